Source: an optimization exercise on an open RTL-to-GDS flow (aim: small area). Production flows keep margins and buffers that such runs may drop.
At most, simulation tests tie the RTL to the original design; equivalence was not proved.
Order is by start time. A run may have started before the one above it ended, and the first run may already hold edits.
Some runs may be left out. An edit can pass the tests and still lose a function that they never use.
For runs 10 to 12, only the layout was checked, not whether the RTL still works.
Power figures rest on the tool's default switching activity, not on a simulated workload.

### flow/run.sh
#!/bin/bash
# synth_recipe.tcl (not shown) runs the flow's synth.tcl, then flattens the netlist and writes it again
# the make line also repeats each setting of config.mk as NAME=value (left out here)
make -C /OpenROAD-flow-scripts/flow DESIGN_CONFIG=/design/flow/config.mk WORK_HOME=/design/flow/orfs CLKGATE_MAP_FILE= SYNTH_SCRIPT=/design/flow/synth_recipe.tcl finish
### flow/config.mk
export PLATFORM = sky130hd
export DESIGN_NAME = kstc_rx
export DESIGN_NICKNAME = kstc_rx
export VERILOG_FILES = /design/flow/design.v
export SDC_FILE = /design/flow/constraint.sdc
export NUM_CORES = 4
export LEC_CHECK = 0
export CAP_MARGIN = 20
export CORE_MARGIN = 2
export CORE_UTILIZATION = 40
export SLEW_MARGIN = 20
### flow/constraint.sdc
create_clock -name core_clock -period 5.0 [get_ports {clk}]
set_input_delay 1.0000 -clock core_clock [delete_from_list [all_inputs] [get_ports {clk}]]
set_output_delay 1.0000 -clock core_clock [all_outputs]
set_load 0.01 [all_outputs]
### flow/design.v
module kstc_crc32c_step #(
    parameter [31:0] POLY = 32'h82F63B78
) (
    input  wire [31:0] crc_in,
    input  wire [7:0]  data,
    output reg  [31:0] crc_out
);
    integer i;
    always @* begin
        crc_out = crc_in ^ {24'd0, data};
        for (i = 0; i < 8; i = i + 1)
            crc_out = crc_out[0] ? ((crc_out >> 1) ^ POLY) : (crc_out >> 1);
    end
endmodule
module kstc_rx #(
    parameter MAX_PAYLOAD = 64
) (
    input  wire                     clk,
    input  wire                     rst,
    input  wire                     in_valid,
    input  wire [7:0]               in_byte,
    output reg                      out_valid,
    output reg  [7:0]               out_pri,
    output reg  [15:0]              out_src,
    output reg  [15:0]              out_dst,
    output reg  [15:0]              out_dspec,
    output reg  [63:0]              out_tid,
    output reg  [6:0]               out_len,
    output reg  [8*MAX_PAYLOAD-1:0] out_payload
);
    localparam [7:0]  DELIM      = 8'h9E;
    localparam [7:0]  ESC        = 8'h8E;
    localparam [31:0] CRC_INIT   = 32'hFFFFFFFF;
    localparam [31:0] CRC_RESIDUE = 32'hB798B438;
    localparam        HDR        = 32;
    localparam        BUF_CAP    = MAX_PAYLOAD + 4;
    localparam        OFF_W      = 7;    
    reg             in_frame;
    reg             unesc;
    reg [OFF_W-1:0] offset;
    reg [31:0]      crc;
    reg [7:0]       pri;
    reg [15:0]      src;
    reg [15:0]      dst;
    reg [15:0]      dspec;
    reg [63:0]      tid;
    reg [7:0]       buffer [0:BUF_CAP-1];
    wire [7:0]  eff = unesc ? ~in_byte : in_byte;
    wire [31:0] crc_next;
    kstc_crc32c_step u_crc (
        .crc_in  (crc),
        .data    (eff),
        .crc_out (crc_next)
    );
    wire is_delim = (in_byte == DELIM);
    wire is_esc   = (in_byte == ESC);
    wire emit = in_valid && is_delim && in_frame &&
                (offset >= HDR + 4) && (crc == CRC_RESIDUE);
    reg bad_data;
    always @* begin
        bad_data = 1'b0;
        if (offset == 0 && eff != 8'h00)
            bad_data = 1'b1;                         
        if (offset >= 24 && offset <= 26 && eff != 8'h00)
            bad_data = 1'b1;                         
        if (offset == 27 && eff != 8'h80)
            bad_data = 1'b1;
        if (offset == HDR - 1 && crc_next != CRC_RESIDUE)
            bad_data = 1'b1;                         
        if (offset >= HDR + BUF_CAP)
            bad_data = 1'b1;                         
    end
    wire take_delim = in_valid && is_delim;
    wire take_esc   = in_valid && !is_delim && in_frame && is_esc;
    wire take_data  = in_valid && !is_delim && in_frame && !is_esc;
    wire clear = rst || take_delim || (take_esc && unesc) || (take_data && bad_data);
    always @(posedge clk) begin
        if (clear) begin
            in_frame <= take_delim && !rst;
            unesc    <= 1'b0;
            offset   <= {OFF_W{1'b0}};
            crc      <= CRC_INIT;
            pri      <= 8'd7;
            src      <= 16'hFFFF;
            dst      <= 16'hFFFF;
            dspec    <= 16'h0000;
            tid      <= 64'd0;
        end else if (take_esc) begin
            unesc <= 1'b1;
        end else if (take_data) begin
            unesc  <= 1'b0;
            offset <= offset + 1'b1;
            crc    <= (offset == HDR - 1) ? CRC_INIT : crc_next;
            case (offset)
                7'd1:  pri         <= eff;
                7'd2:  src[7:0]    <= eff;
                7'd3:  src[15:8]   <= eff;
                7'd4:  dst[7:0]    <= eff;
                7'd5:  dst[15:8]   <= eff;
                7'd6:  dspec[7:0]  <= eff;
                7'd7:  dspec[15:8] <= eff;
                7'd16: tid[7:0]    <= eff;
                7'd17: tid[15:8]   <= eff;
                7'd18: tid[23:16]  <= eff;
                7'd19: tid[31:24]  <= eff;
                7'd20: tid[39:32]  <= eff;
                7'd21: tid[47:40]  <= eff;
                7'd22: tid[55:48]  <= eff;
                7'd23: tid[63:56]  <= eff;
                default: ;
            endcase
        end
    end
    always @(posedge clk) begin
        if (!clear && take_data && offset >= HDR)
            buffer[offset - HDR] <= eff;
    end
    integer k;
    always @(posedge clk) begin
        if (rst)
            out_valid <= 1'b0;
        else
            out_valid <= emit;
    end
    always @(posedge clk) begin
        if (emit) begin
            out_pri   <= pri;
            out_src   <= src;
            out_dst   <= dst;
            out_dspec <= dspec;
            out_tid   <= tid;
            out_len   <= offset - (HDR + 4);
            for (k = 0; k < MAX_PAYLOAD; k = k + 1)
                out_payload[8*k +: 8] <= buffer[k];
        end
    end
endmodule
==> results of run 1 <==
synthesized netlist by cell type (10+ instances only):
| library cell | number |
|---|---|
| a211o_1 | 35 |
| a211oi_1 | 18 |
| a211oi_2 | 67 |
| a21oi_1 | 10 |
| clkbuf_1 | 42 |
| dfxtp_1 | 161 |
| edfxtp_1 | 1152 |
| inv_1 | 14 |
| nand2_1 | 57 |
| nand3_1 | 21 |
| nand4_1 | 10 |
| nor2_1 | 216 |
| o21ai_0 | 14 |
| o22ai_1 | 23 |
| xnor2_1 | 61 |
| xnor3_1 | 13 |
| xor2_1 | 27 |
registers in the layout, summed over array words and instances, names as in the netlist:
register,cells
crc,32
out_dspec,16
out_payload,512
out_pri,8
unesc,1
in_frame,1
out_tid,64
dst,16
out_len,7
src,16
out_valid,1
tid,64
pri,8
out_dst,16
out_src,16
offset,7
buffer,512
dspec,16
power by group through the flow:
stage,logic [mW],registers (mW),clock network [mW]
after global placement,2.74,12.3,0
after detailed placement,2.69,12.3,0
after floorplan,1.89,12.2,0
final,2.71,12.0,9.52
after CTS,2.71,12.0,9.74
after global routing,2.89,12.0,10.2
area by class of cell:
cell class	count	area (µm²)
timing repair buffer	734	7387
antenna	1	2.502
fill	8301	50590
inverter	15	61.31
sequential	1313	37820
clock buffer	161	3453
multi-input combinational	659	4796
tap	1403	1755
clock inverter	77	740.7
cell families after synthesis:
logic type                 share of synthesized area
DFF                                           0.8833
and+or+nand+nor                              0.03600
AOI/OAI and AO/OA                            0.03849
xor gates and xnor gates                     0.03220
buffers and inverters                       0.007189
adders and majority gates                   0.002630
muxes                                      0.0002338
worst max-delay path by stage:
stage               start  cells after the start  slack (ns)                 endpoint
3_3_place_gp   in_byte[2]                     10        0.25  buffer[19][0]$_DFFE_PP_
4_1_cts        in_byte[2]                     11        0.97     tid[11]$_SDFFE_PP0P_
5_1_grt        in_byte[2]                      9        0.75  buffer[18][6]$_DFFE_PP_
6_report       in_byte[2]                     11        0.88     tid[11]$_SDFFE_PP0P_
3_5_place_dp   in_byte[2]                     11        0.20     tid[11]$_SDFFE_PP0P_
2_1_floorplan  in_byte[6]                      4      -17.50   out_dspec[0]$_DFFE_PP_
routing by layer:
layer | GRT usage | share of wire
met1 | 0.2588 | 0.41
met5 | 0 | 0.00031
met2 | 0.3265 | 0.49
met3 | 0.05435 | 0.077
met4 | 0.05778 | 0.022
worst max-delay path: cells and delay by family:
family / cells / cell delay (ns)
buf+inv: 3 / 1.09
simple gates: 1 / 0.58
xor+xnor: 3 / 1.27
compound gates: 4 / 0.77
stage by stage:
step	hold slack [ns]	area (µm²)
2_1_floorplan	0.4003	42850
3_3_place_gp	0.4002	51810
3_5_place_dp	0.4045	51810
4_1_cts	0.3998	56010
5_1_grt	0.4140	56010
6_report	0.4018	56010
layout by cell type, fill, tap and decap left out, drive strengths merged, types with 56 or more instances in the layout:
master | netlist | routed
xnor2 | 68 | 68
nor2 | 216 | 216
dfxtp | 161 | 161
buf | 18 | 84
clkbuf | 42 | 161
a211oi | 85 | 85
edfxtp | 1152 | 1152
nand2 | 57 | 57
clkdlybuf4s50 | 0 | 650
clkinv | 1 | 56
==> flow_metrics.py, run 1 <==
metrics = {
    "synth": {
        "syn_area_um2": 42810,
        "syn_inst": 2047,
        "ys_top_cells_by_area": "edfxtp_1, dfxtp_1, a211oi_2",
        "synth_fp_nets": 2067,
        "avgSynthCellArea_um2": 20.92,
        "synth_flop_cell": "edfxtp_1",
        "synth_edf_count": 1152,
        "ys_ff_latch": 1313,
        "yosys_warnings": 2,
        "yosysUniqueCellTypes": 52,
        "synth_top_area_share": 0.8080,
        "yosys.area.top_type": "edfxtp_1",
        "ys_seq_area_frac": 0.8833,
        "synth-async-reset-ratio": 0,
    },
    "cts": {
        "root_buffer": "clkbuf_16",
        "clk-insertion-delay-late_ns": 0.73,
        "post-cts-setup-buffers": 0,
        "htreeDepth": 4,
        "clkTransAtPathRegs_ns": 0.06,
        "clk_path_buf_depth": 3,
        "cts_sinks": 1313,
        "cts_inserted_buffers": 131,
        "ctsResizeCount": 0,
        "cts_tree": "done",
        "cts_hold_buf": 0,
    },
    "floorplanning": {
        "num_io_pins": 651,
        "rows": 120,
        "initial_utilization": 0.4016,
        "coreArea_um2": 106600,
        "die_area_um2": 109700,
        "dieWidth_um": 331.2,
        "die_height_um": 331.2,
    },
    "critical_path": {
        "cpPeakStageDelay_ns": 0.69,
        "crit_fanout": 51,
        "reg2reg_slack_ns": 1.25,
        "slowest_stage": "clkdlybuf4s50_1",
        "endpoint_kind": "flop",
        "cpMostUsedCell": "xnor3_2",
        "critPathLaunchType": "primary input",
        "worstSetupPathType": "primary input to flop",
        "reg2reg_depth": 11,
        "r2r_end": "tid[11]$_SDFFE_PP0P_",
        "cp_data_arrival_time_ns": 4.74,
        "r2r-start": "unesc$_SDFFE_PP0P_",
        "crit_required_ns": 5.63,
        "cp_cell_sequence": "clkdlybuf4s50_1 -> xor2_1 -> xnor3_2 -> xnor3_2 -> or4_1 -> a2bb2oi_1 -> o2111a_1 -> a21oi_4 -> buf_12 -> buf_4 -> a211oi_1",
    },
    "power_and_ir_drop": {
        "combPwrFrac": 0.112,
        "switching_share": 0.2316,
        "p_seq_frac": 0.496,
        "internal_power_mw": 18.63,
        "power_frac_clock": 0.392,
        "power.switching_mw": 5.616,
        "pwr_density_cell_nw_per_um2": 432.9,
        "peakVddDrop_v": 0.0002598,
        "power_mw": 24.25,
        "leakage_nw": 18.17,
    },
    "hold_path": {
        "min_path_cells": 0,
        "hold_start": "buffer[34][4]$_DFFE_PP_",
        "min_path_type": "flop to flop",
        "worstHoldEndpoint": "out_payload[276]$_DFFE_PP_",
    },
    "detailed_routing": {
        "routed_via_density": 4.885,
        "post_drt_wl_per_cell_um": 25.53,
        "drtIter0Drc": 1984,
        "drc": 0,
        "ant_nets": 0,
        "detail_route.wirelength_um": 111400,
        "dr.pass1.iters": 6,
        "num_vias": 21310,
    },
    "grt": {
        "grt_max_degree": 83,
        "grt_pass1_vias": 20990,
        "grt_overflow_total": 0,
        "grt_pass1_wl_um": 152700,
        "antenna_found_initial": 9,
        "grtUsageTotal": 0.1985,
    },
    "timing": {
        "drv_slew": 0,
        "tightest_slew_ns": 1.125,
        "fmax_mhz": 243.0,
        "rsz0062_at_grt": "false",
        "setup_viol_count_final": 0,
        "fin_crit_ns": 4.116,
        "finClkSkew_ns": 0.02763,
        "hold_violations": 0,
        "setup_ws_ns": 0.8844,
        "finalSetupTns_ns": 0,
        "finalCritPeriodShare": 0.8231,
        "relSlewSlack": 0.2502,
    },
    "placed_design": {
        "port_buffers": 650,
        "placedCellCount": 4124,
        "place_congestion": 0.8383,
        "dpl.hpwl_um": 72780,
        "dp_slack_ns": 0.1990,
    },
    "run": {
        "max_cap_viol_count": 0,
    },
    "layout": {
        "final_net_count": 2874,
        "fin_util": 0.5254,
        "drive_above_1_share": 0.1254,
        "area_delta_synth_final_pct": 30.83,
        "finalNonFillerCells": 4363,
    },
    "status": {
        "outcome": "finished clean",
    },
}
==> run 2: changes to the inputs <==
==> flow/design.v (replaced) <==
module kstc_crc32c_step #(
    parameter [31:0] POLY = 32'h82F63B78
) (
    input  wire [31:0] crc_in,
    input  wire [7:0]  data,
    output reg  [31:0] crc_out
);
    integer i;
    always @* begin
        crc_out = crc_in ^ {24'd0, data};
        for (i = 0; i < 8; i = i + 1)
            crc_out = crc_out[0] ? ((crc_out >> 1) ^ POLY) : (crc_out >> 1);
    end
endmodule
module kstc_rx #(
    parameter MAX_PAYLOAD = 64
) (
    input  wire                     clk,
    input  wire                     rst,
    input  wire                     in_valid,
    input  wire [7:0]               in_byte,
    output reg                      out_valid,
    output wire [7:0]               out_pri,
    output wire [15:0]              out_src,
    output wire [15:0]              out_dst,
    output wire [15:0]              out_dspec,
    output wire [63:0]              out_tid,
    output wire [6:0]               out_len,
    output wire [8*MAX_PAYLOAD-1:0] out_payload
);
    localparam [7:0]  DELIM       = 8'h9E;
    localparam [7:0]  ESC         = 8'h8E;
    localparam [31:0] CRC_INIT    = 32'hFFFFFFFF;
    localparam [31:0] CRC_RESIDUE = 32'hB798B438;
    reg        in_frame;    
    reg        fresh;       
    reg        unesc;       
    reg [6:0]  cnt;         
    reg [31:0] crc;
    reg [8*24-1:8]          hdr;       
    reg [8*MAX_PAYLOAD-1:0] buffer;    
    wire [7:0]  eff = unesc ? ~in_byte : in_byte;
    wire [31:0] crc_next;
    kstc_crc32c_step u_crc (
        .crc_in  (crc),
        .data    (eff),
        .crc_out (crc_next)
    );
    wire is_delim = (in_byte == DELIM);
    wire is_esc   = (in_byte == ESC);
    wire data     = in_valid && !is_delim && !is_esc;
    wire at_hdr_end = !fresh && (cnt == 7'd123);             
    wire at_ovf     = cnt[6] && !cnt[5] && !cnt[4];          
    wire len_ok     = !cnt[6] || at_ovf;                     
    reg bad_data;
    always @* begin
        bad_data = 1'b0;
        if (fresh && eff != 8'h00)
            bad_data = 1'b1;                                 
        if (!fresh && cnt >= 7'd116 && cnt <= 7'd118 && eff != 8'h00)
            bad_data = 1'b1;                                 
        if (!fresh && cnt == 7'd119 && eff != 8'h80)
            bad_data = 1'b1;
        if (at_hdr_end && crc_next != CRC_RESIDUE)
            bad_data = 1'b1;                                 
        if (!fresh && at_ovf)
            bad_data = 1'b1;                                 
    end
    wire take_delim = in_valid && is_delim;
    wire emit = take_delim && in_frame && !fresh && len_ok && (crc == CRC_RESIDUE);
    always @(posedge clk) begin
        if (rst)
            in_frame <= 1'b0;
        else if (take_delim)
            in_frame <= 1'b1;
        else if (in_valid && is_esc && unesc)
            in_frame <= 1'b0;                                
        else if (data && bad_data)
            in_frame <= 1'b0;
    end
    always @(posedge clk) begin
        if (in_valid)
            unesc <= is_esc;
        if (take_delim)
            fresh <= 1'b1;
        else if (data)
            fresh <= 1'b0;
        if (data)
            cnt <= fresh ? 7'd93 : cnt + 7'd1;
        if (take_delim || (data && at_hdr_end))
            crc <= CRC_INIT;
        else if (data)
            crc <= crc_next;
    end
    always @(posedge clk) begin
        if (rst)
            out_valid <= 1'b0;
        else
            out_valid <= emit;
    end
    integer k;
    always @(posedge clk) begin
        for (k = 1; k <= 23; k = k + 1)
            if ((k <= 7 || k >= 16) && cnt == k - 36 + 128)
                hdr[8*k +: 8] <= eff;
        for (k = 0; k < MAX_PAYLOAD; k = k + 1)
            if (cnt == ((k - 4 + 128) % 128))
                buffer[8*k +: 8] <= eff;
    end
    assign out_pri     = hdr[15:8];
    assign out_src     = hdr[31:16];
    assign out_dst     = hdr[47:32];
    assign out_dspec   = hdr[63:48];
    assign out_tid     = hdr[191:128];
    assign out_len     = cnt;
    assign out_payload = buffer;
endmodule
==> run 2 against run 1 <==
Against the previous run: combinational power up 69%; clock skew fell by 0.0043 ns; critical path depth fell by 3; area after synthesis is 47% lower; utilization is 5.7 points higher; flip-flop and latch count shrank 638; routed wire length decreased by 31%; first-iteration DRC count is 54% lower; via count fell by 39%; cell area fell by 41%; count of clock-buffer cells in the layout shrank 79; total power fell by 32%.
==> flow_metrics.py, run 2 <==
metrics = {
    "timing": {
        "fin_crit_ns": 3.694,
        "finalSetupTns_ns": 0,
        "rsz0062_at_grt": "false",
        "hold_ws_ns": 0.5109,
        "finClkSkew_ns": 0.02336,
        "hold_violations": 0,
        "fmax_mhz": 270.7,
        "relSlewSlack": 0.2751,
        "drv_slew": 0,
        "tightest_slew_ns": 1.087,
        "setup_viol_count_final": 0,
        "finalCritPeriodShare": 0.7387,
    },
    "layout": {
        "top_register": "buffer",
        "area_delta_synth_final_pct": 43.70,
        "largest_reg_flops": 512,
        "drive_above_1_share": 0.08512,
        "layout_common_cells": "clkdlybuf4s50_1, edfxtp_1, nor2_1, clkbuf_16, nand2_1",
        "largest_registers": "buffer x512, hdr x120, crc x32",
        "final_net_count": 1824,
        "finalInstanceArea_um2": 32820,
        "final_common_cell": "clkdlybuf4s50_1",
        "finalNonFillerCells": 2625,
    },
    "synth": {
        "synth_flop_cell": "edfxtp_1",
        "synth.most_common_cell": "edfxtp_1",
        "syn_inst": 1088,
        "yosys.area.top_type": "edfxtp_1",
        "synth_fp_nets": 1103,
        "ys_seq_area_frac": 0.8722,
        "ys_ff_latch": 675,
        "synth_top_area_share": 0.8416,
        "synth-async-reset-ratio": 0,
        "yosysUniqueCellTypes": 50,
        "ys_top_cells_by_area": "edfxtp_1, dfxtp_1, xnor3_1",
        "syn_area_um2": 22840,
        "avgSynthCellArea_um2": 20.99,
        "synth_edf_count": 640,
        "yosys_warnings": 2,
        "synth_commonest_cells": "edfxtp_1, nor2_1, nand2_1",
    },
    "critical_path": {
        "reg2reg_slack_ns": 1.32,
        "crit_required_ns": 5.51,
        "endpoint_kind": "flop",
        "cpPeakStageDelay_ns": 0.73,
        "reg2reg_depth": 7,
        "r2r-start": "unesc$_DFFE_PP_",
        "cp_data_arrival_time_ns": 4.20,
        "crit_fanout": 7,
        "cpMostUsedCell": "xnor3_1",
        "r2r_end": "in_frame$_SDFFE_PP0P_",
        "worstSetupPathType": "primary input to flop",
        "slowest_stage": "xnor3_1",
        "critPathLaunchType": "primary input",
        "cp_cell_sequence": "clkdlybuf4s50_1 -> xor2_4 -> xnor3_1 -> xnor3_1 -> or3_1 -> a22oi_1 -> o2111ai_1 -> o31ai_2",
    },
    "power_and_ir_drop": {
        "internal_power_mw": 11.58,
        "pwr_density_cell_nw_per_um2": 499.8,
        "p_seq_frac": 0.411,
        "peakVddDrop_v": 0.0003337,
        "power_frac_clock": 0.310,
        "power.switching_mw": 4.824,
        "combPwrFrac": 0.279,
        "switching_share": 0.2941,
        "leakage_nw": 10.99,
        "power_mw": 16.40,
    },
    "floorplanning": {
        "initial_utilization": 0.4050,
        "die_height_um": 242.9,
        "die_area_um2": 59020,
        "rows": 87,
        "coreArea_um2": 56390,
        "dieWidth_um": 242.9,
        "num_io_pins": 651,
    },
    "detailed_routing": {
        "drc": 0,
        "post_drt_wl_per_cell_um": 29.33,
        "detail_route.wirelength_um": 76980,
        "dr.pass1.iters": 5,
        "num_vias": 13100,
        "drtIter0Drc": 917,
        "routed_via_density": 4.992,
        "ant_nets": 0,
    },
    "grt": {
        "grt.met1_usage": 0.3106,
        "grt_pass1_wl_um": 105200,
        "busiest_layer": "met2",
        "grtUsageTotal": 0.2560,
        "grt_overflow_total": 0,
        "grt_use_met3": 0.05462,
        "grt_max_degree": 78,
        "grt_pass1_vias": 12580,
        "grt.met2_usage": 0.4537,
        "antenna_found_initial": 0,
    },
    "placed_design": {
        "dpl.hpwl_um": 54920,
        "place_congestion": 0.8787,
        "place_area_um2": 30560,
        "port_buffers": 650,
        "placedCellCount": 2492,
    },
    "cts": {
        "cts_tree": "done",
        "clkTransAtPathRegs_ns": 0.05,
        "post-cts-setup-buffers": 0,
        "cts_sinks": 675,
        "cts_hold_buf": 0,
        "clk-insertion-delay-late_ns": 0.60,
        "root_buffer": "clkbuf_16",
        "clk_path_buf_depth": 3,
        "cts_inserted_buffers": 71,
        "htreeDepth": 3,
        "ctsResizeCount": 0,
    },
    "run": {
        "max_cap_viol_count": 0,
    },
    "hold_path": {
        "min_path_type": "flop to flop",
        "min_path_cells": 2,
        "hold_start": "crc[28]$_SDFFE_PP1P_",
        "worstHoldEndpoint": "crc[28]$_SDFFE_PP1P_",
    },
    "status": {
        "outcome": "finished clean",
    },
}
[run 2: cell count changes in the layout (fill, tap and decap cells not counted), moves of 35 or more]
| cell | before | now |
|---|---|---|
| edfxtp_1 | 1152 | 640 |
| dfxtp_1 | 161 | 35 |
| nor2_1 | 214 | 88 |
| a211oi_2 | 67 | 0 |
| clkbuf_16 | 133 | 72 |
| a211o_1 | 35 | 0 |
| buf_4 | 64 | 29 |
[run 2: stage by stage]
step,worst slack [ns],utilization
2_1_floorplan,0.4560,-
3_3_place_gp,0.7029,0.5419
3_5_place_dp,0.7117,0.5419
4_1_cts,1.315,0.5819
5_1_grt,1.182,0.5819
6_report,1.306,0.5820
[run 2: cells by family after synthesis]
family	Yosys count	synth area share
adders and majority gates	4	0.002192
buffers and inverters	38	0.006903
muxes	2	0.0009314
xor gates and xnor gates	104	0.05873
AOI/OAI and AO/OA	46	0.01457
DFF	675	0.8722
and+or+nand+nor	219	0.04443
[run 2: layer usage]
layer / wire, µm / vias up
met2: 40540 / 538
li1: - / 5613
met5: 0 / -
met3: 4534 / 114
met4: 2472 / 0
met1: 29430 / 6838
[run 2: how the worst max path moves through the flow]
| stage | end | start | slack, ns |
|---|---|---|---|
| 3_5_place_dp | in_frame$_SDFFE_PP0P_ | in_byte[0] | 0.71 |
| 3_3_place_gp | in_frame$_SDFFE_PP0P_ | in_byte[0] | 0.70 |
| 6_report | in_frame$_SDFFE_PP0P_ | in_byte[0] | 1.31 |
| 2_1_floorplan | in_frame$_SDFFE_PP0P_ | in_byte[5] | 0.46 |
| 4_1_cts | in_frame$_SDFFE_PP0P_ | unesc$_DFFE_PP_ | 1.31 |
| 5_1_grt | in_frame$_SDFFE_PP0P_ | unesc$_DFFE_PP_ | 1.18 |
[run 2: final cells by class]
| class | count | area [µm²] |
|---|---|---|
| diodes | 1 | 2.502 |
| flip-flops and latches | 675 | 19920 |
| repair buffers | 681 | 6764 |
| fillers | 4335 | 23570 |
| clock buffers | 82 | 1839 |
| inverters | 5 | 18.77 |
| clock inverters | 50 | 414.1 |
| well taps | 756 | 945.9 |
| multi-input cells | 375 | 2913 |
[run 2: critical path: cells and delay by family]
kind | cells | cell delay, ns
xor gates and xnor gates | 3 | 1.56
buffers and inverters | 1 | 0.59
AOI/OAI and AO/OA | 3 | 0.71
and+or+nand+nor | 1 | 0.33
[run 2: power groups by stage]
stage	Combinational (mW)	Clock [mW]	Sequential [mW]
after floorplan	3.46	0	6.77
after global placement	4.60	0	6.87
after detailed placement	4.58	0	6.85
after CTS	4.61	5.18	6.74
after global routing	4.95	5.41	6.75
final	4.57	5.09	6.74
==> run 3: changes to the inputs <==
==> flow/flow/run.sh (new file) <==
#!/bin/bash
# Standard ORFS layout with two changes: the port buffers use the smallest
# buffer cell, and CTS uses smaller clock buffers and no dummy loads.
set -euo pipefail
cat >> config.mk <<'EOF'
export BUFFER_PORTS_ARGS = -buffer_cell sky130_fd_sc_hd__buf_1
export CTS_ARGS = -sink_clustering_enable -repair_clock_nets -dont_use_dummy_load -buf_list {sky130_fd_sc_hd__clkbuf_4 sky130_fd_sc_hd__clkbuf_8}
EOF
bash standard.sh > standard_make.log 2>&1
==> flow/standard.sh (new file) <==
#!/bin/bash
# synth_recipe.tcl (not shown) runs the flow's synth.tcl, then flattens the netlist and writes it again
# the make line also repeats each setting of config.mk as NAME=value (left out here)
make -C /OpenROAD-flow-scripts/flow DESIGN_CONFIG=/design/flow/config.mk WORK_HOME=/design/flow/orfs CLKGATE_MAP_FILE= SYNTH_SCRIPT=/design/flow/synth_recipe.tcl "${@:-finish}"
--- a/flow/config.mk
+++ b/flow/config.mk
@@ -11 +11,3 @@
 export SLEW_MARGIN = 20
+export BUFFER_PORTS_ARGS = -buffer_cell sky130_fd_sc_hd__buf_1
+export CTS_ARGS = -sink_clustering_enable -repair_clock_nets -dont_use_dummy_load -buf_list {sky130_fd_sc_hd__clkbuf_4 sky130_fd_sc_hd__clkbuf_8}
removed: flow/run.sh
==> run 3 against run 2 <==
Against the previous run: via count fell by 1.0%; utilization shrank 8.7 points; count of clock-buffer cells in the layout increased by 24; critical endpoint unchanged; highest routed layer unchanged.
==> flow_metrics.py, run 3 <==
metrics = {
    "floorplanning": {
        "num_io_pins": 651,
        "dieWidth_um": 242.9,
        "initial_utilization": 0.4050,
        "rows": 87,
        "die_area_um2": 59020,
        "die_height_um": 242.9,
        "coreArea_um2": 56390,
    },
    "power_and_ir_drop": {
        "power_frac_clock": 0.247,
        "leakage_nw": 8.842,
        "switching_share": 0.2969,
        "p_seq_frac": 0.452,
        "combPwrFrac": 0.300,
        "pwr_density_cell_nw_per_um2": 533.1,
        "internal_power_mw": 10.46,
        "peakVddDrop_v": 0.0004005,
        "power.switching_mw": 4.416,
    },
    "placed_design": {
        "placedCellCount": 2488,
        "dpl.hpwl_um": 48170,
        "place_congestion": 0.8820,
        "port_buffers": 650,
    },
    "grt": {
        "grtUsageTotal": 0.2281,
        "grt_max_degree": 57,
        "grt_pass1_vias": 12240,
        "antenna_found_initial": 0,
        "grt_overflow_total": 0,
        "grt_pass1_wl_um": 95350,
    },
    "cts": {
        "cts_hold_buf": 0,
        "cts_sinks": 675,
        "clkTransAtPathRegs_ns": 0.05,
        "cts_inserted_buffers": 106,
        "cts_tree": "done",
        "htreeDepth": 3,
        "post-cts-setup-buffers": 0,
        "ctsResizeCount": 0,
        "root_buffer": "clkbuf_8",
        "clk_path_buf_depth": 3,
        "clk-insertion-delay-late_ns": 0.71,
    },
    "critical_path": {
        "cpMostUsedCell": "xnor3_1",
        "cp_top_family": "XOR/XNOR gates",
        "cp_cell_sequence": "buf_1 -> xor2_4 -> xnor3_1 -> xnor3_1 -> or3_1 -> a22oi_1 -> o2111ai_1 -> o31ai_2",
        "critPathBufInv": 1,
        "slowest_stage": "xnor3_1",
        "cpPeakStageDelay_ns": 0.79,
        "cp_data_arrival_time_ns": 4.07,
        "reg2reg_slack_ns": 1.59,
        "critPathLaunchType": "primary input",
        "worstSetupPathType": "primary input to flop",
        "crit_fanout": 9,
        "crit_required_ns": 5.55,
        "endpoint_kind": "flop",
    },
    "timing": {
        "fmax_mhz": 284.4,
        "rsz0062_at_grt": "false",
        "finalSetupTns_ns": 0,
        "fin_crit_ns": 3.516,
        "tightest_slew_ns": 1.015,
        "drv_slew": 0,
        "hold_violations": 0,
        "finalCritPeriodShare": 0.7033,
        "relSlewSlack": 0.3208,
        "finClkSkew_ns": 0.08910,
        "setup_viol_count_final": 0,
        "hold_ws_ns": 0.5000,
    },
    "layout": {
        "regArea_um2": 19920,
        "final_common_cell": "buf_1",
        "drive_above_1_share": 0.08324,
        "largest_reg_flops": 512,
        "layout_common_cells": "buf_1, edfxtp_1, clkbuf_8, nor2_1, nand2_1",
        "top_register": "buffer",
        "nFillCells": 4793,
        "finalNonFillerCells": 2595,
        "multi_input_area_um2": 2915,
        "area_delta_synth_final_pct": 22.18,
        "largest_registers": "buffer x512, hdr x120, crc x32",
        "final_net_count": 1855,
    },
    "synth": {
        "yosys_warnings": 2,
        "ys_top_cells_by_area": "edfxtp_1, dfxtp_1, xnor3_1",
        "yosys.area.top_type": "edfxtp_1",
        "synth_top_area_share": 0.8416,
        "ys_ff_latch": 675,
        "synth.most_common_cell": "edfxtp_1",
        "yosysUniqueCellTypes": 50,
        "syn_inst": 1088,
        "ys_seq_area_frac": 0.8722,
        "avgSynthCellArea_um2": 20.99,
        "synth-async-reset-ratio": 0,
        "syn_area_um2": 22840,
        "synth_edf_count": 640,
        "synth_fp_nets": 1103,
        "synth_flop_cell": "edfxtp_1",
        "synth_commonest_cells": "edfxtp_1, nor2_1, nand2_1",
    },
    "detailed_routing": {
        "ant_nets": 0,
        "dr.pass1.iters": 5,
        "detail_route.wirelength_um": 69140,
        "drtIter0Drc": 942,
        "post_drt_wl_per_cell_um": 26.64,
        "num_vias": 12970,
        "drc": 0,
        "routed_via_density": 4.997,
    },
    "hold_path": {
        "min_path_type": "flop to flop",
    },
    "status": {
        "outcome": "finished clean",
    },
    "run": {
        "max_cap_viol_count": 0,
    },
}
-- run 3: cell counts after synthesis --
No cell type changed its count.
-- run 3: final timing paths --
check | from | end | cells past startpoint
setup / recovery | in_byte[0] | in_frame$_SDFFE_PP0P_ | 8
setup reg to reg | unesc$_DFFE_PP_ | in_frame$_SDFFE_PP0P_ | 8
hold / removal | crc[28]$_SDFFE_PP1P_ | crc[28]$_SDFFE_PP1P_ | 2
hold reg to reg | crc[28]$_SDFFE_PP1P_ | crc[28]$_SDFFE_PP1P_ | 2
-- run 3: cell families after synthesis --
| logic type | after synthesis | share of synthesized area |
|---|---|---|
| muxes | 2 | 0.0009314 |
| and+or+nand+nor | 219 | 0.04443 |
| DFF | 675 | 0.8722 |
| xor gates and xnor gates | 104 | 0.05873 |
| adders and majority gates | 4 | 0.002192 |
| AOI/OAI and AO/OA | 46 | 0.01457 |
| buffers and inverters | 38 | 0.006903 |
-- run 3: area by class of cell --
| cell class | instances | share of cell area |
|---|---|---|
| diodes | 1 | 0.00008968 |
| inverters | 5 | 0.0006726 |
| flip-flops and latches | 675 | 0.7139 |
| well taps | 756 | 0.03390 |
| repair buffers | 677 | 0.09470 |
| multi-input cells | 375 | 0.1045 |
| clock buffers | 106 | 0.05228 |
-- run 3: worst min-delay path, cell delays in order (launching register included) --
cell and delay (ns):
dfxtp_1 0.32, nand2_1 0.06, nand3_1 0.06
-- run 3: power by group through the flow --
stage	clock, mW	combinational, mW	sequential [mW]
2_1_floorplan	0	3.46	6.77
3_3_place_gp	0	4.49	6.85
3_5_place_dp	0	4.42	6.84
4_1_cts	3.77	4.46	6.73
5_1_grt	4.00	4.79	6.75
6_report	3.68	4.47	6.73
-- run 3: through the flow --
step	util	power (mW)	setup WS, ns	instance area [µm²]
after global placement	0.4688	11.34	0.8453	26440
after floorplan	-	10.23	0.4560	22840
final	0.4949	14.88	1.484	27900
after global routing	0.4948	15.53	1.301	27900
after CTS	0.4947	14.96	1.511	27900
after detailed placement	0.4688	11.26	0.8179	26440
-- run 3: metal layers --
metal  global-route usage  vias to the layer above  wire, µm
met3              0.05075                       94      5029
met1               0.2853                     6676     26420
met5                    0                        -         0
met2               0.3989                      601     36300
li1                     -                     5597         -
met4              0.06478                        0      1393
==> run 4: changes to the inputs <==
--- a/flow/flow/run.sh
+++ b/flow/flow/run.sh
@@ -6,3 +6,3 @@
 export BUFFER_PORTS_ARGS = -buffer_cell sky130_fd_sc_hd__buf_1
-export CTS_ARGS = -sink_clustering_enable -repair_clock_nets -dont_use_dummy_load -buf_list {sky130_fd_sc_hd__clkbuf_4 sky130_fd_sc_hd__clkbuf_8}
+export CTS_ARGS = -sink_clustering_enable -repair_clock_nets -dont_use_dummy_load -buf_list {sky130_fd_sc_hd__clkbuf_8} -sink_clustering_size 20 -sink_clustering_max_diameter 50
 EOF
--- a/flow/config.mk
+++ b/flow/config.mk
@@ -12,2 +12,2 @@
 export BUFFER_PORTS_ARGS = -buffer_cell sky130_fd_sc_hd__buf_1
-export CTS_ARGS = -sink_clustering_enable -repair_clock_nets -dont_use_dummy_load -buf_list {sky130_fd_sc_hd__clkbuf_4 sky130_fd_sc_hd__clkbuf_8}
+export CTS_ARGS = -sink_clustering_enable -repair_clock_nets -dont_use_dummy_load -buf_list {sky130_fd_sc_hd__clkbuf_8} -sink_clustering_size 20 -sink_clustering_max_diameter 50
==> run 4 against run 3 <==
Against the previous run: combinational power about the same; clock power fell by 26%; cell area fell by 2.3%; critical path depth did not move; sequential power about the same; non-clock buffer count did not move; area after synthesis unchanged; largest cell class unchanged; critical path type unchanged; hold slack improved by 0.0020 ns; critical endpoint unchanged.
==> flow_metrics.py, run 4 <==
metrics = {
    "status": {
        "outcome": "finished clean",
    },
    "grt": {
        "grt_max_degree": 57,
        "grt_pass1_wl_um": 94230,
        "grt_pass1_vias": 11840,
        "grtUsageTotal": 0.2249,
        "grt_overflow_total": 0,
        "antenna_found_initial": 0,
    },
    "synth": {
        "ys_top_cells_by_area": "edfxtp_1, dfxtp_1, xnor3_1",
        "synth_commonest_cells": "edfxtp_1, nor2_1, nand2_1",
        "synthAdderAreaFrac": 0.002192,
        "synth-xor-area-share": 0.05873,
        "ys_ff_latch": 675,
        "synth_flop_cell": "edfxtp_1",
        "synth_top_area_share": 0.8416,
        "synth_edf_count": 640,
        "synth.most_common_cell": "edfxtp_1",
        "avgSynthCellArea_um2": 20.99,
        "yosys.area.top_type": "edfxtp_1",
        "synth_fp_nets": 1103,
        "synth_comb_area_leader": "XOR/XNOR gates",
        "synth-async-reset-ratio": 0,
        "yosysUniqueCellTypes": 50,
        "syn_inst": 1088,
        "synth_compound_area_frac": 0.01457,
        "synth_mux_area_frac": 0.0009314,
        "syn_area_um2": 22840,
        "yosys_warnings": 2,
        "ys_seq_area_frac": 0.8722,
        "synthSimpleGateAreaFrac": 0.04443,
    },
    "critical_path": {
        "cp_cell_sequence": "buf_1 -> xor2_4 -> xnor3_1 -> xnor3_1 -> or3_1 -> a22oi_1 -> o2111ai_1 -> o31ai_2",
        "cp_data_arrival_time_ns": 4.07,
        "crit_fanout": 9,
        "slowest_stage": "xnor3_1",
        "worstSetupPathType": "primary input to flop",
        "cpPeakStageDelay_ns": 0.90,
        "endpoint_kind": "flop",
        "cpMostUsedCell": "xnor3_1",
        "crit_required_ns": 5.56,
        "critPathLaunchType": "primary input",
    },
    "cts": {
        "post-cts-setup-buffers": 0,
        "htreeDepth": 2,
        "cts_tree": "done",
        "clk_path_buf_depth": 3,
        "root_buffer": "clkbuf_8",
        "clk-insertion-delay-late_ns": 0.70,
        "ctsResizeCount": 0,
        "clkTransAtPathRegs_ns": 0.07,
        "cts_hold_buf": 0,
        "cts_sinks": 675,
        "cts_inserted_buffers": 60,
    },
    "timing": {
        "finClkSkew_ns": 0.09445,
        "relSlewSlack": 0.3296,
        "fmax_mhz": 284.9,
        "drv_slew": 0,
        "setup_viol_count_final": 0,
        "finalSetupTns_ns": 0,
        "finalCritPeriodShare": 0.7021,
        "tightest_slew_ns": 1.002,
        "fin_crit_ns": 3.511,
        "rsz0062_at_grt": "false",
        "hold_violations": 0,
    },
    "layout": {
        "largest_reg_flops": 512,
        "final_common_cell": "buf_1",
        "n_antenna_cell": 0,
        "area_delta_synth_final_pct": 19.40,
        "final_net_count": 1809,
        "largest_registers": "buffer x512, hdr x120, crc x32",
        "finalInstanceArea_um2": 27270,
        "layout_common_cells": "buf_1, edfxtp_1, nor2_1, clkbuf_8, nand2_1",
        "top_register": "buffer",
        "drive_above_1_share": 0.05971,
    },
    "detailed_routing": {
        "drtIter0Drc": 1150,
        "routed_via_density": 5.016,
        "post_drt_wl_per_cell_um": 26.96,
        "drc": 0,
        "dr.pass1.iters": 5,
        "detail_route.wirelength_um": 68680,
        "num_vias": 12780,
        "ant_nets": 0,
    },
    "floorplanning": {
        "coreArea_um2": 56390,
        "initial_utilization": 0.4050,
        "num_io_pins": 651,
        "die_height_um": 242.9,
        "die_area_um2": 59020,
        "rows": 87,
        "dieWidth_um": 242.9,
    },
    "placed_design": {
        "place_area_um2": 26440,
        "port_buffers": 650,
        "place_congestion": 0.8820,
        "dpl.hpwl_um": 48170,
    },
    "power_and_ir_drop": {
        "pwr_density_cell_nw_per_um2": 509.3,
        "leakage_nw": 8.511,
        "peakVddDrop_v": 0.0004074,
    },
    "hold_path": {
        "min_path_type": "flop to flop",
    },
    "run": {
        "max_cap_viol_count": 0,
    },
}
[run 4: cell count changes in the layout (fill, tap and decap cells not counted), sizes merged]
cell	previous run	this run
clkbuf	106	60
diode	1	0
[run 4: final cells by class]
| cell class | instances | area (µm²) |
|---|---|---|
| Fill cell | 4855 | 29120 |
| Sequential cell | 675 | 19920 |
| Multi-Input combinational cell | 375 | 2915 |
| Timing Repair Buffer | 677 | 2643 |
| Tap cell | 756 | 945.9 |
| Clock buffer | 60 | 825.8 |
| Inverter | 5 | 18.77 |
[run 4: critical path, delay by kind of cell]
family	cells	cell delay [ns]
AND/OR/NAND/NOR	1	0.33
AO/OA/AOI/OAI	3	0.62
XOR/XNOR	3	1.62
buffers and inverters	1	0.48
[run 4: path summary, 6_finish.rpt]
path | start | to | slack (ns) | depth (start not counted)
max | in_byte[0] | in_frame$_SDFFE_PP0P_ | 1.49 | 8
min | crc[28]$_SDFFE_PP1P_ | crc[28]$_SDFFE_PP1P_ | 0.50 | 2
max reg2reg | unesc$_DFFE_PP_ | in_frame$_SDFFE_PP0P_ | 1.57 | 8
min reg2reg | crc[28]$_SDFFE_PP1P_ | crc[28]$_SDFFE_PP1P_ | 0.50 | 2
[run 4: layer usage]
layer	vias to the layer above	routed length, µm	track usage
li1	5501	-	-
met1	6588	26060	0.2872
met2	604	35970	0.3940
met3	88	5278	0.04799
met4	0	1374	0.05215
met5	-	0	0
[run 4: logic make-up after synthesis]
kind of cell	count (synthesis)
buffers and inverters	38
xor gates and xnor gates	104
AOI/OAI and AO/OA	46
DFF	675
adders and majority gates	4
muxes	2
and+or+nand+nor	219
[run 4: power by group]
group / switching, mW / leakage [nW] / internal (mW)
clock: 1.65 / 0.431 / 1.06
sequential: 0.221 / 6.06 / 6.49
combinational: 2.37 / 2.02 / 2.10
total: 4.24 / 8.51 / 9.65
[run 4: metrics by stage]
step                      instances  power (mW)  worst slack (ns)  hold slack [ns]    util
after detailed placement       2488       11.26            0.8179           0.4940  0.4688
after floorplan                1088       10.23            0.4560           0.4502       -
after CTS                      2548       13.95             1.521           0.5056  0.4835
after global placement         2488       11.34            0.8453           0.5039  0.4688
after global routing           2548       14.49             1.325           0.5459  0.4836
final                          2548       13.89             1.489           0.5019  0.4836
==> run 5: changes to the inputs <==
==> flow/flow/run.sh (replaced) <==
#!/bin/bash
# Standard ORFS layout with two changes: the port buffers use the smallest
# buffer cell, and CTS uses smaller clock buffers and no dummy loads.
set -euo pipefail
cat >> config.mk <<'EOF'
export BUFFER_PORTS_ARGS = -buffer_cell sky130_fd_sc_hd__buf_1
export CTS_ARGS = -sink_clustering_enable -repair_clock_nets -dont_use_dummy_load -buf_list {sky130_fd_sc_hd__clkbuf_8} -sink_clustering_size 16 -sink_clustering_max_diameter 50
EOF
bash standard.sh > standard_make.log 2>&1
--- a/flow/config.mk
+++ b/flow/config.mk
@@ -12,2 +12,2 @@
 export BUFFER_PORTS_ARGS = -buffer_cell sky130_fd_sc_hd__buf_1
-export CTS_ARGS = -sink_clustering_enable -repair_clock_nets -dont_use_dummy_load -buf_list {sky130_fd_sc_hd__clkbuf_8} -sink_clustering_size 20 -sink_clustering_max_diameter 50
+export CTS_ARGS = -sink_clustering_enable -repair_clock_nets -dont_use_dummy_load -buf_list {sky130_fd_sc_hd__clkbuf_8} -sink_clustering_size 16 -sink_clustering_max_diameter 50
==> run 5 against run 4 <==
Against the previous run: final cell count increased by 0.24%; clock power grew 6%; register-to-register slack is essentially flat; fmax fell by 0.70%; flip-flop and latch count is the same; sequential share of layout area decreased by 0.22 points; die area unchanged; sequential power about the same; area after synthesis stayed put; largest power group unchanged; highest routed layer unchanged.
==> flow_metrics.py, run 5 <==
metrics = {
    "cts": {
        "cts_sinks": 675,
        "ctsResizeCount": 0,
        "cts_inserted_buffers": 66,
        "post-cts-setup-buffers": 0,
        "clk_path_buf_depth": 3,
        "clkTransAtPathRegs_ns": 0.07,
        "cts_tree": "done",
        "root_buffer": "clkbuf_8",
        "cts_hold_buf": 0,
        "clk-insertion-delay-late_ns": 0.66,
        "htreeDepth": 3,
    },
    "synth": {
        "synth.most_common_cell": "edfxtp_1",
        "synth_edf_count": 640,
        "ys_seq_area_frac": 0.8722,
        "syn_area_um2": 22840,
        "synth-async-reset-ratio": 0,
        "syn_inst": 1088,
        "ys_top_cells_by_area": "edfxtp_1, dfxtp_1, xnor3_1",
        "yosys.area.top_type": "edfxtp_1",
        "ys_ff_latch": 675,
        "synth_flop_cell": "edfxtp_1",
        "yosysUniqueCellTypes": 50,
        "synth_top_area_share": 0.8416,
        "synth_fp_nets": 1103,
        "avgSynthCellArea_um2": 20.99,
        "yosys_warnings": 2,
        "synth_commonest_cells": "edfxtp_1, nor2_1, nand2_1",
    },
    "power_and_ir_drop": {
        "peakVddDrop_v": 0.0004045,
        "leakage_nw": 8.554,
        "pwr_density_cell_nw_per_um2": 513.9,
    },
    "placed_design": {
        "place_congestion": 0.8820,
        "port_buffers": 650,
        "dpl.hpwl_um": 48170,
        "place_area_um2": 26440,
        "placedCellCount": 2488,
    },
    "timing": {
        "fmax_mhz": 282.9,
        "relSlewSlack": 0.3319,
        "finalCritPeriodShare": 0.7070,
        "hold_ws_ns": 0.5025,
        "hold_violations": 0,
        "finalSetupTns_ns": 0,
        "setup_viol_count_final": 0,
        "fin_crit_ns": 3.535,
        "tightest_slew_ns": 0.9985,
        "drv_slew": 0,
        "rsz0062_at_grt": "false",
        "finClkSkew_ns": 0.09355,
    },
    "floorplanning": {
        "rows": 87,
        "dieWidth_um": 242.9,
        "die_height_um": 242.9,
        "coreArea_um2": 56390,
        "die_area_um2": 59020,
        "initial_utilization": 0.4050,
        "num_io_pins": 651,
    },
    "critical_path": {
        "r2r-start": "unesc$_DFFE_PP_",
        "critPathLaunchType": "primary input",
        "crit_required_ns": 5.53,
        "cpMostUsedCell": "xnor3_1",
        "cp_cell_sequence": "buf_1 -> xor2_4 -> xnor3_1 -> xnor3_1 -> or3_1 -> a22oi_1 -> o2111ai_1 -> o31ai_2",
        "reg2reg_slack_ns": 1.58,
        "reg2reg_depth": 8,
        "slowest_stage": "xnor3_1",
        "endpoint_kind": "flop",
        "r2r_end": "in_frame$_SDFFE_PP0P_",
        "worstSetupPathType": "primary input to flop",
        "crit_fanout": 9,
        "cpPeakStageDelay_ns": 0.78,
        "cp_top_family": "XOR/XNOR gates",
        "cp_data_arrival_time_ns": 4.07,
        "crit_cells": 8,
        "critPathBufInv": 1,
    },
    "layout": {
        "layout_common_cells": "buf_1, edfxtp_1, nor2_1, clkbuf_8, nand2_1",
        "finalInstanceArea_um2": 27350,
        "n_antenna_cell": 0,
        "area_delta_synth_final_pct": 19.76,
        "top_register": "buffer",
        "drive_above_1_share": 0.06285,
        "largest_registers": "buffer x512, hdr x120, crc x32",
        "finalNonFillerCells": 2554,
        "final_net_count": 1815,
        "final_common_cell": "buf_1",
        "largest_reg_flops": 512,
    },
    "grt": {
        "antenna_found_initial": 0,
        "grt_max_degree": 57,
        "grtUsageTotal": 0.2264,
        "grt_overflow_total": 0,
        "grt.met1_usage": 0.2846,
        "grt.met2_usage": 0.3966,
        "grt_pass1_vias": 11910,
        "busiest_layer": "met2",
        "grt_use_met3": 0.04810,
        "grt_pass1_wl_um": 94390,
    },
    "detailed_routing": {
        "dr.pass1.iters": 5,
        "drc": 0,
        "ant_nets": 0,
        "drtIter0Drc": 1045,
        "routed_via_density": 5.038,
        "detail_route.wirelength_um": 68760,
        "post_drt_wl_per_cell_um": 26.92,
        "num_vias": 12870,
    },
    "hold_path": {
        "worstHoldEndpoint": "crc[28]$_SDFFE_PP1P_",
        "min_path_type": "flop to flop",
        "min_path_cells": 2,
        "hold_start": "crc[28]$_SDFFE_PP1P_",
    },
    "status": {
        "outcome": "finished clean",
    },
    "run": {
        "max_cap_viol_count": 0,
    },
}
[run 5: layout make-up]
cell class / instances / area [µm²]
multi-input cells: 375 / 2915
flip-flops and latches: 675 / 19920
well taps: 756 / 945.9
fillers: 4842 / 29040
inverters: 5 / 18.77
clock buffers: 66 / 908.4
repair buffers: 677 / 2643
[run 5: report_power, final]
group	leakage, nW	switching (mW)	total, mW	internal (mW)
Sequential	6.06	0.224	6.72	6.49
Combinational	2.02	2.38	4.48	2.10
Clock	0.475	1.69	2.86	1.18
Total	8.55	4.29	14.1	9.77
[run 5: tightest hold or removal path, cell delays in order (launching register included)]
cell and delay [ns]:
dfxtp_1 0.33, nand2_1 0.06, nand3_1 0.06
[run 5: kinds of logic (layout without fill, tap and decap cells)]
kind of cell,count (synthesis),count (layout),share of synthesized area
buffers and inverters,38,748,0.006903
adder cells (fa/ha/maj),4,4,0.002192
XOR/XNOR,104,104,0.05873
multiplexers,2,2,0.0009314
AND/OR/NAND/NOR,219,219,0.04443
flip-flops,675,675,0.8722
AO/OA/AOI/OAI,46,46,0.01457
[run 5: metrics by stage]
step | util | power (mW) | worst slack (ns)
after floorplan | - | 10.23 | 0.4560
after global placement | 0.4688 | 11.34 | 0.8453
after detailed placement | 0.4688 | 11.26 | 0.8179
after CTS | 0.4850 | 14.11 | 1.487
after global routing | 0.4850 | 14.65 | 1.272
final | 0.4850 | 14.06 | 1.465
[run 5: worst max-delay path by stage]
stage | startpoint | endpoint
2_1_floorplan | in_byte[5] | in_frame$_SDFFE_PP0P_
3_3_place_gp | in_byte[0] | in_frame$_SDFFE_PP0P_
4_1_cts | in_byte[0] | in_frame$_SDFFE_PP0P_
5_1_grt | in_byte[0] | in_frame$_SDFFE_PP0P_
3_5_place_dp | in_byte[0] | in_frame$_SDFFE_PP0P_
6_report | in_byte[0] | in_frame$_SDFFE_PP0P_
[run 5: layer usage]
layer,vias up,wire length (µm)
li1,5509,-
met1,6672,26020
met2,587,36070
met3,98,5109
met4,0,1549
met5,-,0
==> run 6: changes to the inputs <==
==> flow/flow/run.sh (replaced) <==
#!/bin/bash
# Standard ORFS layout (standard.sh) with the settings in
# flow/extra.mk added to config.mk: smallest buffer cell for the port
# buffers, CTS with smaller clock buffers and no dummy loads, and power
# recovery (downsizing of non-critical gates) after global routing.
set -euo pipefail
cat flow/extra.mk >> config.mk
bash standard.sh > standard_make.log 2>&1
==> flow/flow/extra.mk (new file) <==
export BUFFER_PORTS_ARGS = -buffer_cell sky130_fd_sc_hd__buf_1
export CTS_ARGS = -sink_clustering_enable -repair_clock_nets -dont_use_dummy_load -buf_list {sky130_fd_sc_hd__clkbuf_8} -sink_clustering_size 20 -sink_clustering_max_diameter 50
export RECOVER_POWER = 100
==> flow/config.mk (replaced) <==
export PLATFORM = sky130hd
export DESIGN_NAME = kstc_rx
export DESIGN_NICKNAME = kstc_rx
export VERILOG_FILES = /design/flow/design.v
export SDC_FILE = /design/flow/constraint.sdc
export NUM_CORES = 4
export LEC_CHECK = 0
export CAP_MARGIN = 20
export CORE_MARGIN = 2
export CORE_UTILIZATION = 70
export SLEW_MARGIN = 20
export BUFFER_PORTS_ARGS = -buffer_cell sky130_fd_sc_hd__buf_1
export CTS_ARGS = -sink_clustering_enable -repair_clock_nets -dont_use_dummy_load -buf_list {sky130_fd_sc_hd__clkbuf_8} -sink_clustering_size 20 -sink_clustering_max_diameter 50
export RECOVER_POWER = 100
==> run 6 against run 5 <==
Against the previous run: critical endpoint is now hdr[187]$_DFFE_PN_; routed wire length is 5.0% lower; the layout now fails its checks (max-capacitance violations, max-slew violations); area after synthesis unchanged; final cell count decreased by 13%; critical path type is now flop to flop; clock power decreased by 17%; utilization grew 33 points; hold slack better by 0.0066 ns; critical path depth fell by 5; count of clock-buffer cells in the layout shrank 20; flip-flop and latch count unchanged; cell area down 3.1%; sequential power about the same; largest cell class unchanged.
==> flow_metrics.py, run 6 <==
metrics = {
    "status": {
        "outcome": "complete, but fails checks",
        "failed_checks": "max-capacitance violations, max-slew violations",
    },
    "critical_path": {
        "slowest_stage": "xor2_1",
        "reg2reg_depth": 3,
        "worstSetupPathType": "flop to flop",
        "critPathLaunchType": "flop",
        "crit_fanout": 30,
        "cp_data_arrival_time_ns": 4.45,
        "cpPeakStageDelay_ns": 2.34,
        "crit_required_ns": 5.35,
        "cpMostUsedCell": "buf_4",
        "endpoint_kind": "flop",
        "cp_cell_sequence": "buf_4 -> xor2_1 -> buf_4",
    },
    "floorplanning": {
        "initial_utilization": 0.7055,
        "dieWidth_um": 184.6,
        "die_area_um2": 34080,
        "coreArea_um2": 32370,
        "rows": 66,
        "num_io_pins": 651,
        "die_height_um": 184.6,
    },
    "detailed_routing": {
        "num_vias": 13340,
        "detail_route.wirelength_um": 65290,
        "dr.pass1.iters": 5,
        "drc": 0,
        "post_drt_wl_per_cell_um": 29.45,
        "drtIter0Drc": 1375,
        "routed_via_density": 6.019,
        "ant_nets": 0,
    },
    "timing": {
        "setup_viol_count_final": 0,
        "relSlewSlack": -1.070,
        "rsz0062_at_grt": "false",
        "finalSetupTns_ns": 0,
        "fmax_mhz": 243.9,
        "fin_crit_ns": 4.100,
        "drv_slew": 569,
        "finClkSkew_ns": 0.04845,
        "finalCritPeriodShare": 0.8200,
        "tightest_slew_ns": 3.095,
        "hold_violations": 0,
    },
    "cts": {
        "clk_path_buf_depth": 3,
        "cts_hold_buf": 0,
        "cts_inserted_buffers": 46,
        "root_buffer": "clkbuf_8",
        "cts_tree": "done",
        "post-cts-setup-buffers": 0,
        "htreeDepth": 2,
        "cts_sinks": 675,
        "clkTransAtPathRegs_ns": 0.11,
        "ctsResizeCount": 0,
        "clk-insertion-delay-late_ns": 0.60,
    },
    "synth": {
        "avgSynthCellArea_um2": 20.99,
        "synth_fp_nets": 1103,
        "synth.most_common_cell": "edfxtp_1",
        "synth-async-reset-ratio": 0,
        "ys_top_cells_by_area": "edfxtp_1, dfxtp_1, xnor3_1",
        "yosys_warnings": 2,
        "ys_seq_area_frac": 0.8722,
        "syn_inst": 1088,
        "synth_edf_count": 640,
        "syn_area_um2": 22840,
        "ys_ff_latch": 675,
        "synth_top_area_share": 0.8416,
        "yosys.area.top_type": "edfxtp_1",
        "synth_commonest_cells": "edfxtp_1, nor2_1, nand2_1",
        "synth_flop_cell": "edfxtp_1",
        "yosysUniqueCellTypes": 50,
    },
    "layout": {
        "multi_input_area_um2": 2816,
        "layout_common_cells": "edfxtp_1, buf_1, nor2_1, nand2_1, clkbuf_8",
        "regArea_um2": 19920,
        "largest_reg_flops": 512,
        "top_register": "buffer",
        "final_common_cell": "edfxtp_1",
        "fin_util": 0.8190,
        "area_delta_synth_final_pct": 16.09,
        "nFillCells": 1603,
        "largest_registers": "buffer x512, hdr x120, crc x32",
        "drive_above_1_share": 0.03833,
        "final_net_count": 1791,
    },
    "hold_path": {
        "min_path_cells": 2,
        "min_path_type": "flop to flop",
    },
    "grt": {
        "grt_pass1_vias": 12310,
        "grtUsageTotal": 0.3761,
        "antenna_found_initial": 1,
        "grt_pass1_wl_um": 89080,
        "grt_overflow_total": 0,
        "grt_max_degree": 80,
    },
    "placed_design": {
        "dpl.hpwl_um": 44740,
        "place_congestion": 0.9411,
        "port_buffers": 650,
    },
    "run": {
        "max_cap_viol_count": 13,
    },
    "power_and_ir_drop": {
        "power_mw": 13.47,
        "leakage_nw": 8.330,
        "power.switching_mw": 4.074,
        "p_seq_frac": 0.500,
        "pwr_density_cell_nw_per_um2": 508.3,
        "power_frac_clock": 0.175,
        "peakVddDrop_v": 0.0004490,
        "switching_share": 0.3024,
        "internal_power_mw": 9.400,
        "combPwrFrac": 0.325,
    },
}
[run 6: cell counts after synthesis]
No cell type changed its count.
[run 6: cells by family (layout without fill, tap and decap cells)]
| kind of cell | after synthesis | in the layout | synth area share |
|---|---|---|---|
| muxes | 2 | 2 | 0.0009314 |
| and+or+nand+nor | 219 | 219 | 0.04443 |
| xor gates and xnor gates | 104 | 104 | 0.05873 |
| DFF | 675 | 675 | 0.8722 |
| buffers and inverters | 38 | 724 | 0.006903 |
| adders and majority gates | 4 | 4 | 0.002192 |
| AOI/OAI and AO/OA | 46 | 46 | 0.01457 |
| other | 0 | 1 | 0 |
[run 6: area by class of cell]
type / count / share of cell area
Tap cell: 442 / 0.02086
Inverter: 5 / 0.0007079
Clock buffer: 46 / 0.02388
Sequential cell: 675 / 0.7514
Timing Repair Buffer: 673 / 0.09685
Multi-Input combinational cell: 375 / 0.1062
Antenna cell: 1 / 0.00009439
[run 6: per-stage QoR]
stage	hold slack [ns]	instances	setup WS [ns]	area, µm²
2_1_floorplan	0.4502	1088	0.4560	22840
3_3_place_gp	0.4879	2170	0.9305	26030
3_5_place_dp	0.4950	2170	0.8402	26030
4_1_cts	0.5105	2216	1.432	26660
5_1_grt	0.5320	2217	0.7992	26510
6_report	0.5091	2217	0.9000	26510
[run 6: routing by layer]
| metal | routed length (µm) | global-route usage | part of all wire |
|---|---|---|---|
| met5 | 0 | 0 | 0 |
| met3 | 7300 | 0.09405 | 0.11 |
| met2 | 32660 | 0.6226 | 0.50 |
| met1 | 22580 | 0.5004 | 0.35 |
| met4 | 2753 | 0.1235 | 0.042 |
[run 6: critical path, delay by kind of cell, from the launching register on]
| family | cells | cell delay, ns |
|---|---|---|
| XOR/XNOR | 1 | 2.34 |
| buffers and inverters | 2 | 1.01 |
| flip-flops | 1 | 0.51 |
[run 6: worst paths after layout]
check,start,to,slack [ns]
setup / recovery,unesc$_DFFE_PP_,hdr[187]$_DFFE_PN_,0.90
hold / removal,crc[29]$_SDFFE_PP1P_,crc[29]$_SDFFE_PP1P_,0.51
setup reg to reg,unesc$_DFFE_PP_,hdr[187]$_DFFE_PN_,0.90
hold reg to reg,crc[29]$_SDFFE_PP1P_,crc[29]$_SDFFE_PP1P_,0.51
[run 6: power by group through the flow]
| stage | combinational, mW | clock [mW] | sequential [mW] |
|---|---|---|---|
| 2_1_floorplan | 3.46 | 0 | 6.77 |
| 3_3_place_gp | 4.31 | 0 | 6.85 |
| 3_5_place_dp | 4.33 | 0 | 6.84 |
| 4_1_cts | 4.35 | 2.36 | 6.71 |
| 5_1_grt | 4.70 | 2.52 | 6.75 |
| 6_report | 4.38 | 2.36 | 6.74 |
==> run 7: changes to the inputs <==
==> flow/flow/run.sh (replaced) <==
#!/bin/bash
# Standard ORFS layout (standard.sh) with these changes:
# - synthesis is the standard flow's synthesis script with only the ABC mapping script
#   replaced by flow/area.abc (area-oriented mapping); flip-flop mapping,
#   flattening and renaming are unchanged;
# - flow/extra.mk is added to config.mk: smallest buffer cell for the port
#   buffers, and CTS with smaller clock buffers and no dummy loads.
set -euo pipefail
W=$PWD
cat flow/extra.mk >> config.mk
sed '/source \$::env(SCRIPTS_DIR)\/synth_preamble.tcl/a set abc_args [lreplace $abc_args 1 1 '"$W"'/flow/area.abc]' \
    "$FLOW_HOME/scripts/synth.tcl" > flow_synth.tcl
grep -q 'flow/area.abc' flow_synth.tcl
sed "s#source \$::env(SCRIPTS_DIR)/synth.tcl#source $W/flow_synth.tcl#" synth_recipe.tcl > flow_synth_recipe.tcl
grep -q 'flow_synth.tcl' flow_synth_recipe.tcl
bash standard.sh synth SYNTH_SCRIPT="$W/flow_synth_recipe.tcl" > synth_make.log 2>&1
bash standard.sh > standard_make.log 2>&1
==> flow/flow/area.abc (new file) <==
strash
dc2
dch -f
amap
strash
dch -f
amap
strash
dch -f
amap
topo
==> flow/flow/extra.mk (replaced) <==
export BUFFER_PORTS_ARGS = -buffer_cell sky130_fd_sc_hd__buf_1
export CTS_ARGS = -sink_clustering_enable -repair_clock_nets -dont_use_dummy_load -buf_list {sky130_fd_sc_hd__clkbuf_8} -sink_clustering_size 20 -sink_clustering_max_diameter 50
--- a/flow/config.mk
+++ b/flow/config.mk
@@ -13,2 +13 @@
 export CTS_ARGS = -sink_clustering_enable -repair_clock_nets -dont_use_dummy_load -buf_list {sky130_fd_sc_hd__clkbuf_8} -sink_clustering_size 20 -sink_clustering_max_diameter 50
-export RECOVER_POWER = 100
==> run 7 against run 6 <==
Against the previous run: the flow now stops in I/O pin placement (3_2_place_iop); synthesized cell count increased by 0.46%; area after synthesis is 3.6% lower.
==> flow_metrics.py, run 7 <==
metrics = {
    "status": {
        "outcome": "aborted with a tool error",
        "haltStage": "I/O pin placement (3_2_place_iop)",
        "stop_error": "[ERROR PPL-0024] Number of IO pins (651) exceeds maximum number of available positions (648). Increase the die perimeter from 725.34um to 885.36um.",
    },
    "synth": {
        "ys_seq_area_frac": 0.9049,
        "yosysUniqueCellTypes": 23,
        "ys_top_cells_by_area": "edfxtp_1, dfxtp_1, nor2_1",
        "syn_area_um2": 22010,
        "synth_top_area_share": 0.8730,
        "synth_edf_count": 640,
        "synth_fp_nets": 1108,
        "synth_commonest_cells": "edfxtp_1, nor2_1, clkinv_1",
        "yosys.area.top_type": "edfxtp_1",
        "syn_inst": 1093,
        "synth-async-reset-ratio": 0,
        "synth.most_common_cell": "edfxtp_1",
        "avgSynthCellArea_um2": 20.14,
        "synth_flop_cell": "edfxtp_1",
        "ys_ff_latch": 675,
        "yosys_warnings": 2,
    },
    "floorplanning": {
        "initial_utilization": 0.7159,
        "dieWidth_um": 181.3,
        "rows": 64,
        "die_height_um": 181.3,
    },
}
[run 7: cell types whose count changed after synthesis, sizes merged, moves of 30 or more]
cell | previous run | this run
clkinv | 0 | 71
o22ai | 0 | 47
xnor2 | 47 | 0
nor2 | 89 | 126
a21oi | 3 | 38
nand2 | 57 | 25
xor2 | 32 | 2
[run 7: logic make-up after synthesis]
group,after synthesis,share of synthesized area
flip-flops,675,0.9049
AND/OR/NAND/NOR,200,0.03882
AO/OA/AOI/OAI,141,0.04115
buffers and inverters,71,0.01211
adder cells (fa/ha/maj),4,0.002274
XOR/XNOR,2,0.0007959
==> run 8: changes to the inputs <==
==> flow/flow/run.sh (replaced) <==
#!/bin/bash
# Standard ORFS layout (standard.sh) with the settings in
# flow/extra.mk added to config.mk: smallest buffer cell for the port
# buffers, and CTS with smaller clock buffers and no dummy loads.
set -euo pipefail
cat flow/extra.mk >> config.mk
bash standard.sh > standard_make.log 2>&1
--- a/flow/config.mk
+++ b/flow/config.mk
@@ -9,3 +9,3 @@
 export CORE_MARGIN = 2
-export CORE_UTILIZATION = 70
+export CORE_UTILIZATION = 46
 export SLEW_MARGIN = 20
removed: flow/flow/area.abc
==> run 8 against run 7 <==
Against the previous run: the run now finishes clean; synthesized cell count shrank 0.46%; area after synthesis up 3.7%.
==> flow_metrics.py, run 8 <==
metrics = {
    "status": {
        "outcome": "finished clean",
    },
    "synth": {
        "ys_seq_area_frac": 0.8722,
        "synth_fp_nets": 1103,
        "syn_inst": 1088,
        "synth_flop_cell": "edfxtp_1",
        "synth.most_common_cell": "edfxtp_1",
        "yosysUniqueCellTypes": 50,
        "avgSynthCellArea_um2": 20.99,
        "synth_edf_count": 640,
        "synth_commonest_cells": "edfxtp_1, nor2_1, nand2_1",
        "synth-async-reset-ratio": 0,
        "ys_ff_latch": 675,
        "synth_top_area_share": 0.8416,
        "ys_top_cells_by_area": "edfxtp_1, dfxtp_1, xnor3_1",
        "yosys_warnings": 2,
        "syn_area_um2": 22840,
        "yosys.area.top_type": "edfxtp_1",
    },
    "power_and_ir_drop": {
        "power_mw": 13.68,
        "peakVddDrop_v": 0.0003936,
        "pwr_density_cell_nw_per_um2": 505.8,
        "leakage_nw": 8.457,
    },
    "floorplanning": {
        "initial_utilization": 0.4665,
        "num_io_pins": 651,
        "die_height_um": 226.8,
        "rows": 81,
        "dieWidth_um": 226.8,
        "die_area_um2": 51440,
        "coreArea_um2": 48950,
    },
    "placed_design": {
        "placedCellCount": 2394,
        "port_buffers": 650,
        "dpl.hpwl_um": 48070,
        "place_congestion": 0.8800,
    },
    "grt": {
        "antenna_found_initial": 0,
        "grt_overflow_total": 0,
        "grt_pass1_vias": 12090,
        "grt_max_degree": 80,
        "grt_pass1_wl_um": 92010,
        "grtUsageTotal": 0.2580,
    },
    "run": {
        "max_cap_viol_count": 0,
    },
    "cts": {
        "ctsResizeCount": 0,
        "clkTransAtPathRegs_ns": 0.05,
        "htreeDepth": 2,
        "post-cts-setup-buffers": 0,
        "root_buffer": "clkbuf_8",
        "clk_path_buf_depth": 3,
        "cts_tree": "done",
        "cts_sinks": 675,
        "cts_hold_buf": 0,
        "clk-insertion-delay-late_ns": 0.68,
        "cts_inserted_buffers": 53,
    },
    "timing": {
        "fin_crit_ns": 3.522,
        "setup_viol_count_final": 0,
        "drv_slew": 0,
        "finalCritPeriodShare": 0.7045,
        "tightest_slew_ns": 1.103,
        "fmax_mhz": 283.9,
        "hold_ws_ns": 0.5182,
        "relSlewSlack": 0.2644,
        "finalSetupTns_ns": 0,
        "hold_violations": 0,
        "rsz0062_at_grt": "false",
        "finClkSkew_ns": 0.07529,
    },
    "critical_path": {
        "crit_required_ns": 5.56,
        "crit_fanout": 9,
        "worstSetupPathType": "primary input to flop",
        "crit_end": "in_frame$_SDFFE_PP0P_",
        "r2r-start": "unesc$_DFFE_PP_",
        "reg2reg_depth": 7,
        "critPathLaunch": "in_byte[1]",
        "cp_data_arrival_time_ns": 4.09,
        "reg2reg_slack_ns": 1.65,
        "r2r_end": "in_frame$_SDFFE_PP0P_",
        "slowest_stage": "xnor3_1",
        "critPathLaunchType": "primary input",
        "cpMostUsedCell": "xnor3_1",
        "endpoint_kind": "flop",
        "cpPeakStageDelay_ns": 0.73,
        "cp_cell_sequence": "buf_1 -> xor3_1 -> xnor3_1 -> xnor3_1 -> or3_1 -> a22oi_1 -> o2111ai_1 -> o31ai_2",
    },
    "layout": {
        "finalNonFillerCells": 2447,
        "final_common_cell": "buf_1",
        "n_antenna_cell": 0,
        "largest_registers": "buffer x512, hdr x120, crc x32",
        "fin_util": 0.5527,
        "final_net_count": 1800,
        "top_register": "buffer",
        "layout_common_cells": "buf_1, edfxtp_1, nor2_1, nand2_1, clkbuf_8",
        "nFillCells": 3927,
        "area_delta_synth_final_pct": 18.46,
        "drive_above_1_share": 0.05440,
        "largest_reg_flops": 512,
    },
    "detailed_routing": {
        "drc": 0,
        "detail_route.wirelength_um": 68530,
        "dr.pass1.iters": 5,
        "drtIter0Drc": 982,
        "num_vias": 12720,
        "routed_via_density": 5.200,
        "post_drt_wl_per_cell_um": 28.01,
        "ant_nets": 0,
    },
    "hold_path": {
        "min_path_type": "flop to flop",
    },
}
run 8: cell types whose count changed after synthesis, moves of 26 or more:
cell and delta:
clkinv_1 -71, o22ai_1 -47, xnor2_1 +45, nor2_1 -37
a21oi_1 -35, nand2_1 +32, xor2_1 +26
run 8: cell families after synthesis:
kind of cell	after synthesis	share of synthesized area
AND/OR/NAND/NOR	219	0.04443
adder cells (fa/ha/maj)	4	0.002192
AO/OA/AOI/OAI	46	0.01457
XOR/XNOR	104	0.05873
multiplexers	2	0.0009314
flip-flops	675	0.8722
buffers and inverters	38	0.006903
run 8: worst min-delay path by stage:
stage	startpoint	end	slack [ns]	cells after the start
after floorplan	crc[12]$_SDFFE_PP1P_	out_valid$_SDFF_PP0_	0.45	2
after global placement	crc[11]$_SDFFE_PP1P_	crc[11]$_SDFFE_PP1P_	0.50	2
after detailed placement	crc[28]$_SDFFE_PP1P_	crc[28]$_SDFFE_PP1P_	0.50	2
after CTS	crc[23]$_SDFFE_PP1P_	crc[23]$_SDFFE_PP1P_	0.52	2
after global routing	crc[11]$_SDFFE_PP1P_	crc[11]$_SDFFE_PP1P_	0.55	2
final	crc[23]$_SDFFE_PP1P_	crc[23]$_SDFFE_PP1P_	0.52	2
run 8: through the flow:
stage	setup WS (ns)	cell area (µm²)
3_5_place_dp	0.8402	26320
6_report	1.478	27050
3_3_place_gp	0.8859	26320
2_1_floorplan	0.4560	22840
5_1_grt	1.434	27050
4_1_cts	1.542	27050
run 8: layer usage:
layer | part of all wire | global-route usage
met5 | 0 | 0
met4 | 0.034 | 0.08468
met3 | 0.068 | 0.05831
met2 | 0.53 | 0.4539
met1 | 0.37 | 0.3154
run 8: cell type report:
class / count / area [µm²] / share of cell area
Clock buffer: 53 / 729.5 / 0.02696
Timing Repair Buffer: 675 / 2640 / 0.09759
Sequential cell: 675 / 19920 / 0.7363
Multi-Input combinational cell: 375 / 2915 / 0.1078
Inverter: 5 / 18.77 / 0.0006937
Tap cell: 664 / 830.8 / 0.03071
run 8: worst max-delay path: cells and delay by family:
| family | cells | cell delay (ns) |
|---|---|---|
| XOR/XNOR | 3 | 1.74 |
| AO/OA/AOI/OAI | 3 | 0.58 |
| AND/OR/NAND/NOR | 1 | 0.37 |
| buffers and inverters | 1 | 0.39 |
run 8: power breakdown:
group	internal [mW]	switching (mW)
registers	6.49	0.227
logic	2.08	2.31
clock network	0.944	1.63
==> run 9: changes to the inputs <==
==> flow/flow/run.sh (replaced) <==
#!/bin/bash
# Standard ORFS layout (standard.sh) with these changes:
# - synthesis is the standard flow's synthesis script with only the ABC mapping script
#   replaced by flow/area.abc (area-oriented mapping); flip-flop mapping,
#   flattening and renaming are unchanged;
# - flow/extra.mk is added to config.mk: smallest buffer cell for the port
#   buffers, and CTS with smaller clock buffers and no dummy loads.
set -euo pipefail
W=$PWD
cat flow/extra.mk >> config.mk
sed '/source \$::env(SCRIPTS_DIR)\/synth_preamble.tcl/a set abc_args [lreplace $abc_args 1 1 '"$W"'/flow/area.abc]' \
    "$FLOW_HOME/scripts/synth.tcl" > flow_synth.tcl
grep -q 'flow/area.abc' flow_synth.tcl
sed "s#source \$::env(SCRIPTS_DIR)/synth.tcl#source $W/flow_synth.tcl#" synth_recipe.tcl > flow_synth_recipe.tcl
grep -q 'flow_synth.tcl' flow_synth_recipe.tcl
bash standard.sh synth SYNTH_SCRIPT="$W/flow_synth_recipe.tcl" > synth_make.log 2>&1
bash standard.sh > standard_make.log 2>&1
==> flow/flow/area.abc (new file) <==
strash
dc2
dch -f
amap
strash
dch -f
amap
strash
dch -f
amap
topo
==> run 9 against run 8 <==
Against the previous run: hold slack got worse by 0.050 ns; die area fell by 3.5%; cell area fell by 2.1%; combinational power fell by 42%; critical path type is now flop to flop; largest power group unchanged.
==> flow_metrics.py, run 9 <==
metrics = {
    "status": {
        "outcome": "finished clean",
    },
    "power_and_ir_drop": {
        "power.switching_mw": 3.330,
        "pwr_density_cell_nw_per_um2": 437.7,
        "switching_share": 0.2873,
        "power_frac_clock": 0.214,
        "power_mw": 11.59,
        "p_seq_frac": 0.566,
        "combPwrFrac": 0.219,
        "peakVddDrop_v": 0.0003039,
        "internal_power_mw": 8.259,
        "leakage_nw": 8.104,
    },
    "floorplanning": {
        "dieWidth_um": 222.8,
        "initial_utilization": 0.4640,
        "die_height_um": 222.8,
        "rows": 80,
        "num_io_pins": 651,
        "coreArea_um2": 47450,
        "die_area_um2": 49620,
    },
    "critical_path": {
        "cp_top_family": "compound AO/OA/AOI/OAI gates",
        "endpoint_kind": "flop",
        "cpMostUsedCell": "o22ai_1",
        "cp_cell_sequence": "buf_4 -> o22ai_1 -> clkinv_2 -> o22ai_1 -> clkinv_1 -> o22ai_1 -> clkinv_1 -> o22ai_1 -> clkinv_1 -> o22ai_1 -> clkinv_1 -> a21oi_1 -> nor2_1 -> a21oi_1 -> nor4b_2 -> nand3_1 -> nor3_1 -> nand3_1 -> a31oi_1 -> nor2_1 -> a31oi_1 -> nand2_1 -> a21oi_1",
        "cp_data_arrival_time_ns": 5.06,
        "worstSetupPathType": "flop to flop",
        "cpPeakStageDelay_ns": 0.39,
        "crit_fanout": 11,
        "crit_required_ns": 5.59,
        "critPathBufInv": 6,
        "slowest_stage": "edfxtp_1",
        "critPathLaunchType": "flop",
    },
    "detailed_routing": {
        "num_vias": 13290,
        "dr.pass1.iters": 5,
        "drtIter0Drc": 1137,
        "post_drt_wl_per_cell_um": 27.93,
        "detail_route.wirelength_um": 69130,
        "drc": 0,
        "routed_via_density": 5.369,
        "ant_nets": 0,
    },
    "placed_design": {
        "port_buffers": 650,
        "place_area_um2": 25790,
        "dpl.hpwl_um": 48870,
        "place_congestion": 0.9702,
        "dp_slack_ns": -0.03040,
        "placedCellCount": 2426,
    },
    "cts": {
        "clkTransAtPathRegs_ns": 0.08,
        "cts_hold_buf": 0,
        "cts_sinks": 675,
        "cts_inserted_buffers": 49,
        "clk-insertion-delay-late_ns": 0.68,
        "htreeDepth": 2,
        "root_buffer": "clkbuf_8",
        "clk_path_buf_depth": 3,
        "post-cts-setup-buffers": 0,
        "cts_tree": "done",
    },
    "layout": {
        "area_delta_synth_final_pct": 20.27,
        "fin_util": 0.5580,
        "n_antenna_cell": 0,
        "largest_reg_flops": 512,
        "nFillCells": 3881,
        "top_register": "buffer",
        "finalInstanceArea_um2": 26480,
        "multi_input_area_um2": 1881,
        "finalNonFillerCells": 2475,
        "final_net_count": 1877,
        "regArea_um2": 19920,
        "largest_registers": "buffer x512, hdr x120, crc x32",
        "final_common_cell": "buf_1",
        "layout_common_cells": "buf_1, edfxtp_1, nor2_1, buf_4, clkinv_1",
        "drive_above_1_share": 0.06935,
    },
    "synth": {
        "ys_seq_area_frac": 0.9049,
        "ys_ff_latch": 675,
        "yosysUniqueCellTypes": 23,
        "yosys_warnings": 2,
        "ys_top_cells_by_area": "edfxtp_1, dfxtp_1, nor2_1",
        "synth_top_area_share": 0.8730,
        "synthAdderAreaFrac": 0.002274,
        "syn_inst": 1093,
        "synth_commonest_cells": "edfxtp_1, nor2_1, clkinv_1",
        "yosys.area.top_type": "edfxtp_1",
        "syn_area_um2": 22010,
        "synth_flop_cell": "edfxtp_1",
        "synth_edf_count": 640,
        "synthSimpleGateAreaFrac": 0.03882,
        "synth-xor-area-share": 0.0007957,
        "synth.most_common_cell": "edfxtp_1",
        "synth-async-reset-ratio": 0,
        "synth_compound_area_frac": 0.04115,
        "synth_mux_area_frac": 0,
        "synth_fp_nets": 1108,
        "synth_comb_area_leader": "compound AO/OA/AOI/OAI gates",
        "avgSynthCellArea_um2": 20.14,
    },
    "timing": {
        "rsz0062_at_grt": "false",
        "fin_crit_ns": 4.471,
        "hold_ws_ns": 0.4680,
        "setup_ws_ns": 0.5289,
        "finalSetupTns_ns": 0,
        "finClkSkew_ns": 0.07942,
        "drv_slew": 0,
        "relSlewSlack": 0.3427,
        "hold_violations": 0,
        "fmax_mhz": 223.7,
        "tightest_slew_ns": 0.9823,
        "finalCritPeriodShare": 0.8942,
        "setup_viol_count_final": 0,
    },
    "grt": {
        "antenna_found_initial": 0,
        "grt_pass1_vias": 12570,
        "grt_overflow_total": 0,
        "grtUsageTotal": 0.2702,
        "grt_pass1_wl_um": 94510,
        "grt_max_degree": 54,
    },
    "run": {
        "max_cap_viol_count": 0,
    },
    "hold_path": {
        "min_path_type": "flop to flop",
    },
}
[run 9: changes by cell type in the layout (fill, tap and decap cells not counted), moves of 31 or more]
cell	before	now
buf_4	24	67
xnor2_1	45	0
o22ai_1	0	46
nand2_1	57	25
a21oi_1	3	34
nor2_1	89	126
clkinv_1	0	66
[run 9: routing by layer]
layer  global-route usage  vias up  routed length, µm
li1                     -     5757                  -
met1               0.3335     6758              25420
met2               0.4702      660              35890
met3              0.05660      113               5327
met4               0.1026        0               2494
met5                    0        -                  0
[run 9: power by group through the flow]
stage	clock network, mW	registers (mW)	logic [mW]
3_3_place_gp	0	6.69	2.48
6_report	2.48	6.56	2.54
2_1_floorplan	0	6.65	1.29
4_1_cts	2.53	6.56	2.48
3_5_place_dp	0	6.68	2.47
5_1_grt	2.72	6.58	2.75
[run 9: area by class of cell]
class / instances / area share
flip-flops and latches: 675 / 0.7523
repair buffers: 718 / 0.1119
multi-input cells: 347 / 0.07103
well taps: 615 / 0.02906
clock buffers: 49 / 0.02547
inverters: 71 / 0.01021
[run 9: final timing paths]
kind                                       startpoint                     to  slack [ns]  cells past startpoint
worst max-delay path                  unesc$_DFFE_PP_  in_frame$_SDFFE_PP0P_        0.53                     23
worst min register to register  in_frame$_SDFFE_PP0P_  in_frame$_SDFFE_PP0P_        0.47                      2
worst min-delay path            in_frame$_SDFFE_PP0P_  in_frame$_SDFFE_PP0P_        0.47                      2
worst max register to register        unesc$_DFFE_PP_  in_frame$_SDFFE_PP0P_        0.53                     23
[run 9: logic make-up after synthesis]
| logic type | count (synthesis) |
|---|---|
| compound gates | 141 |
| xor+xnor | 2 |
| fa+ha+maj | 4 |
| buf+inv | 71 |
| flops | 675 |
| simple gates | 200 |
[run 9: timing repair]
item                                    4_1_cts  5_1_grt
gates resized for setup                       0        2
hold endpoints to repair                      0        0
endpoints found under the setup margin        0        1
[run 9: worst register-to-register path, cell delays in order, from the launching register on]
cell and delay (ns):
edfxtp_1 0.39, buf_4 0.22, o22ai_1 0.27, clkinv_2 0.09, o22ai_1 0.22, clkinv_1 0.13
o22ai_1 0.26, clkinv_1 0.18, o22ai_1 0.23, clkinv_1 0.22, o22ai_1 0.32, clkinv_1 0.16
a21oi_1 0.19, nor2_1 0.05, a21oi_1 0.20, nor4b_2 0.25, nand3_1 0.11, nor3_1 0.22
nand3_1 0.13, a31oi_1 0.19, nor2_1 0.06, a31oi_1 0.18, nand2_1 0.07, a21oi_1 0.13
==> run 10: changes to the inputs <==
--- a/flow/design.v
+++ b/flow/design.v
@@ -100,11 +100,25 @@
     end
-    integer k;
-    always @(posedge clk) begin
-        for (k = 1; k <= 23; k = k + 1)
-            if ((k <= 7 || k >= 16) && cnt == k - 36 + 128)
-                hdr[8*k +: 8] <= eff;
-        for (k = 0; k < MAX_PAYLOAD; k = k + 1)
-            if (cnt == ((k - 4 + 128) % 128))
-                buffer[8*k +: 8] <= eff;
-    end
+    wire [23:1]            hdr_we;
+    wire [MAX_PAYLOAD-1:0] buf_we;
+    genvar g;
+    generate
+        for (g = 1; g <= 23; g = g + 1) begin : g_hdr
+            if (g <= 7 || g >= 16) begin : g_used
+                localparam [6:0] P = g - 36 + 128;
+                wire keep = (cnt[6:3] != P[6:3]) || (cnt[2:0] != P[2:0]);
+                assign hdr_we[g] = (cnt == P);
+                always @(posedge clk)
+                    hdr[8*g +: 8] <= ({8{hdr_we[g]}} & eff) | ({8{keep}} & hdr[8*g +: 8]);
+            end else begin : g_unused
+                assign hdr_we[g] = 1'b0;
+            end
+        end
+        for (g = 0; g < MAX_PAYLOAD; g = g + 1) begin : g_buf
+            localparam [6:0] P = (g - 4 + 128) % 128;
+            wire keep = (cnt[6:3] != P[6:3]) || (cnt[2:0] != P[2:0]);
+            assign buf_we[g] = (cnt == P);
+            always @(posedge clk)
+                buffer[8*g +: 8] <= ({8{buf_we[g]}} & eff) | ({8{keep}} & buffer[8*g +: 8]);
+        end
+    endgenerate
     assign out_pri     = hdr[15:8];
--- a/flow/config.mk
+++ b/flow/config.mk
@@ -7,6 +7,6 @@
 export LEC_CHECK = 0
-export CAP_MARGIN = 20
+export CAP_MARGIN = 0
 export CORE_MARGIN = 2
 export CORE_UTILIZATION = 46
-export SLEW_MARGIN = 20
+export SLEW_MARGIN = 0
 export BUFFER_PORTS_ARGS = -buffer_cell sky130_fd_sc_hd__buf_1
==> run 10 against run 9 <==
Against the previous run: cell area down 1.1%; final cell count increased by 52%; total power up 39%; highest routed layer unchanged; combinational power up 130%; largest power group unchanged.
==> flow_metrics.py, run 10 <==
metrics = {
    "critical_path": {
        "cp_data_arrival_time_ns": 5.00,
        "critPathBufInv": 5,
        "crit_required_ns": 5.60,
        "crit_cells": 21,
        "r2r-start": "unesc$_DFFE_PP_",
        "cpPeakStageDelay_ns": 0.42,
        "crit_fanout": 5,
        "cpMostUsedCell": "o22ai_1",
        "slowest_stage": "edfxtp_1",
        "cp_cell_sequence": "clkinv_1 -> o22ai_1 -> clkinv_2 -> o22ai_1 -> clkinv_1 -> o22ai_2 -> clkinv_1 -> o22ai_1 -> o22ai_1 -> buf_4 -> o21ai_0 -> nand3_1 -> nor3_1 -> nand3_1 -> nor2_1 -> nand2_1 -> o31a_1 -> o21ai_0 -> o311a_1 -> nor2_1 -> nor2_1",
        "worstSetupPathType": "flop to flop",
        "critPathLaunch": "unesc$_DFFE_PP_",
        "critPathLaunchType": "flop",
        "endpoint_kind": "flop",
        "cp_top_family": "compound AO/OA/AOI/OAI gates",
        "reg2reg_depth": 21,
    },
    "cts": {
        "cts_hold_buf": 0,
        "ctsResizeCount": 0,
        "clkTransAtPathRegs_ns": 0.09,
        "htreeDepth": 2,
        "clk-insertion-delay-late_ns": 0.69,
        "post-cts-setup-buffers": 0,
        "cts_tree": "done",
        "clk_path_buf_depth": 3,
        "cts_sinks": 675,
        "root_buffer": "clkbuf_8",
        "cts_inserted_buffers": 50,
    },
    "floorplanning": {
        "initial_utilization": 0.4653,
        "dieWidth_um": 221.0,
        "die_area_um2": 48840,
        "coreArea_um2": 46560,
        "num_io_pins": 651,
        "rows": 79,
        "die_height_um": 221.0,
    },
    "detailed_routing": {
        "drc": 0,
        "wl_met3_um": 6473,
        "routed_via_density": 5.429,
        "drt-met1-wl_um": 36070,
        "dr.pass1.iters": 6,
        "ant_nets": 0,
        "num_vias": 20430,
        "wl_met2_um": 39750,
        "drtIter0Drc": 1525,
        "post_drt_wl_per_cell_um": 22.69,
        "top_layer": "met4",
        "detail_route.wirelength_um": 85350,
    },
    "synth": {
        "ys_seq_area_frac": 0.6275,
        "synth.most_common_cell": "dfxtp_1",
        "synth_flop_cell": "dfxtp_1",
        "yosys_warnings": 2,
        "avgSynthCellArea_um2": 9.011,
        "synth_commonest_cells": "dfxtp_1, nor2_1, a21oi_1",
        "ys_ff_latch": 675,
        "syn_area_um2": 21660,
        "yosysUniqueCellTypes": 28,
        "synth_top_area_share": 0.6164,
        "synth-async-reset-ratio": 0,
        "synth_fp_nets": 2421,
        "yosys.area.top_type": "dfxtp_1",
        "ys_top_cells_by_area": "dfxtp_1, a21oi_1, nor2_1",
        "syn_inst": 2404,
        "synth_edf_count": 8,
    },
    "layout": {
        "drive_above_1_share": 0.04311,
        "n_antenna_cell": 0,
        "layout_common_cells": "dfxtp_1, buf_1, nor2_1, a21oi_1, clkinv_1",
        "multi_input_area_um2": 7375,
        "largest_registers": "buffer x512, hdr x120, crc x32",
        "regArea_um2": 13590,
        "nFillCells": 4443,
        "largest_reg_flops": 512,
        "final_common_cell": "dfxtp_1",
        "area_delta_synth_final_pct": 20.83,
        "finalNonFillerCells": 3762,
        "top_register": "buffer",
        "finalInstanceArea_um2": 26180,
        "final_net_count": 3174,
    },
    "timing": {
        "hold_violations": 0,
        "relSlewSlack": 0.1596,
        "setup_viol_count_final": 0,
        "finalSetupTns_ns": 0,
        "rsz0062_at_grt": "false",
        "fin_crit_ns": 4.409,
        "drv_slew": 0,
        "finalCritPeriodShare": 0.8818,
        "finClkSkew_ns": 0.05065,
        "fmax_mhz": 226.8,
        "tightest_slew_ns": 1.256,
    },
    "grt": {
        "grt_pass1_vias": 18530,
        "grt_pass1_wl_um": 125000,
        "antenna_found_initial": 0,
        "grtUsageTotal": 0.3349,
        "grt_max_degree": 58,
        "grt_overflow_total": 0,
    },
    "hold_path": {
        "min_path_type": "flop to flop",
        "hold_start": "buffer[445]$_DFF_P_",
        "min_path_cells": 2,
    },
    "placed_design": {
        "place_congestion": 0.9712,
        "dpl.hpwl_um": 61520,
        "place_area_um2": 25480,
        "port_buffers": 650,
        "placedCellCount": 3711,
    },
    "power_and_ir_drop": {
        "pwr_density_cell_nw_per_um2": 614.2,
        "peakVddDrop_v": 0.0003345,
        "internal_power_mw": 9.682,
        "p_seq_frac": 0.477,
        "combPwrFrac": 0.363,
        "power_frac_clock": 0.160,
        "switching_share": 0.3978,
        "power.switching_mw": 6.395,
        "leakage_nw": 9.754,
    },
    "run": {
        "max_cap_viol_count": 0,
    },
    "status": {
        "outcome": "finished clean",
    },
}
==> run 10: cell types whose count changed after synthesis, moves of 5 or more <==
cell / before / now
dfxtp_1: 35 / 667
nor2_1: 126 / 606
clkinv_1: 71 / 238
a21oi_1: 38 / 514
nand3_1: 18 / 8
o221ai_1: 24 / 29
nand2_1: 25 / 32
or3_1: 0 / 9
a221o_1: 8 / 1
o22ai_1: 47 / 208
nand4_1: 5 / 29
edfxtp_1: 640 / 8
==> run 10: layout make-up <==
cell class | count | share of cell area
Clock buffer | 50 | 0.02629
Inverter | 238 | 0.03580
Multi-Input combinational cell | 1491 | 0.2817
Sequential cell | 675 | 0.5193
Tap cell | 607 | 0.02902
Timing Repair Buffer | 701 | 0.1078
==> run 10: metal layers <==
layer  vias to the layer above  global-route usage
met5                         -                   0
met4                         0              0.1126
met3                       137             0.07423
met2                       805              0.5481
met1                      9721              0.4387
li1                       9762                   -
==> run 10: stage by stage <==
| stage | util | total power [mW] | hold slack (ns) | worst slack, ns |
|---|---|---|---|---|
| global placement | 0.5473 | 13.49 | 0.4544 | 0.1224 |
| floorplan | - | 10.95 | 0.4693 | -0.1302 |
| global route | 0.5622 | 16.93 | 0.4823 | 0.2061 |
| finish | 0.5622 | 16.08 | 0.4681 | 0.5909 |
| detailed placement | 0.5473 | 13.55 | 0.4560 | 0.1102 |
| CTS | 0.5621 | 16.08 | 0.4687 | 0.3849 |
==> run 10: final timing paths <==
path                      endpoint  slack, ns
min reg2reg    buffer[445]$_DFF_P_       0.47
max          in_frame$_SDFFE_PP0P_       0.59
max reg2reg  in_frame$_SDFFE_PP0P_       0.59
min            buffer[445]$_DFF_P_       0.47
==> run 10: power by group through the flow <==
stage / combinational, mW / sequential [mW] / clock [mW]
after CTS: 5.80 / 7.66 / 2.62
after global placement: 5.77 / 7.72 / 0
after detailed placement: 5.79 / 7.76 / 0
final: 5.83 / 7.67 / 2.57
after floorplan: 2.69 / 8.26 / 0
after global routing: 6.29 / 7.82 / 2.81
==> run 10: logic make-up (layout without fill, tap and decap cells) <==
group	after synthesis	after routing	share of synthesized area
DFF	675	675	0.6275
and+or+nand+nor	703	703	0.1286
xor gates and xnor gates	1	1	0.0004044
AOI/OAI and AO/OA	781	781	0.1988
buffers and inverters	238	989	0.04124
adders and majority gates	6	6	0.003466
==> run 10: worst min-delay path, cell delays in order (launching register included) <==
cell and delay, ns:
dfxtp_1 0.31, clkinv_1 0.04, o22ai_1 0.07
==> run 11: changes to the inputs <==
--- a/flow/config.mk
+++ b/flow/config.mk
@@ -7,6 +7,6 @@
 export LEC_CHECK = 0
-export CAP_MARGIN = 0
+export CAP_MARGIN = 20
 export CORE_MARGIN = 2
 export CORE_UTILIZATION = 46
-export SLEW_MARGIN = 0
+export SLEW_MARGIN = 20
 export BUFFER_PORTS_ARGS = -buffer_cell sky130_fd_sc_hd__buf_1
==> run 11 against run 10 <==
Against the previous run: sequential share of layout area fell by 0.14 points; total power grew 0.59%; largest cell class unchanged; still clean on timing, DRC and antenna; fmax is 0.52% higher; synthesized cell count unchanged.
==> flow_metrics.py, run 11 <==
metrics = {
    "status": {
        "outcome": "finished clean",
    },
    "grt": {
        "grt_max_degree": 58,
        "grt_pass1_wl_um": 125300,
        "grt_pass1_vias": 18530,
        "antenna_found_initial": 0,
        "grtUsageTotal": 0.3367,
        "grt_overflow_total": 0,
    },
    "synth": {
        "syn_area_um2": 21660,
        "ys_top_cells_by_area": "dfxtp_1, a21oi_1, nor2_1",
        "synth.most_common_cell": "dfxtp_1",
        "ys_ff_latch": 675,
        "synth_commonest_cells": "dfxtp_1, nor2_1, a21oi_1",
        "avgSynthCellArea_um2": 9.011,
        "synth_flop_cell": "dfxtp_1",
        "yosys.area.top_type": "dfxtp_1",
        "synth_edf_count": 8,
        "yosysUniqueCellTypes": 28,
        "synth_top_area_share": 0.6164,
        "synth_fp_nets": 2421,
        "yosys_warnings": 2,
        "syn_inst": 2404,
        "ys_seq_area_frac": 0.6275,
        "synth-async-reset-ratio": 0,
    },
    "detailed_routing": {
        "detail_route.wirelength_um": 85530,
        "post_drt_wl_per_cell_um": 22.70,
        "drc": 0,
        "dr.pass1.iters": 5,
        "routed_via_density": 5.424,
        "drtIter0Drc": 1530,
        "ant_nets": 0,
        "num_vias": 20440,
    },
    "floorplanning": {
        "die_area_um2": 48840,
        "initial_utilization": 0.4653,
        "dieWidth_um": 221.0,
        "num_io_pins": 651,
        "die_height_um": 221.0,
        "coreArea_um2": 46560,
        "rows": 79,
    },
    "cts": {
        "htreeDepth": 2,
        "root_buffer": "clkbuf_8",
        "cts_tree": "done",
        "clk-insertion-delay-late_ns": 0.69,
        "cts_inserted_buffers": 54,
        "cts_hold_buf": 0,
        "clkTransAtPathRegs_ns": 0.08,
        "cts_sinks": 675,
        "clk_path_buf_depth": 3,
    },
    "power_and_ir_drop": {
        "peakVddDrop_v": 0.0003675,
        "pwr_density_cell_nw_per_um2": 616.1,
        "leakage_nw": 9.787,
    },
    "layout": {
        "fin_util": 0.5638,
        "final_net_count": 3179,
        "area_delta_synth_final_pct": 21.17,
        "nFillCells": 4455,
        "final_common_cell": "dfxtp_1",
        "finalNonFillerCells": 3768,
        "regArea_um2": 13590,
        "drive_above_1_share": 0.04557,
        "multi_input_area_um2": 7382,
        "largest_reg_flops": 512,
        "layout_common_cells": "dfxtp_1, buf_1, nor2_1, a21oi_1, clkinv_1",
        "largest_registers": "buffer x512, hdr x120, crc x32",
        "top_register": "buffer",
    },
    "timing": {
        "relSlewSlack": 0.2290,
        "setup_viol_count_final": 0,
        "tightest_slew_ns": 1.154,
        "finClkSkew_ns": 0.08044,
        "finalSetupTns_ns": 0,
        "fin_crit_ns": 4.386,
        "rsz0062_at_grt": "false",
        "fmax_mhz": 228.0,
        "hold_violations": 0,
        "drv_slew": 0,
        "finalCritPeriodShare": 0.8773,
    },
    "critical_path": {
        "worstSetupPathType": "flop to flop",
        "r2r_end": "in_frame$_SDFFE_PP0P_",
        "cp_data_arrival_time_ns": 4.98,
        "endpoint_kind": "flop",
        "critPathLaunchType": "flop",
        "crit_required_ns": 5.59,
        "r2r-start": "unesc$_DFFE_PP_",
        "reg2reg_depth": 22,
        "reg2reg_slack_ns": 0.61,
        "crit_fanout": 9,
    },
    "run": {
        "max_cap_viol_count": 0,
    },
    "placed_design": {
        "port_buffers": 650,
        "placedCellCount": 3711,
        "place_congestion": 0.9712,
        "dpl.hpwl_um": 61510,
    },
    "hold_path": {
        "min_path_cells": 2,
        "worstHoldEndpoint": "buffer[409]$_DFF_P_",
        "hold_start": "buffer[409]$_DFF_P_",
        "min_path_type": "flop to flop",
    },
}
run 11: cell counts after synthesis:
Identical to the previous run, type by type.
run 11: layout make-up:
| type | count | share of cell area |
|---|---|---|
| antenna | 1 | 0.00009534 |
| clock buffer | 54 | 0.02832 |
| inverter | 238 | 0.03570 |
| multi-input combinational | 1491 | 0.2812 |
| sequential | 675 | 0.5179 |
| tap | 607 | 0.02894 |
| timing repair buffer | 702 | 0.1078 |
run 11: cells by family (layout without fill, tap and decap cells):
kind of cell	Yosys count	after routing	share of synthesized area
compound gates	781	781	0.1988
other cells	0	1	0
fa+ha+maj	6	6	0.003466
xor+xnor	1	1	0.0004044
simple gates	703	703	0.1286
flops	675	675	0.6275
buf+inv	238	994	0.04124
run 11: how the worst max path moves through the flow:
| stage | from | to | cells past startpoint |
|---|---|---|---|
| 2_1_floorplan | in_byte[0] | in_frame$_SDFFE_PP0P_ | 22 |
| 3_3_place_gp | in_byte[5] | in_frame$_SDFFE_PP0P_ | 23 |
| 3_5_place_dp | in_byte[3] | in_frame$_SDFFE_PP0P_ | 21 |
| 4_1_cts | unesc$_DFFE_PP_ | in_frame$_SDFFE_PP0P_ | 21 |
| 5_1_grt | unesc$_DFFE_PP_ | in_frame$_SDFFE_PP0P_ | 23 |
| 6_report | unesc$_DFFE_PP_ | in_frame$_SDFFE_PP0P_ | 22 |
run 11: per-stage QoR:
stage	setup slack, ns	hold slack [ns]	cell area [µm²]	power, mW
floorplan	-0.1302	0.4693	21900	10.95
global placement	0.1224	0.4544	25480	13.49
detailed placement	0.08300	0.4560	25480	13.55
CTS	0.3952	0.4682	26230	16.18
global route	0.2823	0.4864	26250	17.04
finish	0.6135	0.4667	26250	16.17
run 11: where the power goes:
group	switching, mW	internal (mW)	total (mW)
Sequential	0.850	6.82	7.67
Combinational	3.87	1.97	5.83
Clock	1.70	0.963	2.67
Total	6.42	9.75	16.2
run 11: worst max-delay path, stage by stage (launching register included):
cell and delay (ns):
edfxtp_1 0.43, buf_4 0.19, a21oi_2 0.40, clkinv_8 0.08, o22ai_4 0.11, clkinv_1 0.12
o21ai_1 0.19, clkinv_1 0.14, a21oi_1 0.31, nor2_1 0.13, a21oi_4 0.15, clkinv_2 0.16
o22ai_4 0.28, a21oi_1 0.22, nor3_1 0.21, nand3_1 0.11, nor2_1 0.15, nand2_1 0.10
o31a_1 0.35, o21ai_0 0.19, o311a_1 0.19, nor2_1 0.04, nor2_1 0.08
run 11: timing repair:
item,4_1_cts,5_1_grt
resized for setup,0,0
setup buffers,0,2
setup endpoints to repair,0,1
run 11: layer usage:
layer / share of wire / vias up / wire length [µm] / track usage
met5: 0 / - / 0 / 0
met4: 0.028 / 0 / 2402 / 0.09786
met3: 0.072 / 116 / 6171 / 0.07024
met2: 0.48 / 758 / 40770 / 0.5652
met1: 0.42 / 9783 / 36190 / 0.4383
li1: - / 9781 / - / -
==> run 12: changes to the inputs <==
--- a/flow/design.v
+++ b/flow/design.v
@@ -42,2 +42,3 @@
     wire [7:0]  eff = unesc ? ~in_byte : in_byte;
+    wire [7:0]  eff_n = ~eff;
     wire [31:0] crc_next;
@@ -110,3 +111,3 @@
                 always @(posedge clk)
-                    hdr[8*g +: 8] <= ({8{hdr_we[g]}} & eff) | ({8{keep}} & hdr[8*g +: 8]);
+                    hdr[8*g +: 8] <= ~(({8{hdr_we[g]}} & eff_n) | ~(hdr[8*g +: 8] | {8{!keep}}));
             end else begin : g_unused
@@ -120,3 +121,3 @@
             always @(posedge clk)
-                buffer[8*g +: 8] <= ({8{buf_we[g]}} & eff) | ({8{keep}} & buffer[8*g +: 8]);
+                buffer[8*g +: 8] <= ~(({8{buf_we[g]}} & eff_n) | ~(buffer[8*g +: 8] | {8{!keep}}));
         end
==> flow/flow/area.abc (replaced) <==
strash
&get -n
&fraig -x
&put
scorr
dc2
dch
amap
topo
--- a/flow/config.mk
+++ b/flow/config.mk
@@ -7,6 +7,6 @@
 export LEC_CHECK = 0
-export CAP_MARGIN = 20
+export CAP_MARGIN = 0
 export CORE_MARGIN = 2
 export CORE_UTILIZATION = 46
-export SLEW_MARGIN = 20
+export SLEW_MARGIN = 0
 export BUFFER_PORTS_ARGS = -buffer_cell sky130_fd_sc_hd__buf_1
==> run 12 against run 11 <==
Against the previous run: critical endpoint unchanged; still clean on timing, DRC and antenna; first-iteration DRC count down 11%; total power down 3.5%; synthesized cell count down 6.5%; highest routed layer unchanged; clock skew down 0.029 ns.
==> flow_metrics.py, run 12 <==
metrics = {
    "timing": {
        "tightest_slew_ns": 1.181,
        "finClkSkew_ns": 0.05122,
        "relSlewSlack": 0.2098,
        "fin_crit_ns": 4.461,
        "hold_violations": 0,
        "finalSetupTns_ns": 0,
        "setup_viol_count_final": 0,
        "fmax_mhz": 224.2,
        "drv_slew": 0,
        "rsz0062_at_grt": "false",
        "finalCritPeriodShare": 0.8922,
    },
    "synth": {
        "ys_seq_area_frac": 0.6341,
        "syn_inst": 2247,
        "ys_ff_latch": 675,
        "synth_commonest_cells": "dfxtp_1, nor2_1, a21oi_1",
        "synth_edf_count": 8,
        "yosys.area.top_type": "dfxtp_1",
        "yosysUniqueCellTypes": 26,
        "synth_fp_nets": 2264,
        "synth-async-reset-ratio": 0,
        "ys_top_cells_by_area": "dfxtp_1, a21oi_1, nor2_1",
        "synth_top_area_share": 0.6229,
        "synth.most_common_cell": "dfxtp_1",
        "yosys_warnings": 2,
        "synth_flop_cell": "dfxtp_1",
        "avgSynthCellArea_um2": 9.541,
        "syn_area_um2": 21440,
    },
    "placed_design": {
        "dpl.hpwl_um": 60230,
        "placedCellCount": 3562,
        "place_congestion": 0.9186,
        "port_buffers": 650,
    },
    "layout": {
        "n_antenna_cell": 0,
        "drive_above_1_share": 0.04789,
        "multi_input_area_um2": 7759,
        "final_common_cell": "dfxtp_1",
        "fin_util": 0.5628,
        "nFillCells": 4423,
        "finalNonFillerCells": 3614,
        "regArea_um2": 13590,
        "largest_reg_flops": 512,
        "final_net_count": 3026,
        "area_delta_synth_final_pct": 21.45,
        "layout_common_cells": "dfxtp_1, buf_1, nor2_1, a21oi_1, o22a_1",
        "top_register": "buffer",
        "largest_registers": "buffer x512, hdr x120, crc x32",
    },
    "cts": {
        "htreeDepth": 2,
        "cts_hold_buf": 0,
        "ctsResizeCount": 0,
        "cts_sinks": 675,
        "post-cts-setup-buffers": 0,
        "clk-insertion-delay-late_ns": 0.69,
        "cts_inserted_buffers": 52,
        "cts_tree": "done",
        "clkTransAtPathRegs_ns": 0.08,
        "clk_path_buf_depth": 3,
        "root_buffer": "clkbuf_8",
    },
    "detailed_routing": {
        "detail_route.wirelength_um": 83920,
        "drtIter0Drc": 1367,
        "dr.pass1.iters": 5,
        "num_vias": 19600,
        "drc": 0,
        "ant_nets": 0,
        "routed_via_density": 5.423,
        "post_drt_wl_per_cell_um": 23.22,
    },
    "critical_path": {
        "worstSetupPathType": "flop to flop",
        "reg2reg_depth": 23,
        "crit_required_ns": 5.61,
        "critPathLaunchType": "flop",
        "crit_fanout": 7,
        "reg2reg_slack_ns": 0.54,
        "cp_data_arrival_time_ns": 5.07,
        "endpoint_kind": "flop",
    },
    "grt": {
        "grtUsageTotal": 0.3326,
        "grt_pass1_vias": 17770,
        "grt_pass1_wl_um": 120000,
        "grt_overflow_total": 0,
        "antenna_found_initial": 1,
        "grt_max_degree": 62,
    },
    "run": {
        "max_cap_viol_count": 0,
    },
    "floorplanning": {
        "die_height_um": 219.9,
        "num_io_pins": 651,
        "coreArea_um2": 46260,
        "rows": 79,
        "dieWidth_um": 219.9,
        "die_area_um2": 48350,
        "initial_utilization": 0.4634,
    },
    "status": {
        "outcome": "finished clean",
    },
    "power_and_ir_drop": {
        "leakage_nw": 9.675,
        "peakVddDrop_v": 0.0003425,
        "pwr_density_cell_nw_per_um2": 599.7,
        "power_mw": 15.61,
    },
    "hold_path": {
        "min_path_type": "flop to flop",
        "min_path_cells": 1,
    },
}
-- run 12: cell count changes in the layout (fill, tap and decap cells not counted), moves of 7 or more --
cell / delta
o22a_1: +152
o22ai_1: -163
or3_1: -7
nand4_1: -21
or2_0: +14
nand3_1: +13
a21oi_1: +9
nor2_1: +12
clkinv_1: -168
-- run 12: stage by stage --
stage          setup slack, ns  hold WS (ns)  cell area, µm²
5_1_grt                0.09600        0.5000           26040
2_1_floorplan          0.04177        0.4908           21670
3_5_place_dp           0.04782        0.4629           25320
3_3_place_gp            0.1461        0.4590           25320
6_report                0.5390        0.4813           26040
4_1_cts                 0.6296        0.4827           26040
-- run 12: final timing paths --
path / startpoint / end
worst max-delay path: unesc$_DFFE_PP_ / in_frame$_SDFFE_PP0P_
worst min-delay path: hdr[31]$_DFF_P_ / hdr[31]$_DFF_P_
worst max register to register: unesc$_DFFE_PP_ / in_frame$_SDFFE_PP0P_
worst min register to register: hdr[31]$_DFF_P_ / hdr[31]$_DFF_P_
-- run 12: cell type report --
class,count,area share
clock buffer,52,0.02749
inverter,68,0.01283
multi-input combinational,1504,0.2980
sequential,675,0.5221
tap,607,0.02917
timing repair buffer,708,0.1104
-- run 12: critical path, stage by stage, from the launching register on --
cell and delay, ns:
edfxtp_1 0.52, buf_4 0.22, nor2_1 0.06, a21oi_2 0.24
clkinv_4 0.07, o22ai_1 0.33, clkinv_1 0.21, o22ai_2 0.28
clkinv_2 0.17, o21ai_2 0.23, clkinv_1 0.13, o22ai_1 0.22
nor2_1 0.08, a21oi_1 0.24, nand3_1 0.13, nor4b_1 0.35
buf_4 0.17, nand3_1 0.11, nand2_1 0.10, nand3_1 0.10
nand2_1 0.08, o311ai_0 0.13, nand2_1 0.11, nor2b_1 0.12
-- run 12: report_power, final --
part / switching, mW / total (mW) / internal [mW]
registers: 0.806 / 7.55 / 6.74
logic: 3.47 / 5.44 / 1.98
clock network: 1.70 / 2.62 / 0.929
-- run 12: kinds of logic (layout without fill, tap and decap cells) --
logic type,after synthesis,count (layout),synth area share
xor gates and xnor gates,2,2,0.0008172
adders and majority gates,6,6,0.003502
and+or+nand+nor,718,718,0.1331
buffers and inverters,68,828,0.01191
DFF,675,675,0.6341
AOI/OAI and AO/OA,778,778,0.2166
-- run 12: routing by layer --
layer	vias up	share of wire	routed length, µm	global-route usage
li1	9436	-	-	-
met1	9319	0.41	34700	0.4236
met2	717	0.48	39990	0.5553
met3	126	0.080	6751	0.08571
met4	0	0.030	2481	0.09776
met5	-	0	0	0
==> run 13: changes to the inputs <==
--- a/flow/design.v
+++ b/flow/design.v
@@ -42,3 +42,2 @@
     wire [7:0]  eff = unesc ? ~in_byte : in_byte;
-    wire [7:0]  eff_n = ~eff;
     wire [31:0] crc_next;
@@ -111,3 +110,3 @@
                 always @(posedge clk)
-                    hdr[8*g +: 8] <= ~(({8{hdr_we[g]}} & eff_n) | ~(hdr[8*g +: 8] | {8{!keep}}));
+                    hdr[8*g +: 8] <= ({8{keep}} | eff) & (hdr[8*g +: 8] | {8{hdr_we[g]}});
             end else begin : g_unused
@@ -121,3 +120,3 @@
             always @(posedge clk)
-                buffer[8*g +: 8] <= ~(({8{buf_we[g]}} & eff_n) | ~(buffer[8*g +: 8] | {8{!keep}}));
+                buffer[8*g +: 8] <= ({8{keep}} | eff) & (buffer[8*g +: 8] | {8{buf_we[g]}});
         end
==> run 13 against run 12 <==
Against the previous run: still clean; worst setup slack got worse by 0.17 ns; final cell count fell by 0.53%; global-route usage fell by 0.44 points; flip-flop and latch count did not move; clock power barely moved; register-to-register slack got worse by 0.17 ns; sequential share of layout area rose by 0.19 points; sequential power barely moved; via count rose by 0.72%; hold slack improved by 0.00086 ns; cell area fell by 0.36%; total power fell by 0.30%; largest cell class unchanged.
==> flow_metrics.py, run 13 <==
metrics = {
    "critical_path": {
        "critPathLaunch": "unesc$_DFFE_PP_",
        "cp_cell_sequence": "buf_4 -> a21oi_2 -> clkinv_2 -> o22ai_1 -> clkinv_1 -> o21ai_0 -> clkinv_1 -> o22ai_1 -> o21ai_0 -> nor4_1 -> nand4_1 -> nor3b_1 -> nand4b_1 -> a222oi_1 -> o211ai_1 -> a21oi_1",
        "critPathBufInv": 4,
        "critPathLaunchType": "flop",
        "r2r-start": "unesc$_DFFE_PP_",
        "worstSetupPathType": "flop to flop",
        "crit_required_ns": 5.55,
        "cpPeakStageDelay_ns": 0.61,
        "cp_data_arrival_time_ns": 5.18,
        "crit_fanout": 10,
        "endpoint_kind": "flop",
        "slowest_stage": "edfxtp_1",
        "cp_top_family": "compound AO/OA/AOI/OAI gates",
    },
    "layout": {
        "largest_registers": "buffer x512, hdr x120, crc x32",
        "largest_reg_flops": 512,
        "layout_common_cells": "dfxtp_1, buf_1, nor2_1, a21oi_1, o22a_1",
        "drive_above_1_share": 0.04587,
        "area_delta_synth_final_pct": 20.99,
        "top_register": "buffer",
        "finalInstanceArea_um2": 25940,
        "final_common_cell": "dfxtp_1",
        "final_net_count": 3006,
    },
    "synth": {
        "yosys.area.top_type": "dfxtp_1",
        "ys_seq_area_frac": 0.6339,
        "ys_top_cells_by_area": "dfxtp_1, a21oi_1, nor2_1",
        "yosysUniqueCellTypes": 30,
        "syn_inst": 2237,
        "synth-async-reset-ratio": 0,
        "ys_ff_latch": 675,
        "synth_edf_count": 8,
        "avgSynthCellArea_um2": 9.585,
        "synth_commonest_cells": "dfxtp_1, nor2_1, a21oi_1",
        "yosys_warnings": 2,
        "synth_top_area_share": 0.6227,
        "synth.most_common_cell": "dfxtp_1",
        "synth_fp_nets": 2254,
        "synth_flop_cell": "dfxtp_1",
        "syn_area_um2": 21440,
    },
    "timing": {
        "relSlewSlack": 0.2264,
        "hold_ws_ns": 0.4822,
        "setup_viol_count_final": 0,
        "rsz0062_at_grt": "false",
        "drv_slew": 0,
        "fin_crit_ns": 4.631,
        "finClkSkew_ns": 0.06048,
        "finalCritPeriodShare": 0.9261,
        "tightest_slew_ns": 1.157,
        "hold_violations": 0,
        "fmax_mhz": 216.0,
        "setup_ws_ns": 0.3695,
    },
    "cts": {
        "cts_sinks": 675,
        "clk-insertion-delay-late_ns": 0.68,
        "clkTransAtPathRegs_ns": 0.08,
        "post-cts-setup-buffers": 0,
        "ctsResizeCount": 0,
        "root_buffer": "clkbuf_8",
        "cts_hold_buf": 0,
        "clk_path_buf_depth": 3,
        "cts_tree": "done",
        "cts_inserted_buffers": 52,
        "htreeDepth": 2,
    },
    "floorplanning": {
        "die_height_um": 219.9,
        "dieWidth_um": 219.9,
        "die_area_um2": 48360,
        "num_io_pins": 651,
        "rows": 79,
        "initial_utilization": 0.4635,
        "coreArea_um2": 46260,
    },
    "grt": {
        "grt_max_degree": 60,
        "grtUsageTotal": 0.3282,
        "antenna_found_initial": 0,
        "grt_overflow_total": 0,
        "grt_pass1_vias": 17870,
        "grt_pass1_wl_um": 118800,
    },
    "placed_design": {
        "dpl.hpwl_um": 59300,
        "port_buffers": 650,
        "place_area_um2": 25220,
        "dp_slack_ns": -0.03021,
        "place_congestion": 0.9757,
    },
    "power_and_ir_drop": {
        "pwr_density_cell_nw_per_um2": 600.0,
        "peakVddDrop_v": 0.0003602,
        "leakage_nw": 9.598,
    },
    "detailed_routing": {
        "drtIter0Drc": 1568,
        "dr.pass1.iters": 5,
        "post_drt_wl_per_cell_um": 23.19,
        "routed_via_density": 5.491,
        "num_vias": 19740,
        "drc": 0,
        "ant_nets": 0,
        "detail_route.wirelength_um": 83360,
    },
    "run": {
        "max_cap_viol_count": 0,
    },
    "hold_path": {
        "hold_start": "buffer[504]$_DFF_P_",
        "min_path_type": "flop to flop",
    },
    "status": {
        "outcome": "finished clean",
    },
}
run 13: cell count changes in the layout (fill, tap and decap cells not counted), moves of 4 or more:
cell      previous run  this run
nand4_1              8        18
clkinv_2             3         8
nor2_1             613       604
or4_1                5         0
nand2_1             33        29
a21oi_1            520       511
nand3_1             21         7
o22a_1             152       160
buf_4               58        48
run 13: cells by family after synthesis:
| kind of cell | share of synthesized area |
|---|---|
| fa+ha+maj | 0.003501 |
| compound gates | 0.2192 |
| simple gates | 0.1301 |
| buf+inv | 0.01278 |
| xor+xnor | 0.0004085 |
| flops | 0.6340 |
run 13: path summary, 6_finish.rpt:
check,endpoint,slack (ns),cells after the start
min,buffer[504]$_DFF_P_,0.48,1
min reg2reg,buffer[504]$_DFF_P_,0.48,1
max reg2reg,in_frame$_SDFFE_PP0P_,0.37,16
max,in_frame$_SDFFE_PP0P_,0.37,16
run 13: area by class of cell:
class,instances,area (µm²)
Clock buffer,52,715.7
Tap cell,607,759.5
Fill cell,4368,20320
Timing Repair Buffer,698,2800
Antenna cell,1,2.502
Sequential cell,675,13590
Multi-Input combinational cell,1489,7742
Inverter,73,329.1
run 13: layer usage:
layer  vias up  share of wire  wire (µm)  global-route usage
met5         -              0          0                   0
met1      9348           0.40      33600              0.4065
met4         0          0.032       2674              0.1000
met2       817           0.48      39890              0.5581
met3       154          0.086       7202             0.08723
li1       9420              -          -                   -
run 13: worst register-to-register path: stages, from the launching register on:
cell and delay [ns]:
edfxtp_1 0.61, buf_4 0.27, a21oi_2 0.25, clkinv_2 0.10
o22ai_1 0.22, clkinv_1 0.18, o21ai_0 0.36, clkinv_1 0.36
o22ai_1 0.28, o21ai_0 0.17, nor4_1 0.35, nand4_1 0.14
nor3b_1 0.38, nand4b_1 0.27, a222oi_1 0.29, o211ai_1 0.15
a21oi_1 0.16
run 13: metrics by stage:
step | TNS (ns) | power [mW] | util | instances
floorplan | -0.3498 | 10.58 | - | 2237
global placement | 0 | 12.95 | 0.5453 | 3542
detailed placement | -0.03021 | 13.00 | 0.5453 | 3542
CTS | 0 | 15.56 | 0.5607 | 3594
global route | 0 | 16.41 | 0.5607 | 3594
finish | 0 | 15.57 | 0.5608 | 3595
run 13: power by group:
group | switching (mW) | internal [mW]
Clock | 1.68 | 0.929
Sequential | 0.811 | 6.74
Combinational | 3.48 | 1.92
Total | 5.97 | 9.60
==> run 14: changes to the inputs <==
==> flow/flow/extra.mk (replaced) <==
export BUFFER_PORTS_ARGS = -buffer_cell sky130_fd_sc_hd__buf_1
export CTS_ARGS = -sink_clustering_enable -repair_clock_nets -dont_use_dummy_load -buf_list {sky130_fd_sc_hd__clkbuf_8} -sink_clustering_size 20 -sink_clustering_max_diameter 50
export REMOVE_ABC_BUFFERS = 1
--- a/flow/config.mk
+++ b/flow/config.mk
@@ -13 +13,2 @@
 export CTS_ARGS = -sink_clustering_enable -repair_clock_nets -dont_use_dummy_load -buf_list {sky130_fd_sc_hd__clkbuf_8} -sink_clustering_size 20 -sink_clustering_max_diameter 50
+export REMOVE_ABC_BUFFERS = 1
==> run 14 against run 13 <==
Against the previous run: area after synthesis stayed put; worst setup slack better by 0.18 ns; routed wire length rose by 0.34%; register-to-register slack improved by 0.18 ns; first-iteration DRC count shrank 16%; count of clock-buffer cells in the layout is 1 lower; critical path depth rose by 6; global-route usage about the same; cell area rose by 0.28%; clock skew rose by 0.014 ns; hold slack better by 0.0020 ns; highest routed layer unchanged.
==> flow_metrics.py, run 14 <==
metrics = {
    "layout": {
        "finalNonFillerCells": 3625,
        "top_register": "buffer",
        "area_delta_synth_final_pct": 21.33,
        "largest_registers": "buffer x512, hdr x120, crc x32",
        "layout_common_cells": "dfxtp_1, buf_1, nor2_1, a21oi_1, o22a_1",
        "n_antenna_cell": 0,
        "final_common_cell": "dfxtp_1",
        "fin_util": 0.5624,
        "final_net_count": 3037,
        "drive_above_1_share": 0.05036,
        "largest_reg_flops": 512,
        "nFillCells": 4336,
    },
    "power_and_ir_drop": {
        "peakVddDrop_v": 0.0003028,
        "pwr_density_cell_nw_per_um2": 606.2,
        "leakage_nw": 9.698,
        "power_mw": 15.77,
    },
    "critical_path": {
        "endpoint_kind": "flop",
        "cp_data_arrival_time_ns": 5.00,
        "reg2reg_depth": 22,
        "r2r_end": "in_frame$_SDFFE_PP0P_",
        "worstSetupPathType": "flop to flop",
        "critPathLaunchType": "flop",
        "crit_required_ns": 5.55,
        "crit_fanout": 7,
        "reg2reg_slack_ns": 0.55,
        "r2r-start": "unesc$_DFFE_PP_",
    },
    "synth": {
        "synth_edf_count": 8,
        "syn_area_um2": 21440,
        "ys_top_cells_by_area": "dfxtp_1, a21oi_1, nor2_1",
        "synthSimpleGateAreaFrac": 0.1301,
        "yosys.area.top_type": "dfxtp_1",
        "synth_comb_area_leader": "compound AO/OA/AOI/OAI gates",
        "synth.most_common_cell": "dfxtp_1",
        "synth_commonest_cells": "dfxtp_1, nor2_1, a21oi_1",
        "synth_compound_area_frac": 0.2192,
        "synth_flop_cell": "dfxtp_1",
        "ys_seq_area_frac": 0.6339,
        "synth-xor-area-share": 0.0004085,
        "yosys_warnings": 2,
        "synthAdderAreaFrac": 0.003501,
        "synth-async-reset-ratio": 0,
        "ys_ff_latch": 675,
        "synth_mux_area_frac": 0,
        "avgSynthCellArea_um2": 9.585,
        "yosysUniqueCellTypes": 30,
        "syn_inst": 2237,
        "synth_top_area_share": 0.6227,
    },
    "timing": {
        "setup_viol_count_final": 0,
        "finClkSkew_ns": 0.07480,
        "hold_violations": 0,
        "fmax_mhz": 224.7,
        "finalCritPeriodShare": 0.8902,
        "setup_ws_ns": 0.5489,
        "finalSetupTns_ns": 0,
        "fin_crit_ns": 4.451,
        "drv_slew": 0,
        "relSlewSlack": 0.08256,
        "tightest_slew_ns": 1.371,
        "rsz0062_at_grt": "false",
    },
    "cts": {
        "cts_inserted_buffers": 51,
        "clk-insertion-delay-late_ns": 0.70,
        "root_buffer": "clkbuf_8",
        "cts_sinks": 675,
        "clkTransAtPathRegs_ns": 0.09,
        "htreeDepth": 2,
        "cts_tree": "done",
        "clk_path_buf_depth": 3,
    },
    "grt": {
        "grt_overflow_total": 0,
        "grt.met2_usage": 0.5539,
        "grt_pass1_vias": 17660,
        "grt_use_met3": 0.08406,
        "busiest_layer": "met2",
        "grt.met1_usage": 0.4025,
        "grt_pass1_wl_um": 118100,
        "grtUsageTotal": 0.3285,
        "grt_max_degree": 60,
        "antenna_found_initial": 1,
    },
    "floorplanning": {
        "initial_utilization": 0.4635,
        "num_io_pins": 651,
        "coreArea_um2": 46260,
        "rows": 79,
        "die_height_um": 219.9,
        "dieWidth_um": 219.9,
        "die_area_um2": 48360,
    },
    "detailed_routing": {
        "num_vias": 19570,
        "post_drt_wl_per_cell_um": 23.08,
        "detail_route.wirelength_um": 83650,
        "ant_nets": 0,
        "drtIter0Drc": 1316,
        "routed_via_density": 5.398,
        "dr.pass1.iters": 5,
        "drc": 0,
    },
    "placed_design": {
        "dp_slack_ns": -0.08302,
        "dpl.hpwl_um": 59450,
        "placedCellCount": 3570,
        "port_buffers": 650,
        "place_congestion": 1.010,
    },
    "hold_path": {
        "min_path_type": "flop to flop",
        "hold_start": "hdr[29]$_DFF_P_",
        "min_path_cells": 1,
        "worstHoldEndpoint": "hdr[29]$_DFF_P_",
    },
    "status": {
        "outcome": "finished clean",
    },
    "run": {
        "max_cap_viol_count": 0,
    },
}
-- run 14: cell types whose count changed in the layout (fill, tap and decap cells not counted), moves of 2 or more --
| cell | change |
|---|---|
| a21oi_1 | +2 |
| a21oi_4 | -3 |
| buf_4 | +32 |
| clkinv_1 | +8 |
| clkinv_2 | -8 |
| clkinv_4 | -4 |
| clkinv_8 | -2 |
| inv_2 | +6 |
| o22ai_1 | +6 |
| o22ai_2 | -3 |
| o22ai_4 | -3 |
-- run 14: through the flow --
| stage | instance area [µm²] | hold slack [ns] |
|---|---|---|
| after floorplan | 21440 | 0.4696 |
| after global placement | 25260 | 0.4566 |
| after detailed placement | 25260 | 0.4630 |
| after CTS | 25960 | 0.4838 |
| after global routing | 26020 | 0.4998 |
| final | 26020 | 0.4841 |
-- run 14: timing repair --
action | 4_1_cts | 5_1_grt
gates resized for setup | 0 | 4
hold buffers | 0 | 0
setup buffers | 0 | 4
endpoints found under the setup margin | 0 | 1
-- run 14: cell type report --
type,instances,area [µm²],share of cell area
multi-input combinational,1489,7647,0.2939
sequential,675,13590,0.5225
tap,607,759.5,0.02919
timing repair buffer,730,3040,0.1169
inverter,73,274.0,0.01053
clock buffer,51,701.9,0.02698
-- run 14: worst max-delay path by stage --
stage | cells after the start | slack [ns] | startpoint | endpoint
3_5_place_dp | 22 | -0.08 | in_byte[2] | in_frame$_SDFFE_PP0P_
4_1_cts | 20 | 0.19 | unesc$_DFFE_PP_ | in_frame$_SDFFE_PP0P_
5_1_grt | 23 | 0.03 | unesc$_DFFE_PP_ | in_frame$_SDFFE_PP0P_
3_3_place_gp | 22 | -0.0003 | in_byte[2] | in_frame$_SDFFE_PP0P_
2_1_floorplan | 21 | -3.98 | in_byte[0] | in_frame$_SDFFE_PP0P_
6_report | 22 | 0.55 | unesc$_DFFE_PP_ | in_frame$_SDFFE_PP0P_
-- run 14: critical path: stages, from the launching register on --
cell,delay [ns]
edfxtp_1,0.49
buf_4,0.20
o22ai_4,0.18
clkinv_1,0.13
a21oi_1,0.17
buf_4,0.17
clkinv_1,0.08
o22ai_1,0.20
nand2_1,0.07
o21ai_0,0.12
clkinv_1,0.16
o21ai_0,0.32
clkinv_1,0.18
buf_4,0.19
o22ai_1,0.23
nor2_1,0.07
a21oi_1,0.17
nor4b_2,0.24
nand3_1,0.12
nand4b_1,0.29
a222oi_1,0.32
o211ai_1,0.13
a21oi_1,0.14
-- run 14: metal layers --
metal / wire [µm] / part of all wire
met5: 0 / 0
met4: 3269 / 0.039
met3: 6863 / 0.082
met2: 39710 / 0.47
met1: 33800 / 0.40
-- run 14: cell families (layout without fill, tap and decap cells) --
kind of cell / Yosys count / in the layout
AOI/OAI and AO/OA: 780 / 780
and+or+nand+nor: 702 / 702
DFF: 675 / 675
buffers and inverters: 73 / 854
adders and majority gates: 6 / 6
xor gates and xnor gates: 1 / 1
-- run 14: where the power goes --
part	internal [mW]	leakage, nW	switching, mW
registers	6.74	5.60	0.795
logic	2.13	3.73	3.51
clock network	0.913	0.367	1.68
total	9.78	9.70	5.99
==> run 15: changes to the inputs <==
==> flow/flow/extra.mk (replaced) <==
export BUFFER_PORTS_ARGS = -buffer_cell sky130_fd_sc_hd__buf_1
export CTS_ARGS = -sink_clustering_enable -repair_clock_nets -dont_use_dummy_load -buf_list {sky130_fd_sc_hd__clkbuf_16} -sink_clustering_size 30 -sink_clustering_max_diameter 70
export REMOVE_ABC_BUFFERS = 1
--- a/flow/config.mk
+++ b/flow/config.mk
@@ -12,3 +12,3 @@
 export BUFFER_PORTS_ARGS = -buffer_cell sky130_fd_sc_hd__buf_1
-export CTS_ARGS = -sink_clustering_enable -repair_clock_nets -dont_use_dummy_load -buf_list {sky130_fd_sc_hd__clkbuf_8} -sink_clustering_size 20 -sink_clustering_max_diameter 50
+export CTS_ARGS = -sink_clustering_enable -repair_clock_nets -dont_use_dummy_load -buf_list {sky130_fd_sc_hd__clkbuf_16} -sink_clustering_size 30 -sink_clustering_max_diameter 70
 export REMOVE_ABC_BUFFERS = 1
==> run 15 against run 14 <==
Against the previous run: fmax fell by 0.41%; largest power group unchanged; clock power up 13%; critical endpoint unchanged; register-to-register slack got worse by 0.02 ns; die area unchanged; global-route usage decreased by 0.15 points; final cell count decreased by 0.44%; largest cell class unchanged.
==> flow_metrics.py, run 15 <==
metrics = {
    "status": {
        "outcome": "finished clean",
    },
    "synth": {
        "avgSynthCellArea_um2": 9.585,
        "yosysUniqueCellTypes": 30,
        "synth.most_common_cell": "dfxtp_1",
        "synth_flop_cell": "dfxtp_1",
        "ys_seq_area_frac": 0.6339,
        "synth_commonest_cells": "dfxtp_1, nor2_1, a21oi_1",
        "yosys_warnings": 2,
        "syn_area_um2": 21440,
        "ys_top_cells_by_area": "dfxtp_1, a21oi_1, nor2_1",
        "synth_top_area_share": 0.6227,
        "syn_inst": 2237,
        "ys_ff_latch": 675,
        "yosys.area.top_type": "dfxtp_1",
        "synth_edf_count": 8,
        "synth-async-reset-ratio": 0,
    },
    "power_and_ir_drop": {
        "leakage_nw": 9.763,
        "power_mw": 16.12,
        "peakVddDrop_v": 0.0003789,
        "pwr_density_cell_nw_per_um2": 615.4,
    },
    "detailed_routing": {
        "routed_via_density": 5.433,
        "detail_route.wirelength_um": 83330,
        "ant_nets": 0,
        "num_vias": 19610,
        "drc": 0,
        "post_drt_wl_per_cell_um": 23.09,
        "drtIter0Drc": 1408,
        "dr.pass1.iters": 6,
    },
    "critical_path": {
        "endpoint_kind": "flop",
        "r2r-start": "unesc$_DFFE_PP_",
        "crit_fanout": 7,
        "crit_required_ns": 5.46,
        "cp_data_arrival_time_ns": 4.93,
        "reg2reg_depth": 22,
        "worstSetupPathType": "flop to flop",
        "critPathLaunchType": "flop",
        "critPathLaunch": "unesc$_DFFE_PP_",
    },
    "floorplanning": {
        "dieWidth_um": 219.9,
        "die_height_um": 219.9,
        "num_io_pins": 651,
        "die_area_um2": 48360,
        "coreArea_um2": 46260,
        "initial_utilization": 0.4635,
        "rows": 79,
    },
    "layout": {
        "finalInstanceArea_um2": 26190,
        "n_antenna_cell": 0,
        "drive_above_1_share": 0.04530,
        "layout_common_cells": "dfxtp_1, buf_1, nor2_1, a21oi_1, o22a_1",
        "fin_util": 0.5662,
        "largest_reg_flops": 512,
        "finalNonFillerCells": 3609,
        "area_delta_synth_final_pct": 22.14,
        "final_net_count": 3021,
        "nFillCells": 4305,
        "regArea_um2": 13590,
        "multi_input_area_um2": 7647,
        "largest_registers": "buffer x512, hdr x120, crc x32",
        "final_common_cell": "dfxtp_1",
        "top_register": "buffer",
    },
    "hold_path": {
        "hold_start": "buffer[348]$_DFF_P_",
        "min_path_cells": 1,
        "min_path_type": "flop to flop",
    },
    "timing": {
        "drv_slew": 0,
        "fin_crit_ns": 4.470,
        "setup_viol_count_final": 0,
        "rsz0062_at_grt": "false",
        "relSlewSlack": 0.1389,
        "finClkSkew_ns": 0.04531,
        "fmax_mhz": 223.7,
        "tightest_slew_ns": 1.287,
        "hold_violations": 0,
        "hold_ws_ns": 0.4834,
        "finalCritPeriodShare": 0.8939,
    },
    "grt": {
        "grt_max_degree": 60,
        "grt_pass1_wl_um": 117700,
        "grt_overflow_total": 0,
        "grtUsageTotal": 0.3271,
        "antenna_found_initial": 1,
        "grt_pass1_vias": 17460,
    },
    "placed_design": {
        "place_congestion": 1.010,
        "place_area_um2": 25260,
        "dpl.hpwl_um": 59450,
        "port_buffers": 650,
        "placedCellCount": 3570,
    },
    "cts": {
        "cts_tree": "done",
        "cts_inserted_buffers": 35,
        "clkTransAtPathRegs_ns": 0.08,
        "root_buffer": "clkbuf_16",
        "cts_sinks": 675,
        "clk-insertion-delay-late_ns": 0.57,
        "htreeDepth": 2,
        "cts_hold_buf": 0,
        "clk_path_buf_depth": 3,
    },
    "run": {
        "max_cap_viol_count": 0,
    },
}
[run 15: cell type report]
cell class / count / area share
flip-flops and latches: 675 / 0.5190
multi-input cells: 1489 / 0.2920
repair buffers: 730 / 0.1161
well taps: 607 / 0.02900
clock buffers: 35 / 0.03344
inverters: 73 / 0.01046
[run 15: metal layers]
metal  vias to the layer above  global-route usage  share of wire
met4                         0              0.1101          0.036
met1                      9316              0.4036           0.41
met3                       140             0.08944          0.081
met2                       716              0.5508           0.48
met5                         -                   0              0
li1                       9435                   -              -
[run 15: cells by family (layout without fill, tap and decap cells)]
kind of cell / Yosys count / after routing / share of synthesized area
AOI/OAI and AO/OA: 780 / 780 / 0.2192
DFF: 675 / 675 / 0.6340
buffers and inverters: 73 / 838 / 0.01278
and+or+nand+nor: 702 / 702 / 0.1301
adders and majority gates: 6 / 6 / 0.003501
xor gates and xnor gates: 1 / 1 / 0.0004085
[run 15: through the flow]
step                      setup WS (ns)  setup TNS, ns
after floorplan                  -3.982         -81.15
after global placement       -0.0002545     -0.0002545
after detailed placement       -0.08302       -0.08302
after CTS                        0.1727              0
after global routing            0.02485              0
final                            0.5304              0
[run 15: critical path: stages (launching register included)]
cell      delay (ns)
edfxtp_1        0.49
buf_4           0.20
o22ai_4         0.18
clkinv_1        0.13
a21oi_1         0.17
buf_4           0.17
clkinv_1        0.08
o22ai_1         0.20
nand2_1         0.07
o21ai_0         0.12
clkinv_1        0.16
o21ai_0         0.33
clkinv_1        0.18
buf_4           0.19
o22ai_1         0.22
nor2_1          0.07
a21oi_1         0.17
nor4b_2         0.24
nand3_1         0.12
nand4b_1        0.30
a222oi_1        0.33
o211ai_1        0.13
a21oi_1         0.14
[run 15: worst paths after layout]
kind,endpoint,slack [ns]
hold reg to reg,buffer[348]$_DFF_P_,0.48
setup reg to reg,in_frame$_SDFFE_PP0P_,0.53
hold / removal,buffer[348]$_DFF_P_,0.48
setup / recovery,in_frame$_SDFFE_PP0P_,0.53
[run 15: timing repair]
item / in CTS / in global routing
setup buffers: 0 / 4
endpoints found under the setup margin: 0 / 1
hold endpoints to repair: 0 / 0
resized for setup: 0 / 4
[run 15: power by group]
group	internal, mW	leakage, nW	total, mW	switching (mW)
Combinational	2.13	3.73	5.63	3.51
Sequential	6.74	5.60	7.54	0.794
Clock	1.26	0.431	2.94	1.69
Total	10.1	9.76	16.1	5.99
==> run 16: changes to the inputs <==
--- a/flow/design.v
+++ b/flow/design.v
@@ -42,5 +42,7 @@
     wire [7:0]  eff = unesc ? ~in_byte : in_byte;
+    wire        at_pay0  = !fresh && (cnt == 7'd124);            
+    wire [31:0] crc_in   = (fresh || at_pay0) ? CRC_INIT : crc;
     wire [31:0] crc_next;
     kstc_crc32c_step u_crc (
-        .crc_in  (crc),
+        .crc_in  (crc_in),
         .data    (eff),
@@ -51,3 +53,3 @@
     wire data     = in_valid && !is_delim && !is_esc;
-    wire at_hdr_end = !fresh && (cnt == 7'd123);             
+    wire crc_ok   = (crc == CRC_RESIDUE);
     wire at_ovf     = cnt[6] && !cnt[5] && !cnt[4];          
@@ -63,3 +65,3 @@
             bad_data = 1'b1;
-        if (at_hdr_end && crc_next != CRC_RESIDUE)
+        if (at_pay0 && !crc_ok)
             bad_data = 1'b1;                                 
@@ -69,3 +71,3 @@
     wire take_delim = in_valid && is_delim;
-    wire emit = take_delim && in_frame && !fresh && len_ok && (crc == CRC_RESIDUE);
+    wire emit = take_delim && in_frame && !fresh && len_ok && crc_ok;
     always @(posedge clk) begin
@@ -89,5 +91,3 @@
             cnt <= fresh ? 7'd93 : cnt + 7'd1;
-        if (take_delim || (data && at_hdr_end))
-            crc <= CRC_INIT;
-        else if (data)
+        if (data)
             crc <= crc_next;
==> flow/flow/extra.mk (replaced) <==
export BUFFER_PORTS_ARGS = -buffer_cell sky130_fd_sc_hd__buf_1
export CTS_ARGS = -sink_clustering_enable -repair_clock_nets -dont_use_dummy_load -buf_list {sky130_fd_sc_hd__clkbuf_8} -sink_clustering_size 20 -sink_clustering_max_diameter 50
export REMOVE_ABC_BUFFERS = 1
--- a/flow/config.mk
+++ b/flow/config.mk
@@ -12,3 +12,3 @@
 export BUFFER_PORTS_ARGS = -buffer_cell sky130_fd_sc_hd__buf_1
-export CTS_ARGS = -sink_clustering_enable -repair_clock_nets -dont_use_dummy_load -buf_list {sky130_fd_sc_hd__clkbuf_16} -sink_clustering_size 30 -sink_clustering_max_diameter 70
+export CTS_ARGS = -sink_clustering_enable -repair_clock_nets -dont_use_dummy_load -buf_list {sky130_fd_sc_hd__clkbuf_8} -sink_clustering_size 20 -sink_clustering_max_diameter 50
 export REMOVE_ABC_BUFFERS = 1
==> run 16 against run 15 <==
Against the previous run: still clean on timing, DRC and antenna; non-clock buffer count is 37 lower; highest routed layer unchanged; hold slack worse by 0.0036 ns; count of clock-buffer cells in the layout rose by 15.
==> flow_metrics.py, run 16 <==
metrics = {
    "power_and_ir_drop": {
        "leakage_nw": 9.573,
        "pwr_density_cell_nw_per_um2": 573.9,
        "power_mw": 14.81,
        "peakVddDrop_v": 0.0003343,
    },
    "synth": {
        "syn_inst": 2213,
        "yosys_warnings": 2,
        "syn_area_um2": 21490,
        "yosys.area.top_type": "dfxtp_1",
        "synth_top_area_share": 0.5917,
        "synth_flop_cell": "dfxtp_1",
        "yosysUniqueCellTypes": 27,
        "avgSynthCellArea_um2": 9.709,
        "ys_seq_area_frac": 0.6476,
        "synth_edf_count": 40,
        "ys_ff_latch": 675,
        "synth_commonest_cells": "nor2_1, dfxtp_1, a21oi_1",
        "synth.most_common_cell": "nor2_1",
        "ys_top_cells_by_area": "dfxtp_1, a21oi_1, nor2_1",
        "synth-async-reset-ratio": 0,
    },
    "grt": {
        "grt_max_degree": 62,
        "grt_pass1_vias": 16890,
        "grt_pass1_wl_um": 111500,
        "grtUsageTotal": 0.3075,
        "grt_overflow_total": 0,
        "antenna_found_initial": 0,
    },
    "critical_path": {
        "r2r-start": "unesc$_DFFE_PP_",
        "slowest_stage": "edfxtp_1",
        "reg2reg_slack_ns": 0.55,
        "worstSetupPathType": "flop to flop",
        "reg2reg_depth": 17,
        "cp_cell_sequence": "clkinv_1 -> buf_4 -> nor2_1 -> a21oi_4 -> clkinv_1 -> nor2_1 -> a21oi_1 -> buf_4 -> clkinv_1 -> o22ai_1 -> clkinv_1 -> o22ai_2 -> clkinv_1 -> o22ai_1 -> clkinv_1 -> o22ai_1 -> a21oi_1",
        "endpoint_kind": "flop",
        "cp_data_arrival_time_ns": 4.83,
        "crit_required_ns": 5.38,
        "crit_fanout": 8,
        "r2r_end": "crc[21]$_DFFE_PP_",
        "cpMostUsedCell": "clkinv_1",
        "critPathLaunchType": "flop",
        "cpPeakStageDelay_ns": 0.49,
    },
    "detailed_routing": {
        "drtIter0Drc": 1220,
        "post_drt_wl_per_cell_um": 21.96,
        "routed_via_density": 5.301,
        "ant_nets": 0,
        "detail_route.wirelength_um": 78260,
        "num_vias": 18890,
        "drc": 0,
        "dr.pass1.iters": 5,
    },
    "run": {
        "max_cap_viol_count": 0,
    },
    "cts": {
        "clkTransAtPathRegs_ns": 0.08,
        "root_buffer": "clkbuf_8",
        "clk-insertion-delay-late_ns": 0.68,
        "htreeDepth": 2,
        "cts_sinks": 675,
        "clk_path_buf_depth": 3,
        "cts_tree": "done",
        "cts_inserted_buffers": 50,
        "post-cts-setup-buffers": 0,
        "cts_hold_buf": 0,
    },
    "layout": {
        "finalNonFillerCells": 3563,
        "top_register": "buffer",
        "drive_above_1_share": 0.03518,
        "area_delta_synth_final_pct": 20.10,
        "layout_common_cells": "nor2_1, buf_1, dfxtp_1, a21oi_1, o22a_1",
        "final_net_count": 2975,
        "largest_registers": "buffer x512, hdr x120, crc x32",
        "n_antenna_cell": 0,
        "fin_util": 0.5566,
        "largest_reg_flops": 512,
        "final_common_cell": "nor2_1",
    },
    "floorplanning": {
        "initial_utilization": 0.4635,
        "die_height_um": 220.1,
        "die_area_um2": 48450,
        "num_io_pins": 651,
        "coreArea_um2": 46360,
        "dieWidth_um": 220.1,
        "rows": 79,
    },
    "timing": {
        "finalCritPeriodShare": 0.8898,
        "setup_viol_count_final": 0,
        "finClkSkew_ns": 0.04504,
        "fin_crit_ns": 4.449,
        "relSlewSlack": 0.2256,
        "rsz0062_at_grt": "false",
        "fmax_mhz": 224.8,
        "tightest_slew_ns": 1.157,
        "hold_violations": 0,
        "drv_slew": 0,
    },
    "status": {
        "outcome": "finished clean",
    },
    "hold_path": {
        "hold_start": "hdr[27]$_DFF_P_",
        "worstHoldEndpoint": "hdr[27]$_DFF_P_",
        "min_path_cells": 1,
        "min_path_type": "flop to flop",
    },
    "placed_design": {
        "placedCellCount": 3513,
        "dpl.hpwl_um": 56400,
        "port_buffers": 650,
        "place_congestion": 0.9217,
    },
}
[run 16: changes by cell type after synthesis, sizes merged, moves of 17 or more]
cell,before,now
nor2,605,651
dfxtp,667,635
edfxtp,8,40
clkinv,73,47
o221ai,25,2
o22ai,47,26
a21oi,520,537
[run 16: timing repair]
item | 4_1_cts | 5_1_grt
gates resized for setup | 0 | 2
endpoints found under the hold margin | 0 | 0
endpoints found under the setup margin | 0 | 2
[run 16: kinds of logic after synthesis]
group                      synth area share
AOI/OAI and AO/OA                    0.2044
adders and majority gates          0.003494
buffers and inverters              0.008211
DFF                                  0.6476
and+or+nand+nor                      0.1363
[run 16: metrics by stage]
step	area, µm²	setup TNS (ns)	worst slack (ns)	hold slack [ns]
finish	25800	0	0.5511	0.4798
global route	25800	0	0.09323	0.4911
CTS	25800	0	0.4250	0.4810
detailed placement	25110	0	0.3011	0.4638
global placement	25110	0	0.3820	0.4578
floorplan	21490	-75.23	-3.149	0.5077
[run 16: worst max-delay path by stage]
stage | end | startpoint | slack, ns | cells after the start
floorplan | crc[3]$_DFFE_PP_ | in_byte[1] | -3.15 | 15
global placement | crc[4]$_DFFE_PP_ | in_byte[1] | 0.38 | 14
detailed placement | crc[20]$_DFFE_PP_ | in_byte[1] | 0.30 | 18
CTS | crc[21]$_DFFE_PP_ | unesc$_DFFE_PP_ | 0.43 | 17
global route | crc[5]$_DFFE_PP_ | cnt[5]$_SDFFCE_PP0P_ | 0.09 | 17
finish | crc[21]$_DFFE_PP_ | unesc$_DFFE_PP_ | 0.55 | 17
[run 16: cell type report]
type                    instances  area (µm²)
well taps                     607       759.5
fillers                      4438       20550
repair buffers                693        2763
inverters                      47       176.4
multi-input cells            1491        7505
clock buffers                  50       688.2
flip-flops and latches        675       13910
[run 16: worst max-delay path, delay by kind of cell, from the launching register on]
family          cells  cell delay [ns]
compound gates      7             1.60
buf+inv             8             1.83
flops               1             0.49
simple gates        2             0.24
[run 16: layer usage]
layer	share of wire	track usage
met1	0.41	0.3856
met2	0.47	0.5112
met3	0.077	0.07122
met4	0.042	0.1262
met5	0	0
[run 16: power breakdown]
group	internal [mW]	switching (mW)	leakage (nW)
clock	0.896	1.66	0.359
combinational	1.56	3.00	3.57
sequential	6.92	0.772	5.64
==> run 17: changes to the inputs <==
==> flow/flow/extra.mk (replaced) <==
export BUFFER_PORTS_ARGS = -buffer_cell sky130_fd_sc_hd__buf_1
export CTS_ARGS = -sink_clustering_enable -repair_clock_nets -dont_use_dummy_load -buf_list {sky130_fd_sc_hd__clkbuf_16} -sink_clustering_size 36 -sink_clustering_max_diameter 60
export REMOVE_ABC_BUFFERS = 1
--- a/flow/config.mk
+++ b/flow/config.mk
@@ -12,3 +12,3 @@
 export BUFFER_PORTS_ARGS = -buffer_cell sky130_fd_sc_hd__buf_1
-export CTS_ARGS = -sink_clustering_enable -repair_clock_nets -dont_use_dummy_load -buf_list {sky130_fd_sc_hd__clkbuf_8} -sink_clustering_size 20 -sink_clustering_max_diameter 50
+export CTS_ARGS = -sink_clustering_enable -repair_clock_nets -dont_use_dummy_load -buf_list {sky130_fd_sc_hd__clkbuf_16} -sink_clustering_size 36 -sink_clustering_max_diameter 60
 export REMOVE_ABC_BUFFERS = 1
==> run 17 against run 16 <==
Against the previous run: still clean; clock skew rose by 0.0049 ns; cell area rose by 1.3%; fmax fell by 2.7%.
==> flow_metrics.py, run 17 <==
metrics = {
    "power_and_ir_drop": {
        "peakVddDrop_v": 0.0003319,
        "leakage_nw": 9.716,
        "pwr_density_cell_nw_per_um2": 590.1,
    },
    "timing": {
        "setup_ws_ns": 0.4276,
        "relSlewSlack": 0.2487,
        "drv_slew": 0,
        "finClkSkew_ns": 0.04994,
        "finalCritPeriodShare": 0.9145,
        "finalSetupTns_ns": 0,
        "setup_viol_count_final": 0,
        "hold_ws_ns": 0.4774,
        "fin_crit_ns": 4.572,
        "fmax_mhz": 218.7,
        "tightest_slew_ns": 1.123,
        "hold_violations": 0,
        "rsz0062_at_grt": "false",
    },
    "critical_path": {
        "critPathBufInv": 8,
        "critPathLaunchType": "flop",
        "endpoint_kind": "flop",
        "reg2reg_slack_ns": 0.43,
        "cp_data_arrival_time_ns": 4.89,
        "cpPeakStageDelay_ns": 0.49,
        "r2r_end": "crc[21]$_DFFE_PP_",
        "cpMostUsedCell": "clkinv_1",
        "slowest_stage": "edfxtp_1",
        "cp_cell_sequence": "clkinv_1 -> buf_4 -> nor2_1 -> a21oi_4 -> clkinv_1 -> nor2_1 -> a21oi_1 -> buf_4 -> clkinv_1 -> o22ai_1 -> clkinv_1 -> o22ai_1 -> clkinv_1 -> o22ai_1 -> clkinv_1 -> o22ai_1 -> a21oi_1",
        "r2r-start": "unesc$_DFFE_PP_",
        "crit_required_ns": 5.31,
        "reg2reg_depth": 17,
        "worstSetupPathType": "flop to flop",
        "cp_top_family": "buffers and inverters",
        "crit_fanout": 8,
    },
    "detailed_routing": {
        "drc": 0,
        "ant_nets": 0,
        "wl_met3_um": 5699,
        "drt-met1-wl_um": 32250,
        "detail_route.wirelength_um": 78280,
        "dr.pass1.iters": 5,
        "drtIter0Drc": 1314,
        "post_drt_wl_per_cell_um": 22.03,
        "num_vias": 18880,
        "wl_met2_um": 37160,
        "routed_via_density": 5.313,
        "top_layer": "met4",
    },
    "synth": {
        "ys_top_cells_by_area": "dfxtp_1, a21oi_1, nor2_1",
        "synth_commonest_cells": "nor2_1, dfxtp_1, a21oi_1",
        "synth_edf_count": 40,
        "synth_flop_cell": "dfxtp_1",
        "synth_top_area_share": 0.5917,
        "ys_ff_latch": 675,
        "ys_seq_area_frac": 0.6476,
        "syn_area_um2": 21490,
        "synth-async-reset-ratio": 0,
        "yosys_warnings": 2,
        "syn_inst": 2213,
        "yosysUniqueCellTypes": 27,
        "yosys.area.top_type": "dfxtp_1",
        "avgSynthCellArea_um2": 9.709,
        "synth.most_common_cell": "nor2_1",
    },
    "placed_design": {
        "place_area_um2": 25110,
        "port_buffers": 650,
        "dpl.hpwl_um": 56400,
        "place_congestion": 0.9217,
        "dp_slack_ns": 0.3011,
        "placedCellCount": 3513,
    },
    "cts": {
        "post-cts-setup-buffers": 0,
        "ctsResizeCount": 0,
        "htreeDepth": 2,
        "cts_hold_buf": 0,
        "clkTransAtPathRegs_ns": 0.07,
        "clk-insertion-delay-late_ns": 0.60,
        "cts_tree": "done",
        "cts_sinks": 675,
        "root_buffer": "clkbuf_16",
        "cts_inserted_buffers": 41,
        "clk_path_buf_depth": 3,
    },
    "floorplanning": {
        "initial_utilization": 0.4635,
        "num_io_pins": 651,
        "coreArea_um2": 46360,
        "die_height_um": 220.1,
        "dieWidth_um": 220.1,
        "rows": 79,
        "die_area_um2": 48450,
    },
    "grt": {
        "grt_pass1_wl_um": 111600,
        "grt_max_degree": 62,
        "grtUsageTotal": 0.3075,
        "grt_pass1_vias": 16850,
        "antenna_found_initial": 0,
        "grt_overflow_total": 0,
    },
    "layout": {
        "top_register": "buffer",
        "largest_registers": "buffer x512, hdr x120, crc x32",
        "drive_above_1_share": 0.03190,
        "final_net_count": 2966,
        "finalInstanceArea_um2": 26140,
        "largest_reg_flops": 512,
        "final_common_cell": "nor2_1",
        "n_antenna_cell": 0,
        "finalNonFillerCells": 3554,
        "area_delta_synth_final_pct": 21.65,
        "layout_common_cells": "nor2_1, buf_1, dfxtp_1, a21oi_1, o22a_1",
        "nFillCells": 4379,
    },
    "hold_path": {
        "worstHoldEndpoint": "buffer[254]$_DFF_P_",
        "min_path_type": "flop to flop",
        "hold_start": "buffer[254]$_DFF_P_",
        "min_path_cells": 1,
    },
    "run": {
        "max_cap_viol_count": 0,
    },
    "status": {
        "outcome": "finished clean",
    },
}
-- run 17: cell count changes in the layout (fill, tap and decap cells not counted) --
| cell | change |
|---|---|
| clkbuf_8 | -50 |
| clkbuf_16 | +41 |
| o22ai_1 | +1 |
| o22ai_2 | -1 |
-- run 17: stage by stage --
stage,util,power (mW)
after detailed placement,0.5417,12.34
after floorplan,-,10.23
after global placement,0.5417,12.25
final,0.5638,15.42
after global routing,0.5638,16.23
after CTS,0.5638,15.47
-- run 17: area by class of cell --
cell class	count	area, µm²	share of cell area
flip-flops and latches	675	13910	0.5323
multi-input cells	1491	7498	0.2869
repair buffers	693	2763	0.1057
clock buffers	41	1026	0.03925
well taps	607	759.5	0.02906
inverters	47	176.4	0.006750
-- run 17: per-layer routing --
metal / vias to the layer above / GRT usage
met5: - / 0
met4: 0 / 0.1181
met3: 140 / 0.06791
met2: 679 / 0.5138
met1: 8827 / 0.3885
li1: 9237 / -
-- run 17: worst max-delay path by stage --
stage	start	to	depth (start not counted)
CTS	unesc$_DFFE_PP_	crc[21]$_DFFE_PP_	17
global placement	in_byte[1]	crc[4]$_DFFE_PP_	14
finish	unesc$_DFFE_PP_	crc[21]$_DFFE_PP_	17
detailed placement	in_byte[1]	crc[20]$_DFFE_PP_	18
global route	unesc$_DFFE_PP_	crc[4]$_DFFE_PP_	17
floorplan	in_byte[1]	crc[3]$_DFFE_PP_	15
-- run 17: cells by family (layout without fill, tap and decap cells) --
logic type | count (synthesis) | count (layout) | synth area share
AO/OA/AOI/OAI | 746 | 746 | 0.2044
adder cells (fa/ha/maj) | 6 | 6 | 0.003494
buffers and inverters | 47 | 781 | 0.008211
flip-flops | 675 | 675 | 0.6476
AND/OR/NAND/NOR | 739 | 739 | 0.1363
-- run 17: power breakdown --
part / internal (mW) / total, mW / leakage, nW / switching [mW]
clock: 1.46 / 3.17 / 0.505 / 1.71
combinational: 1.55 / 4.56 / 3.57 / 3.00
sequential: 6.92 / 7.69 / 5.64 / 0.772
==> run 18: changes to the inputs <==
--- a/flow/design.v
+++ b/flow/design.v
@@ -42,7 +42,5 @@
     wire [7:0]  eff = unesc ? ~in_byte : in_byte;
-    wire        at_pay0  = !fresh && (cnt == 7'd124);            
-    wire [31:0] crc_in   = (fresh || at_pay0) ? CRC_INIT : crc;
     wire [31:0] crc_next;
     kstc_crc32c_step u_crc (
-        .crc_in  (crc_in),
+        .crc_in  (crc),
         .data    (eff),
@@ -53,3 +51,3 @@
     wire data     = in_valid && !is_delim && !is_esc;
-    wire crc_ok   = (crc == CRC_RESIDUE);
+    wire at_hdr_end = !fresh && (cnt == 7'd123);             
     wire at_ovf     = cnt[6] && !cnt[5] && !cnt[4];          
@@ -65,3 +63,3 @@
             bad_data = 1'b1;
-        if (at_pay0 && !crc_ok)
+        if (at_hdr_end && crc_next != CRC_RESIDUE)
             bad_data = 1'b1;                                 
@@ -71,3 +69,3 @@
     wire take_delim = in_valid && is_delim;
-    wire emit = take_delim && in_frame && !fresh && len_ok && crc_ok;
+    wire emit = take_delim && in_frame && !fresh && len_ok && (crc == CRC_RESIDUE);
     always @(posedge clk) begin
@@ -91,3 +89,5 @@
             cnt <= fresh ? 7'd93 : cnt + 7'd1;
-        if (data)
+        if (take_delim || (data && at_hdr_end))
+            crc <= CRC_INIT;
+        else if (data)
             crc <= crc_next;
==> flow/flow/extra.mk (replaced) <==
export BUFFER_PORTS_ARGS = -buffer_cell sky130_fd_sc_hd__buf_1
export CTS_ARGS = -sink_clustering_enable -repair_clock_nets -dont_use_dummy_load -buf_list {sky130_fd_sc_hd__clkbuf_8} -sink_clustering_size 20 -sink_clustering_max_diameter 80
export REMOVE_ABC_BUFFERS = 1
--- a/flow/config.mk
+++ b/flow/config.mk
@@ -12,3 +12,3 @@
 export BUFFER_PORTS_ARGS = -buffer_cell sky130_fd_sc_hd__buf_1
-export CTS_ARGS = -sink_clustering_enable -repair_clock_nets -dont_use_dummy_load -buf_list {sky130_fd_sc_hd__clkbuf_16} -sink_clustering_size 36 -sink_clustering_max_diameter 60
+export CTS_ARGS = -sink_clustering_enable -repair_clock_nets -dont_use_dummy_load -buf_list {sky130_fd_sc_hd__clkbuf_8} -sink_clustering_size 20 -sink_clustering_max_diameter 80
 export REMOVE_ABC_BUFFERS = 1
==> run 18 against run 17 <==
Against the previous run: sequential power is 2% lower; combinational power grew 23%; still clean on timing, DRC and antenna; cell area fell by 0.99%; worst setup slack better by 0.11 ns; critical path depth increased by 5; non-clock buffer count grew 37; fmax rose by 2.4%; global-route usage increased by 2.0 points; die area decreased by 0.20%; register-to-register slack gained 0.11 ns; synthesized cell count increased by 1.1%.
==> flow_metrics.py, run 18 <==
metrics = {
    "synth": {
        "synth_edf_count": 8,
        "ys_seq_area_frac": 0.6339,
        "synth.most_common_cell": "dfxtp_1",
        "avgSynthCellArea_um2": 9.585,
        "ys_ff_latch": 675,
        "synth_commonest_cells": "dfxtp_1, nor2_1, a21oi_1",
        "ys_top_cells_by_area": "dfxtp_1, a21oi_1, nor2_1",
        "yosysUniqueCellTypes": 30,
        "syn_area_um2": 21440,
        "synth_flop_cell": "dfxtp_1",
        "syn_inst": 2237,
        "synth-async-reset-ratio": 0,
        "synth_top_area_share": 0.6227,
        "yosys.area.top_type": "dfxtp_1",
        "yosys_warnings": 2,
    },
    "timing": {
        "drv_slew": 0,
        "finalSetupTns_ns": 0,
        "fin_crit_ns": 4.466,
        "rsz0062_at_grt": "false",
        "relSlewSlack": 0.08759,
        "hold_violations": 0,
        "finClkSkew_ns": 0.06779,
        "setup_viol_count_final": 0,
        "finalCritPeriodShare": 0.8932,
        "hold_ws_ns": 0.4734,
        "tightest_slew_ns": 1.364,
        "fmax_mhz": 223.9,
    },
    "grt": {
        "grt_max_degree": 60,
        "grt_pass1_wl_um": 118000,
        "antenna_found_initial": 1,
        "grtUsageTotal": 0.3279,
        "grt_pass1_vias": 17560,
        "grt_overflow_total": 0,
    },
    "cts": {
        "clk_path_buf_depth": 3,
        "cts_inserted_buffers": 41,
        "htreeDepth": 2,
        "root_buffer": "clkbuf_8",
        "cts_sinks": 675,
        "clkTransAtPathRegs_ns": 0.12,
        "cts_tree": "done",
        "cts_hold_buf": 0,
        "clk-insertion-delay-late_ns": 0.66,
    },
    "power_and_ir_drop": {
        "switching_share": 0.3810,
        "leakage_nw": 9.626,
        "power.switching_mw": 5.917,
        "pwr_density_cell_nw_per_um2": 600.1,
        "peakVddDrop_v": 0.0003911,
        "p_seq_frac": 0.485,
        "combPwrFrac": 0.362,
        "power_frac_clock": 0.152,
        "internal_power_mw": 9.612,
    },
    "critical_path": {
        "reg2reg_depth": 22,
        "cpPeakStageDelay_ns": 0.50,
        "cp_top_family": "compound AO/OA/AOI/OAI gates",
        "crit_required_ns": 5.56,
        "cpMostUsedCell": "clkinv_1",
        "critPathLaunchType": "flop",
        "worstSetupPathType": "flop to flop",
        "crit_fanout": 7,
        "slowest_stage": "edfxtp_1",
        "endpoint_kind": "flop",
        "cp_data_arrival_time_ns": 5.03,
        "cp_cell_sequence": "buf_4 -> o22ai_4 -> clkinv_1 -> a21oi_1 -> buf_4 -> clkinv_1 -> o22ai_1 -> nand2_1 -> o21ai_0 -> clkinv_1 -> o21ai_0 -> clkinv_1 -> buf_4 -> o22ai_1 -> nor2_1 -> a21oi_1 -> nor4b_2 -> nand3_1 -> nand4b_1 -> a222oi_1 -> o211ai_1 -> a21oi_1",
        "crit_cells": 22,
        "critPathBufInv": 7,
    },
    "layout": {
        "top_register": "buffer",
        "finalNonFillerCells": 3615,
        "n_antenna_cell": 0,
        "final_common_cell": "dfxtp_1",
        "area_delta_synth_final_pct": 20.69,
        "fin_util": 0.5594,
        "largest_registers": "buffer x512, hdr x120, crc x32",
        "finalInstanceArea_um2": 25880,
        "final_net_count": 3027,
        "largest_reg_flops": 512,
        "drive_above_1_share": 0.04721,
        "layout_common_cells": "dfxtp_1, buf_1, nor2_1, a21oi_1, o22a_1",
    },
    "detailed_routing": {
        "post_drt_wl_per_cell_um": 23.05,
        "num_vias": 19620,
        "dr.pass1.iters": 5,
        "detail_route.wirelength_um": 83320,
        "drc": 0,
        "ant_nets": 0,
        "routed_via_density": 5.427,
        "drtIter0Drc": 1318,
    },
    "floorplanning": {
        "coreArea_um2": 46260,
        "num_io_pins": 651,
        "rows": 79,
        "die_height_um": 219.9,
        "die_area_um2": 48360,
        "dieWidth_um": 219.9,
        "initial_utilization": 0.4635,
    },
    "placed_design": {
        "placedCellCount": 3570,
        "dpl.hpwl_um": 59450,
        "port_buffers": 650,
        "place_area_um2": 25260,
        "place_congestion": 1.010,
    },
    "hold_path": {
        "min_path_type": "flop to flop",
        "min_path_cells": 1,
    },
    "status": {
        "outcome": "finished clean",
    },
    "run": {
        "max_cap_viol_count": 0,
    },
}
[run 18: changes by cell type after synthesis, moves of 5 or more]
cell | before | now
nor2_1 | 651 | 605
dfxtp_1 | 635 | 667
edfxtp_1 | 40 | 8
clkinv_1 | 47 | 73
o221ai_1 | 2 | 25
o22ai_1 | 26 | 47
a21oi_1 | 537 | 520
nand3_1 | 2 | 7
nor3_1 | 5 | 10
nor4_1 | 4 | 9
[run 18: repair_timing]
| action | 4_1_cts | 5_1_grt |
|---|---|---|
| setup buffers | 0 | 4 |
| resized for setup | 0 | 4 |
| setup endpoints to repair | 0 | 1 |
[run 18: worst register-to-register path: stages (launching register included)]
cell and delay, ns:
edfxtp_1 0.50, buf_4 0.20, o22ai_4 0.18, clkinv_1 0.13
a21oi_1 0.17, buf_4 0.17, clkinv_1 0.08, o22ai_1 0.21
nand2_1 0.07, o21ai_0 0.12, clkinv_1 0.16, o21ai_0 0.33
clkinv_1 0.18, buf_4 0.19, o22ai_1 0.23, nor2_1 0.07
a21oi_1 0.16, nor4b_2 0.24, nand3_1 0.11, nand4b_1 0.30
a222oi_1 0.34, o211ai_1 0.13, a21oi_1 0.14
[run 18: power by group through the flow]
stage          combinational [mW]  clock (mW)  sequential (mW)
2_1_floorplan                2.34           0             8.08
3_3_place_gp                 5.53           0             7.61
3_5_place_dp                 5.54           0             7.63
5_1_grt                      6.12        2.61             7.68
6_report                     5.63        2.37             7.54
4_1_cts                      5.56        2.43             7.52
[run 18: cells by family after synthesis]
kind of cell    count (synthesis)  share of synthesized area
flops                         675                     0.6340
buf+inv                        73                    0.01278
simple gates                  702                     0.1301
compound gates                780                     0.2192
fa+ha+maj                       6                   0.003501
xor+xnor                        1                  0.0004085
[run 18: cell type report]
type / count / area, µm²
clock buffers: 41 / 564.3
fillers: 4357 / 20380
repair buffers: 730 / 3040
inverters: 73 / 274.0
flip-flops and latches: 675 / 13590
well taps: 607 / 759.5
multi-input cells: 1489 / 7647
[run 18: path summary, 6_finish.rpt]
kind	slack, ns	end	from
setup reg to reg	0.53	in_frame$_SDFFE_PP0P_	unesc$_DFFE_PP_
hold / removal	0.47	hdr[29]$_DFF_P_	hdr[29]$_DFF_P_
hold reg to reg	0.47	hdr[29]$_DFF_P_	hdr[29]$_DFF_P_
setup / recovery	0.53	in_frame$_SDFFE_PP0P_	unesc$_DFFE_PP_
[run 18: routing by layer]
layer / part of all wire / track usage / vias to the layer above / wire (µm)
met1: 0.41 / 0.4038 / 9292 / 33830
li1: - / - / 9452 / -
met5: 0 / 0 / - / 0
met2: 0.48 / 0.5579 / 735 / 39880
met4: 0.035 / 0.1110 / 0 / 2880
met3: 0.081 / 0.08309 / 141 / 6735
[run 18: per-stage QoR]
step / power (mW) / setup slack, ns
3_3_place_gp: 13.14 / -0.0002545
2_1_floorplan: 10.42 / -3.982
6_report: 15.53 / 0.5342
5_1_grt: 16.41 / 0.07290
3_5_place_dp: 13.17 / -0.08302
4_1_cts: 15.51 / 0.2190
==> run 19: changes to the inputs <==
==> flow/flow/extra.mk (replaced) <==
export BUFFER_PORTS_ARGS = -buffer_cell sky130_fd_sc_hd__buf_1
export CTS_ARGS = -sink_clustering_enable -repair_clock_nets -dont_use_dummy_load -buf_list {sky130_fd_sc_hd__clkbuf_8} -sink_clustering_size 18 -sink_clustering_max_diameter 70
export REMOVE_ABC_BUFFERS = 1
--- a/flow/config.mk
+++ b/flow/config.mk
@@ -12,3 +12,3 @@
 export BUFFER_PORTS_ARGS = -buffer_cell sky130_fd_sc_hd__buf_1
-export CTS_ARGS = -sink_clustering_enable -repair_clock_nets -dont_use_dummy_load -buf_list {sky130_fd_sc_hd__clkbuf_8} -sink_clustering_size 20 -sink_clustering_max_diameter 80
+export CTS_ARGS = -sink_clustering_enable -repair_clock_nets -dont_use_dummy_load -buf_list {sky130_fd_sc_hd__clkbuf_8} -sink_clustering_size 18 -sink_clustering_max_diameter 70
 export REMOVE_ABC_BUFFERS = 1
==> run 19 against run 18 <==
Against the previous run: still clean; final cell count barely moved; utilization increased by 0.089 points; cell area grew 0.16%; worst setup slack gained 0.030 ns; clock skew fell by 0.013 ns; clock power increased by 3%; register-to-register slack gained 0.03 ns; total power up 0.48%; non-clock buffer count is the same; first-iteration DRC count up 3.6%; die area unchanged; sequential power about the same; largest cell class unchanged.
==> flow_metrics.py, run 19 <==
metrics = {
    "detailed_routing": {
        "drtIter0Drc": 1366,
        "num_vias": 19790,
        "detail_route.wirelength_um": 83440,
        "routed_via_density": 5.469,
        "drc": 0,
        "post_drt_wl_per_cell_um": 23.06,
        "dr.pass1.iters": 6,
        "ant_nets": 0,
    },
    "floorplanning": {
        "rows": 79,
        "die_height_um": 219.9,
        "die_area_um2": 48360,
        "coreArea_um2": 46260,
        "dieWidth_um": 219.9,
        "num_io_pins": 651,
        "initial_utilization": 0.4635,
    },
    "critical_path": {
        "crit_end": "in_frame$_SDFFE_PP0P_",
        "r2r_end": "in_frame$_SDFFE_PP0P_",
        "r2r-start": "unesc$_DFFE_PP_",
        "cp_cell_sequence": "buf_4 -> o22ai_4 -> clkinv_1 -> a21oi_1 -> buf_4 -> clkinv_1 -> o22ai_1 -> nand2_1 -> o21ai_0 -> clkinv_1 -> o21ai_0 -> clkinv_1 -> buf_4 -> o22ai_1 -> nor2_1 -> a21oi_1 -> nor4b_2 -> nand3_1 -> nand4b_1 -> a222oi_1 -> o211ai_1 -> a21oi_1",
        "cp_data_arrival_time_ns": 5.01,
        "reg2reg_depth": 22,
        "cpPeakStageDelay_ns": 0.50,
        "critPathLaunchType": "flop",
        "slowest_stage": "edfxtp_1",
        "endpoint_kind": "flop",
        "crit_required_ns": 5.57,
        "reg2reg_slack_ns": 0.56,
        "crit_fanout": 7,
        "worstSetupPathType": "flop to flop",
        "critPathLaunch": "unesc$_DFFE_PP_",
        "critPathBufInv": 7,
        "cp_top_family": "compound AO/OA/AOI/OAI gates",
        "cpMostUsedCell": "clkinv_1",
        "crit_cells": 22,
    },
    "timing": {
        "hold_ws_ns": 0.4854,
        "finalCritPeriodShare": 0.8872,
        "setup_viol_count_final": 0,
        "rsz0062_at_grt": "false",
        "relSlewSlack": 0.1468,
        "setup_ws_ns": 0.5639,
        "drv_slew": 0,
        "fin_crit_ns": 4.436,
        "tightest_slew_ns": 1.275,
        "hold_violations": 0,
        "finalSetupTns_ns": 0,
        "finClkSkew_ns": 0.05498,
        "fmax_mhz": 225.4,
    },
    "power_and_ir_drop": {
        "peakVddDrop_v": 0.0003355,
        "pwr_density_cell_nw_per_um2": 602.0,
        "leakage_nw": 9.648,
    },
    "synth": {
        "syn_inst": 2237,
        "avgSynthCellArea_um2": 9.585,
        "synth_edf_count": 8,
        "ys_seq_area_frac": 0.6339,
        "synth_commonest_cells": "dfxtp_1, nor2_1, a21oi_1",
        "yosys_warnings": 2,
        "synth-async-reset-ratio": 0,
        "synth_top_area_share": 0.6227,
        "synth_flop_cell": "dfxtp_1",
        "synth.most_common_cell": "dfxtp_1",
        "yosys.area.top_type": "dfxtp_1",
        "ys_ff_latch": 675,
        "yosysUniqueCellTypes": 30,
        "syn_area_um2": 21440,
        "ys_top_cells_by_area": "dfxtp_1, a21oi_1, nor2_1",
    },
    "layout": {
        "top_register": "buffer",
        "multi_input_area_um2": 7647,
        "n_antenna_cell": 0,
        "regArea_um2": 13590,
        "final_common_cell": "dfxtp_1",
        "finalInstanceArea_um2": 25920,
        "nFillCells": 4359,
        "largest_reg_flops": 512,
        "layout_common_cells": "dfxtp_1, buf_1, nor2_1, a21oi_1, o22a_1",
        "drive_above_1_share": 0.04816,
        "largest_registers": "buffer x512, hdr x120, crc x32",
        "final_net_count": 3030,
        "area_delta_synth_final_pct": 20.88,
    },
    "cts": {
        "cts_sinks": 675,
        "cts_hold_buf": 0,
        "clk-insertion-delay-late_ns": 0.65,
        "clkTransAtPathRegs_ns": 0.11,
        "clk_path_buf_depth": 3,
        "cts_tree": "done",
        "cts_inserted_buffers": 44,
        "htreeDepth": 2,
        "root_buffer": "clkbuf_8",
    },
    "run": {
        "max_cap_viol_count": 0,
    },
    "placed_design": {
        "dp_slack_ns": -0.08302,
        "port_buffers": 650,
        "dpl.hpwl_um": 59450,
        "place_congestion": 1.010,
        "place_area_um2": 25260,
    },
    "status": {
        "outcome": "finished clean",
    },
    "grt": {
        "grt_max_degree": 60,
        "antenna_found_initial": 1,
        "grt_pass1_vias": 17670,
        "grt_pass1_wl_um": 118200,
        "grtUsageTotal": 0.3277,
        "grt_overflow_total": 0,
    },
    "hold_path": {
        "min_path_type": "flop to flop",
    },
}
-- run 19: cell counts after synthesis --
Identical to the previous run, type by type.
-- run 19: cell type report --
type | count | share of cell area
clock buffer | 44 | 0.02336
inverter | 73 | 0.01057
timing repair buffer | 730 | 0.1173
multi-input combinational | 1489 | 0.2950
tap | 607 | 0.02930
sequential | 675 | 0.5244
-- run 19: kinds of logic (layout without fill, tap and decap cells) --
| group | after synthesis | after routing | synth area share |
|---|---|---|---|
| compound gates | 780 | 780 | 0.2192 |
| simple gates | 702 | 702 | 0.1301 |
| flops | 675 | 675 | 0.6340 |
| buf+inv | 73 | 847 | 0.01278 |
| fa+ha+maj | 6 | 6 | 0.003501 |
| xor+xnor | 1 | 1 | 0.0004085 |
-- run 19: where the power goes --
part	internal (mW)	total [mW]	switching [mW]
logic	2.13	5.64	3.51
clock network	0.796	2.43	1.63
registers	6.74	7.54	0.793
-- run 19: what timing repair did --
action,4_1_cts,5_1_grt
setup endpoints to repair,0,1
gates resized for setup,0,4
setup buffers,0,4
-- run 19: worst min-delay path by stage --
stage                                     from                   end  slack, ns  depth (start not counted)
final                         hdr[185]$_DFF_P_      hdr[185]$_DFF_P_       0.49                          1
after global routing       buffer[506]$_DFF_P_   buffer[506]$_DFF_P_       0.51                          1
after CTS                     hdr[185]$_DFF_P_      hdr[185]$_DFF_P_       0.49                          1
after detailed placement      hdr[158]$_DFF_P_      hdr[158]$_DFF_P_       0.46                          1
after global placement     buffer[217]$_DFF_P_   buffer[217]$_DFF_P_       0.46                          1
after floorplan           crc[16]$_SDFFE_PP1P_  crc[16]$_SDFFE_PP1P_       0.47                          2
-- run 19: layer usage --
| metal | global-route usage | up-vias | wire length, µm |
|---|---|---|---|
| met4 | 0.1183 | 0 | 3202 |
| met1 | 0.4055 | 9396 | 33690 |
| met3 | 0.08530 | 145 | 7125 |
| met5 | 0 | - | 0 |
| li1 | - | 9441 | - |
| met2 | 0.5502 | 804 | 39420 |
-- run 19: per-stage QoR --
step	utilization	cells	power (mW)
floorplan	-	2237	10.42
global placement	0.5461	3570	13.14
detailed placement	0.5461	3570	13.17
CTS	0.5592	3614	15.57
global route	0.5603	3618	16.47
finish	0.5603	3618	15.60
==> run 20: changes to the inputs <==
--- a/flow/design.v
+++ b/flow/design.v
@@ -42,5 +42,7 @@
     wire [7:0]  eff = unesc ? ~in_byte : in_byte;
+    wire        at_pay0  = !fresh && (cnt == 7'd124);            
+    wire [31:0] crc_in   = (fresh || at_pay0) ? CRC_INIT : crc;
     wire [31:0] crc_next;
     kstc_crc32c_step u_crc (
-        .crc_in  (crc),
+        .crc_in  (crc_in),
         .data    (eff),
@@ -51,3 +53,3 @@
     wire data     = in_valid && !is_delim && !is_esc;
-    wire at_hdr_end = !fresh && (cnt == 7'd123);             
+    wire crc_ok   = (crc == CRC_RESIDUE);
     wire at_ovf     = cnt[6] && !cnt[5] && !cnt[4];          
@@ -63,3 +65,3 @@
             bad_data = 1'b1;
-        if (at_hdr_end && crc_next != CRC_RESIDUE)
+        if (at_pay0 && !crc_ok)
             bad_data = 1'b1;                                 
@@ -69,3 +71,3 @@
     wire take_delim = in_valid && is_delim;
-    wire emit = take_delim && in_frame && !fresh && len_ok && (crc == CRC_RESIDUE);
+    wire emit = take_delim && in_frame && !fresh && len_ok && crc_ok;
     always @(posedge clk) begin
@@ -89,5 +91,3 @@
             cnt <= fresh ? 7'd93 : cnt + 7'd1;
-        if (take_delim || (data && at_hdr_end))
-            crc <= CRC_INIT;
-        else if (data)
+        if (data)
             crc <= crc_next;
==> run 20 against run 19 <==
Against the previous run: still clean on timing, DRC and antenna; clock skew up 0.0053 ns; register-to-register slack worse by 0.03 ns; first-iteration DRC count down 4.8%; global-route usage down 2.0 points; non-clock buffer count down 37; combinational power down 19%; clock power about the same; final cell count down 1.7%; via count down 4.6%; die area up 0.20%; critical path type unchanged; critical endpoint is now crc[3]$_DFFE_PP_.
==> flow_metrics.py, run 20 <==
metrics = {
    "layout": {
        "layout_common_cells": "nor2_1, buf_1, dfxtp_1, a21oi_1, o22a_1",
        "area_delta_synth_final_pct": 19.72,
        "final_net_count": 2969,
        "finalInstanceArea_um2": 25720,
        "largest_reg_flops": 512,
        "drive_above_1_share": 0.03322,
        "final_common_cell": "nor2_1",
        "fin_util": 0.5549,
        "finalNonFillerCells": 3557,
        "n_antenna_cell": 0,
        "top_register": "buffer",
        "largest_registers": "buffer x512, hdr x120, crc x32",
    },
    "timing": {
        "drv_slew": 0,
        "fin_crit_ns": 4.466,
        "finalCritPeriodShare": 0.8932,
        "fmax_mhz": 223.9,
        "hold_ws_ns": 0.4694,
        "relSlewSlack": 0.2452,
        "rsz0062_at_grt": "false",
        "setup_ws_ns": 0.5342,
        "finClkSkew_ns": 0.06031,
        "hold_violations": 0,
        "tightest_slew_ns": 1.128,
        "finalSetupTns_ns": 0,
        "setup_viol_count_final": 0,
    },
    "critical_path": {
        "cpMostUsedCell": "nor2_1",
        "r2r_end": "crc[3]$_DFFE_PP_",
        "critPathLaunch": "cnt[5]$_SDFFCE_PP0P_",
        "slowest_stage": "edfxtp_1",
        "reg2reg_slack_ns": 0.53,
        "cp_data_arrival_time_ns": 4.85,
        "critPathLaunchType": "flop",
        "cpPeakStageDelay_ns": 0.61,
        "worstSetupPathType": "flop to flop",
        "endpoint_kind": "flop",
        "reg2reg_depth": 19,
        "r2r-start": "cnt[5]$_SDFFCE_PP0P_",
        "crit_required_ns": 5.39,
        "cp_cell_sequence": "nand4_1 -> nor2_1 -> nor2_1 -> clkinv_1 -> nor2_1 -> o21ai_0 -> clkinv_1 -> o22ai_1 -> clkinv_1 -> o22ai_1 -> nor2_1 -> a21oi_1 -> buf_4 -> clkinv_1 -> buf_4 -> o22ai_1 -> nor2_1 -> a21oi_1 -> a21oi_1",
        "crit_fanout": 15,
        "crit_end": "crc[3]$_DFFE_PP_",
    },
    "floorplanning": {
        "initial_utilization": 0.4635,
        "die_area_um2": 48450,
        "rows": 79,
        "die_height_um": 220.1,
        "coreArea_um2": 46360,
        "num_io_pins": 651,
        "dieWidth_um": 220.1,
    },
    "detailed_routing": {
        "ant_nets": 0,
        "drc": 0,
        "drtIter0Drc": 1301,
        "post_drt_wl_per_cell_um": 22.00,
        "num_vias": 18870,
        "detail_route.wirelength_um": 78270,
        "routed_via_density": 5.305,
        "dr.pass1.iters": 5,
    },
    "synth": {
        "ys_ff_latch": 675,
        "yosys_warnings": 2,
        "yosysUniqueCellTypes": 27,
        "yosys.area.top_type": "dfxtp_1",
        "synth_edf_count": 40,
        "ys_seq_area_frac": 0.6476,
        "avgSynthCellArea_um2": 9.709,
        "synth_flop_cell": "dfxtp_1",
        "synth-async-reset-ratio": 0,
        "syn_area_um2": 21490,
        "ys_top_cells_by_area": "dfxtp_1, a21oi_1, nor2_1",
        "synth_commonest_cells": "nor2_1, dfxtp_1, a21oi_1",
        "syn_inst": 2213,
        "synth.most_common_cell": "nor2_1",
        "synth_top_area_share": 0.5917,
    },
    "grt": {
        "grt_max_degree": 62,
        "grt_pass1_wl_um": 111800,
        "antenna_found_initial": 0,
        "grtUsageTotal": 0.3082,
        "grt_pass1_vias": 16900,
        "grt_overflow_total": 0,
    },
    "power_and_ir_drop": {
        "peakVddDrop_v": 0.0002981,
        "leakage_nw": 9.530,
        "power_mw": 14.69,
        "pwr_density_cell_nw_per_um2": 571.3,
    },
    "cts": {
        "htreeDepth": 2,
        "clkTransAtPathRegs_ns": 0.11,
        "clk_path_buf_depth": 3,
        "cts_sinks": 675,
        "root_buffer": "clkbuf_8",
        "cts_tree": "done",
        "post-cts-setup-buffers": 0,
        "cts_inserted_buffers": 44,
        "clk-insertion-delay-late_ns": 0.64,
    },
    "placed_design": {
        "placedCellCount": 3513,
        "place_area_um2": 25110,
        "dpl.hpwl_um": 56400,
        "place_congestion": 0.9217,
        "dp_slack_ns": 0.3011,
        "port_buffers": 650,
    },
    "hold_path": {
        "min_path_type": "flop to flop",
    },
    "run": {
        "max_cap_viol_count": 0,
    },
    "status": {
        "outcome": "finished clean",
    },
}
## run 20: power by group
group / switching, mW / internal, mW / total, mW / leakage [nW]
clock network: 1.66 / 0.795 / 2.45 / 0.316
logic: 3.00 / 1.56 / 4.56 / 3.57
registers: 0.771 / 6.91 / 7.69 / 5.64
## run 20: metal layers
layer,vias up,global-route usage,part of all wire
met2,669,0.5105,0.47
met4,0,0.1282,0.042
met1,8821,0.3908,0.41
li1,9228,-,-
met5,-,0,0
met3,151,0.06598,0.071
## run 20: logic make-up after synthesis
group	Yosys count	synth area share
compound gates	746	0.2044
simple gates	739	0.1363
flops	675	0.6476
buf+inv	47	0.008211
fa+ha+maj	6	0.003494
## run 20: worst min path at each step
stage          slack (ns)                  end  depth (start not counted)                start
2_1_floorplan        0.51    buffer[0]$_DFF_P_                          2    buffer[0]$_DFF_P_
3_3_place_gp         0.46  buffer[383]$_DFF_P_                          1  buffer[383]$_DFF_P_
3_5_place_dp         0.46      hdr[56]$_DFF_P_                          1      hdr[56]$_DFF_P_
4_1_cts              0.48  buffer[319]$_DFF_P_                          1  buffer[319]$_DFF_P_
5_1_grt              0.49  buffer[313]$_DFF_P_                          1  buffer[313]$_DFF_P_
6_report             0.47  buffer[319]$_DFF_P_                          1  buffer[319]$_DFF_P_
## run 20: final cells by class
type | instances | area, µm²
fillers | 4424 | 20640
flip-flops and latches | 675 | 13910
multi-input cells | 1491 | 7505
repair buffers | 693 | 2763
well taps | 607 | 759.5
clock buffers | 44 | 605.6
inverters | 47 | 176.4
## run 20: critical path, delay by kind of cell (launching register included)
kind                   cells  cell delay (ns)
AO/OA/AOI/OAI              7             1.70
buffers and inverters      6             1.03
AND/OR/NAND/NOR            6             0.88
flip-flops                 1             0.61
## run 20: timing repair
item | CTS | global route
hold buffers | 0 | 0
endpoints found under the setup margin | 0 | 3
gates resized for setup | 0 | 2
==> run 21: changes to the inputs <==
==> flow/flow/extra.mk (replaced) <==
export BUFFER_PORTS_ARGS = -buffer_cell sky130_fd_sc_hd__buf_1
export CTS_ARGS = -sink_clustering_enable -repair_clock_nets -dont_use_dummy_load -buf_list {sky130_fd_sc_hd__clkbuf_8 sky130_fd_sc_hd__clkbuf_16} -sink_clustering_buffer sky130_fd_sc_hd__clkbuf_16 -sink_clustering_size 32 -sink_clustering_max_diameter 70
export REMOVE_ABC_BUFFERS = 1
--- a/flow/config.mk
+++ b/flow/config.mk
@@ -12,3 +12,3 @@
 export BUFFER_PORTS_ARGS = -buffer_cell sky130_fd_sc_hd__buf_1
-export CTS_ARGS = -sink_clustering_enable -repair_clock_nets -dont_use_dummy_load -buf_list {sky130_fd_sc_hd__clkbuf_8} -sink_clustering_size 18 -sink_clustering_max_diameter 70
+export CTS_ARGS = -sink_clustering_enable -repair_clock_nets -dont_use_dummy_load -buf_list {sky130_fd_sc_hd__clkbuf_8 sky130_fd_sc_hd__clkbuf_16} -sink_clustering_buffer sky130_fd_sc_hd__clkbuf_16 -sink_clustering_size 32 -sink_clustering_max_diameter 70
 export REMOVE_ABC_BUFFERS = 1
==> run 21 against run 20 <==
Against the previous run: still clean; routed wire length about the same; first-iteration DRC count up 3.2%; total power up 3.8%; flip-flop and latch count unchanged; fmax down 0.79%; sequential share of layout area down 0.61 points; combinational power about the same; register-to-register slack worse by 0.04 ns; clock power up 22%; highest routed layer unchanged; cell area up 1.1%.
==> flow_metrics.py, run 21 <==
metrics = {
    "synth": {
        "synth_top_area_share": 0.5917,
        "synth_commonest_cells": "nor2_1, dfxtp_1, a21oi_1",
        "yosysUniqueCellTypes": 27,
        "synth_edf_count": 40,
        "ys_top_cells_by_area": "dfxtp_1, a21oi_1, nor2_1",
        "synth_comb_area_leader": "compound AO/OA/AOI/OAI gates",
        "synthSimpleGateAreaFrac": 0.1363,
        "synth-xor-area-share": 0,
        "avgSynthCellArea_um2": 9.709,
        "synthAdderAreaFrac": 0.003494,
        "yosys.area.top_type": "dfxtp_1",
        "synth_mux_area_frac": 0,
        "syn_inst": 2213,
        "synth_compound_area_frac": 0.2044,
        "yosys_warnings": 2,
        "synth_flop_cell": "dfxtp_1",
        "ys_ff_latch": 675,
        "ys_seq_area_frac": 0.6476,
        "syn_area_um2": 21490,
        "synth-async-reset-ratio": 0,
        "synth.most_common_cell": "nor2_1",
    },
    "detailed_routing": {
        "drc": 0,
        "drtIter0Drc": 1343,
        "ant_nets": 0,
        "dr.pass1.iters": 8,
        "num_vias": 18770,
        "detail_route.wirelength_um": 78270,
        "routed_via_density": 5.289,
        "post_drt_wl_per_cell_um": 22.05,
    },
    "power_and_ir_drop": {
        "pwr_density_cell_nw_per_um2": 586.0,
        "peakVddDrop_v": 0.0003329,
        "leakage_nw": 9.657,
    },
    "timing": {
        "tightest_slew_ns": 1.152,
        "drv_slew": 0,
        "relSlewSlack": 0.2292,
        "rsz0062_at_grt": "false",
        "finClkSkew_ns": 0.05581,
        "finalCritPeriodShare": 0.9002,
        "setup_ws_ns": 0.4989,
        "hold_violations": 0,
        "hold_ws_ns": 0.4802,
        "setup_viol_count_final": 0,
        "fin_crit_ns": 4.501,
        "fmax_mhz": 222.2,
    },
    "floorplanning": {
        "initial_utilization": 0.4635,
        "dieWidth_um": 220.1,
        "num_io_pins": 651,
        "die_area_um2": 48450,
        "die_height_um": 220.1,
        "rows": 79,
        "coreArea_um2": 46360,
    },
    "layout": {
        "layout_common_cells": "nor2_1, buf_1, dfxtp_1, a21oi_1, o22a_1",
        "final_common_cell": "nor2_1",
        "n_antenna_cell": 0,
        "final_net_count": 2961,
        "area_delta_synth_final_pct": 21.09,
        "largest_reg_flops": 512,
        "fin_util": 0.5612,
        "top_register": "buffer",
        "drive_above_1_share": 0.03059,
        "largest_registers": "buffer x512, hdr x120, crc x32",
    },
    "grt": {
        "grt_use_met3": 0.06391,
        "busiest_layer": "met2",
        "grt_pass1_wl_um": 111500,
        "grt_pass1_vias": 16810,
        "antenna_found_initial": 0,
        "grt.met2_usage": 0.5117,
        "grt.met1_usage": 0.3892,
        "grt_max_degree": 62,
        "grtUsageTotal": 0.3075,
        "grt_overflow_total": 0,
    },
    "placed_design": {
        "place_congestion": 0.9217,
        "dp_slack_ns": 0.3011,
        "port_buffers": 650,
        "dpl.hpwl_um": 56400,
    },
    "cts": {
        "clk-insertion-delay-late_ns": 0.60,
        "cts_inserted_buffers": 36,
        "clk_path_buf_depth": 3,
        "cts_sinks": 675,
        "root_buffer": "clkbuf_16",
        "cts_tree": "done",
        "post-cts-setup-buffers": 0,
        "ctsResizeCount": 0,
        "clkTransAtPathRegs_ns": 0.08,
        "htreeDepth": 2,
        "cts_hold_buf": 0,
    },
    "run": {
        "max_cap_viol_count": 0,
    },
    "critical_path": {
        "cp_data_arrival_time_ns": 4.79,
        "crit_required_ns": 5.29,
        "endpoint_kind": "flop",
        "crit_fanout": 15,
        "worstSetupPathType": "flop to flop",
        "reg2reg_slack_ns": 0.50,
        "critPathLaunchType": "flop",
    },
    "status": {
        "outcome": "finished clean",
    },
    "hold_path": {
        "min_path_type": "flop to flop",
    },
}
-- run 21: critical path, cell delays in order (launching register included) --
cell and delay [ns]:
edfxtp_1 0.50, clkinv_1 0.44, a21oi_4 0.26, clkinv_1 0.20, o21ai_0 0.27, clkinv_1 0.32
o22ai_1 0.35, clkinv_1 0.13, o22ai_1 0.25, nor2_1 0.09, a21oi_1 0.13, buf_4 0.19
clkinv_1 0.07, buf_4 0.19, o22ai_1 0.37, nor2_1 0.07, a21oi_1 0.28, a21oi_1 0.11
-- run 21: cells by family after synthesis --
family	after synthesis
adder cells (fa/ha/maj)	6
AND/OR/NAND/NOR	739
buffers and inverters	47
flip-flops	675
AO/OA/AOI/OAI	746
-- run 21: routing by layer --
metal | share of wire | vias up
li1 | - | 9224
met1 | 0.42 | 8775
met2 | 0.47 | 627
met3 | 0.067 | 144
met4 | 0.041 | 0
met5 | 0 | -
-- run 21: path summary, 6_finish.rpt --
path,start,to,depth (start not counted)
max reg2reg,unesc$_DFFE_PP_,crc[3]$_DFFE_PP_,17
max,unesc$_DFFE_PP_,crc[3]$_DFFE_PP_,17
min,buffer[281]$_DFF_P_,buffer[281]$_DFF_P_,1
min reg2reg,buffer[281]$_DFF_P_,buffer[281]$_DFF_P_,1
-- run 21: stage by stage --
stage | TNS, ns | power, mW | cells | instance area, µm²
final | 0 | 15.25 | 3549 | 26020
after CTS | 0 | 15.28 | 3549 | 26010
after global routing | 0 | 16.04 | 3549 | 26020
after global placement | 0 | 12.25 | 3513 | 25110
after floorplan | -75.23 | 10.23 | 2213 | 21490
after detailed placement | 0 | 12.34 | 3513 | 25110
-- run 21: report_power, final --
part	switching, mW	total (mW)	internal, mW
sequential	0.774	7.69	6.92
clock	1.69	2.99	1.29
combinational	3.01	4.57	1.56
total	5.48	15.2	9.77
-- run 21: final cells by class --
class                           count  area, µm²
Fill cell                        4384      20340
Sequential cell                   675      13910
Multi-Input combinational cell   1491       7505
Timing Repair Buffer              693       2763
Clock buffer                       36      900.9
Tap cell                          607      759.5
Inverter                           47      176.4

port drivers added, routing unchanged:
The results above use ideal ports. As a check the final layouts listed here were re-extracted and re-timed, cells and wires unchanged.
Step 1 sets driving cells, clkbuf_16 on the clock port and buf_2 on the other inputs (assumed; they add their load-dependent delay and slew).
Step 2, shift: input delay + t, output delay - t, t = (earliest + latest rising clock arrival at the registers) / 2. This alone moves slack from input paths to output paths.
Three values: no drivers, after step 1, after step 2; two values: the first two.
run | t (ns) | slack for setup (ns) | worst data-port slew with drivers (ns)
run 1 | 0.786 | 0.884 / 0.932 / 0.145 | 0.07
run 2 | 0.651 | 1.306 / 1.320 / 0.690 | 0.03
run 3 | 0.715 | 1.484 / 1.508 / 0.793 | 0.04
run 4 | 0.700 | 1.489 / 1.513 / 0.814 | 0.04
run 5 | 0.671 | 1.465 / 1.492 / 0.821 | 0.04
run 6 | 0.629 | 0.900 / 0.900 / 0.410 | 0.11
run 8 | 0.700 | 1.478 / 1.505 / 0.805 | 0.04
run 9 | 0.693 | 0.529 / 0.529 / -0.057 | 0.03
run 10 | 0.713 | 0.591 / 0.591 / -0.003 | 0.06
run 11 | 0.715 | 0.614 / 0.614 / -0.027 | 0.06
run 12 | 0.724 | 0.539 / 0.539 / -0.073 | 0.05
run 13 | 0.713 | 0.369 / 0.369 / -0.130 | 0.06
run 14 | 0.709 | 0.549 / 0.549 / -0.025 | 0.05
run 15 | 0.617 | 0.530 / 0.530 / -0.023 | 0.05
run 16 | 0.713 | 0.551 / 0.551 / 0.301 | 0.04
run 17 | 0.631 | 0.428 / 0.428 / 0.248 | 0.04
run 18 | 0.664 | 0.534 / 0.534 / -0.007 | 0.05
run 19 | 0.679 | 0.564 / 0.564 / 0.033 | 0.05
run 20 | 0.682 | 0.534 / 0.534 / 0.293 | 0.04
run 21 | 0.624 | 0.499 / 0.499 / 0.234 | 0.04
With both steps, setup timing fails in 8 of these runs, where it was met with ideal ports. The setup slack of run 1, which loses most, moves by +0.048 ns with the drivers and by -0.739 ns with both steps.
